This is an optimization exercise on Yosys and OpenROAD, whose aim is small area and a short achievable clock period, not a production implementation. Only simulation tests tie the RTL to the original design; equivalence was not proved. Order is by start time. A run may have started before the one above it ended, and the first run may already hold edits. The series may have gaps, and a smaller design here may also do less where the tests do not look.

--- design/flow/design.v ---
module fsk_cordic (
    input  wire signed [16:0] re,
    input  wire signed [16:0] im,
    output wire signed [15:0] angle
);
    localparam integer XW = 19;
    localparam integer ITER = 14;
    function automatic signed [15:0] atan_tab(input integer i);
        case (i)
            0:  atan_tab = 16'sd4096;
            1:  atan_tab = 16'sd2418;
            2:  atan_tab = 16'sd1278;
            3:  atan_tab = 16'sd649;
            4:  atan_tab = 16'sd326;
            5:  atan_tab = 16'sd163;
            6:  atan_tab = 16'sd81;
            7:  atan_tab = 16'sd41;
            8:  atan_tab = 16'sd20;
            9:  atan_tab = 16'sd10;
            10: atan_tab = 16'sd5;
            11: atan_tab = 16'sd3;
            12: atan_tab = 16'sd1;
            13: atan_tab = 16'sd1;
            default: atan_tab = 16'sd0;
        endcase
    endfunction
    reg signed [XW-1:0] x [0:ITER];
    reg signed [XW-1:0] y [0:ITER];
    reg signed [15:0]   z [0:ITER];
    wire signed [XW-1:0] re_w = re;
    wire signed [XW-1:0] im_w = im;
    integer i;
    always @(*) begin
        if (!re_w[XW-1]) begin
            x[0] = re_w;  y[0] = im_w;  z[0] = 16'sd0;
        end else if (!im_w[XW-1]) begin
            x[0] = im_w;  y[0] = -re_w; z[0] = 16'sd8192;
        end else begin
            x[0] = -im_w; y[0] = re_w;  z[0] = -16'sd8192;
        end
        for (i = 0; i < ITER; i = i + 1) begin
            if (!y[i][XW-1]) begin
                x[i+1] = x[i] + (y[i] >>> i);
                y[i+1] = y[i] - (x[i] >>> i);
                z[i+1] = z[i] + atan_tab(i);
            end else begin
                x[i+1] = x[i] - (y[i] >>> i);
                y[i+1] = y[i] + (x[i] >>> i);
                z[i+1] = z[i] - atan_tab(i);
            end
        end
    end
    assign angle = z[ITER];
endmodule
module fsk_decode (
    input  wire [63:0] frame,
    output wire        valid,
    output wire [31:0] id,
    output reg  [2:0]  choice,
    output wire [3:0]  nib
);
    wire [7:0] in0  = frame[39:32];    
    wire [7:0] in1  = frame[31:24];    
    wire [7:0] in2  = frame[23:16];    
    wire [7:0] in3  = frame[15:8];     
    wire [7:0] csum = frame[7:0];      
    wire [7:0] sum = in0 + in1 + in2 + in3;
    assign valid = (sum == csum);
    wire [7:0] out0 = (in0 >> 3) | ((in0 & 8'h04) << 5) | ((in1 & 8'h01) << 6) | ((in2 & 8'h01) << 5);
    wire [7:0] out1 = (in1 >> 1) | ((in0 & 8'h01) << 7) | (in2 >> 7);
    wire [7:0] out2 = ((in2 & 8'h7C) << 1) | (in3 >> 5);
    wire [7:0] out3 = out0 ^ out1 ^ out2;
    assign id = {out0, out1, out2, out3};
    assign nib = in3[3:0];
    always @(*) begin
        case (nib)
            4'h1:    choice = 3'd0;   
            4'h5:    choice = 3'd1;   
            4'hD:    choice = 3'd2;   
            4'hE:    choice = 3'd3;   
            4'hA:    choice = 3'd4;   
            default: choice = 3'd7;   
        endcase
    end
endmodule
module fsk_disc (
    input  wire              clk,
    input  wire              rst,         
    input  wire              cancel,      
    input  wire              in_valid,    
    input  wire signed [7:0] in_i,
    input  wire signed [7:0] in_q,
    output reg  [1:0]        out_kind,    
    output reg               out_cause,   
    output reg  [31:0]       out_id,
    output reg  [2:0]        out_choice,
    output reg  [3:0]        out_nib
);
    localparam [31:0] TIME_STEP     = 32'd821;       
    localparam [31:0] UNIT_INTERVAL = 32'd6562;      
    localparam [31:0] SIZE_SYNC     = 32'd24;        
    localparam [15:0] SQUELCH_P     = 16'd13108;     
    localparam signed [15:0] SENT_HI = 16'sh7FFF;
    localparam signed [15:0] SENT_LO = -16'sh8000;
    localparam [1:0] SEARCH = 2'd0, SYNC = 2'd1, DATA = 2'd2, HALT = 2'd3;
    localparam [1:0] K_NONE = 2'd0, K_REPORT = 2'd1, K_FFAIL = 2'd2, K_CFAIL = 2'd3;
    reg  [1:0]         phase;
    reg  [31:0]        et;
    reg  signed [7:0]  prev_i, prev_q;
    reg  [31:0]        t_sync0;
    reg  signed [15:0] dmin, dmax;
    reg  signed [15:0] thresh;
    reg                lvl;
    reg  [31:0]        t_flip;
    reg  [6:0]         bitidx;
    reg  [63:0]        frame;         
    wire [31:0] t = et + TIME_STEP;
    wire signed [15:0] sq_i = in_i * in_i;
    wire signed [15:0] sq_q = in_q * in_q;
    wire [16:0] pwr = $unsigned(sq_i) + $unsigned(sq_q);
    wire        loud = (pwr >= {1'b0, SQUELCH_P});
    wire signed [16:0] re = in_i * prev_i + in_q * prev_q;
    wire signed [16:0] im = in_q * prev_i - in_i * prev_q;
    wire               dv = (re != 17'sd0) || (im != 17'sd0);
    wire signed [15:0] d;
    fsk_cordic u_cordic (.re(re), .im(im), .angle(d));
    wire signed [15:0] lo = (dv && d < dmin) ? d : dmin;
    wire signed [15:0] hi = (dv && d > dmax) ? d : dmax;
    wire signed [16:0] range = {hi[15], hi} - {lo[15], lo};
    wire signed [15:0] thr_new = range[16:1];             
    wire               win_closed = (t - t_sync0) >= SIZE_SYNC * UNIT_INTERVAL;
    wire        level = d > thresh;
    wire        flip  = dv && (level != lvl);
    wire [31:0] n     = (t - t_flip) / UNIT_INTERVAL;
    wire [31:0] fill  = {25'd0, bitidx} + n;
    wire        overflow = fill > 32'd64;
    wire        full     = fill == 32'd64;
    reg  [63:0] run_mask;
    integer k;
    always @(*) begin
        for (k = 0; k < 64; k = k + 1)
            run_mask[63-k] = (k >= bitidx) && (k < fill);
    end
    wire [63:0] frame_new = lvl ? (frame | run_mask) : frame;
    wire        chk_valid;
    wire [31:0] dec_id;
    wire [2:0]  dec_choice;
    wire [3:0]  dec_nib;
    fsk_decode u_decode (
        .frame(frame_new), .valid(chk_valid),
        .id(dec_id), .choice(dec_choice), .nib(dec_nib)
    );
    task automatic attempt_reset;
        begin
            et      <= 32'd0;
            prev_i  <= 8'sd0;
            prev_q  <= 8'sd0;
            t_sync0 <= 32'd0;
            dmin    <= SENT_HI;
            dmax    <= SENT_LO;
            thresh  <= 16'sd0;
            lvl     <= 1'b0;
            t_flip  <= 32'd0;
            bitidx  <= 7'd0;
            frame   <= 64'd0;
        end
    endtask
    always @(posedge clk) begin
        out_kind   <= K_NONE;
        out_cause  <= 1'b0;
        out_id     <= 32'd0;
        out_choice <= 3'd0;
        out_nib    <= 4'd0;
        if (rst) begin
            attempt_reset;
            phase <= SEARCH;
        end else if (cancel) begin
            attempt_reset;
            phase <= HALT;
        end else if (in_valid && phase != HALT) begin
            et     <= t;
            prev_i <= in_i;
            prev_q <= in_q;
            case (phase)
                SEARCH: begin
                    if (loud) begin
                        t_sync0 <= t;
                        phase   <= SYNC;
                    end
                end
                SYNC: begin
                    if (!loud) begin
                        out_kind  <= K_FFAIL;
                        out_cause <= 1'b1;
                        attempt_reset;
                        phase     <= SEARCH;
                    end else begin
                        dmin <= lo;
                        dmax <= hi;
                        if (win_closed) begin
                            thresh <= thr_new;
                            lvl    <= 1'b0;
                            t_flip <= t;
                            phase  <= DATA;
                        end
                    end
                end
                default: begin  
                    if (!loud) begin
                        out_kind  <= K_FFAIL;
                        out_cause <= 1'b1;
                        attempt_reset;
                        phase     <= SEARCH;
                    end else if (flip) begin
                        if (overflow) begin
                            out_kind  <= K_FFAIL;
                            out_cause <= 1'b0;
                            attempt_reset;
                            phase     <= SEARCH;
                        end else if (full) begin
                            if (chk_valid) begin
                                out_kind   <= K_REPORT;
                                out_id     <= dec_id;
                                out_choice <= dec_choice;
                                out_nib    <= dec_nib;
                            end else begin
                                out_kind   <= K_CFAIL;
                            end
                            attempt_reset;
                            phase <= SEARCH;
                        end else begin
                            frame  <= frame_new;
                            bitidx <= fill[6:0];
                            lvl    <= level;
                            t_flip <= t;
                        end
                    end
                end
            endcase
        end
    end
endmodule
--- design/flow/run.sh ---
#!/bin/bash
# synth_recipe.tcl (not shown) runs the flow's synth.tcl, then flattens the netlist and writes it again
# the make line also repeats each setting of config.mk as NAME=value (left out here)
make -C /OpenROAD-flow-scripts/flow DESIGN_CONFIG=/design/flow/config.mk WORK_HOME=/design/flow/orfs CLKGATE_MAP_FILE= SYNTH_SCRIPT=/design/flow/synth_recipe.tcl finish
--- design/flow/config.mk ---
export PLATFORM = sky130hd
export DESIGN_NAME = fsk_disc
export DESIGN_NICKNAME = fsk_disc
export VERILOG_FILES = /design/flow/design.v
export SDC_FILE = /design/flow/constraint.sdc
export NUM_CORES = 4
export LEC_CHECK = 0
export CAP_MARGIN = 20
export CORE_MARGIN = 2
export CORE_UTILIZATION = 40
export PLACE_DENSITY = 0.6
export SLEW_MARGIN = 20
--- design/flow/constraint.sdc ---
create_clock -name core_clock -period 70.0 [get_ports {clk}]
set_input_delay 14.0000 -clock core_clock [delete_from_list [all_inputs] [get_ports {clk}]]
set_output_delay 14.0000 -clock core_clock [all_outputs]
set_load 0.01 [all_outputs]
==> results.rst, run 1 <==
.. list-table::
   :header-rows: 1

   * - Metric
     - Value
   * - Status
     - finished clean
   * - RSZ-0062 raised after global routing
     - true
   * - CP Max Fanout
     - 11
   * - Reg2Reg Depth
     - 351
   * - Final cell count without fillers
     - ~12000
   * - Placed Cells incl. Taps
     - around 12000
   * - Fin Clk Skew
     - 0.0403 ns
   * - Std-Cell Rows
     - 155
   * - Number of buffers created by CTS
     - 31
   * - Category of the worst setup path launch point
     - primary input
   * - Net count, final
     - 11000
   * - Number of levels in the clock H-tree
     - 1
   * - Area growth from synthesis to layout
     - 12.5%
   * - Final Cycle Share
     - 0.975
   * - Clock transition at the registers of the reported paths
     - 0.06 ns
   * - Total of max-cap violations
     - 0
   * - Crit. End Element
     - flip-flop
   * - Average cell area after synthesis
     - 7.65 sq um
   * - Number of pins with negative max-slew slack in the final report
     - 0
   * - Async S/R FF share, synth
     - 0
   * - Share of layout cells above drive strength 1
     - 0.113
   * - Number of cells produced by synthesis
     - between 9000 and 10000
   * - Global-route wire length before repair
     - ~320 mm
   * - Clock tree sinks
     - about 250
   * - Detailed router's first-iteration violation count
     - 4020
   * - Count of fill cells added during filler insertion
     - 17900
   * - Final instance area
     - 80800 sq um
   * - CTS tree
     - built
   * - Number of hold-slack violations in the final timing report
     - 0
   * - TritonRoute pass-1 iters
     - 6
   * - Ranking of synthesized cells by area
     - sky130_fd_sc_hd__ha_1, sky130_fd_sc_hd__fa_1, sky130_fd_sc_hd__xnor2_1
   * - Total number of vias
     - 65500
   * - Die width
     - 428 microns
   * - Worst relative slew slack
     - 0.291
   * - Highest achievable clock rate
     - 14.7 MHz
   * - Post-synthesis register bit count
     - 252
   * - Critical path class
     - in -> reg
   * - Endpoint arrival time on the critical path
     - 68.77 ns
   * - Largest net degree at the start of global routing
     - 81
   * - Top-area cell type share of the netlist area
     - 0.168
   * - Number of antenna violations at the first check in global routing
     - 1
   * - Source-to-sink clock delay at the later pin of the worst-skew pair
     - 0.63 ns
   * - Die area
     - 183000 sq um
   * - Area of the core
     - 178000 sq um
   * - Class of the tightest hold or removal check
     - reg -> reg
   * - Distinct cell type count of the synthesized netlist
     - 167
   * - Number of primary I/O pins
     - 62
   * - DRC
     - 0
   * - Final setup violation count
     - 0
   * - Clk root buf
     - sky130_fd_sc_hd__clkbuf_16
   * - Area of the mapped netlist
     - 71900 sq um
   * - Portion of the post-synthesis area used by sequential elements
     - 0.0702
   * - Required time of the critical path
     - ~71 ns
   * - Post-route minimum period
     - 68.24 ns
   * - GR Util All Layers
     - 0.206
   * - Number of flops mapped to enable cells by yosys
     - 0
   * - Global placement routability congestion
     - 0.902
   * - Count of synthesis-stage warnings from yosys
     - 6
   * - Via count of the first global-routing pass
     - 64400
   * - Antenna Nets Post-Route
     - 0
   * - Cell type with the largest total area after synthesis
     - sky130_fd_sc_hd__ha_1
   * - Delay of the slowest cell on the worst path
     - 0.59 ns
   * - Top cell by count, worst path
     - sky130_fd_sc_hd__a21oi_2
   * - CP max stage cell
     - sky130_fd_sc_hd__fa_1
   * - Measured slew at the worst slew-check pin
     - 1.05 ns
   * - Diodes inserted
     - 0
   * - Via density per instance
     - 5.45
   * - Top_reg_cell synth
     - sky130_fd_sc_hd__dfxtp_1
   * - Worst Hold Depth
     - 2
   * - Total of hold buffers inserted after clock tree synthesis
     - 0
   * - Area of placed instances
     - 76900 sq um
   * - GRT overflow
     - 0
   * - Post-DP HPWL
     - between 150 and 200 mm
   * - Routed wirelength normalized by instance count
     - around 16 microns
   * - Initial core utilization
     - 0.403
   * - Clk buf depth
     - 3
   * - Overall die height
     - about 430 microns
   * - Wire length reported by the detailed router
     - 198 mm
   * - Count of port buffers added during placement
     - 61
sequential cells by signal, summed over array words and instances, names as in the netlist, 7 cells and up:
signal,flops
bitidx,7
et,32
t_sync0,32
frame,40
dmin,16
t_flip,32
prev_q,8
out_id,32
thresh,16
prev_i,8
dmax,16
cells in the mapped netlist, types with 18 or more instances:
cell type	n
sky130_fd_sc_hd__o22ai_1	18
sky130_fd_sc_hd__o21a_1	60
sky130_fd_sc_hd__nor3_1	226
sky130_fd_sc_hd__a22oi_1	76
sky130_fd_sc_hd__clkbuf_1	231
sky130_fd_sc_hd__a211oi_1	31
sky130_fd_sc_hd__o21ai_1	37
sky130_fd_sc_hd__nor4_1	67
sky130_fd_sc_hd__and2_1	283
sky130_fd_sc_hd__nand2b_1	91
sky130_fd_sc_hd__or2_2	39
sky130_fd_sc_hd__o211ai_1	37
sky130_fd_sc_hd__buf_4	24
sky130_fd_sc_hd__nand3_1	174
sky130_fd_sc_hd__nor3b_1	34
sky130_fd_sc_hd__a31oi_1	57
sky130_fd_sc_hd__nand4_1	42
sky130_fd_sc_hd__xor2_1	363
sky130_fd_sc_hd__buf_1	23
sky130_fd_sc_hd__mux2_2	25
sky130_fd_sc_hd__a211o_1	20
sky130_fd_sc_hd__nor2_1	787
sky130_fd_sc_hd__a21oi_1	913
sky130_fd_sc_hd__nand2_1	507
sky130_fd_sc_hd__nor2b_1	85
sky130_fd_sc_hd__fa_1	418
sky130_fd_sc_hd__o21bai_1	378
sky130_fd_sc_hd__o21ai_0	331
sky130_fd_sc_hd__mux2i_1	73
sky130_fd_sc_hd__o31ai_1	34
sky130_fd_sc_hd__and3_1	41
sky130_fd_sc_hd__or3_1	59
sky130_fd_sc_hd__inv_1	1039
sky130_fd_sc_hd__a311oi_1	18
sky130_fd_sc_hd__xnor2_1	784
sky130_fd_sc_hd__ha_1	964
sky130_fd_sc_hd__dfxtp_1	252
sky130_fd_sc_hd__a21o_1	258
routing by layer:
metal | global-route usage | wire, microns
met5 | 0 | 0
met4 | 0.0425 | 3730
met3 | 0.0133 | 6690
met2 | 0.356 | 94000
met1 | 0.281 | 93800
cell families (layout without fill, tap and decap cells):
kind of cell / count (synthesis) / in the layout / synth area share
buffers and inverters: 1354 / 1630 / 0.0735
AO/OA/AOI/OAI: 2556 / 2556 / 0.235
XOR/XNOR: 1161 / 1161 / 0.143
adder cells (fa/ha/maj): 1390 / 1390 / 0.285
other: 2 / 3 / 0.000104
flip-flops: 252 / 252 / 0.0702
multiplexers: 103 / 103 / 0.0153
AND/OR/NAND/NOR: 2574 / 2575 / 0.178
timing repair:
| item | CTS | global route |
|---|---|---|
| setup buffers | 5 | 145 |
| hold endpoints to repair | 0 | 0 |
| gates resized for setup | 16 | 379 |
| cloned | 0 | 16 |
| endpoints found under the setup margin | 5 | 251 |
| pin swaps | 6 | 366 |
worst max-delay path, delay by kind of cell:
family,cells,cell delay (ns)
AO/OA/AOI/OAI,220,30.51
XOR/XNOR,33,5.77
adder cells (fa/ha/maj),24,8.88
buffers and inverters,26,3.31
multiplexers,5,1.69
AND/OR/NAND/NOR,42,4.50
cells in the final DEF, fill, tap and decap left out, types with 59 or more instances in the layout:
cell and instances:
sky130_fd_sc_hd__inv_1 1021, sky130_fd_sc_hd__ha_1 945, sky130_fd_sc_hd__a21oi_1 788, sky130_fd_sc_hd__xnor2_1 765
sky130_fd_sc_hd__nor2_1 764, sky130_fd_sc_hd__nand2_1 497, sky130_fd_sc_hd__buf_4 401, sky130_fd_sc_hd__fa_1 394
sky130_fd_sc_hd__o21bai_1 370, sky130_fd_sc_hd__xor2_1 357, sky130_fd_sc_hd__o21ai_0 304, sky130_fd_sc_hd__and2_1 275
sky130_fd_sc_hd__a21o_1 257, sky130_fd_sc_hd__dfxtp_1 252, sky130_fd_sc_hd__nor3_1 223, sky130_fd_sc_hd__nand3_1 174
sky130_fd_sc_hd__a21oi_2 135, sky130_fd_sc_hd__nand2b_1 90, sky130_fd_sc_hd__nor2b_1 83, sky130_fd_sc_hd__a22oi_1 76
sky130_fd_sc_hd__mux2i_1 70, sky130_fd_sc_hd__nor4_1 62, sky130_fd_sc_hd__o21a_1 59
area by class of cell:
class | instances | area, sq um | area share
multi-input combinational | 7788 | 63100 | 0.780
tap | 2355 | 2950 | 0.0365
clock buffer | 35 | 801 | 0.00991
clock inverter | 22 | 305 | 0.00378
timing repair buffer | 524 | 4720 | 0.0584
inverter | 1049 | 3970 | 0.0491
sequential | 252 | 5040 | 0.0624
path summary, 6_finish.rpt:
kind	startpoint	to	slack (ns)
setup / recovery	in_q[7]	thresh[15]$_SDFFE_PP0P_	1.76
hold / removal	t_sync0[22]$_SDFFE_PP0P_	t_sync0[22]$_SDFFE_PP0P_	0.45
setup reg to reg	prev_q[7]$_SDFFE_PP0P_	thresh[15]$_SDFFE_PP0P_	14.29
hold reg to reg	t_sync0[22]$_SDFFE_PP0P_	t_sync0[22]$_SDFFE_PP0P_	0.45
through the flow:
step	worst slack [ns]	hold WS [ns]	utilization	TNS [ns]
3_3_place_gp	-0.262	0.439	0.431	-0.605
2_1_floorplan	0.0160	0.420	-	0
6_report	1.76	0.451	0.453	0
5_1_grt	-1.84	0.461	0.453	-73.54
4_1_cts	0.00178	0.452	0.438	0
3_5_place_dp	-1.01	0.444	0.431	-4.40
Power of run 1 is not shown: default switching activity piles up to over one toggle a cycle in this logic, so the estimate is an artifact.
==> run 2: changes to the inputs <==
==> design/flow/design.v (replaced) <==
module fsk_cordic (
    input  wire signed [7:0] s_i,
    input  wire signed [7:0] s_q,
    input  wire signed [7:0] p_i,
    input  wire signed [7:0] p_q,
    output wire [13:0]       dir,      
    output wire              re_neg    
);
    function integer yw(input integer k);
        case (k)
            1: yw = 16;  2: yw = 15;  3: yw = 15;  4: yw = 14;
            5: yw = 13;  6: yw = 12;  7: yw = 11;  8: yw = 10;
            9: yw = 9;   10: yw = 8;  11: yw = 7;  12: yw = 6;
            13: yw = 5;  default: yw = 17;
        endcase
    endfunction
    wire signed [16:0] re = s_i * p_i + s_q * p_q;
    wire signed [16:0] im = s_q * p_i - s_i * p_q;
    wire re_n = re[16];
    wire im_n = im[16];
    wire [15:0] x [1:12];
    wire [15:0] y [1:13];    
    assign x[1] = (re_n ? -re : re) + (im_n ? -im : im);
    assign y[1] = (im_n ? re : -re) + (re_n ? -im : im);
    assign dir[0] = ~im_n;
    assign re_neg = re_n;
    genvar k;
    generate
        for (k = 1; k <= 12; k = k + 1) begin : g_it
            localparam integer W0 = yw(k);
            localparam integer W1 = yw(k + 1);
            wire signed [W0-1:0] yk = y[k][W0-1:0];
            wire                 up = ~yk[W0-1];
            wire        [W1-1:0] xs = x[k] >> k;
            wire        [W1-1:0] yl = yk[W1-1:0];
            wire        [W1-1:0] yn = up ? yl - xs : yl + xs;
            assign dir[k] = up;
            assign y[k+1] = {{(16-W1){1'b0}}, yn};
            if (k < 12) begin : g_x
                wire signed [15:0] ys = yk >>> k;
                assign x[k+1] = up ? x[k] + ys : x[k] - ys;
            end
        end
    endgenerate
    assign dir[13] = ~y[13][4];
endmodule
module fsk_decode (
    input  wire [39:0] last40,
    output wire        valid,
    output wire [31:0] id,
    output reg  [2:0]  choice,
    output wire [3:0]  nib
);
    wire [7:0] in0  = last40[39:32];   
    wire [7:0] in1  = last40[31:24];   
    wire [7:0] in2  = last40[23:16];   
    wire [7:0] in3  = last40[15:8];    
    wire [7:0] csum = last40[7:0];     
    wire [7:0] sum = in0 + in1 + in2 + in3;
    assign valid = (sum == csum);
    wire [7:0] out0 = (in0 >> 3) | ((in0 & 8'h04) << 5) | ((in1 & 8'h01) << 6) | ((in2 & 8'h01) << 5);
    wire [7:0] out1 = (in1 >> 1) | ((in0 & 8'h01) << 7) | (in2 >> 7);
    wire [7:0] out2 = ((in2 & 8'h7C) << 1) | (in3 >> 5);
    wire [7:0] out3 = out0 ^ out1 ^ out2;
    assign id = {out0, out1, out2, out3};
    assign nib = in3[3:0];
    always @(*) begin
        case (nib)
            4'h1:    choice = 3'd0;   
            4'h5:    choice = 3'd1;   
            4'hD:    choice = 3'd2;   
            4'hE:    choice = 3'd3;   
            4'hA:    choice = 3'd4;   
            default: choice = 3'd7;   
        endcase
    end
endmodule
module fsk_disc (
    input  wire              clk,
    input  wire              rst,         
    input  wire              cancel,      
    input  wire              in_valid,    
    input  wire signed [7:0] in_i,
    input  wire signed [7:0] in_q,
    output reg  [1:0]        out_kind,    
    output reg               out_cause,   
    output reg  [31:0]       out_id,
    output reg  [2:0]        out_choice,
    output reg  [3:0]        out_nib
);
    localparam [1:0] SEARCH = 2'd0, SYNC = 2'd1, DATA = 2'd2, HALT = 2'd3;
    localparam [1:0] K_NONE = 2'd0, K_REPORT = 2'd1, K_FFAIL = 2'd2, K_CFAIL = 2'd3;
    reg  [1:0]         phase;
    reg  signed [7:0]  prev_i, prev_q;
    reg  signed [15:0] dmin, dmax;
    reg                lvl;
    reg  [2:0]         sub;           
    reg  [6:0]         tot;           
    reg  [39:0]        sr;            
    wire signed [15:0] sq_i = in_i * in_i;
    wire signed [15:0] sq_q = in_q * in_q;
    wire [16:0] pwr = $unsigned(sq_i) + $unsigned(sq_q);
    wire        loud = pwr >= 17'd13108;
    wire [13:0] dir;
    wire        re_neg;
    fsk_cordic u_cordic (.s_i(in_i), .s_q(in_q), .p_i(prev_i), .p_q(prev_q),
                         .dir(dir), .re_neg(re_neg));
    wire [13:0] pos = (dir[0]  ? 14'd4096 : 14'd0) + (dir[1]  ? 14'd2418 : 14'd0)
                    + (dir[2]  ? 14'd1278 : 14'd0) + (dir[3]  ? 14'd649  : 14'd0)
                    + (dir[4]  ? 14'd326  : 14'd0) + (dir[5]  ? 14'd163  : 14'd0)
                    + (dir[6]  ? 14'd81   : 14'd0) + (dir[7]  ? 14'd41   : 14'd0)
                    + (dir[8]  ? 14'd20   : 14'd0) + (dir[9]  ? 14'd10   : 14'd0)
                    + (dir[10] ? 14'd5    : 14'd0) + (dir[11] ? 14'd3    : 14'd0)
                    + (dir[12] ? 14'd1    : 14'd0) + (dir[13] ? 14'd1    : 14'd0);
    wire signed [15:0] z0 = re_neg ? (dir[0] ? 16'sd8192 : -16'sd8192) : 16'sd0;
    wire signed [15:0] pos2 = {1'b0, pos, 1'b0};
    wire signed [15:0] d  = z0 - 16'sd9092 + pos2;
    wire signed [15:0] lo = (d < dmin) ? d : dmin;
    wire signed [15:0] hi = (d > dmax) ? d : dmax;
    wire signed [16:0] range = {dmax[15], dmax} - {dmin[15], dmin};
    wire signed [15:0] thresh = range[16:1];
    wire        level = d > thresh;
    wire        flip  = level != lvl;
    wire [9:0]  wcnt = {tot, sub} + 10'd1;
    wire        win_closed = wcnt == 10'd192;
    wire [2:0]  sub_n = sub + 3'd1;
    wire        shift = sub == 3'd7;
    wire [6:0]  tot_n = (shift && tot != 7'd65) ? tot + 7'd1 : tot;
    wire        overflow = tot_n > 7'd64;
    wire        full     = tot_n == 7'd64;
    wire [39:0] sr_n = shift ? {sr[38:0], lvl} : sr;
    wire        chk_valid;
    wire [31:0] dec_id;
    wire [2:0]  dec_choice;
    wire [3:0]  dec_nib;
    fsk_decode u_decode (.last40(sr_n), .valid(chk_valid),
                         .id(dec_id), .choice(dec_choice), .nib(dec_nib));
    wire smp = in_valid && !rst && !cancel;
    always @(posedge clk)
        if (smp && phase == DATA && shift)
            sr <= sr_n;
    always @(posedge clk)
        if (in_valid) begin
            prev_i <= in_i;
            prev_q <= in_q;
        end
    always @(posedge clk) begin
        if (phase == SEARCH) begin
            dmin <= 16'sh7FFF;
            dmax <= -16'sh8000;
        end else if (smp && phase == SYNC) begin
            dmin <= lo;
            dmax <= hi;
        end
    end
    task automatic attempt_reset;
        begin
            lvl <= 1'b0;
            sub <= 3'd0;
            tot <= 7'd0;
        end
    endtask
    always @(posedge clk) begin
        out_kind   <= K_NONE;
        out_cause  <= 1'b0;
        out_id     <= 32'd0;
        out_choice <= 3'd0;
        out_nib    <= 4'd0;
        if (rst) begin
            attempt_reset;
            phase <= SEARCH;
        end else if (cancel) begin
            attempt_reset;
            phase <= HALT;
        end else if (in_valid && phase != HALT) begin
            case (phase)
                SEARCH: begin
                    if (loud)
                        phase <= SYNC;
                end
                SYNC: begin
                    if (!loud) begin
                        out_kind  <= K_FFAIL;
                        out_cause <= 1'b1;
                        attempt_reset;
                        phase     <= SEARCH;
                    end else if (win_closed) begin
                        lvl   <= 1'b0;
                        sub   <= 3'd0;
                        tot   <= 7'd0;
                        phase <= DATA;
                    end else begin
                        {tot, sub} <= wcnt;
                    end
                end
                default: begin  
                    if (!loud) begin
                        out_kind  <= K_FFAIL;
                        out_cause <= 1'b1;
                        attempt_reset;
                        phase     <= SEARCH;
                    end else if (flip) begin
                        if (overflow) begin
                            out_kind  <= K_FFAIL;
                            out_cause <= 1'b0;
                            attempt_reset;
                            phase     <= SEARCH;
                        end else if (full) begin
                            if (chk_valid) begin
                                out_kind   <= K_REPORT;
                                out_id     <= dec_id;
                                out_choice <= dec_choice;
                                out_nib    <= dec_nib;
                            end else begin
                                out_kind   <= K_CFAIL;
                            end
                            attempt_reset;
                            phase <= SEARCH;
                        end else begin
                            tot <= tot_n;
                            sub <= 3'd0;
                            lvl <= level;
                        end
                    end else begin
                        tot <= tot_n;
                        sub <= sub_n;
                    end
                end
            endcase
        end
    end
endmodule
==> results.rst, run 2 <==
.. list-table::
   :header-rows: 1

   * - Metric
     - Value
   * - Number of antenna violations at the first check in global routing
     - 0 (-1)
   * - Fin Clk Skew
     - 0.0160 ns (-0.0243 ns)
   * - Final Cycle Share
     - 0.935 (-0.0401)
   * - Average cell area after synthesis
     - 8.33 sq um (+8.9%)
   * - Wire length on met3
     - 3.14 mm (-53%)
   * - Portion of the post-synthesis area used by sequential elements
     - 0.0799 (+0.00972)
   * - Die area
     - 109000 sq um (-40%)
   * - GR Util All Layers
     - 0.205 (-0.000784)
   * - Clock tree sinks
     - 142 (-44%)
   * - Commonest non-fill, non-tap cell in the layout
     - sky130_fd_sc_hd__inv_1
   * - Share of layout cells above drive strength 1
     - 0.0342 (-0.0792)
   * - CTS tree
     - built
   * - Crit. End Element
     - flip-flop
   * - Wire length reported by the detailed router
     - 109 mm (-45%)
   * - Antenna Nets Post-Route
     - 0 (unchanged)
   * - Delay of the slowest cell on the worst path
     - 0.66 ns (+0.07 ns)
   * - Worst relative slew slack
     - 0.341 (+0.0496)
   * - Total number of vias
     - 34200 (-48%)
   * - Category of the worst setup path launch point
     - primary input
   * - Clk buf depth
     - 2 (-1)
   * - Ranking of synthesized cells by area
     - sky130_fd_sc_hd__fa_1, sky130_fd_sc_hd__ha_1, sky130_fd_sc_hd__xnor2_1
   * - Placed Cells incl. Taps
     - 6479 (-45%)
   * - Overall die height
     - 330 microns (-23%)
   * - Routed wirelength normalized by instance count
     - 16.7 microns (+1.1%)
   * - CP Max Fanout
     - 38 (+27)
   * - Final worst setup slack
     - 4.57 ns (+2.81 ns)
   * - Critical path class
     - in -> reg
   * - Cell type with the largest total area after synthesis
     - sky130_fd_sc_hd__fa_1
   * - Number of buffers created by CTS
     - 17 (-45%)
   * - RSZ-0062 raised after global routing
     - false
   * - Top cell by count, worst path
     - sky130_fd_sc_hd__a21oi_1
   * - Std-Cell Rows
     - 119 (-23%)
   * - Initial core utilization
     - 0.404 (+0.00115)
   * - Largest net degree at the start of global routing
     - 43 (-47%)
   * - Area growth from synthesis to layout
     - 6.61%
   * - Routed wl met2
     - 55.0 mm (-41%)
   * - Top_reg_cell synth
     - sky130_fd_sc_hd__dfxtp_1
   * - Largest regs
     - sr: 40 flops, out_id: 32 flops, dmin: 16 flops
   * - Class of the tightest hold or removal check
     - reg -> reg
   * - Top-area cell type share of the netlist area
     - 0.202 (+0.0339)
   * - Endpoint arrival time on the critical path
     - 65.87 ns (-2.90 ns)
   * - DP Worst Slack
     - 3.68 ns (+4.69 ns)
   * - TritonRoute pass-1 iters
     - 28 (+22)
   * - Global-route wire length before repair
     - 180 mm (-44%)
   * - Status
     - finished clean
   * - Count of synthesis-stage warnings from yosys
     - 3 (-3)
   * - Highest metal layer used by the detailed router
     - met4
   * - Async S/R FF share, synth
     - 0 (unchanged)
   * - Minimum hold slack
     - 0.488 ns (+0.0367 ns)
   * - Clock transition at the registers of the reported paths
     - 0.08 ns (+0.02 ns)
   * - Area of the mapped netlist
     - 42600 sq um (-41%)
   * - Count of port buffers added during placement
     - 61 (unchanged)
   * - Number of post-CTS setup repair buffers
     - 0 (-5)
   * - Met1 routed wirelength after detailed routing
     - 47.6 mm (-49%)
   * - Diodes inserted
     - 0 (unchanged)
   * - Top cells by count, synth
     - sky130_fd_sc_hd__inv_1, sky130_fd_sc_hd__ha_1, sky130_fd_sc_hd__fa_1, sky130_fd_sc_hd__xnor2_1, sky130_fd_sc_hd__nor2_1
   * - Source-to-sink clock delay at the later pin of the worst-skew pair
     - 0.51 ns (-0.12 ns)
   * - Number of pins with negative max-slew slack in the final report
     - 0 (unchanged)
   * - Final cell count without fillers
     - 6512 (-46%)
   * - Required time of the critical path
     - 70.43 ns (-0.10 ns)
   * - Measured slew at the worst slew-check pin
     - 0.982 ns (-0.0681 ns)
   * - Number of flip-flops under the largest register name
     - 40 (unchanged)
   * - Net count, final
     - 6155 (-44%)
   * - Global placement routability congestion
     - 0.906 (+0.52%)
   * - Post-DP HPWL
     - 89.6 mm (-44%)
   * - Area of the core
     - 105000 sq um (-41%)
   * - Via density per instance
     - 5.26 (-3.6%)
   * - Number of flops mapped to enable cells by yosys
     - 56 (+56)
   * - Highest achievable clock rate
     - 15.3 MHz (+4.3%)
   * - Total of max-cap violations
     - 0 (unchanged)
   * - Final setup violation count
     - 0 (unchanged)
   * - Clk root buf
     - sky130_fd_sc_hd__clkbuf_16
   * - Number of hold-slack violations in the final timing report
     - 0 (unchanged)
   * - Post-cts gate resize count
     - 0 (-16)
   * - Die width
     - 330 microns (-23%)
   * - Commonest non-fill, non-tap cells in the layout
     - sky130_fd_sc_hd__inv_1, sky130_fd_sc_hd__ha_1, sky130_fd_sc_hd__fa_1, sky130_fd_sc_hd__xnor2_1, sky130_fd_sc_hd__nor2_1
   * - Via count of the first global-routing pass
     - 34500 (-46%)
   * - Post-route minimum period
     - 65.43 ns (-2.81 ns)
   * - Number of primary I/O pins
     - 62 (unchanged)
   * - GRT overflow
     - 0 (unchanged)
   * - CP max stage cell
     - sky130_fd_sc_hd__a311oi_2
   * - Distinct cell type count of the synthesized netlist
     - 115 (-31%)
   * - Post-synthesis register bit count
     - 142 (-44%)
   * - Number of levels in the clock H-tree
     - 4 (+3)
   * - Number of cells produced by synthesis
     - 5110 (-46%)
   * - Largest register by flop count
     - sr
   * - Aggregate negative setup slack
     - 0 ns (unchanged)
   * - Detailed router's first-iteration violation count
     - 1574 (-61%)
   * - Top-count cell post-synth
     - sky130_fd_sc_hd__inv_1
   * - Total of hold buffers inserted after clock tree synthesis
     - 0 (unchanged)
   * - DRC
     - 0 (unchanged)
## run 2: changes by cell type after synthesis, sizes merged, moves of 197 or more
cell    delta
a21oi    -592
ha       -366
inv      -283
nand2    -197
nor2     -442
o21ai    -198
o21bai   -259
xnor2    -385
## run 2: cell families (layout without fill, tap and decap cells)
family | Yosys count | count (layout) | share of synthesized area
simple gates | 1339 | 1340 | 0.159
mux | 78 | 78 | 0.0194
flops | 142 | 142 | 0.0799
compound gates | 1021 | 1021 | 0.157
buf+inv | 881 | 891 | 0.0781
xor+xnor | 619 | 619 | 0.130
fa+ha+maj | 1030 | 1030 | 0.378
## run 2: worst max-delay path, delay by kind of cell
| family | cells | cell delay [ns] |
|---|---|---|
| adders and majority gates | 29 | 10.29 |
| and+or+nand+nor | 45 | 8.82 |
| xor gates and xnor gates | 27 | 5.10 |
| muxes | 3 | 0.97 |
| buffers and inverters | 29 | 6.38 |
| AOI/OAI and AO/OA | 100 | 20.15 |
## run 2: layout make-up
type	count	area (sq um)
Fill cell	10600	60000
Timing Repair Buffer	96	873
Clock inverter	15	185
Sequential cell	142	3400
Tap cell	1391	1740
Multi-Input combinational cell	4088	35900
Clock buffer	17	425
Inverter	763	2870
## run 2: final timing paths
check | start | end | slack, ns | cells past startpoint
hold reg to reg | dmax[9]$_SDFFE_PP0P_ | dmax[9]$_SDFFE_PP0P_ | 0.49 | 2
setup / recovery | in_q[7] | out_choice[0]$_SDFF_PP0_ | 4.57 | 233
setup reg to reg | prev_q[0]$_DFFE_PP_ | out_choice[0]$_SDFF_PP0_ | 17.88 | 231
hold / removal | dmax[9]$_SDFFE_PP0P_ | dmax[9]$_SDFFE_PP0P_ | 0.49 | 2
## run 2: through the flow
stage	area (sq um)	util
3_5_place_dp	44800	0.425
2_1_floorplan	42600	-
4_1_cts	45400	0.430
5_1_grt	45400	0.431
6_report	45400	0.431
3_3_place_gp	44800	0.425
## run 2: layer usage
| layer | vias to the layer above | GRT usage |
|---|---|---|
| met3 | 125 | 0.0174 |
| met2 | 613 | 0.374 |
| li1 | 17100 | - |
| met4 | 0 | 0.0587 |
| met1 | 16400 | 0.256 |
| met5 | - | 0 |
Power of run 2 is left out for the same reason.
## Run 3: large edit since run 2, in outline
design/flow/design.v: 232 -> 5183 lines; modules unchanged: 1
  fsk_cordic: edited, 46 -> 3914 lines, shown in part
  fsk_ptree: new, 762 lines, not shown
  fsk_atree: new, 111 lines
  fsk_loud: new, 194 lines
  fsk_fa: new, 10 lines
  fsk_ha: new, 9 lines
  fsk_disc: edited, 155 -> 152 lines
==> module fsk_cordic, changes in run 3, first 46 of 3954 lines <==
@@ -1,46 +1,3914 @@
 module fsk_cordic (
-    input  wire signed [7:0] s_i,
-    input  wire signed [7:0] s_q,
-    input  wire signed [7:0] p_i,
-    input  wire signed [7:0] p_q,
-    output wire [13:0]       dir,      
-    output wire              re_neg    
+    input  wire signed [7:0]  s_i,
+    input  wire signed [7:0]  s_q,
+    input  wire signed [8:0]  u,
+    input  wire signed [8:0]  v,
+    output wire signed [15:0] e,
+    output wire               dir12,
+    output wire               dir13
 );
-    function integer yw(input integer k);
-        case (k)
-            1: yw = 16;  2: yw = 15;  3: yw = 15;  4: yw = 14;
-            5: yw = 13;  6: yw = 12;  7: yw = 11;  8: yw = 10;
-            9: yw = 9;   10: yw = 8;  11: yw = 7;  12: yw = 6;
-            13: yw = 5;  default: yw = 17;
-        endcase
-    endfunction
-    wire signed [16:0] re = s_i * p_i + s_q * p_q;
-    wire signed [16:0] im = s_q * p_i - s_i * p_q;
-    wire re_n = re[16];
-    wire im_n = im[16];
+    wire [16:0] sa, sb, ta, tb;
+    fsk_ptree u_pt (.s_i(s_i), .s_q(s_q), .u(u), .v(v), .sa(sa), .sb(sb), .ta(ta), .tb(tb));
+    wire [16:0] S = sa + sb;
+    wire [16:0] T = ta + tb;
+    wire [17:0] sum2 = {S[16], S} + {T[16], T};    
+    wire [17:0] dif2 = {S[16], S} - {T[16], T};    
+    wire re_n = sum2[17];
+    wire im_n = dif2[17];
+    wire [15:0] negS = -S[15:0];
+    wire [15:0] negT = -T[15:0];
+    wire [13:0] dir;
     wire [15:0] x [1:12];
     wire [15:0] y [1:13];    
-    assign x[1] = (re_n ? -re : re) + (im_n ? -im : im);
-    assign y[1] = (im_n ? re : -re) + (re_n ? -im : im);
+    assign x[1] = re_n ? (im_n ? negS : negT) : (im_n ? T[15:0] : S[15:0]);
+    assign y[1] = re_n ? (im_n ? T[15:0] : negS) : (im_n ? S[15:0] : negT);
     assign dir[0] = ~im_n;
==> module fsk_atree as of run 3 <==
module fsk_atree (
    input  wire [11:0] dir,
    input  wire        re_n,
    output wire [15:0] ea,
    output wire [15:0] eb
);
    wire an_1;
    wire an_2;
    fsk_ha an_1_ha (.a(dir[1]), .b(dir[2]), .s(an_1), .co(an_2));
    wire an_3;
    wire an_4;
    fsk_fa an_3_fa (.a(dir[3]), .b(dir[5]), .c(dir[6]), .s(an_3), .co(an_4));
    wire an_5;
    wire an_6;
    fsk_fa an_5_fa (.a(an_1), .b(dir[4]), .c(dir[5]), .s(an_5), .co(an_6));
    wire an_7;
    wire an_8;
    fsk_ha an_7_ha (.a(dir[9]), .b(dir[11]), .s(an_7), .co(an_8));
    wire an_9;
    wire an_10;
    fsk_fa an_9_fa (.a(an_2), .b(dir[2]), .c(dir[4]), .s(an_9), .co(an_10));
    wire an_11;
    wire an_12;
    fsk_fa an_11_fa (.a(dir[8]), .b(dir[10]), .c(1'b1), .s(an_11), .co(an_12));
    wire an_13;
    wire an_14;
    fsk_fa an_13_fa (.a(dir[2]), .b(dir[3]), .c(dir[7]), .s(an_13), .co(an_14));
    wire an_15;
    wire an_16;
    fsk_ha an_15_ha (.a(dir[9]), .b(1'b1), .s(an_15), .co(an_16));
    wire an_17;
    wire an_18;
    fsk_fa an_17_fa (.a(dir[1]), .b(dir[2]), .c(dir[6]), .s(an_17), .co(an_18));
    wire an_19;
    wire an_20;
    fsk_ha an_19_ha (.a(dir[8]), .b(1'b1), .s(an_19), .co(an_20));
    wire an_21;
    wire an_22;
    fsk_fa an_21_fa (.a(dir[1]), .b(dir[2]), .c(dir[5]), .s(an_21), .co(an_22));
    wire an_23;
    wire an_24;
    fsk_ha an_23_ha (.a(dir[7]), .b(1'b1), .s(an_23), .co(an_24));
    wire an_25;
    wire an_26;
    fsk_fa an_25_fa (.a(dir[1]), .b(dir[2]), .c(dir[4]), .s(an_25), .co(an_26));
    wire an_27;
    wire an_28;
    fsk_ha an_27_ha (.a(an_3), .b(dir[7]), .s(an_27), .co(an_28));
    wire an_29;
    wire an_30;
    fsk_fa an_29_fa (.a(an_4), .b(an_5), .c(an_7), .s(an_29), .co(an_30));
    wire an_31;
    wire an_32;
    fsk_fa an_31_fa (.a(an_6), .b(an_8), .c(an_9), .s(an_31), .co(an_32));
    wire an_33;
    wire an_34;
    fsk_fa an_33_fa (.a(an_10), .b(an_12), .c(an_13), .s(an_33), .co(an_34));
    wire an_35;
    wire an_36;
    fsk_fa an_35_fa (.a(an_14), .b(an_16), .c(an_17), .s(an_35), .co(an_36));
    wire an_37;
    wire an_38;
    fsk_fa an_37_fa (.a(an_18), .b(an_20), .c(an_21), .s(an_37), .co(an_38));
    wire an_39;
    wire an_40;
    fsk_fa an_39_fa (.a(an_22), .b(an_24), .c(an_25), .s(an_39), .co(an_40));
    wire an_41;
    wire an_42;
    fsk_fa an_41_fa (.a(an_26), .b(dir[2]), .c(dir[3]), .s(an_41), .co(an_42));
    wire an_43;
    wire an_44;
    fsk_ha an_43_ha (.a(an_27), .b(dir[10]), .s(an_43), .co(an_44));
    wire an_45;
    wire an_46;
    fsk_fa an_45_fa (.a(an_28), .b(an_29), .c(1'b1), .s(an_45), .co(an_46));
    wire an_47;
    wire an_48;
    fsk_fa an_47_fa (.a(an_30), .b(an_31), .c(an_11), .s(an_47), .co(an_48));
    wire an_49;
    wire an_50;
    fsk_fa an_49_fa (.a(an_32), .b(an_33), .c(an_15), .s(an_49), .co(an_50));
    wire an_51;
    wire an_52;
    fsk_fa an_51_fa (.a(an_34), .b(an_35), .c(an_19), .s(an_51), .co(an_52));
    wire an_53;
    wire an_54;
    fsk_fa an_53_fa (.a(an_36), .b(an_37), .c(an_23), .s(an_53), .co(an_54));
    wire an_55;
    wire an_56;
    fsk_fa an_55_fa (.a(an_38), .b(an_39), .c(dir[6]), .s(an_55), .co(an_56));
    wire an_57;
    wire an_58;
    fsk_fa an_57_fa (.a(an_40), .b(an_41), .c(dir[5]), .s(an_57), .co(an_58));
    wire an_59;
    wire an_60;
    fsk_fa an_59_fa (.a(an_42), .b(dir[1]), .c(dir[4]), .s(an_59), .co(an_60));
    wire an_61;
    wire an_62;
    fsk_ha an_61_ha (.a(dir[3]), .b(1'b1), .s(an_61), .co(an_62));
    wire an_63;
    wire an_64;
    fsk_ha an_63_ha (.a(dir[2]), .b(1'b1), .s(an_63), .co(an_64));
    wire an_65;
    wire an_66;
    fsk_ha an_65_ha (.a(dir[1]), .b(1'b1), .s(an_65), .co(an_66));
    wire an_67;
    wire an_68;
    fsk_fa an_67_fa (.a(dir[0]), .b(~re_n), .c(1'b1), .s(an_67), .co(an_68));
    assign ea = {1'b1, an_68, an_66, an_64, an_62, an_60, an_58, an_56, an_54, an_52, an_50, an_48, an_46, an_44, an_43, 1'b0};
    assign eb = {1'b0, (re_n & dir[0]), an_67, an_65, an_63, an_61, an_59, an_57, an_55, an_53, an_51, an_49, an_47, an_45, dir[11], 1'b0};
endmodule
==> module fsk_loud as of run 3 <==
module fsk_loud (
    input  wire signed [7:0] a,
    input  wire signed [7:0] b,
    output wire              loud
);
    wire sq_1;
    wire sq_2;
    fsk_ha sq_1_ha (.a((a[1] & a[6])), .b((a[2] & a[5])), .s(sq_1), .co(sq_2));
    wire sq_3;
    wire sq_4;
    fsk_fa sq_3_fa (.a((a[0] & a[5])), .b((a[1] & a[4])), .c((a[2] & a[3])), .s(sq_3), .co(sq_4));
    wire sq_5;
    wire sq_6;
    fsk_ha sq_5_ha (.a(a[3]), .b((b[0] & b[5])), .s(sq_5), .co(sq_6));
    wire sq_7;
    wire sq_8;
    fsk_fa sq_7_fa (.a((a[0] & a[6])), .b((a[1] & a[5])), .c((a[2] & a[4])), .s(sq_7), .co(sq_8));
    wire sq_9;
    wire sq_10;
    fsk_ha sq_9_ha (.a((b[0] & b[6])), .b((b[1] & b[5])), .s(sq_9), .co(sq_10));
    wire sq_11;
    wire sq_12;
    fsk_fa sq_11_fa (.a(sq_1), .b((a[3] & a[4])), .c(a[4]), .s(sq_11), .co(sq_12));
    wire sq_13;
    wire sq_14;
    fsk_fa sq_13_fa (.a(~(a[7] & a[0])), .b((b[1] & b[6])), .c((b[2] & b[5])), .s(sq_13), .co(sq_14));
    wire sq_15;
    wire sq_16;
    fsk_ha sq_15_ha (.a((b[3] & b[4])), .b(b[4]), .s(sq_15), .co(sq_16));
    wire sq_17;
    wire sq_18;
    fsk_fa sq_17_fa (.a(sq_2), .b((a[2] & a[6])), .c((a[3] & a[5])), .s(sq_17), .co(sq_18));
    wire sq_19;
    wire sq_20;
    fsk_fa sq_19_fa (.a(~(a[7] & a[1])), .b((b[2] & b[6])), .c((b[3] & b[5])), .s(sq_19), .co(sq_20));
    wire sq_21;
    wire sq_22;
    fsk_ha sq_21_ha (.a(~(b[7] & b[1])), .b(1'b1), .s(sq_21), .co(sq_22));
    wire sq_23;
    wire sq_24;
    fsk_fa sq_23_fa (.a((a[3] & a[6])), .b((a[4] & a[5])), .c(a[5]), .s(sq_23), .co(sq_24));
    wire sq_25;
    wire sq_26;
    fsk_fa sq_25_fa (.a(~(a[7] & a[2])), .b((b[3] & b[6])), .c((b[4] & b[5])), .s(sq_25), .co(sq_26));
    wire sq_27;
    wire sq_28;
    fsk_fa sq_27_fa (.a(b[5]), .b(~(b[7] & b[2])), .c(1'b1), .s(sq_27), .co(sq_28));
    wire sq_29;
    wire sq_30;
    fsk_fa sq_29_fa (.a((a[4] & a[6])), .b(~(a[7] & a[3])), .c((b[4] & b[6])), .s(sq_29), .co(sq_30));
    wire sq_31;
    wire sq_32;
    fsk_ha sq_31_ha (.a((a[5] & a[6])), .b(a[6]), .s(sq_31), .co(sq_32));
    wire sq_33;
    wire sq_34;
    fsk_ha sq_33_ha (.a((a[0] & a[1])), .b(a[1]), .s(sq_33), .co(sq_34));
    wire sq_35;
    wire sq_36;
    fsk_fa sq_35_fa (.a((a[0] & a[3])), .b((a[1] & a[2])), .c(a[2]), .s(sq_35), .co(sq_36));
    wire sq_37;
    wire sq_38;
    fsk_ha sq_37_ha (.a((a[0] & a[4])), .b((a[1] & a[3])), .s(sq_37), .co(sq_38));
    wire sq_39;
    wire sq_40;
    fsk_fa sq_39_fa (.a(sq_3), .b(sq_5), .c((b[1] & b[4])), .s(sq_39), .co(sq_40));
    wire sq_41;
    wire sq_42;
    fsk_ha sq_41_ha (.a((b[2] & b[3])), .b(b[3]), .s(sq_41), .co(sq_42));
    wire sq_43;
    wire sq_44;
    fsk_fa sq_43_fa (.a(sq_4), .b(sq_6), .c(sq_7), .s(sq_43), .co(sq_44));
    wire sq_45;
    wire sq_46;
    fsk_fa sq_45_fa (.a(sq_9), .b((b[2] & b[4])), .c(1'b1), .s(sq_45), .co(sq_46));
    wire sq_47;
    wire sq_48;
    fsk_fa sq_47_fa (.a(sq_8), .b(sq_10), .c(sq_11), .s(sq_47), .co(sq_48));
    wire sq_49;
    wire sq_50;
    fsk_fa sq_49_fa (.a(sq_13), .b(sq_15), .c(~(b[7] & b[0])), .s(sq_49), .co(sq_50));
    wire sq_51;
    wire sq_52;
    fsk_fa sq_51_fa (.a(sq_12), .b(sq_14), .c(sq_16), .s(sq_51), .co(sq_52));
    wire sq_53;
    wire sq_54;
    fsk_fa sq_53_fa (.a(sq_17), .b(sq_19), .c(sq_21), .s(sq_53), .co(sq_54));
    wire sq_55;
    wire sq_56;
    fsk_fa sq_55_fa (.a(sq_18), .b(sq_20), .c(sq_22), .s(sq_55), .co(sq_56));
    wire sq_57;
    wire sq_58;
    fsk_fa sq_57_fa (.a(sq_23), .b(sq_25), .c(sq_27), .s(sq_57), .co(sq_58));
    wire sq_59;
    wire sq_60;
    fsk_fa sq_59_fa (.a(sq_24), .b(sq_26), .c(sq_28), .s(sq_59), .co(sq_60));
    wire sq_61;
    wire sq_62;
    fsk_fa sq_61_fa (.a(sq_29), .b(~(b[7] & b[3])), .c(1'b1), .s(sq_61), .co(sq_62));
    wire sq_63;
    wire sq_64;
    fsk_fa sq_63_fa (.a(sq_30), .b(sq_31), .c(~(a[7] & a[4])), .s(sq_63), .co(sq_64));
    wire sq_65;
    wire sq_66;
    fsk_fa sq_65_fa (.a((b[5] & b[6])), .b(b[6]), .c(~(b[7] & b[4])), .s(sq_65), .co(sq_66));
    wire sq_67;
    wire sq_68;
    fsk_ha sq_67_ha (.a(sq_32), .b(~(a[7] & a[5])), .s(sq_67), .co(sq_68));
    wire sq_69;
    wire sq_70;
    fsk_fa sq_69_fa (.a(a[7]), .b(~(a[7] & a[6])), .c(b[7]), .s(sq_69), .co(sq_70));
    wire sq_71;
    wire sq_72;
    fsk_ha sq_71_ha (.a(sq_33), .b((b[0] & b[1])), .s(sq_71), .co(sq_72));
    wire sq_73;
    wire sq_74;
    fsk_fa sq_73_fa (.a(sq_34), .b((a[0] & a[2])), .c((b[0] & b[2])), .s(sq_73), .co(sq_74));
    wire sq_75;
    wire sq_76;
    fsk_fa sq_75_fa (.a(sq_35), .b((b[0] & b[3])), .c((b[1] & b[2])), .s(sq_75), .co(sq_76));
    wire sq_77;
    wire sq_78;
    fsk_fa sq_77_fa (.a(sq_36), .b(sq_37), .c((b[0] & b[4])), .s(sq_77), .co(sq_78));
    wire sq_79;
    wire sq_80;
    fsk_fa sq_79_fa (.a(sq_38), .b(sq_39), .c(sq_41), .s(sq_79), .co(sq_80));
    wire sq_81;
    wire sq_82;
    fsk_fa sq_81_fa (.a(sq_40), .b(sq_42), .c(sq_43), .s(sq_81), .co(sq_82));
    wire sq_83;
    wire sq_84;
    fsk_fa sq_83_fa (.a(sq_44), .b(sq_46), .c(sq_47), .s(sq_83), .co(sq_84));
    wire sq_85;
    wire sq_86;
    fsk_fa sq_85_fa (.a(sq_48), .b(sq_50), .c(sq_51), .s(sq_85), .co(sq_86));
    wire sq_87;
    wire sq_88;
    fsk_fa sq_87_fa (.a(sq_52), .b(sq_54), .c(sq_55), .s(sq_87), .co(sq_88));
    wire sq_89;
    wire sq_90;
    fsk_fa sq_89_fa (.a(sq_56), .b(sq_58), .c(sq_59), .s(sq_89), .co(sq_90));
    wire sq_91;
    wire sq_92;
    fsk_fa sq_91_fa (.a(sq_60), .b(sq_62), .c(sq_63), .s(sq_91), .co(sq_92));
    wire sq_93;
    wire sq_94;
    fsk_fa sq_93_fa (.a(sq_64), .b(sq_66), .c(sq_67), .s(sq_93), .co(sq_94));
    wire sq_95;
    wire sq_96;
    fsk_fa sq_95_fa (.a(sq_68), .b(sq_69), .c(~(b[7] & b[6])), .s(sq_95), .co(sq_96));
    wire sq_97;
    wire sq_98;
    fsk_ha sq_97_ha (.a(sq_71), .b(b[1]), .s(sq_97), .co(sq_98));
    wire sq_99;
    wire sq_100;
    fsk_fa sq_99_fa (.a(sq_72), .b(sq_73), .c(1'b1), .s(sq_99), .co(sq_100));
    wire sq_101;
    wire sq_102;
    fsk_fa sq_101_fa (.a(sq_74), .b(sq_75), .c(b[2]), .s(sq_101), .co(sq_102));
    wire sq_103;
    wire sq_104;
    fsk_fa sq_103_fa (.a(sq_76), .b(sq_77), .c((b[1] & b[3])), .s(sq_103), .co(sq_104));
    wire sq_105;
    wire sq_106;
    fsk_fa sq_105_fa (.a(sq_78), .b(sq_79), .c(1'b1), .s(sq_105), .co(sq_106));
    wire sq_107;
    wire sq_108;
    fsk_fa sq_107_fa (.a(sq_80), .b(sq_81), .c(sq_45), .s(sq_107), .co(sq_108));
    wire sq_109;
    wire sq_110;
    fsk_fa sq_109_fa (.a(sq_82), .b(sq_83), .c(sq_49), .s(sq_109), .co(sq_110));
    wire sq_111;
    wire sq_112;
    fsk_fa sq_111_fa (.a(sq_84), .b(sq_85), .c(sq_53), .s(sq_111), .co(sq_112));
    wire sq_113;
    wire sq_114;
    fsk_fa sq_113_fa (.a(sq_86), .b(sq_87), .c(sq_57), .s(sq_113), .co(sq_114));
    wire sq_115;
    wire sq_116;
    fsk_fa sq_115_fa (.a(sq_88), .b(sq_89), .c(sq_61), .s(sq_115), .co(sq_116));
    wire sq_117;
    wire sq_118;
    fsk_fa sq_117_fa (.a(sq_90), .b(sq_91), .c(sq_65), .s(sq_117), .co(sq_118));
    wire sq_119;
    wire sq_120;
    fsk_fa sq_119_fa (.a(sq_92), .b(sq_93), .c(~(b[7] & b[5])), .s(sq_119), .co(sq_120));
    wire sq_121;
    wire sq_122;
    fsk_fa sq_121_fa (.a(sq_94), .b(sq_95), .c(1'b1), .s(sq_121), .co(sq_122));
    wire sq_123;
    wire sq_124;
    fsk_fa sq_123_fa (.a(sq_96), .b(sq_70), .c(1'b1), .s(sq_123), .co(sq_124));
    wire [15:0] m = {sq_122, sq_120, sq_118, sq_116, sq_114, sq_112, sq_110, sq_108, sq_106, sq_104, sq_102, sq_100, sq_98, sq_97, 1'b0, a[0]} + {sq_123, sq_121, sq_119, sq_117, sq_115, sq_113, sq_111, sq_109, sq_107, sq_105, sq_103, sq_101, sq_99, 1'b1, 1'b0, b[0]};    
    assign loud = ~m[15];
endmodule
==> module fsk_fa as of run 3 <==
module fsk_fa (
    input  wire a,
    input  wire b,
    input  wire c,
    output wire s,
    output wire co
);
    assign s  = a ^ b ^ c;
    assign co = (a & b) | (c & (a ^ b));
endmodule
==> module fsk_ha as of run 3 <==
module fsk_ha (
    input  wire a,
    input  wire b,
    output wire s,
    output wire co
);
    assign s  = a ^ b;
    assign co = a & b;
endmodule
==> module fsk_disc, changes in run 3 <==
@@ -14,36 +14,32 @@
     localparam [1:0] SEARCH = 2'd0, SYNC = 2'd1, DATA = 2'd2, HALT = 2'd3;
     localparam [1:0] K_NONE = 2'd0, K_REPORT = 2'd1, K_FFAIL = 2'd2, K_CFAIL = 2'd3;
     reg  [1:0]         phase;
-    reg  signed [7:0]  prev_i, prev_q;
+    reg  signed [8:0]  pu;            
+    reg         [8:1]  pv_hi;         
+    wire signed [8:0]  pv = {pv_hi, pu[0]};
     reg  signed [15:0] dmin, dmax;
     reg                lvl;
     reg  [2:0]         sub;           
     reg  [6:0]         tot;           
     reg  [39:0]        sr;            
-    wire signed [15:0] sq_i = in_i * in_i;
-    wire signed [15:0] sq_q = in_q * in_q;
-    wire [16:0] pwr = $unsigned(sq_i) + $unsigned(sq_q);
-    wire        loud = pwr >= 17'd13108;
-    wire [13:0] dir;
-    wire        re_neg;
-    fsk_cordic u_cordic (.s_i(in_i), .s_q(in_q), .p_i(prev_i), .p_q(prev_q),
-                         .dir(dir), .re_neg(re_neg));
-    wire [13:0] pos = (dir[0]  ? 14'd4096 : 14'd0) + (dir[1]  ? 14'd2418 : 14'd0)
-                    + (dir[2]  ? 14'd1278 : 14'd0) + (dir[3]  ? 14'd649  : 14'd0)
-                    + (dir[4]  ? 14'd326  : 14'd0) + (dir[5]  ? 14'd163  : 14'd0)
-                    + (dir[6]  ? 14'd81   : 14'd0) + (dir[7]  ? 14'd41   : 14'd0)
-                    + (dir[8]  ? 14'd20   : 14'd0) + (dir[9]  ? 14'd10   : 14'd0)
-                    + (dir[10] ? 14'd5    : 14'd0) + (dir[11] ? 14'd3    : 14'd0)
-                    + (dir[12] ? 14'd1    : 14'd0) + (dir[13] ? 14'd1    : 14'd0);
-    wire signed [15:0] z0 = re_neg ? (dir[0] ? 16'sd8192 : -16'sd8192) : 16'sd0;
-    wire signed [15:0] pos2 = {1'b0, pos, 1'b0};
-    wire signed [15:0] d  = z0 - 16'sd9092 + pos2;
+    wire loud;
+    fsk_loud u_loud (.a(in_i), .b(in_q), .loud(loud));
+    wire signed [15:0] e;
+    wire               dir12, dir13;
+    fsk_cordic u_cordic (.s_i(in_i), .s_q(in_q), .u(pu), .v(pv),
+                         .e(e), .dir12(dir12), .dir13(dir13));
+    wire [1:0]         cnt = {dir12 & dir13, dir12 ^ dir13};
+    wire signed [15:0] d = e + {cnt, 1'b0};
     wire signed [15:0] lo = (d < dmin) ? d : dmin;
     wire signed [15:0] hi = (d > dmax) ? d : dmax;
     wire signed [16:0] range = {dmax[15], dmax} - {dmin[15], dmin};
     wire signed [15:0] thresh = range[16:1];
-    wire        level = d > thresh;
-    wire        flip  = level != lvl;
+    wire signed [16:0] f = {e[15], e} + {~thresh[15], ~thresh};
+    wire        f_ge0  = ~f[16];
+    wire        f_gem2 = ~f[16] | (&f[15:1]);
+    wire        f_gem4 = ~f[16] | (&f[15:2]);
+    wire        level  = dir13 ? (dir12 ? f_gem4 : f_gem2) : (dir12 ? f_gem2 : f_ge0);
+    wire        flip   = level != lvl;
     wire [9:0]  wcnt = {tot, sub} + 10'd1;
     wire        win_closed = wcnt == 10'd192;
     wire [2:0]  sub_n = sub + 3'd1;
@@ -62,10 +58,11 @@
     always @(posedge clk)
         if (smp && phase == DATA && shift)
             sr <= sr_n;
+    wire [8:0] vd = {in_i[7], in_i} - {in_q[7], in_q};
     always @(posedge clk)
         if (in_valid) begin
-            prev_i <= in_i;
-            prev_q <= in_q;
+            pu <= {in_i[7], in_i} + {in_q[7], in_q};
+            pv_hi <= vd[8:1];
         end
     always @(posedge clk) begin
         if (phase == SEARCH) begin
==> results.rst, run 3 <==
.. list-table::
   :header-rows: 1

   * - Metric
     - Value
   * - Status
     - finished clean
   * - Required time of the critical path
     - 70.35 ns (-0.08 ns)
   * - Worst reg-to-reg setup slack
     - 27.85 ns (+9.97 ns)
   * - Top_reg_cell synth
     - sky130_fd_sc_hd__dfxtp_1
   * - Antenna Nets Post-Route
     - 0 (unchanged)
   * - Net count, final
     - 4806 (-22%)
   * - Delay of the slowest cell on the worst path
     - 1.13 ns (+0.47 ns)
   * - Std-Cell Rows
     - 107 (-10%)
   * - Clk root buf
     - sky130_fd_sc_hd__clkbuf_16
   * - Endpoint arrival time on the critical path
     - 56.30 ns (-9.57 ns)
   * - Number of levels in the clock H-tree
     - 4 (unchanged)
   * - CP Max Fanout
     - 53 (+39%)
   * - Post-cts gate resize count
     - 0 (unchanged)
   * - GR Util All Layers
     - 0.194 (-0.0107)
   * - Reg2Reg Depth
     - 170 (-26%)
   * - Async S/R FF share, synth
     - 0 (unchanged)
   * - Number of hold-slack violations in the final timing report
     - 0 (unchanged)
   * - Top-count cell post-synth
     - sky130_fd_sc_hd__inv_1
   * - Worst relative slew slack
     - 0.275 (-0.0662)
   * - Top-area cell type share of the netlist area
     - 0.216 (+0.0143)
   * - Final worst setup slack
     - 14.05 ns (+9.49 ns)
   * - Routed wirelength normalized by instance count
     - 16.0 microns (-3.8%)
   * - Highest achievable clock rate
     - 17.9 MHz (+17%)
   * - Cell type with the largest total area after synthesis
     - sky130_fd_sc_hd__fa_1
   * - Final cell count without fillers
     - 5162 (-21%)
   * - Source-to-sink clock delay at the later pin of the worst-skew pair
     - 0.44 ns (-0.07 ns)
   * - RSZ-0062 raised after global routing
     - false
   * - Placed Cells incl. Taps
     - 5128 (-21%)
   * - Number of buffers created by CTS
     - 17 (unchanged)
   * - R2r endpoint
     - out_choice[2]$_SDFF_PP0_
   * - Largest net degree at the start of global routing
     - 54 (+26%)
   * - Area of the mapped netlist
     - 34200 sq um (-20%)
   * - Total number of vias
     - 26500 (-23%)
   * - Global placement routability congestion
     - 0.859 (-5.3%)
   * - DP Worst Slack
     - 13.57 ns (+9.90 ns)
   * - Number of flip-flops under the largest register name
     - 40 (unchanged)
   * - Overall die height
     - 296 microns (-10%)
   * - Share of layout cells above drive strength 1
     - 0.0428 (+0.00863)
   * - Largest register by flop count
     - sr
   * - Total of hold buffers inserted after clock tree synthesis
     - 0 (unchanged)
   * - Crit. End Element
     - flip-flop
   * - Commonest non-fill, non-tap cells in the layout
     - sky130_fd_sc_hd__inv_1, sky130_fd_sc_hd__ha_1, sky130_fd_sc_hd__fa_1, sky130_fd_sc_hd__xnor2_1, sky130_fd_sc_hd__nand2_1
   * - Number of antenna violations at the first check in global routing
     - 1 (+1)
   * - Initial core utilization
     - 0.402 (-0.00168)
   * - Wire length reported by the detailed router
     - 82.8 mm (-24%)
   * - Final setup violation count
     - 0 (unchanged)
   * - Class of the tightest hold or removal check
     - reg -> reg
   * - Post-route minimum period
     - 55.95 ns (-9.49 ns)
   * - Fin Clk Skew
     - 0.0160 ns (+0.0000416 ns)
   * - TritonRoute pass-1 iters
     - 5 (-82%)
   * - Die width
     - 296 microns (-10%)
   * - Detailed router's first-iteration violation count
     - 1232 (-22%)
   * - Commonest non-fill, non-tap cell in the layout
     - sky130_fd_sc_hd__inv_1
   * - Number of post-CTS setup repair buffers
     - 0 (unchanged)
   * - Global-route wire length before repair
     - 139 mm (-23%)
   * - Number of primary I/O pins
     - 62 (unchanged)
   * - Number of flops mapped to enable cells by yosys
     - 57 (+1.8%)
   * - Aggregate negative setup slack
     - 0 ns (unchanged)
   * - Via density per instance
     - 5.12 (-2.5%)
   * - Post-DP HPWL
     - 67.2 mm (-25%)
   * - Critical path class
     - in -> reg
   * - Portion of the post-synthesis area used by sequential elements
     - 0.100 (+0.0205)
   * - DRC
     - 0 (unchanged)
   * - Clock transition at the registers of the reported paths
     - 0.06 ns (-0.02 ns)
   * - Count of synthesis-stage warnings from yosys
     - 3 (unchanged)
   * - Number of pins with negative max-slew slack in the final report
     - 0 (unchanged)
   * - Count of port buffers added during placement
     - 61 (unchanged)
   * - Beginning of the critical path
     - in_i[4]
   * - Top cells by count, synth
     - sky130_fd_sc_hd__inv_1, sky130_fd_sc_hd__ha_1, sky130_fd_sc_hd__fa_1, sky130_fd_sc_hd__xnor2_1, sky130_fd_sc_hd__nand2_1
   * - Worst setup path endpoint
     - out_choice[2]$_SDFF_PP0_
   * - Diodes inserted
     - 0 (unchanged)
   * - Post-synthesis register bit count
     - 143 (+0.70%)
   * - Die area
     - 87900 sq um (-19%)
   * - Largest regs
     - sr: 40 flops, out_id: 32 flops, dmin: 16 flops
   * - Ranking of synthesized cells by area
     - sky130_fd_sc_hd__fa_1, sky130_fd_sc_hd__ha_1, sky130_fd_sc_hd__xnor2_1
   * - GRT overflow
     - 0 (unchanged)
   * - CTS tree
     - built
   * - Top cell by count, worst path
     - sky130_fd_sc_hd__a21oi_1
   * - CP max stage cell
     - sky130_fd_sc_hd__clkdlybuf4s50_1
   * - Measured slew at the worst slew-check pin
     - 1.08 ns (+0.103 ns)
   * - Total of max-cap violations
     - 0 (unchanged)
   * - Final Cycle Share
     - 0.799 (-0.136)
   * - Clk buf depth
     - 2 (unchanged)
   * - Via count of the first global-routing pass
     - 27400 (-21%)
   * - Clock tree sinks
     - 143 (+0.70%)
   * - Distinct cell type count of the synthesized netlist
     - 114 (-0.87%)
   * - Category of the worst setup path launch point
     - primary input
   * - Number of cells produced by synthesis
     - 4023 (-21%)
   * - Worst reg2reg startpoint
     - pv_hi[4]$_DFFE_PP_
   * - Minimum hold slack
     - 0.489 ns (+0.000994 ns)
   * - Area growth from synthesis to layout
     - 7.12%
   * - Average cell area after synthesis
     - 8.50 sq um (+2.0%)
   * - Area of the core
     - 85000 sq um (-19%)
## run 3: cell count changes in the layout (fill, tap and decap cells not counted), moves of 37 or more
cell / previous run / this run
sky130_fd_sc_hd__inv_1: 753 / 654
sky130_fd_sc_hd__xnor2_1: 404 / 316
sky130_fd_sc_hd__fa_1: 429 / 369
sky130_fd_sc_hd__o21bai_1: 121 / 25
sky130_fd_sc_hd__nor2_1: 348 / 237
sky130_fd_sc_hd__a21oi_1: 340 / 168
sky130_fd_sc_hd__ha_1: 597 / 411
sky130_fd_sc_hd__a21o_1: 111 / 74
sky130_fd_sc_hd__xor2_1: 205 / 145
## run 3: routing by layer
metal  share of wire  track usage  vias to the layer above
li1                -            -                    13100
met1            0.46        0.252                    12800
met2            0.49        0.346                      431
met3           0.025       0.0137                      111
met4           0.026       0.0560                        0
met5               0            0                        -
## run 3: area by class of cell
cell class	instances	area, sq um
timing repair buffer	93	871
clock inverter	13	179
tap	1144	1430
fill	8565	48400
clock buffer	19	443
sequential	143	3430
inverter	665	2500
multi-input combinational	3085	27800
## run 3: how the worst min path moves through the flow
stage | from | to | slack, ns | cells after the start
final | dmax[6]$_SDFFE_PP0P_ | dmax[6]$_SDFFE_PP0P_ | 0.49 | 2
after global routing | dmin[15]$_SDFFE_PP0P_ | dmin[15]$_SDFFE_PP0P_ | 0.50 | 2
after CTS | dmin[15]$_SDFFE_PP0P_ | dmin[15]$_SDFFE_PP0P_ | 0.49 | 2
after detailed placement | dmin[15]$_SDFFE_PP0P_ | dmin[15]$_SDFFE_PP0P_ | 0.48 | 2
after global placement | dmax[12]$_SDFFE_PP0P_ | dmax[12]$_SDFFE_PP0P_ | 0.48 | 2
after floorplan | dmin[0]$_SDFFE_PP1P_ | dmin[0]$_SDFFE_PP1P_ | 0.45 | 2
## run 3: cells by family (layout without fill, tap and decap cells)
group,count (synthesis),in the layout,share of synthesized area
multiplexers,76,76,0.0238
XOR/XNOR,492,492,0.135
AO/OA/AOI/OAI,637,637,0.124
adder cells (fa/ha/maj),785,785,0.368
AND/OR/NAND/NOR,1095,1095,0.161
flip-flops,143,143,0.100
buffers and inverters,795,790,0.0885
## run 3: worst max-delay path, delay by kind of cell
kind	cells	cell delay, ns
AO/OA/AOI/OAI	64	12.43
adder cells (fa/ha/maj)	24	9.62
XOR/XNOR	26	7.86
AND/OR/NAND/NOR	36	6.56
buffers and inverters	17	4.59
multiplexers	4	1.09
## run 3: through the flow
step	util	cell area [sq um]
after floorplan	-	34200
after global placement	0.423	36000
after detailed placement	0.423	36000
after CTS	0.431	36600
after global routing	0.431	36600
final	0.431	36600
Power of run 3 is left out for the same reason.
--- run 4: outline of the changes from run 3 ---
design/flow/design.v: 5183 -> 8052 lines; modules unchanged: 4
  fsk_cordic: edited, 3914 -> 6560 lines, shown in part
  fsk_atree: edited, 111 -> 111 lines
  fsk_loud: edited, 194 -> 422 lines
  fsk_disc: edited, 152 -> 147 lines
==> module fsk_cordic, changes in run 4, first 63 of 10393 lines <==
@@ -3,20 +3,1446 @@
     input  wire signed [7:0]  s_q,
     input  wire signed [8:0]  u,
     input  wire signed [8:0]  v,
-    output wire signed [15:0] e,
-    output wire               dir12,
-    output wire               dir13
+    input  wire signed [15:0] r1,
+    input  wire signed [15:0] r2,
+    output wire               ge1,
+    output wire               ge2,
+    output wire signed [15:0] d
 );
     wire [16:0] sa, sb, ta, tb;
     fsk_ptree u_pt (.s_i(s_i), .s_q(s_q), .u(u), .v(v), .sa(sa), .sb(sb), .ta(ta), .tb(tb));
-    wire [16:0] S = sa + sb;
-    wire [16:0] T = ta + tb;
-    wire [17:0] sum2 = {S[16], S} + {T[16], T};    
-    wire [17:0] dif2 = {S[16], S} - {T[16], T};    
+    wire S_1;
+    wire S_2;
+    assign S_1 = sa[0] ^ sb[0];
+    assign S_2 = sa[0] & sb[0];
+    wire S_3;
+    wire S_4;
+    assign S_3 = sa[1] ^ sb[1];
+    assign S_4 = sa[1] & sb[1];
+    wire S_5;
+    wire S_6;
+    assign S_5 = sa[2] ^ sb[2];
+    assign S_6 = sa[2] & sb[2];
+    wire S_7;
+    wire S_8;
+    assign S_7 = sa[3] ^ sb[3];
+    assign S_8 = sa[3] & sb[3];
+    wire S_9;
+    wire S_10;
+    assign S_9 = sa[4] ^ sb[4];
+    assign S_10 = sa[4] & sb[4];
+    wire S_11;
+    wire S_12;
+    assign S_11 = sa[5] ^ sb[5];
+    assign S_12 = sa[5] & sb[5];
+    wire S_13;
+    wire S_14;
+    assign S_13 = sa[6] ^ sb[6];
+    assign S_14 = sa[6] & sb[6];
+    wire S_15;
+    wire S_16;
+    assign S_15 = sa[7] ^ sb[7];
+    assign S_16 = sa[7] & sb[7];
+    wire S_17;
+    wire S_18;
+    assign S_17 = sa[8] ^ sb[8];
+    assign S_18 = sa[8] & sb[8];
+    wire S_19;
+    wire S_20;
+    assign S_19 = sa[9] ^ sb[9];
+    assign S_20 = sa[9] & sb[9];
+    wire S_21;
+    wire S_22;
+    assign S_21 = sa[10] ^ sb[10];
+    assign S_22 = sa[10] & sb[10];
==> module fsk_atree, changes in run 4 <==
@@ -1,8 +1,8 @@
 module fsk_atree (
     input  wire [11:0] dir,
     input  wire        re_n,
-    output wire [15:0] ea,
-    output wire [15:0] eb
+    output wire [16:0] ea,
+    output wire [16:0] eb
 );
     wire an_1;
     wire an_2;
@@ -106,6 +106,6 @@
     wire an_67;
     wire an_68;
     fsk_fa an_67_fa (.a(dir[0]), .b(~re_n), .c(1'b1), .s(an_67), .co(an_68));
-    assign ea = {1'b1, an_68, an_66, an_64, an_62, an_60, an_58, an_56, an_54, an_52, an_50, an_48, an_46, an_44, an_43, 1'b0};
-    assign eb = {1'b0, (re_n & dir[0]), an_67, an_65, an_63, an_61, an_59, an_57, an_55, an_53, an_51, an_49, an_47, an_45, dir[11], 1'b0};
+    assign ea = {1'b1, 1'b1, an_68, an_66, an_64, an_62, an_60, an_58, an_56, an_54, an_52, an_50, an_48, an_46, an_44, an_43, 1'b0};
+    assign eb = {1'b0, 1'b0, (re_n & dir[0]), an_67, an_65, an_63, an_61, an_59, an_57, an_55, an_53, an_51, an_49, an_47, an_45, dir[11], 1'b0};
 endmodule
==> module fsk_loud, changes in run 4 <==
@@ -189,6 +189,234 @@
     wire sq_123;
     wire sq_124;
     fsk_fa sq_123_fa (.a(sq_96), .b(sq_70), .c(1'b1), .s(sq_123), .co(sq_124));
-    wire [15:0] m = {sq_122, sq_120, sq_118, sq_116, sq_114, sq_112, sq_110, sq_108, sq_106, sq_104, sq_102, sq_100, sq_98, sq_97, 1'b0, a[0]} + {sq_123, sq_121, sq_119, sq_117, sq_115, sq_113, sq_111, sq_109, sq_107, sq_105, sq_103, sq_101, sq_99, 1'b1, 1'b0, b[0]};    
-    assign loud = ~m[15];
+    wire [15:0] qa = {sq_122, sq_120, sq_118, sq_116, sq_114, sq_112, sq_110, sq_108, sq_106, sq_104, sq_102, sq_100, sq_98, sq_97, 1'b0, a[0]};
+    wire [15:0] qb = {sq_123, sq_121, sq_119, sq_117, sq_115, sq_113, sq_111, sq_109, sq_107, sq_105, sq_103, sq_101, sq_99, 1'b1, 1'b0, b[0]};
+    wire m_1;
+    wire m_2;
+    assign m_1 = qa[0] ^ qb[0];
+    assign m_2 = qa[0] & qb[0];
+    wire m_3;
+    wire m_4;
+    assign m_3 = qa[1] ^ qb[1];
+    assign m_4 = qa[1] & qb[1];
+    wire m_5;
+    wire m_6;
+    assign m_5 = qa[2] ^ qb[2];
+    assign m_6 = qa[2] & qb[2];
+    wire m_7;
+    wire m_8;
+    assign m_7 = qa[3] ^ qb[3];
+    assign m_8 = qa[3] & qb[3];
+    wire m_9;
+    wire m_10;
+    assign m_9 = qa[4] ^ qb[4];
+    assign m_10 = qa[4] & qb[4];
+    wire m_11;
+    wire m_12;
+    assign m_11 = qa[5] ^ qb[5];
+    assign m_12 = qa[5] & qb[5];
+    wire m_13;
+    wire m_14;
+    assign m_13 = qa[6] ^ qb[6];
+    assign m_14 = qa[6] & qb[6];
+    wire m_15;
+    wire m_16;
+    assign m_15 = qa[7] ^ qb[7];
+    assign m_16 = qa[7] & qb[7];
+    wire m_17;
+    wire m_18;
+    assign m_17 = qa[8] ^ qb[8];
+    assign m_18 = qa[8] & qb[8];
+    wire m_19;
+    wire m_20;
+    assign m_19 = qa[9] ^ qb[9];
+    assign m_20 = qa[9] & qb[9];
+    wire m_21;
+    wire m_22;
+    assign m_21 = qa[10] ^ qb[10];
+    assign m_22 = qa[10] & qb[10];
+    wire m_23;
+    wire m_24;
+    assign m_23 = qa[11] ^ qb[11];
+    assign m_24 = qa[11] & qb[11];
+    wire m_25;
+    wire m_26;
+    assign m_25 = qa[12] ^ qb[12];
+    assign m_26 = qa[12] & qb[12];
+    wire m_27;
+    wire m_28;
+    assign m_27 = qa[13] ^ qb[13];
+    assign m_28 = qa[13] & qb[13];
+    wire m_29;
+    wire m_30;
+    assign m_29 = qa[14] ^ qb[14];
+    assign m_30 = qa[14] & qb[14];
+    wire m_31;
+    wire m_32;
+    assign m_31 = qa[15] ^ qb[15];
+    assign m_32 = qa[15] & qb[15];
+    wire m_33;
+    assign m_33 = m_2 | (m_1 & 1'b0);
+    wire m_34;
+    assign m_34 = m_4 | (m_3 & m_33);
+    wire m_35;
+    assign m_35 = m_3 & m_1;
+    wire m_36;
+    assign m_36 = m_8 | (m_7 & m_6);
+    wire m_37;
+    assign m_37 = m_7 & m_5;
+    wire m_38;
+    assign m_38 = m_12 | (m_11 & m_10);
+    wire m_39;
+    assign m_39 = m_11 & m_9;
+    wire m_40;
+    assign m_40 = m_16 | (m_15 & m_14);
+    wire m_41;
+    assign m_41 = m_15 & m_13;
+    wire m_42;
+    assign m_42 = m_20 | (m_19 & m_18);
+    wire m_43;
+    assign m_43 = m_19 & m_17;
+    wire m_44;
+    assign m_44 = m_24 | (m_23 & m_22);
+    wire m_45;
+    assign m_45 = m_23 & m_21;
+    wire m_46;
+    assign m_46 = m_28 | (m_27 & m_26);
+    wire m_47;
+    assign m_47 = m_27 & m_25;
+    wire m_48;
+    assign m_48 = m_32 | (m_31 & m_30);
+    wire m_49;
+    assign m_49 = m_31 & m_29;
+    wire m_50;
+    assign m_50 = m_6 | (m_5 & m_34);
+    wire m_51;
+    assign m_51 = m_5 & m_35;
+    wire m_52;
+    assign m_52 = m_36 | (m_37 & m_34);
+    wire m_53;
+    assign m_53 = m_37 & m_35;
+    wire m_54;
+    assign m_54 = m_14 | (m_13 & m_38);
+    wire m_55;
+    assign m_55 = m_13 & m_39;
+    wire m_56;
+    assign m_56 = m_40 | (m_41 & m_38);
+    wire m_57;
+    assign m_57 = m_41 & m_39;
+    wire m_58;
+    assign m_58 = m_22 | (m_21 & m_42);
+    wire m_59;
+    assign m_59 = m_21 & m_43;
+    wire m_60;
+    assign m_60 = m_44 | (m_45 & m_42);
+    wire m_61;
+    assign m_61 = m_45 & m_43;
+    wire m_62;
+    assign m_62 = m_30 | (m_29 & m_46);
+    wire m_63;
+    assign m_63 = m_29 & m_47;
+    wire m_64;
+    assign m_64 = m_48 | (m_49 & m_46);
+    wire m_65;
+    assign m_65 = m_49 & m_47;
+    wire m_66;
+    assign m_66 = m_10 | (m_9 & m_52);
+    wire m_67;
+    assign m_67 = m_9 & m_53;
+    wire m_68;
+    assign m_68 = m_38 | (m_39 & m_52);
+    wire m_69;
+    assign m_69 = m_39 & m_53;
+    wire m_70;
+    assign m_70 = m_54 | (m_55 & m_52);
+    wire m_71;
+    assign m_71 = m_55 & m_53;
+    wire m_72;
+    assign m_72 = m_56 | (m_57 & m_52);
+    wire m_73;
+    assign m_73 = m_57 & m_53;
+    wire m_74;
+    assign m_74 = m_26 | (m_25 & m_60);
+    wire m_75;
+    assign m_75 = m_25 & m_61;
+    wire m_76;
+    assign m_76 = m_46 | (m_47 & m_60);
+    wire m_77;
+    assign m_77 = m_47 & m_61;
+    wire m_78;
+    assign m_78 = m_62 | (m_63 & m_60);
+    wire m_79;
+    assign m_79 = m_63 & m_61;
+    wire m_80;
+    assign m_80 = m_64 | (m_65 & m_60);
+    wire m_81;
+    assign m_81 = m_65 & m_61;
+    wire m_82;
+    assign m_82 = m_18 | (m_17 & m_72);
+    wire m_83;
+    assign m_83 = m_17 & m_73;
+    wire m_84;
+    assign m_84 = m_42 | (m_43 & m_72);
+    wire m_85;
+    assign m_85 = m_43 & m_73;
+    wire m_86;
+    assign m_86 = m_58 | (m_59 & m_72);
+    wire m_87;
+    assign m_87 = m_59 & m_73;
+    wire m_88;
+    assign m_88 = m_60 | (m_61 & m_72);
+    wire m_89;
+    assign m_89 = m_61 & m_73;
+    wire m_90;
+    assign m_90 = m_74 | (m_75 & m_72);
+    wire m_91;
+    assign m_91 = m_75 & m_73;
+    wire m_92;
+    assign m_92 = m_76 | (m_77 & m_72);
+    wire m_93;
+    assign m_93 = m_77 & m_73;
+    wire m_94;
+    assign m_94 = m_78 | (m_79 & m_72);
+    wire m_95;
+    assign m_95 = m_79 & m_73;
+    wire m_96;
+    assign m_96 = m_80 | (m_81 & m_72);
+    wire m_97;
+    assign m_97 = m_81 & m_73;
+    wire m_98;
+    assign m_98 = m_1 ^ 1'b0;
+    wire m_99;
+    assign m_99 = m_3 ^ m_33;
+    wire m_100;
+    assign m_100 = m_5 ^ m_34;
+    wire m_101;
+    assign m_101 = m_7 ^ m_50;
+    wire m_102;
+    assign m_102 = m_9 ^ m_52;
+    wire m_103;
+    assign m_103 = m_11 ^ m_66;
+    wire m_104;
+    assign m_104 = m_13 ^ m_68;
+    wire m_105;
+    assign m_105 = m_15 ^ m_70;
+    wire m_106;
+    assign m_106 = m_17 ^ m_72;
+    wire m_107;
+    assign m_107 = m_19 ^ m_82;
+    wire m_108;
+    assign m_108 = m_21 ^ m_84;
+    wire m_109;
+    assign m_109 = m_23 ^ m_86;
+    wire m_110;
+    assign m_110 = m_25 ^ m_88;
+    wire m_111;
+    assign m_111 = m_27 ^ m_90;
+    wire m_112;
+    assign m_112 = m_29 ^ m_92;
+    wire m_113;
+    assign m_113 = m_31 ^ m_94;
+    wire [15:0] m = {m_113, m_112, m_111, m_110, m_109, m_108, m_107, m_106, m_105, m_104, m_103, m_102, m_101, m_100, m_99, m_98};
+    assign loud = ~m[15];    
 endmodule
==> module fsk_disc, changes in run 4 <==
@@ -24,22 +24,17 @@
     reg  [39:0]        sr;            
     wire loud;
     fsk_loud u_loud (.a(in_i), .b(in_q), .loud(loud));
-    wire signed [15:0] e;
-    wire               dir12, dir13;
+    wire signed [16:0] range = {dmax[15], dmax} - {dmin[15], dmin};
+    wire signed [15:0] thresh = range[16:1];            
+    wire signed [15:0] r1 = (phase == SYNC) ? dmin : thresh + 16'sd1;
+    wire               ge1, ge2;
+    wire signed [15:0] d;
     fsk_cordic u_cordic (.s_i(in_i), .s_q(in_q), .u(pu), .v(pv),
-                         .e(e), .dir12(dir12), .dir13(dir13));
-    wire [1:0]         cnt = {dir12 & dir13, dir12 ^ dir13};
-    wire signed [15:0] d = e + {cnt, 1'b0};
-    wire signed [15:0] lo = (d < dmin) ? d : dmin;
-    wire signed [15:0] hi = (d > dmax) ? d : dmax;
-    wire signed [16:0] range = {dmax[15], dmax} - {dmin[15], dmin};
-    wire signed [15:0] thresh = range[16:1];
-    wire signed [16:0] f = {e[15], e} + {~thresh[15], ~thresh};
-    wire        f_ge0  = ~f[16];
-    wire        f_gem2 = ~f[16] | (&f[15:1]);
-    wire        f_gem4 = ~f[16] | (&f[15:2]);
-    wire        level  = dir13 ? (dir12 ? f_gem4 : f_gem2) : (dir12 ? f_gem2 : f_ge0);
-    wire        flip   = level != lvl;
+                         .r1(r1), .r2(dmax), .ge1(ge1), .ge2(ge2), .d(d));
+    wire signed [15:0] lo = ge1 ? dmin : d;             
+    wire signed [15:0] hi = ge2 ? d : dmax;
+    wire        level = ge1;                            
+    wire        flip  = level != lvl;
     wire [9:0]  wcnt = {tot, sub} + 10'd1;
     wire        win_closed = wcnt == 10'd192;
     wire [2:0]  sub_n = sub + 3'd1;
==> results.rst, run 4 <==
.. list-table::
   :header-rows: 1

   * - Metric
     - Value
   * - Top cell by count, worst path
     - sky130_fd_sc_hd__fa_1
   * - Number of antenna violations at the first check in global routing
     - 0 (-1)
   * - Cell type with the largest total area after synthesis
     - sky130_fd_sc_hd__fa_1
   * - Number of levels in the clock H-tree
     - 4 (unchanged)
   * - Wire length reported by the detailed router
     - 80.5 mm (-2.7%)
   * - Clk buf depth
     - 2 (unchanged)
   * - Critical path class
     - in -> reg
   * - Largest register by flop count
     - sr
   * - Category of the worst setup path launch point
     - primary input
   * - Highest metal layer used by the detailed router
     - met4
   * - Clock tree sinks
     - 143 (unchanged)
   * - Worst reg2reg startpoint
     - pv_hi[5]$_DFFE_PP_
   * - Final worst setup slack
     - 16.74 ns (+2.69 ns)
   * - Post-cts gate resize count
     - 0 (unchanged)
   * - Die width
     - 295 microns (-0.47%)
   * - Commonest non-fill, non-tap cells in the layout
     - sky130_fd_sc_hd__inv_1, sky130_fd_sc_hd__ha_1, sky130_fd_sc_hd__fa_1, sky130_fd_sc_hd__xnor2_1, sky130_fd_sc_hd__nand2_1
   * - Measured slew at the worst slew-check pin
     - 1.06 ns (-0.0287 ns)
   * - Top cells by count, synth
     - sky130_fd_sc_hd__inv_1, sky130_fd_sc_hd__ha_1, sky130_fd_sc_hd__fa_1, sky130_fd_sc_hd__xnor2_1, sky130_fd_sc_hd__nand2_1
   * - Origin of the worst min-delay path
     - sub[1]$_SDFFE_PP0P_
   * - CTS tree
     - built
   * - Count of synthesis-stage warnings from yosys
     - 3 (unchanged)
   * - Number of flops mapped to enable cells by yosys
     - 57 (unchanged)
   * - Overall die height
     - 295 microns (-0.47%)
   * - Top_reg_cell synth
     - sky130_fd_sc_hd__dfxtp_1
   * - CP max stage cell
     - sky130_fd_sc_hd__xor2_2
   * - Share of layout cells above drive strength 1
     - 0.0356 (-0.00721)
   * - Compound-cell area share of the yosys netlist
     - 0.112 (-0.0123)
   * - CP Max Fanout
     - 52 (-1.9%)
   * - Ranking of synthesized cells by area
     - sky130_fd_sc_hd__fa_1, sky130_fd_sc_hd__ha_1, sky130_fd_sc_hd__xnor2_1
   * - Std-Cell Rows
     - 106 (-0.93%)
   * - Status
     - finished clean
   * - DP Worst Slack
     - 16.56 ns (+2.98 ns)
   * - TritonRoute pass-1 iters
     - 6 (+1)
   * - Async S/R FF share, synth
     - 0 (unchanged)
   * - Count of port buffers added during placement
     - 61 (unchanged)
   * - Die area
     - 87000 sq um (-0.94%)
   * - Crit. End Element
     - flip-flop
   * - Parity-gate share of the synthesized area counting xor and xnor cells
     - 0.125 (-0.00941)
   * - Number of cells produced by synthesis
     - 3978 (-1.1%)
   * - Routed wirelength normalized by instance count
     - 15.7 microns (-2.0%)
   * - Clock transition at the registers of the reported paths
     - 0.06 ns (about the same)
   * - Global placement routability congestion
     - 0.841 (-2.1%)
   * - Area of the core
     - 83700 sq um (-1.6%)
   * - Largest family of logic cells by synthesized area
     - adder cells
   * - Detailed router's first-iteration violation count
     - 1263 (+2.5%)
   * - Final setup violation count
     - 0 (unchanged)
   * - Top-count cell post-synth
     - sky130_fd_sc_hd__inv_1
   * - Number of primary I/O pins
     - 62 (unchanged)
   * - Number of buffers created by CTS
     - 17 (unchanged)
   * - RSZ-0062 raised after global routing
     - false
   * - Number of pins with negative max-slew slack in the final report
     - 0 (unchanged)
   * - Aggregate negative setup slack
     - 0 ns (unchanged)
   * - GR Util All Layers
     - 0.192 (-0.00266)
   * - Number of post-CTS setup repair buffers
     - 0 (unchanged)
   * - Diodes inserted
     - 0 (unchanged)
   * - Adder-cell share of the synthesized area
     - 0.390 (+0.0226)
   * - Endpoint arrival time on the critical path
     - 53.54 ns (-2.76 ns)
   * - Wire length on met3
     - 1.95 mm (-4.7%)
   * - Total of hold buffers inserted after clock tree synthesis
     - 0 (unchanged)
   * - Number of flip-flops under the largest register name
     - 40 (unchanged)
   * - Distinct cell type count of the synthesized netlist
     - 97 (-15%)
   * - Post-route minimum period
     - 53.26 ns (-2.69 ns)
   * - Global-route wire length before repair
     - 136 mm (-2.3%)
   * - Initial core utilization
     - 0.405 (+0.00247)
   * - Fin Clk Skew
     - 0.0111 ns (-0.00495 ns)
   * - Clk root buf
     - sky130_fd_sc_hd__clkbuf_16
   * - Portion of the post-synthesis area used by sequential elements
     - 0.101 (+0.000968)
   * - Via count of the first global-routing pass
     - 26300 (-4.1%)
   * - Beginning of the critical path
     - in_i[4]
   * - Top-area cell type share of the netlist area
     - 0.238 (+0.0216)
   * - Delay of the slowest cell on the worst path
     - 0.83 ns (-0.30 ns)
   * - Net count, final
     - 4812 (+0.12%)
   * - Antenna Nets Post-Route
     - 0 (unchanged)
   * - Commonest non-fill, non-tap cell in the layout
     - sky130_fd_sc_hd__inv_1
   * - Post-synthesis register bit count
     - 143 (unchanged)
   * - Worst relative slew slack
     - 0.293 (+0.0188)
   * - Required time of the critical path
     - 70.28 ns (-0.07 ns)
   * - Source-to-sink clock delay at the later pin of the worst-skew pair
     - 0.44 ns (about the same)
   * - Total of max-cap violations
     - 0 (unchanged)
   * - Via density per instance
     - 5.03 (-1.9%)
   * - Class of the tightest hold or removal check
     - reg -> reg
   * - Total number of vias
     - 25800 (-2.6%)
   * - Post-DP HPWL
     - 65.8 mm (-2.1%)
   * - Number of hold-slack violations in the final timing report
     - 0 (unchanged)
   * - Count of fill cells added during filler insertion
     - 8376 (-2.2%)
   * - Fraction of the mapped netlist area in simple logic gates
     - 0.154 (-0.00676)
   * - Final Cycle Share
     - 0.761 (-0.0384)
   * - Largest net degree at the start of global routing
     - 55 (+1.9%)
   * - Area growth from synthesis to layout
     - 7.35%
   * - Largest regs
     - sr: 40 flops, out_id: 32 flops, dmin: 16 flops
   * - DRC
     - 0 (unchanged)
   * - Mux contribution to synthesized area
     - 0.0229 (-0.000952)
   * - Highest achievable clock rate
     - 18.8 MHz (+5.0%)
   * - Routed wl met2
     - 39.7 mm (-2.4%)
   * - Met1 routed wirelength after detailed routing
     - 37.7 mm (-0.50%)
   * - GRT overflow
     - 0 (unchanged)
   * - Area of the mapped netlist
     - 33900 sq um (-0.95%)
   * - Average cell area after synthesis
     - 8.52 sq um (+0.17%)
## run 4: cell count changes in the layout (fill, tap and decap cells not counted), sizes merged, moves of 9 or more
cell / delta
o21a: -12
xor2: -17
nand3b: -9
buf: +9
inv: +61
nand2b: +15
nor2b: -15
fa: +33
a31oi: -9
o21ai: -14
a21o: -22
a211oi: -13
nand2: -14
nand3: -17
## run 4: critical path: cells and delay by family
kind            cells  cell delay [ns]
compound gates     61            11.73
fa+ha+maj          26            10.56
xor+xnor           23             6.22
simple gates       35             6.20
buf+inv            23             4.50
mux                 1             0.22
## run 4: logic make-up after synthesis
kind of cell | count (synthesis)
simple gates | 1056
buf+inv | 847
fa+ha+maj | 816
compound gates | 576
xor+xnor | 467
flops | 143
mux | 73
## run 4: through the flow
step	instance area (sq um)	util	cells	hold slack, ns
finish	36400	0.435	5123	0.470
global route	36400	0.435	5123	0.509
CTS	36400	0.435	5123	0.474
detailed placement	35800	0.428	5091	0.465
global placement	35800	0.428	5091	0.459
floorplan	33900	-	3978	0.444
## run 4: layer usage
metal | GRT usage | vias to the layer above
li1 | - | 12800
met1 | 0.257 | 12600
met2 | 0.341 | 372
met3 | 0.0126 | 66
met4 | 0.0355 | 0
met5 | 0 | -
## run 4: final cells by class
class	instances	area [sq um]	area share
clock buffers	18	429	0.0118
clock inverters	14	156	0.00430
inverters	724	2720	0.0747
multi-input cells	2988	27300	0.750
flip-flops and latches	143	3430	0.0944
well taps	1134	1420	0.0390
repair buffers	102	918	0.0253
## run 4: final timing paths
path | to | slack [ns] | depth (start not counted)
setup / recovery | dmax[4]$_SDFFE_PP0P_ | 16.74 | 169
hold / removal | sub[1]$_SDFFE_PP0P_ | 0.47 | 2
setup reg to reg | dmax[4]$_SDFFE_PP0P_ | 30.20 | 167
hold reg to reg | sub[1]$_SDFFE_PP0P_ | 0.47 | 2
Power of run 4 is left out for the same reason.
==> run 5: changes to the inputs <==
--- a/design/flow/design.v
+++ b/design/flow/design.v
@@ -5344,7 +5344,7 @@
     assign y[13] = {11'd0, yn12};
     assign dir[13] = ~y[13][4];
     wire [16:0] ea, eb;
-    fsk_atree u_at (.dir(dir[11:0]), .re_n(re_n), .ea(ea), .eb(eb));
+    fsk_atree u_at (.dir(dir[10:0]), .re_n(re_n), .ea(ea), .eb(eb));
     wire e_1;
     wire e_2;
     assign e_1 = ea[0] ^ eb[0];
@@ -6149,414 +6149,652 @@
     assign x2_118 = x2_33 ^ x2_98;
     wire [16:0] x2 = {x2_118, x2_117, x2_116, x2_115, x2_114, x2_113, x2_112, x2_111, x2_110, x2_109, x2_108, x2_107, x2_106, x2_105, x2_104, x2_103, x2_102};
     wire x1_pos = ~x1[16];
-    wire x1_m2 = x1[16] & (&x1[15:1]);        
-    wire x1_m4 = x1[16] & (&x1[15:2]);        
+    wire x1_near = x1[16] & (&x1[15:4]);
     wire x1_c0 = x1_pos;
-    wire x1_c1 = x1_pos | x1_m2;
-    wire x1_c2 = x1_pos | x1_m4;
-    assign ge1 = dir[13] ? (dir[12] ? x1_c2 : x1_c1) : (dir[12] ? x1_c1 : x1_c0);
+    wire x1_c2 = x1_pos | (x1_near & (x1[3:0] >= 4'd14));
+    wire x1_c4 = x1_pos | (x1_near & (x1[3:0] >= 4'd12));
+    wire x1_c6 = x1_pos | (x1_near & (x1[3:0] >= 4'd10));
+    wire x1_c8 = x1_pos | (x1_near & (x1[3:0] >= 4'd8));
+    wire x1_c10 = x1_pos | (x1_near & (x1[3:0] >= 4'd6));
+    wire x1_b0 = dir[11] ? x1_c6 : x1_c0;
+    wire x1_b2 = dir[11] ? x1_c8 : x1_c2;
+    wire x1_b4 = dir[11] ? x1_c10 : x1_c4;
+    assign ge1 = dir[13] ? (dir[12] ? x1_b4 : x1_b2) : (dir[12] ? x1_b2 : x1_b0);
     wire x2_pos = ~x2[16];
-    wire x2_m2 = x2[16] & (&x2[15:1]);        
-    wire x2_m4 = x2[16] & (&x2[15:2]);        
+    wire x2_near = x2[16] & (&x2[15:4]);
     wire x2_c0 = x2_pos;
-    wire x2_c1 = x2_pos | x2_m2;
-    wire x2_c2 = x2_pos | x2_m4;
-    assign ge2 = dir[13] ? (dir[12] ? x2_c2 : x2_c1) : (dir[12] ? x2_c1 : x2_c0);
-    wire ep2_1;
-    wire ep2_2;
-    assign ep2_1 = e[1] ^ 1'b0;
-    assign ep2_2 = e[1] & 1'b0;
-    wire ep2_3;
-    wire ep2_4;
-    assign ep2_3 = e[2] ^ 1'b0;
-    assign ep2_4 = e[2] & 1'b0;
-    wire ep2_5;
-    wire ep2_6;
-    assign ep2_5 = e[3] ^ 1'b0;
-    assign ep2_6 = e[3] & 1'b0;
-    wire ep2_7;
-    wire ep2_8;
-    assign ep2_7 = e[4] ^ 1'b0;
-    assign ep2_8 = e[4] & 1'b0;
-    wire ep2_9;
-    wire ep2_10;
-    assign ep2_9 = e[5] ^ 1'b0;
-    assign ep2_10 = e[5] & 1'b0;
-    wire ep2_11;
-    wire ep2_12;
-    assign ep2_11 = e[6] ^ 1'b0;
-    assign ep2_12 = e[6] & 1'b0;
-    wire ep2_13;
-    wire ep2_14;
-    assign ep2_13 = e[7] ^ 1'b0;
-    assign ep2_14 = e[7] & 1'b0;
-    wire ep2_15;
-    wire ep2_16;
-    assign ep2_15 = e[8] ^ 1'b0;
-    assign ep2_16 = e[8] & 1'b0;
-    wire ep2_17;
-    wire ep2_18;
-    assign ep2_17 = e[9] ^ 1'b0;
-    assign ep2_18 = e[9] & 1'b0;
-    wire ep2_19;
-    wire ep2_20;
-    assign ep2_19 = e[10] ^ 1'b0;
-    assign ep2_20 = e[10] & 1'b0;
-    wire ep2_21;
-    wire ep2_22;
-    assign ep2_21 = e[11] ^ 1'b0;
-    assign ep2_22 = e[11] & 1'b0;
-    wire ep2_23;
-    wire ep2_24;
-    assign ep2_23 = e[12] ^ 1'b0;
-    assign ep2_24 = e[12] & 1'b0;
-    wire ep2_25;
-    wire ep2_26;
-    assign ep2_25 = e[13] ^ 1'b0;
-    assign ep2_26 = e[13] & 1'b0;
-    wire ep2_27;
-    wire ep2_28;
-    assign ep2_27 = e[14] ^ 1'b0;
-    assign ep2_28 = e[14] & 1'b0;
-    wire ep2_29;
-    wire ep2_30;
-    assign ep2_29 = e[15] ^ 1'b0;
-    assign ep2_30 = e[15] & 1'b0;
-    wire ep2_31;
-    assign ep2_31 = ep2_2 | (ep2_1 & 1'b1);
-    wire ep2_32;
-    assign ep2_32 = ep2_4 | (ep2_3 & ep2_31);
-    wire ep2_33;
-    assign ep2_33 = ep2_3 & ep2_1;
-    wire ep2_34;
-    assign ep2_34 = ep2_8 | (ep2_7 & ep2_6);
-    wire ep2_35;
-    assign ep2_35 = ep2_7 & ep2_5;
-    wire ep2_36;
-    assign ep2_36 = ep2_12 | (ep2_11 & ep2_10);
-    wire ep2_37;
-    assign ep2_37 = ep2_11 & ep2_9;
-    wire ep2_38;
-    assign ep2_38 = ep2_16 | (ep2_15 & ep2_14);
-    wire ep2_39;
-    assign ep2_39 = ep2_15 & ep2_13;
-    wire ep2_40;
-    assign ep2_40 = ep2_20 | (ep2_19 & ep2_18);
-    wire ep2_41;
-    assign ep2_41 = ep2_19 & ep2_17;
-    wire ep2_42;
-    assign ep2_42 = ep2_24 | (ep2_23 & ep2_22);
-    wire ep2_43;
-    assign ep2_43 = ep2_23 & ep2_21;
-    wire ep2_44;
-    assign ep2_44 = ep2_28 | (ep2_27 & ep2_26);
-    wire ep2_45;
-    assign ep2_45 = ep2_27 & ep2_25;
-    wire ep2_46;
-    assign ep2_46 = ep2_6 | (ep2_5 & ep2_32);
-    wire ep2_47;
-    assign ep2_47 = ep2_5 & ep2_33;
-    wire ep2_48;
-    assign ep2_48 = ep2_34 | (ep2_35 & ep2_32);
-    wire ep2_49;
-    assign ep2_49 = ep2_35 & ep2_33;
-    wire ep2_50;
-    assign ep2_50 = ep2_14 | (ep2_13 & ep2_36);
-    wire ep2_51;
-    assign ep2_51 = ep2_13 & ep2_37;
-    wire ep2_52;
-    assign ep2_52 = ep2_38 | (ep2_39 & ep2_36);
-    wire ep2_53;
-    assign ep2_53 = ep2_39 & ep2_37;
-    wire ep2_54;
-    assign ep2_54 = ep2_22 | (ep2_21 & ep2_40);
-    wire ep2_55;
-    assign ep2_55 = ep2_21 & ep2_41;
-    wire ep2_56;
-    assign ep2_56 = ep2_42 | (ep2_43 & ep2_40);
-    wire ep2_57;
-    assign ep2_57 = ep2_43 & ep2_41;
-    wire ep2_58;
-    assign ep2_58 = ep2_30 | (ep2_29 & ep2_44);
-    wire ep2_59;
-    assign ep2_59 = ep2_29 & ep2_45;
-    wire ep2_60;
-    assign ep2_60 = ep2_10 | (ep2_9 & ep2_48);
-    wire ep2_61;
-    assign ep2_61 = ep2_9 & ep2_49;
-    wire ep2_62;
-    assign ep2_62 = ep2_36 | (ep2_37 & ep2_48);
-    wire ep2_63;
-    assign ep2_63 = ep2_37 & ep2_49;
-    wire ep2_64;
-    assign ep2_64 = ep2_50 | (ep2_51 & ep2_48);
-    wire ep2_65;
-    assign ep2_65 = ep2_51 & ep2_49;
-    wire ep2_66;
-    assign ep2_66 = ep2_52 | (ep2_53 & ep2_48);
-    wire ep2_67;
-    assign ep2_67 = ep2_53 & ep2_49;
-    wire ep2_68;
-    assign ep2_68 = ep2_26 | (ep2_25 & ep2_56);
-    wire ep2_69;
-    assign ep2_69 = ep2_25 & ep2_57;
-    wire ep2_70;
-    assign ep2_70 = ep2_44 | (ep2_45 & ep2_56);
-    wire ep2_71;
-    assign ep2_71 = ep2_45 & ep2_57;
-    wire ep2_72;
-    assign ep2_72 = ep2_58 | (ep2_59 & ep2_56);
-    wire ep2_73;
-    assign ep2_73 = ep2_59 & ep2_57;
-    wire ep2_74;
-    assign ep2_74 = ep2_18 | (ep2_17 & ep2_66);
-    wire ep2_75;
-    assign ep2_75 = ep2_17 & ep2_67;
-    wire ep2_76;
-    assign ep2_76 = ep2_40 | (ep2_41 & ep2_66);
-    wire ep2_77;
-    assign ep2_77 = ep2_41 & ep2_67;
-    wire ep2_78;
-    assign ep2_78 = ep2_54 | (ep2_55 & ep2_66);
-    wire ep2_79;
-    assign ep2_79 = ep2_55 & ep2_67;
-    wire ep2_80;
-    assign ep2_80 = ep2_56 | (ep2_57 & ep2_66);
-    wire ep2_81;
-    assign ep2_81 = ep2_57 & ep2_67;
-    wire ep2_82;
-    assign ep2_82 = ep2_68 | (ep2_69 & ep2_66);
-    wire ep2_83;
-    assign ep2_83 = ep2_69 & ep2_67;
-    wire ep2_84;
-    assign ep2_84 = ep2_70 | (ep2_71 & ep2_66);
-    wire ep2_85;
-    assign ep2_85 = ep2_71 & ep2_67;
-    wire ep2_86;
-    assign ep2_86 = ep2_72 | (ep2_73 & ep2_66);
-    wire ep2_87;
-    assign ep2_87 = ep2_73 & ep2_67;
-    wire ep2_88;
-    assign ep2_88 = ep2_1 ^ 1'b1;
-    wire ep2_89;
-    assign ep2_89 = ep2_3 ^ ep2_31;
-    wire ep2_90;
-    assign ep2_90 = ep2_5 ^ ep2_32;
-    wire ep2_91;
-    assign ep2_91 = ep2_7 ^ ep2_46;
-    wire ep2_92;
-    assign ep2_92 = ep2_9 ^ ep2_48;
-    wire ep2_93;
-    assign ep2_93 = ep2_11 ^ ep2_60;
-    wire ep2_94;
-    assign ep2_94 = ep2_13 ^ ep2_62;
-    wire ep2_95;
-    assign ep2_95 = ep2_15 ^ ep2_64;
-    wire ep2_96;
-    assign ep2_96 = ep2_17 ^ ep2_66;
-    wire ep2_97;
-    assign ep2_97 = ep2_19 ^ ep2_74;
-    wire ep2_98;
-    assign ep2_98 = ep2_21 ^ ep2_76;
-    wire ep2_99;
-    assign ep2_99 = ep2_23 ^ ep2_78;
-    wire ep2_100;
-    assign ep2_100 = ep2_25 ^ ep2_80;
-    wire ep2_101;
-    assign ep2_101 = ep2_27 ^ ep2_82;
-    wire ep2_102;
-    assign ep2_102 = ep2_29 ^ ep2_84;
-    wire [14:0] ep2 = {ep2_102, ep2_101, ep2_100, ep2_99, ep2_98, ep2_97, ep2_96, ep2_95, ep2_94, ep2_93, ep2_92, ep2_91, ep2_90, ep2_89, ep2_88};
-    wire ep4_1;
-    wire ep4_2;
-    assign ep4_1 = e[2] ^ 1'b0;
-    assign ep4_2 = e[2] & 1'b0;
-    wire ep4_3;
-    wire ep4_4;
-    assign ep4_3 = e[3] ^ 1'b0;
-    assign ep4_4 = e[3] & 1'b0;
-    wire ep4_5;
-    wire ep4_6;
-    assign ep4_5 = e[4] ^ 1'b0;
-    assign ep4_6 = e[4] & 1'b0;
-    wire ep4_7;
-    wire ep4_8;
-    assign ep4_7 = e[5] ^ 1'b0;
-    assign ep4_8 = e[5] & 1'b0;
-    wire ep4_9;
-    wire ep4_10;
-    assign ep4_9 = e[6] ^ 1'b0;
-    assign ep4_10 = e[6] & 1'b0;
-    wire ep4_11;
-    wire ep4_12;
-    assign ep4_11 = e[7] ^ 1'b0;
-    assign ep4_12 = e[7] & 1'b0;
-    wire ep4_13;
-    wire ep4_14;
-    assign ep4_13 = e[8] ^ 1'b0;
-    assign ep4_14 = e[8] & 1'b0;
-    wire ep4_15;
-    wire ep4_16;
-    assign ep4_15 = e[9] ^ 1'b0;
-    assign ep4_16 = e[9] & 1'b0;
-    wire ep4_17;
-    wire ep4_18;
-    assign ep4_17 = e[10] ^ 1'b0;
-    assign ep4_18 = e[10] & 1'b0;
-    wire ep4_19;
-    wire ep4_20;
-    assign ep4_19 = e[11] ^ 1'b0;
-    assign ep4_20 = e[11] & 1'b0;
-    wire ep4_21;
-    wire ep4_22;
-    assign ep4_21 = e[12] ^ 1'b0;
-    assign ep4_22 = e[12] & 1'b0;
-    wire ep4_23;
-    wire ep4_24;
-    assign ep4_23 = e[13] ^ 1'b0;
-    assign ep4_24 = e[13] & 1'b0;
-    wire ep4_25;
-    wire ep4_26;
-    assign ep4_25 = e[14] ^ 1'b0;
-    assign ep4_26 = e[14] & 1'b0;
-    wire ep4_27;
-    wire ep4_28;
-    assign ep4_27 = e[15] ^ 1'b0;
-    assign ep4_28 = e[15] & 1'b0;
-    wire ep4_29;
-    assign ep4_29 = ep4_2 | (ep4_1 & 1'b1);
-    wire ep4_30;
-    assign ep4_30 = ep4_4 | (ep4_3 & ep4_29);
-    wire ep4_31;
-    assign ep4_31 = ep4_3 & ep4_1;
-    wire ep4_32;
-    assign ep4_32 = ep4_8 | (ep4_7 & ep4_6);
-    wire ep4_33;
-    assign ep4_33 = ep4_7 & ep4_5;
-    wire ep4_34;
-    assign ep4_34 = ep4_12 | (ep4_11 & ep4_10);
-    wire ep4_35;
-    assign ep4_35 = ep4_11 & ep4_9;
-    wire ep4_36;
-    assign ep4_36 = ep4_16 | (ep4_15 & ep4_14);
-    wire ep4_37;
-    assign ep4_37 = ep4_15 & ep4_13;
-    wire ep4_38;
-    assign ep4_38 = ep4_20 | (ep4_19 & ep4_18);
-    wire ep4_39;
-    assign ep4_39 = ep4_19 & ep4_17;
-    wire ep4_40;
-    assign ep4_40 = ep4_24 | (ep4_23 & ep4_22);
-    wire ep4_41;
-    assign ep4_41 = ep4_23 & ep4_21;
-    wire ep4_42;
-    assign ep4_42 = ep4_28 | (ep4_27 & ep4_26);
-    wire ep4_43;
-    assign ep4_43 = ep4_27 & ep4_25;
-    wire ep4_44;
-    assign ep4_44 = ep4_6 | (ep4_5 & ep4_30);
-    wire ep4_45;
-    assign ep4_45 = ep4_5 & ep4_31;
-    wire ep4_46;
-    assign ep4_46 = ep4_32 | (ep4_33 & ep4_30);
-    wire ep4_47;
-    assign ep4_47 = ep4_33 & ep4_31;
-    wire ep4_48;
-    assign ep4_48 = ep4_14 | (ep4_13 & ep4_34);
-    wire ep4_49;
-    assign ep4_49 = ep4_13 & ep4_35;
-    wire ep4_50;
-    assign ep4_50 = ep4_36 | (ep4_37 & ep4_34);
-    wire ep4_51;
-    assign ep4_51 = ep4_37 & ep4_35;
-    wire ep4_52;
-    assign ep4_52 = ep4_22 | (ep4_21 & ep4_38);
-    wire ep4_53;
-    assign ep4_53 = ep4_21 & ep4_39;
-    wire ep4_54;
-    assign ep4_54 = ep4_40 | (ep4_41 & ep4_38);
-    wire ep4_55;
-    assign ep4_55 = ep4_41 & ep4_39;
-    wire ep4_56;
-    assign ep4_56 = ep4_10 | (ep4_9 & ep4_46);
-    wire ep4_57;
-    assign ep4_57 = ep4_9 & ep4_47;
-    wire ep4_58;
-    assign ep4_58 = ep4_34 | (ep4_35 & ep4_46);
-    wire ep4_59;
-    assign ep4_59 = ep4_35 & ep4_47;
-    wire ep4_60;
-    assign ep4_60 = ep4_48 | (ep4_49 & ep4_46);
-    wire ep4_61;
-    assign ep4_61 = ep4_49 & ep4_47;
-    wire ep4_62;
-    assign ep4_62 = ep4_50 | (ep4_51 & ep4_46);
-    wire ep4_63;
-    assign ep4_63 = ep4_51 & ep4_47;
-    wire ep4_64;
-    assign ep4_64 = ep4_26 | (ep4_25 & ep4_54);
-    wire ep4_65;
-    assign ep4_65 = ep4_25 & ep4_55;
-    wire ep4_66;
-    assign ep4_66 = ep4_42 | (ep4_43 & ep4_54);
-    wire ep4_67;
-    assign ep4_67 = ep4_43 & ep4_55;
-    wire ep4_68;
-    assign ep4_68 = ep4_18 | (ep4_17 & ep4_62);
-    wire ep4_69;
-    assign ep4_69 = ep4_17 & ep4_63;
-    wire ep4_70;
-    assign ep4_70 = ep4_38 | (ep4_39 & ep4_62);
-    wire ep4_71;
-    assign ep4_71 = ep4_39 & ep4_63;
-    wire ep4_72;
-    assign ep4_72 = ep4_52 | (ep4_53 & ep4_62);
-    wire ep4_73;
-    assign ep4_73 = ep4_53 & ep4_63;
-    wire ep4_74;
-    assign ep4_74 = ep4_54 | (ep4_55 & ep4_62);
-    wire ep4_75;
-    assign ep4_75 = ep4_55 & ep4_63;
-    wire ep4_76;
-    assign ep4_76 = ep4_64 | (ep4_65 & ep4_62);
-    wire ep4_77;
-    assign ep4_77 = ep4_65 & ep4_63;
-    wire ep4_78;
-    assign ep4_78 = ep4_66 | (ep4_67 & ep4_62);
-    wire ep4_79;
-    assign ep4_79 = ep4_67 & ep4_63;
-    wire ep4_80;
-    assign ep4_80 = ep4_1 ^ 1'b1;
-    wire ep4_81;
-    assign ep4_81 = ep4_3 ^ ep4_29;
-    wire ep4_82;
-    assign ep4_82 = ep4_5 ^ ep4_30;
-    wire ep4_83;
-    assign ep4_83 = ep4_7 ^ ep4_44;
-    wire ep4_84;
-    assign ep4_84 = ep4_9 ^ ep4_46;
-    wire ep4_85;
-    assign ep4_85 = ep4_11 ^ ep4_56;
-    wire ep4_86;
-    assign ep4_86 = ep4_13 ^ ep4_58;
-    wire ep4_87;
-    assign ep4_87 = ep4_15 ^ ep4_60;
-    wire ep4_88;
-    assign ep4_88 = ep4_17 ^ ep4_62;
-    wire ep4_89;
-    assign ep4_89 = ep4_19 ^ ep4_68;
-    wire ep4_90;
-    assign ep4_90 = ep4_21 ^ ep4_70;
-    wire ep4_91;
-    assign ep4_91 = ep4_23 ^ ep4_72;
-    wire ep4_92;
-    assign ep4_92 = ep4_25 ^ ep4_74;
-    wire ep4_93;
-    assign ep4_93 = ep4_27 ^ ep4_76;
-    wire [13:0] ep4 = {ep4_93, ep4_92, ep4_91, ep4_90, ep4_89, ep4_88, ep4_87, ep4_86, ep4_85, ep4_84, ep4_83, ep4_82, ep4_81, ep4_80};
-    wire [15:0] e2 = {ep2, e[0]};
-    wire [15:0] e4 = {ep4, e[1:0]};
-    assign d = dir[13] ? (dir[12] ? e4 : e2) : (dir[12] ? e2 : e);
+    wire x2_c2 = x2_pos | (x2_near & (x2[3:0] >= 4'd14));
+    wire x2_c4 = x2_pos | (x2_near & (x2[3:0] >= 4'd12));
+    wire x2_c6 = x2_pos | (x2_near & (x2[3:0] >= 4'd10));
+    wire x2_c8 = x2_pos | (x2_near & (x2[3:0] >= 4'd8));
+    wire x2_c10 = x2_pos | (x2_near & (x2[3:0] >= 4'd6));
+    wire x2_b0 = dir[11] ? x2_c6 : x2_c0;
+    wire x2_b2 = dir[11] ? x2_c8 : x2_c2;
+    wire x2_b4 = dir[11] ? x2_c10 : x2_c4;
+    assign ge2 = dir[13] ? (dir[12] ? x2_b4 : x2_b2) : (dir[12] ? x2_b2 : x2_b0);
+    wire e6_1;
+    wire e6_2;
+    assign e6_1 = e[0] ^ 1'b0;
+    assign e6_2 = e[0] & 1'b0;
+    wire e6_3;
+    wire e6_4;
+    assign e6_3 = e[1] ^ 1'b1;
+    assign e6_4 = e[1] & 1'b1;
+    wire e6_5;
+    wire e6_6;
+    assign e6_5 = e[2] ^ 1'b1;
+    assign e6_6 = e[2] & 1'b1;
+    wire e6_7;
+    wire e6_8;
+    assign e6_7 = e[3] ^ 1'b0;
+    assign e6_8 = e[3] & 1'b0;
+    wire e6_9;
+    wire e6_10;
+    assign e6_9 = e[4] ^ 1'b0;
+    assign e6_10 = e[4] & 1'b0;
+    wire e6_11;
+    wire e6_12;
+    assign e6_11 = e[5] ^ 1'b0;
+    assign e6_12 = e[5] & 1'b0;
+    wire e6_13;
+    wire e6_14;
+    assign e6_13 = e[6] ^ 1'b0;
+    assign e6_14 = e[6] & 1'b0;
+    wire e6_15;
+    wire e6_16;
+    assign e6_15 = e[7] ^ 1'b0;
+    assign e6_16 = e[7] & 1'b0;
+    wire e6_17;
+    wire e6_18;
+    assign e6_17 = e[8] ^ 1'b0;
+    assign e6_18 = e[8] & 1'b0;
+    wire e6_19;
+    wire e6_20;
+    assign e6_19 = e[9] ^ 1'b0;
+    assign e6_20 = e[9] & 1'b0;
+    wire e6_21;
+    wire e6_22;
+    assign e6_21 = e[10] ^ 1'b0;
+    assign e6_22 = e[10] & 1'b0;
+    wire e6_23;
+    wire e6_24;
+    assign e6_23 = e[11] ^ 1'b0;
+    assign e6_24 = e[11] & 1'b0;
+    wire e6_25;
+    wire e6_26;
+    assign e6_25 = e[12] ^ 1'b0;
+    assign e6_26 = e[12] & 1'b0;
+    wire e6_27;
+    wire e6_28;
+    assign e6_27 = e[13] ^ 1'b0;
+    assign e6_28 = e[13] & 1'b0;
+    wire e6_29;
+    wire e6_30;
+    assign e6_29 = e[14] ^ 1'b0;
+    assign e6_30 = e[14] & 1'b0;
+    wire e6_31;
+    wire e6_32;
+    assign e6_31 = e[15] ^ 1'b0;
+    assign e6_32 = e[15] & 1'b0;
+    wire e6_33;
+    assign e6_33 = e6_2 | (e6_1 & 1'b0);
+    wire e6_34;
+    assign e6_34 = e6_4 | (e6_3 & e6_33);
+    wire e6_35;
+    assign e6_35 = e6_3 & e6_1;
+    wire e6_36;
+    assign e6_36 = e6_8 | (e6_7 & e6_6);
+    wire e6_37;
+    assign e6_37 = e6_7 & e6_5;
+    wire e6_38;
+    assign e6_38 = e6_12 | (e6_11 & e6_10);
+    wire e6_39;
+    assign e6_39 = e6_11 & e6_9;
+    wire e6_40;
+    assign e6_40 = e6_16 | (e6_15 & e6_14);
+    wire e6_41;
+    assign e6_41 = e6_15 & e6_13;
+    wire e6_42;
+    assign e6_42 = e6_20 | (e6_19 & e6_18);
+    wire e6_43;
+    assign e6_43 = e6_19 & e6_17;
+    wire e6_44;
+    assign e6_44 = e6_24 | (e6_23 & e6_22);
+    wire e6_45;
+    assign e6_45 = e6_23 & e6_21;
+    wire e6_46;
+    assign e6_46 = e6_28 | (e6_27 & e6_26);
+    wire e6_47;
+    assign e6_47 = e6_27 & e6_25;
+    wire e6_48;
+    assign e6_48 = e6_32 | (e6_31 & e6_30);
+    wire e6_49;
+    assign e6_49 = e6_31 & e6_29;
+    wire e6_50;
+    assign e6_50 = e6_6 | (e6_5 & e6_34);
+    wire e6_51;
+    assign e6_51 = e6_5 & e6_35;
+    wire e6_52;
+    assign e6_52 = e6_36 | (e6_37 & e6_34);
+    wire e6_53;
+    assign e6_53 = e6_37 & e6_35;
+    wire e6_54;
+    assign e6_54 = e6_14 | (e6_13 & e6_38);
+    wire e6_55;
+    assign e6_55 = e6_13 & e6_39;
+    wire e6_56;
+    assign e6_56 = e6_40 | (e6_41 & e6_38);
+    wire e6_57;
+    assign e6_57 = e6_41 & e6_39;
+    wire e6_58;
+    assign e6_58 = e6_22 | (e6_21 & e6_42);
+    wire e6_59;
+    assign e6_59 = e6_21 & e6_43;
+    wire e6_60;
+    assign e6_60 = e6_44 | (e6_45 & e6_42);
+    wire e6_61;
+    assign e6_61 = e6_45 & e6_43;
+    wire e6_62;
+    assign e6_62 = e6_30 | (e6_29 & e6_46);
+    wire e6_63;
+    assign e6_63 = e6_29 & e6_47;
+    wire e6_64;
+    assign e6_64 = e6_48 | (e6_49 & e6_46);
+    wire e6_65;
+    assign e6_65 = e6_49 & e6_47;
+    wire e6_66;
+    assign e6_66 = e6_10 | (e6_9 & e6_52);
+    wire e6_67;
+    assign e6_67 = e6_9 & e6_53;
+    wire e6_68;
+    assign e6_68 = e6_38 | (e6_39 & e6_52);
+    wire e6_69;
+    assign e6_69 = e6_39 & e6_53;
+    wire e6_70;
+    assign e6_70 = e6_54 | (e6_55 & e6_52);
+    wire e6_71;
+    assign e6_71 = e6_55 & e6_53;
+    wire e6_72;
+    assign e6_72 = e6_56 | (e6_57 & e6_52);
+    wire e6_73;
+    assign e6_73 = e6_57 & e6_53;
+    wire e6_74;
+    assign e6_74 = e6_26 | (e6_25 & e6_60);
+    wire e6_75;
+    assign e6_75 = e6_25 & e6_61;
+    wire e6_76;
+    assign e6_76 = e6_46 | (e6_47 & e6_60);
+    wire e6_77;
+    assign e6_77 = e6_47 & e6_61;
+    wire e6_78;
+    assign e6_78 = e6_62 | (e6_63 & e6_60);
+    wire e6_79;
+    assign e6_79 = e6_63 & e6_61;
+    wire e6_80;
+    assign e6_80 = e6_64 | (e6_65 & e6_60);
+    wire e6_81;
+    assign e6_81 = e6_65 & e6_61;
+    wire e6_82;
+    assign e6_82 = e6_18 | (e6_17 & e6_72);
+    wire e6_83;
+    assign e6_83 = e6_17 & e6_73;
+    wire e6_84;
+    assign e6_84 = e6_42 | (e6_43 & e6_72);
+    wire e6_85;
+    assign e6_85 = e6_43 & e6_73;
+    wire e6_86;
+    assign e6_86 = e6_58 | (e6_59 & e6_72);
+    wire e6_87;
+    assign e6_87 = e6_59 & e6_73;
+    wire e6_88;
+    assign e6_88 = e6_60 | (e6_61 & e6_72);
+    wire e6_89;
+    assign e6_89 = e6_61 & e6_73;
+    wire e6_90;
+    assign e6_90 = e6_74 | (e6_75 & e6_72);
+    wire e6_91;
+    assign e6_91 = e6_75 & e6_73;
+    wire e6_92;
+    assign e6_92 = e6_76 | (e6_77 & e6_72);
+    wire e6_93;
+    assign e6_93 = e6_77 & e6_73;
+    wire e6_94;
+    assign e6_94 = e6_78 | (e6_79 & e6_72);
+    wire e6_95;
+    assign e6_95 = e6_79 & e6_73;
+    wire e6_96;
+    assign e6_96 = e6_80 | (e6_81 & e6_72);
+    wire e6_97;
+    assign e6_97 = e6_81 & e6_73;
+    wire e6_98;
+    assign e6_98 = e6_1 ^ 1'b0;
+    wire e6_99;
+    assign e6_99 = e6_3 ^ e6_33;
+    wire e6_100;
+    assign e6_100 = e6_5 ^ e6_34;
+    wire e6_101;
+    assign e6_101 = e6_7 ^ e6_50;
+    wire e6_102;
+    assign e6_102 = e6_9 ^ e6_52;
+    wire e6_103;
+    assign e6_103 = e6_11 ^ e6_66;
+    wire e6_104;
+    assign e6_104 = e6_13 ^ e6_68;
+    wire e6_105;
+    assign e6_105 = e6_15 ^ e6_70;
+    wire e6_106;
+    assign e6_106 = e6_17 ^ e6_72;
+    wire e6_107;
+    assign e6_107 = e6_19 ^ e6_82;
+    wire e6_108;
+    assign e6_108 = e6_21 ^ e6_84;
+    wire e6_109;
+    assign e6_109 = e6_23 ^ e6_86;
+    wire e6_110;
+    assign e6_110 = e6_25 ^ e6_88;
+    wire e6_111;
+    assign e6_111 = e6_27 ^ e6_90;
+    wire e6_112;
+    assign e6_112 = e6_29 ^ e6_92;
+    wire e6_113;
+    assign e6_113 = e6_31 ^ e6_94;
+    wire [15:0] e6 = {e6_113, e6_112, e6_111, e6_110, e6_109, e6_108, e6_107, e6_106, e6_105, e6_104, e6_103, e6_102, e6_101, e6_100, e6_99, e6_98};
+    wire [15:0] f = dir[11] ? e6 : e;
+    wire fp2_1;
+    wire fp2_2;
+    assign fp2_1 = f[1] ^ 1'b0;
+    assign fp2_2 = f[1] & 1'b0;
+    wire fp2_3;
+    wire fp2_4;
+    assign fp2_3 = f[2] ^ 1'b0;
+    assign fp2_4 = f[2] & 1'b0;
+    wire fp2_5;
+    wire fp2_6;
+    assign fp2_5 = f[3] ^ 1'b0;
+    assign fp2_6 = f[3] & 1'b0;
+    wire fp2_7;
+    wire fp2_8;
+    assign fp2_7 = f[4] ^ 1'b0;
+    assign fp2_8 = f[4] & 1'b0;
+    wire fp2_9;
+    wire fp2_10;
+    assign fp2_9 = f[5] ^ 1'b0;
+    assign fp2_10 = f[5] & 1'b0;
+    wire fp2_11;
+    wire fp2_12;
+    assign fp2_11 = f[6] ^ 1'b0;
+    assign fp2_12 = f[6] & 1'b0;
+    wire fp2_13;
+    wire fp2_14;
+    assign fp2_13 = f[7] ^ 1'b0;
+    assign fp2_14 = f[7] & 1'b0;
+    wire fp2_15;
+    wire fp2_16;
+    assign fp2_15 = f[8] ^ 1'b0;
+    assign fp2_16 = f[8] & 1'b0;
+    wire fp2_17;
+    wire fp2_18;
+    assign fp2_17 = f[9] ^ 1'b0;
+    assign fp2_18 = f[9] & 1'b0;
+    wire fp2_19;
+    wire fp2_20;
+    assign fp2_19 = f[10] ^ 1'b0;
+    assign fp2_20 = f[10] & 1'b0;
+    wire fp2_21;
+    wire fp2_22;
+    assign fp2_21 = f[11] ^ 1'b0;
+    assign fp2_22 = f[11] & 1'b0;
+    wire fp2_23;
+    wire fp2_24;
+    assign fp2_23 = f[12] ^ 1'b0;
+    assign fp2_24 = f[12] & 1'b0;
+    wire fp2_25;
+    wire fp2_26;
+    assign fp2_25 = f[13] ^ 1'b0;
+    assign fp2_26 = f[13] & 1'b0;
+    wire fp2_27;
+    wire fp2_28;
+    assign fp2_27 = f[14] ^ 1'b0;
+    assign fp2_28 = f[14] & 1'b0;
+    wire fp2_29;
+    wire fp2_30;
+    assign fp2_29 = f[15] ^ 1'b0;
+    assign fp2_30 = f[15] & 1'b0;
+    wire fp2_31;
+    assign fp2_31 = fp2_2 | (fp2_1 & 1'b1);
+    wire fp2_32;
+    assign fp2_32 = fp2_4 | (fp2_3 & fp2_31);
+    wire fp2_33;
+    assign fp2_33 = fp2_3 & fp2_1;
+    wire fp2_34;
+    assign fp2_34 = fp2_8 | (fp2_7 & fp2_6);
+    wire fp2_35;
+    assign fp2_35 = fp2_7 & fp2_5;
+    wire fp2_36;
+    assign fp2_36 = fp2_12 | (fp2_11 & fp2_10);
+    wire fp2_37;
+    assign fp2_37 = fp2_11 & fp2_9;
+    wire fp2_38;
+    assign fp2_38 = fp2_16 | (fp2_15 & fp2_14);
+    wire fp2_39;
+    assign fp2_39 = fp2_15 & fp2_13;
+    wire fp2_40;
+    assign fp2_40 = fp2_20 | (fp2_19 & fp2_18);
+    wire fp2_41;
+    assign fp2_41 = fp2_19 & fp2_17;
+    wire fp2_42;
+    assign fp2_42 = fp2_24 | (fp2_23 & fp2_22);
+    wire fp2_43;
+    assign fp2_43 = fp2_23 & fp2_21;
+    wire fp2_44;
+    assign fp2_44 = fp2_28 | (fp2_27 & fp2_26);
+    wire fp2_45;
+    assign fp2_45 = fp2_27 & fp2_25;
+    wire fp2_46;
+    assign fp2_46 = fp2_6 | (fp2_5 & fp2_32);
+    wire fp2_47;
+    assign fp2_47 = fp2_5 & fp2_33;
+    wire fp2_48;
+    assign fp2_48 = fp2_34 | (fp2_35 & fp2_32);
+    wire fp2_49;
+    assign fp2_49 = fp2_35 & fp2_33;
+    wire fp2_50;
+    assign fp2_50 = fp2_14 | (fp2_13 & fp2_36);
+    wire fp2_51;
+    assign fp2_51 = fp2_13 & fp2_37;
+    wire fp2_52;
+    assign fp2_52 = fp2_38 | (fp2_39 & fp2_36);
+    wire fp2_53;
+    assign fp2_53 = fp2_39 & fp2_37;
+    wire fp2_54;
+    assign fp2_54 = fp2_22 | (fp2_21 & fp2_40);
+    wire fp2_55;
+    assign fp2_55 = fp2_21 & fp2_41;
+    wire fp2_56;
+    assign fp2_56 = fp2_42 | (fp2_43 & fp2_40);
+    wire fp2_57;
+    assign fp2_57 = fp2_43 & fp2_41;
+    wire fp2_58;
+    assign fp2_58 = fp2_30 | (fp2_29 & fp2_44);
+    wire fp2_59;
+    assign fp2_59 = fp2_29 & fp2_45;
+    wire fp2_60;
+    assign fp2_60 = fp2_10 | (fp2_9 & fp2_48);
+    wire fp2_61;
+    assign fp2_61 = fp2_9 & fp2_49;
+    wire fp2_62;
+    assign fp2_62 = fp2_36 | (fp2_37 & fp2_48);
+    wire fp2_63;
+    assign fp2_63 = fp2_37 & fp2_49;
+    wire fp2_64;
+    assign fp2_64 = fp2_50 | (fp2_51 & fp2_48);
+    wire fp2_65;
+    assign fp2_65 = fp2_51 & fp2_49;
+    wire fp2_66;
+    assign fp2_66 = fp2_52 | (fp2_53 & fp2_48);
+    wire fp2_67;
+    assign fp2_67 = fp2_53 & fp2_49;
+    wire fp2_68;
+    assign fp2_68 = fp2_26 | (fp2_25 & fp2_56);
+    wire fp2_69;
+    assign fp2_69 = fp2_25 & fp2_57;
+    wire fp2_70;
+    assign fp2_70 = fp2_44 | (fp2_45 & fp2_56);
+    wire fp2_71;
+    assign fp2_71 = fp2_45 & fp2_57;
+    wire fp2_72;
+    assign fp2_72 = fp2_58 | (fp2_59 & fp2_56);
+    wire fp2_73;
+    assign fp2_73 = fp2_59 & fp2_57;
+    wire fp2_74;
+    assign fp2_74 = fp2_18 | (fp2_17 & fp2_66);
+    wire fp2_75;
+    assign fp2_75 = fp2_17 & fp2_67;
+    wire fp2_76;
+    assign fp2_76 = fp2_40 | (fp2_41 & fp2_66);
+    wire fp2_77;
+    assign fp2_77 = fp2_41 & fp2_67;
+    wire fp2_78;
+    assign fp2_78 = fp2_54 | (fp2_55 & fp2_66);
+    wire fp2_79;
+    assign fp2_79 = fp2_55 & fp2_67;
+    wire fp2_80;
+    assign fp2_80 = fp2_56 | (fp2_57 & fp2_66);
+    wire fp2_81;
+    assign fp2_81 = fp2_57 & fp2_67;
+    wire fp2_82;
+    assign fp2_82 = fp2_68 | (fp2_69 & fp2_66);
+    wire fp2_83;
+    assign fp2_83 = fp2_69 & fp2_67;
+    wire fp2_84;
+    assign fp2_84 = fp2_70 | (fp2_71 & fp2_66);
+    wire fp2_85;
+    assign fp2_85 = fp2_71 & fp2_67;
+    wire fp2_86;
+    assign fp2_86 = fp2_72 | (fp2_73 & fp2_66);
+    wire fp2_87;
+    assign fp2_87 = fp2_73 & fp2_67;
+    wire fp2_88;
+    assign fp2_88 = fp2_1 ^ 1'b1;
+    wire fp2_89;
+    assign fp2_89 = fp2_3 ^ fp2_31;
+    wire fp2_90;
+    assign fp2_90 = fp2_5 ^ fp2_32;
+    wire fp2_91;
+    assign fp2_91 = fp2_7 ^ fp2_46;
+    wire fp2_92;
+    assign fp2_92 = fp2_9 ^ fp2_48;
+    wire fp2_93;
+    assign fp2_93 = fp2_11 ^ fp2_60;
+    wire fp2_94;
+    assign fp2_94 = fp2_13 ^ fp2_62;
+    wire fp2_95;
+    assign fp2_95 = fp2_15 ^ fp2_64;
+    wire fp2_96;
+    assign fp2_96 = fp2_17 ^ fp2_66;
+    wire fp2_97;
+    assign fp2_97 = fp2_19 ^ fp2_74;
+    wire fp2_98;
+    assign fp2_98 = fp2_21 ^ fp2_76;
+    wire fp2_99;
+    assign fp2_99 = fp2_23 ^ fp2_78;
+    wire fp2_100;
+    assign fp2_100 = fp2_25 ^ fp2_80;
+    wire fp2_101;
+    assign fp2_101 = fp2_27 ^ fp2_82;
+    wire fp2_102;
+    assign fp2_102 = fp2_29 ^ fp2_84;
+    wire [14:0] fp2 = {fp2_102, fp2_101, fp2_100, fp2_99, fp2_98, fp2_97, fp2_96, fp2_95, fp2_94, fp2_93, fp2_92, fp2_91, fp2_90, fp2_89, fp2_88};
+    wire fp4_1;
+    wire fp4_2;
+    assign fp4_1 = f[2] ^ 1'b0;
+    assign fp4_2 = f[2] & 1'b0;
+    wire fp4_3;
+    wire fp4_4;
+    assign fp4_3 = f[3] ^ 1'b0;
+    assign fp4_4 = f[3] & 1'b0;
+    wire fp4_5;
+    wire fp4_6;
+    assign fp4_5 = f[4] ^ 1'b0;
+    assign fp4_6 = f[4] & 1'b0;
+    wire fp4_7;
+    wire fp4_8;
+    assign fp4_7 = f[5] ^ 1'b0;
+    assign fp4_8 = f[5] & 1'b0;
+    wire fp4_9;
+    wire fp4_10;
+    assign fp4_9 = f[6] ^ 1'b0;
+    assign fp4_10 = f[6] & 1'b0;
+    wire fp4_11;
+    wire fp4_12;
+    assign fp4_11 = f[7] ^ 1'b0;
+    assign fp4_12 = f[7] & 1'b0;
+    wire fp4_13;
+    wire fp4_14;
+    assign fp4_13 = f[8] ^ 1'b0;
+    assign fp4_14 = f[8] & 1'b0;
+    wire fp4_15;
+    wire fp4_16;
+    assign fp4_15 = f[9] ^ 1'b0;
+    assign fp4_16 = f[9] & 1'b0;
+    wire fp4_17;
+    wire fp4_18;
+    assign fp4_17 = f[10] ^ 1'b0;
+    assign fp4_18 = f[10] & 1'b0;
+    wire fp4_19;
+    wire fp4_20;
+    assign fp4_19 = f[11] ^ 1'b0;
+    assign fp4_20 = f[11] & 1'b0;
+    wire fp4_21;
+    wire fp4_22;
+    assign fp4_21 = f[12] ^ 1'b0;
+    assign fp4_22 = f[12] & 1'b0;
+    wire fp4_23;
+    wire fp4_24;
+    assign fp4_23 = f[13] ^ 1'b0;
+    assign fp4_24 = f[13] & 1'b0;
+    wire fp4_25;
+    wire fp4_26;
+    assign fp4_25 = f[14] ^ 1'b0;
+    assign fp4_26 = f[14] & 1'b0;
+    wire fp4_27;
+    wire fp4_28;
+    assign fp4_27 = f[15] ^ 1'b0;
+    assign fp4_28 = f[15] & 1'b0;
+    wire fp4_29;
+    assign fp4_29 = fp4_2 | (fp4_1 & 1'b1);
+    wire fp4_30;
+    assign fp4_30 = fp4_4 | (fp4_3 & fp4_29);
+    wire fp4_31;
+    assign fp4_31 = fp4_3 & fp4_1;
+    wire fp4_32;
+    assign fp4_32 = fp4_8 | (fp4_7 & fp4_6);
+    wire fp4_33;
+    assign fp4_33 = fp4_7 & fp4_5;
+    wire fp4_34;
+    assign fp4_34 = fp4_12 | (fp4_11 & fp4_10);
+    wire fp4_35;
+    assign fp4_35 = fp4_11 & fp4_9;
+    wire fp4_36;
+    assign fp4_36 = fp4_16 | (fp4_15 & fp4_14);
+    wire fp4_37;
+    assign fp4_37 = fp4_15 & fp4_13;
+    wire fp4_38;
+    assign fp4_38 = fp4_20 | (fp4_19 & fp4_18);
+    wire fp4_39;
+    assign fp4_39 = fp4_19 & fp4_17;
+    wire fp4_40;
+    assign fp4_40 = fp4_24 | (fp4_23 & fp4_22);
+    wire fp4_41;
+    assign fp4_41 = fp4_23 & fp4_21;
+    wire fp4_42;
+    assign fp4_42 = fp4_28 | (fp4_27 & fp4_26);
+    wire fp4_43;
+    assign fp4_43 = fp4_27 & fp4_25;
+    wire fp4_44;
+    assign fp4_44 = fp4_6 | (fp4_5 & fp4_30);
+    wire fp4_45;
+    assign fp4_45 = fp4_5 & fp4_31;
+    wire fp4_46;
+    assign fp4_46 = fp4_32 | (fp4_33 & fp4_30);
+    wire fp4_47;
+    assign fp4_47 = fp4_33 & fp4_31;
+    wire fp4_48;
+    assign fp4_48 = fp4_14 | (fp4_13 & fp4_34);
+    wire fp4_49;
+    assign fp4_49 = fp4_13 & fp4_35;
+    wire fp4_50;
+    assign fp4_50 = fp4_36 | (fp4_37 & fp4_34);
+    wire fp4_51;
+    assign fp4_51 = fp4_37 & fp4_35;
+    wire fp4_52;
+    assign fp4_52 = fp4_22 | (fp4_21 & fp4_38);
+    wire fp4_53;
+    assign fp4_53 = fp4_21 & fp4_39;
+    wire fp4_54;
+    assign fp4_54 = fp4_40 | (fp4_41 & fp4_38);
+    wire fp4_55;
+    assign fp4_55 = fp4_41 & fp4_39;
+    wire fp4_56;
+    assign fp4_56 = fp4_10 | (fp4_9 & fp4_46);
+    wire fp4_57;
+    assign fp4_57 = fp4_9 & fp4_47;
+    wire fp4_58;
+    assign fp4_58 = fp4_34 | (fp4_35 & fp4_46);
+    wire fp4_59;
+    assign fp4_59 = fp4_35 & fp4_47;
+    wire fp4_60;
+    assign fp4_60 = fp4_48 | (fp4_49 & fp4_46);
+    wire fp4_61;
+    assign fp4_61 = fp4_49 & fp4_47;
+    wire fp4_62;
+    assign fp4_62 = fp4_50 | (fp4_51 & fp4_46);
+    wire fp4_63;
+    assign fp4_63 = fp4_51 & fp4_47;
+    wire fp4_64;
+    assign fp4_64 = fp4_26 | (fp4_25 & fp4_54);
+    wire fp4_65;
+    assign fp4_65 = fp4_25 & fp4_55;
+    wire fp4_66;
+    assign fp4_66 = fp4_42 | (fp4_43 & fp4_54);
+    wire fp4_67;
+    assign fp4_67 = fp4_43 & fp4_55;
+    wire fp4_68;
+    assign fp4_68 = fp4_18 | (fp4_17 & fp4_62);
+    wire fp4_69;
+    assign fp4_69 = fp4_17 & fp4_63;
+    wire fp4_70;
+    assign fp4_70 = fp4_38 | (fp4_39 & fp4_62);
+    wire fp4_71;
+    assign fp4_71 = fp4_39 & fp4_63;
+    wire fp4_72;
+    assign fp4_72 = fp4_52 | (fp4_53 & fp4_62);
+    wire fp4_73;
+    assign fp4_73 = fp4_53 & fp4_63;
+    wire fp4_74;
+    assign fp4_74 = fp4_54 | (fp4_55 & fp4_62);
+    wire fp4_75;
+    assign fp4_75 = fp4_55 & fp4_63;
+    wire fp4_76;
+    assign fp4_76 = fp4_64 | (fp4_65 & fp4_62);
+    wire fp4_77;
+    assign fp4_77 = fp4_65 & fp4_63;
+    wire fp4_78;
+    assign fp4_78 = fp4_66 | (fp4_67 & fp4_62);
+    wire fp4_79;
+    assign fp4_79 = fp4_67 & fp4_63;
+    wire fp4_80;
+    assign fp4_80 = fp4_1 ^ 1'b1;
+    wire fp4_81;
+    assign fp4_81 = fp4_3 ^ fp4_29;
+    wire fp4_82;
+    assign fp4_82 = fp4_5 ^ fp4_30;
+    wire fp4_83;
+    assign fp4_83 = fp4_7 ^ fp4_44;
+    wire fp4_84;
+    assign fp4_84 = fp4_9 ^ fp4_46;
+    wire fp4_85;
+    assign fp4_85 = fp4_11 ^ fp4_56;
+    wire fp4_86;
+    assign fp4_86 = fp4_13 ^ fp4_58;
+    wire fp4_87;
+    assign fp4_87 = fp4_15 ^ fp4_60;
+    wire fp4_88;
+    assign fp4_88 = fp4_17 ^ fp4_62;
+    wire fp4_89;
+    assign fp4_89 = fp4_19 ^ fp4_68;
+    wire fp4_90;
+    assign fp4_90 = fp4_21 ^ fp4_70;
+    wire fp4_91;
+    assign fp4_91 = fp4_23 ^ fp4_72;
+    wire fp4_92;
+    assign fp4_92 = fp4_25 ^ fp4_74;
+    wire fp4_93;
+    assign fp4_93 = fp4_27 ^ fp4_76;
+    wire [13:0] fp4 = {fp4_93, fp4_92, fp4_91, fp4_90, fp4_89, fp4_88, fp4_87, fp4_86, fp4_85, fp4_84, fp4_83, fp4_82, fp4_81, fp4_80};
+    wire [15:0] f2 = {fp2, f[0]};
+    wire [15:0] f4 = {fp4, f[1:0]};
+    assign d = dir[13] ? (dir[12] ? f4 : f2) : (dir[12] ? f2 : f);
 endmodule
 module fsk_ptree (
     input  wire signed [7:0] s_i,
@@ -7321,115 +7559,112 @@
     assign tb = {pr_466, pr_497, pr_495, pr_493, pr_491, pr_489, pr_487, pr_485, pr_483, pr_481, pr_479, pr_477, pr_475, pr_473, pr_471, pr_469, 1'b1};
 endmodule
 module fsk_atree (
-    input  wire [11:0] dir,
+    input  wire [10:0] dir,
     input  wire        re_n,
     output wire [16:0] ea,
     output wire [16:0] eb
 );
     wire an_1;
     wire an_2;
-    fsk_ha an_1_ha (.a(dir[1]), .b(dir[2]), .s(an_1), .co(an_2));
+    fsk_ha an_1_ha (.a(dir[3]), .b(dir[5]), .s(an_1), .co(an_2));
     wire an_3;
     wire an_4;
-    fsk_fa an_3_fa (.a(dir[3]), .b(dir[5]), .c(dir[6]), .s(an_3), .co(an_4));
+    fsk_fa an_3_fa (.a(dir[1]), .b(dir[2]), .c(dir[4]), .s(an_3), .co(an_4));
     wire an_5;
     wire an_6;
-    fsk_fa an_5_fa (.a(an_1), .b(dir[4]), .c(dir[5]), .s(an_5), .co(an_6));
+    fsk_ha an_5_ha (.a(dir[5]), .b(dir[9]), .s(an_5), .co(an_6));
     wire an_7;
     wire an_8;
-    fsk_ha an_7_ha (.a(dir[9]), .b(dir[11]), .s(an_7), .co(an_8));
+    fsk_fa an_7_fa (.a(dir[2]), .b(dir[4]), .c(dir[8]), .s(an_7), .co(an_8));
     wire an_9;
     wire an_10;
-    fsk_fa an_9_fa (.a(an_2), .b(dir[2]), .c(dir[4]), .s(an_9), .co(an_10));
+    fsk_ha an_9_ha (.a(dir[10]), .b(1'b1), .s(an_9), .co(an_10));
     wire an_11;
     wire an_12;
-    fsk_fa an_11_fa (.a(dir[8]), .b(dir[10]), .c(1'b1), .s(an_11), .co(an_12));
+    fsk_fa an_11_fa (.a(dir[2]), .b(dir[3]), .c(dir[7]), .s(an_11), .co(an_12));
     wire an_13;
     wire an_14;
-    fsk_fa an_13_fa (.a(dir[2]), .b(dir[3]), .c(dir[7]), .s(an_13), .co(an_14));
+    fsk_ha an_13_ha (.a(dir[9]), .b(1'b1), .s(an_13), .co(an_14));
     wire an_15;
     wire an_16;
-    fsk_ha an_15_ha (.a(dir[9]), .b(1'b1), .s(an_15), .co(an_16));
+    fsk_fa an_15_fa (.a(dir[1]), .b(dir[2]), .c(dir[6]), .s(an_15), .co(an_16));
     wire an_17;
     wire an_18;
-    fsk_fa an_17_fa (.a(dir[1]), .b(dir[2]), .c(dir[6]), .s(an_17), .co(an_18));
+    fsk_ha an_17_ha (.a(dir[8]), .b(1'b1), .s(an_17), .co(an_18));
     wire an_19;
     wire an_20;
-    fsk_ha an_19_ha (.a(dir[8]), .b(1'b1), .s(an_19), .co(an_20));
+    fsk_fa an_19_fa (.a(dir[1]), .b(dir[2]), .c(dir[5]), .s(an_19), .co(an_20));
     wire an_21;
     wire an_22;
-    fsk_fa an_21_fa (.a(dir[1]), .b(dir[2]), .c(dir[5]), .s(an_21), .co(an_22));
+    fsk_ha an_21_ha (.a(dir[7]), .b(1'b1), .s(an_21), .co(an_22));
     wire an_23;
     wire an_24;
-    fsk_ha an_23_ha (.a(dir[7]), .b(1'b1), .s(an_23), .co(an_24));
+    fsk_fa an_23_fa (.a(dir[1]), .b(dir[2]), .c(dir[4]), .s(an_23), .co(an_24));
     wire an_25;
     wire an_26;
-    fsk_fa an_25_fa (.a(dir[1]), .b(dir[2]), .c(dir[4]), .s(an_25), .co(an_26));
+    fsk_ha an_25_ha (.a(an_1), .b(dir[6]), .s(an_25), .co(an_26));
     wire an_27;
     wire an_28;
-    fsk_ha an_27_ha (.a(an_3), .b(dir[7]), .s(an_27), .co(an_28));
+    fsk_fa an_27_fa (.a(an_2), .b(an_3), .c(an_5), .s(an_27), .co(an_28));
     wire an_29;
     wire an_30;
-    fsk_fa an_29_fa (.a(an_4), .b(an_5), .c(an_7), .s(an_29), .co(an_30));
+    fsk_fa an_29_fa (.a(an_4), .b(an_6), .c(an_7), .s(an_29), .co(an_30));
     wire an_31;
     wire an_32;
-    fsk_fa an_31_fa (.a(an_6), .b(an_8), .c(an_9), .s(an_31), .co(an_32));
+    fsk_fa an_31_fa (.a(an_8), .b(an_10), .c(an_11), .s(an_31), .co(an_32));
     wire an_33;
     wire an_34;
-    fsk_fa an_33_fa (.a(an_10), .b(an_12), .c(an_13), .s(an_33), .co(an_34));
+    fsk_fa an_33_fa (.a(an_12), .b(an_14), .c(an_15), .s(an_33), .co(an_34));
     wire an_35;
     wire an_36;
-    fsk_fa an_35_fa (.a(an_14), .b(an_16), .c(an_17), .s(an_35), .co(an_36));
+    fsk_fa an_35_fa (.a(an_16), .b(an_18), .c(an_19), .s(an_35), .co(an_36));
     wire an_37;
     wire an_38;
-    fsk_fa an_37_fa (.a(an_18), .b(an_20), .c(an_21), .s(an_37), .co(an_38));
+    fsk_fa an_37_fa (.a(an_20), .b(an_22), .c(an_23), .s(an_37), .co(an_38));
     wire an_39;
     wire an_40;
-    fsk_fa an_39_fa (.a(an_22), .b(an_24), .c(an_25), .s(an_39), .co(an_40));
+    fsk_fa an_39_fa (.a(an_24), .b(dir[2]), .c(dir[3]), .s(an_39), .co(an_40));
     wire an_41;
     wire an_42;
-    fsk_fa an_41_fa (.a(an_26), .b(dir[2]), .c(dir[3]), .s(an_41), .co(an_42));
+    fsk_ha an_41_ha (.a(an_25), .b(dir[7]), .s(an_41), .co(an_42));
     wire an_43;
     wire an_44;
-    fsk_ha an_43_ha (.a(an_27), .b(dir[10]), .s(an_43), .co(an_44));
+    fsk_fa an_43_fa (.a(an_26), .b(an_27), .c(1'b1), .s(an_43), .co(an_44));
     wire an_45;
     wire an_46;
-    fsk_fa an_45_fa (.a(an_28), .b(an_29), .c(1'b1), .s(an_45), .co(an_46));
+    fsk_fa an_45_fa (.a(an_28), .b(an_29), .c(an_9), .s(an_45), .co(an_46));
     wire an_47;
     wire an_48;
-    fsk_fa an_47_fa (.a(an_30), .b(an_31), .c(an_11), .s(an_47), .co(an_48));
+    fsk_fa an_47_fa (.a(an_30), .b(an_31), .c(an_13), .s(an_47), .co(an_48));
     wire an_49;
     wire an_50;
-    fsk_fa an_49_fa (.a(an_32), .b(an_33), .c(an_15), .s(an_49), .co(an_50));
+    fsk_fa an_49_fa (.a(an_32), .b(an_33), .c(an_17), .s(an_49), .co(an_50));
     wire an_51;
     wire an_52;
-    fsk_fa an_51_fa (.a(an_34), .b(an_35), .c(an_19), .s(an_51), .co(an_52));
+    fsk_fa an_51_fa (.a(an_34), .b(an_35), .c(an_21), .s(an_51), .co(an_52));
     wire an_53;
     wire an_54;
-    fsk_fa an_53_fa (.a(an_36), .b(an_37), .c(an_23), .s(an_53), .co(an_54));
+    fsk_fa an_53_fa (.a(an_36), .b(an_37), .c(dir[6]), .s(an_53), .co(an_54));
     wire an_55;
     wire an_56;
-    fsk_fa an_55_fa (.a(an_38), .b(an_39), .c(dir[6]), .s(an_55), .co(an_56));
+    fsk_fa an_55_fa (.a(an_38), .b(an_39), .c(dir[5]), .s(an_55), .co(an_56));
     wire an_57;
     wire an_58;
-    fsk_fa an_57_fa (.a(an_40), .b(an_41), .c(dir[5]), .s(an_57), .co(an_58));
+    fsk_fa an_57_fa (.a(an_40), .b(dir[1]), .c(dir[4]), .s(an_57), .co(an_58));
     wire an_59;
     wire an_60;
-    fsk_fa an_59_fa (.a(an_42), .b(dir[1]), .c(dir[4]), .s(an_59), .co(an_60));
+    fsk_ha an_59_ha (.a(dir[3]), .b(1'b1), .s(an_59), .co(an_60));
     wire an_61;
     wire an_62;
-    fsk_ha an_61_ha (.a(dir[3]), .b(1'b1), .s(an_61), .co(an_62));
+    fsk_ha an_61_ha (.a(dir[2]), .b(1'b1), .s(an_61), .co(an_62));
     wire an_63;
     wire an_64;
-    fsk_ha an_63_ha (.a(dir[2]), .b(1'b1), .s(an_63), .co(an_64));
+    fsk_ha an_63_ha (.a(dir[1]), .b(1'b1), .s(an_63), .co(an_64));
     wire an_65;
     wire an_66;
-    fsk_ha an_65_ha (.a(dir[1]), .b(1'b1), .s(an_65), .co(an_66));
-    wire an_67;
-    wire an_68;
-    fsk_fa an_67_fa (.a(dir[0]), .b(~re_n), .c(1'b1), .s(an_67), .co(an_68));
-    assign ea = {1'b1, 1'b1, an_68, an_66, an_64, an_62, an_60, an_58, an_56, an_54, an_52, an_50, an_48, an_46, an_44, an_43, 1'b0};
-    assign eb = {1'b0, 1'b0, (re_n & dir[0]), an_67, an_65, an_63, an_61, an_59, an_57, an_55, an_53, an_51, an_49, an_47, an_45, dir[11], 1'b0};
+    fsk_fa an_65_fa (.a(dir[0]), .b(~re_n), .c(1'b1), .s(an_65), .co(an_66));
+    assign ea = {1'b1, 1'b1, an_66, an_64, an_62, an_60, an_58, an_56, an_54, an_52, an_50, an_48, an_46, an_44, an_42, an_41, 1'b0};
+    assign eb = {1'b0, 1'b0, (re_n & dir[0]), an_65, an_63, an_61, an_59, an_57, an_55, an_53, an_51, an_49, an_47, an_45, an_43, dir[10], 1'b0};
 endmodule
 module fsk_loud (
     input  wire signed [7:0] a,
==> results.rst, run 5 <==
.. list-table::
   :header-rows: 1

   * - Metric
     - Value
   * - Status
     - finished clean
   * - Count of fill cells added during filler insertion
     - 8728 (+4.2%)
   * - Portion of the post-synthesis area used by sequential elements
     - 0.0981 (-0.00326)
   * - Area growth from synthesis to layout
     - 7.00%
   * - CTS tree
     - built
   * - Area of placed instances
     - 36800 sq um (+3.0%)
   * - Count of synthesis-stage warnings from yosys
     - 3 (unchanged)
   * - Average cell area after synthesis
     - 8.46 sq um (-0.70%)
   * - Final setup violation count
     - 0 (unchanged)
   * - Delay of the slowest cell on the worst path
     - 0.94 ns (+0.11 ns)
   * - Global placement routability congestion
     - 0.879 (+4.5%)
   * - Largest net degree at the start of global routing
     - 51 (-7.3%)
   * - Number of pins with negative max-slew slack in the final report
     - 0 (unchanged)
   * - Min-Delay Endpoint
     - dmin[15]$_SDFFE_PP0P_
   * - Total of hold buffers inserted after clock tree synthesis
     - 0 (unchanged)
   * - Total number of vias
     - 27300 (+6.0%)
   * - Clk buf depth
     - 2 (unchanged)
   * - Ranking of synthesized cells by area
     - sky130_fd_sc_hd__fa_1, sky130_fd_sc_hd__ha_1, sky130_fd_sc_hd__xnor2_1
   * - Reg2Reg Depth
     - 161 (-3.6%)
   * - Required time of the critical path
     - 70.33 ns (+0.05 ns)
   * - Placed Cells incl. Taps
     - 5255 (+3.2%)
   * - Number of hold-slack violations in the final timing report
     - 0 (unchanged)
   * - Net count, final
     - 4955 (+3.0%)
   * - Top cells by count, synth
     - sky130_fd_sc_hd__inv_1, sky130_fd_sc_hd__ha_1, sky130_fd_sc_hd__fa_1, sky130_fd_sc_hd__xnor2_1, sky130_fd_sc_hd__nand2_1
   * - Async S/R FF share, synth
     - 0 (unchanged)
   * - Final cell count without fillers
     - 5287 (+3.2%)
   * - Measured slew at the worst slew-check pin
     - 1.06 ns (+0.000679 ns)
   * - Top-count cell post-synth
     - sky130_fd_sc_hd__inv_1
   * - Final Cycle Share
     - 0.786 (+0.0251)
   * - Top-area cell type share of the netlist area
     - 0.229 (-0.00878)
   * - Area of the core
     - 86800 sq um (+3.7%)
   * - Source-to-sink clock delay at the later pin of the worst-skew pair
     - 0.45 ns (about the same)
   * - Largest register by flop count
     - sr
   * - Class of the tightest hold or removal check
     - reg -> reg
   * - Clk root buf
     - sky130_fd_sc_hd__clkbuf_16
   * - Top_reg_cell synth
     - sky130_fd_sc_hd__dfxtp_1
   * - R2r endpoint
     - out_choice[0]$_SDFF_PP0_
   * - Commonest non-fill, non-tap cells in the layout
     - sky130_fd_sc_hd__inv_1, sky130_fd_sc_hd__ha_1, sky130_fd_sc_hd__fa_1, sky130_fd_sc_hd__xnor2_1, sky130_fd_sc_hd__nand2_1
   * - Number of levels in the clock H-tree
     - 4 (unchanged)
   * - Detailed router's first-iteration violation count
     - 1575 (+25%)
   * - Overall die height
     - 300 microns (+1.6%)
   * - Die area
     - 89900 sq um (+3.3%)
   * - Number of flops mapped to enable cells by yosys
     - 57 (unchanged)
   * - Crit. End Element
     - flip-flop
   * - Number of buffers created by CTS
     - 17 (unchanged)
   * - Number of antenna violations at the first check in global routing
     - 0 (unchanged)
   * - Die width
     - 300 microns (+1.6%)
   * - Antenna Nets Post-Route
     - 0 (unchanged)
   * - Initial core utilization
     - 0.403 (-0.00134)
   * - GRT overflow
     - 0 (unchanged)
   * - Critical path class
     - in -> reg
   * - Post-DP HPWL
     - 71.0 mm (+8.0%)
   * - Category of the worst setup path launch point
     - primary input
   * - Number of flip-flops under the largest register name
     - 40 (unchanged)
   * - Largest regs
     - sr: 40 flops, out_id: 32 flops, dmin: 16 flops
   * - Origin of the worst min-delay path
     - dmin[15]$_SDFFE_PP0P_
   * - Worst Hold Depth
     - 2 (unchanged)
   * - Cell type with the largest total area after synthesis
     - sky130_fd_sc_hd__fa_1
   * - Post-synthesis register bit count
     - 143 (unchanged)
   * - Via count of the first global-routing pass
     - 27700 (+5.3%)
   * - Routed wirelength normalized by instance count
     - 16.8 microns (+7.1%)
   * - Final instance area
     - 37500 sq um (+3.0%)
   * - Worst reg2reg startpoint
     - pv_hi[4]$_DFFE_PP_
   * - TritonRoute pass-1 iters
     - 6 (unchanged)
   * - Commonest non-fill, non-tap cell in the layout
     - sky130_fd_sc_hd__inv_1
   * - Worst relative slew slack
     - 0.296 (+0.00215)
   * - Post-cts gate resize count
     - 0 (unchanged)
   * - CP Max Fanout
     - 43 (-17%)
   * - Count of port buffers added during placement
     - 61 (unchanged)
   * - Clock tree sinks
     - 143 (unchanged)
   * - Number of cells produced by synthesis
     - 4139 (+4.0%)
   * - Number of primary I/O pins
     - 62 (unchanged)
   * - CP max stage cell
     - sky130_fd_sc_hd__clkdlybuf4s50_1
   * - Wire length reported by the detailed router
     - 88.9 mm (+10%)
   * - Total of max-cap violations
     - 0 (unchanged)
   * - Via density per instance
     - 5.16 (+2.7%)
   * - Distinct cell type count of the synthesized netlist
     - 100 (+3.1%)
   * - Clock transition at the registers of the reported paths
     - 0.07 ns (about the same)
   * - Area of the mapped netlist
     - 35000 sq um (+3.3%)
   * - Fin Clk Skew
     - 0.0191 ns (+0.00806 ns)
   * - Number of post-CTS setup repair buffers
     - 0 (unchanged)
   * - DRC
     - 0 (unchanged)
   * - Global-route wire length before repair
     - 148 mm (+9.1%)
   * - Diodes inserted
     - 0 (unchanged)
   * - Post-route minimum period
     - 55.02 ns (+1.76 ns)
   * - Aggregate negative setup slack
     - 0 ns (unchanged)
   * - Highest achievable clock rate
     - 18.2 MHz (-3.2%)
   * - Endpoint arrival time on the critical path
     - 55.35 ns (+1.81 ns)
   * - RSZ-0062 raised after global routing
     - false
   * - GR Util All Layers
     - 0.202 (+0.0107)
   * - Worst reg-to-reg setup slack
     - 28.72 ns (-1.48 ns)
   * - Share of layout cells above drive strength 1
     - 0.0370 (+0.00143)
   * - Std-Cell Rows
     - 108 (+1.9%)
## run 5: layer usage
metal  track usage  vias up  share of wire
met3        0.0141       73          0.032
met5             0        -              0
met4        0.0360        0          0.014
met2         0.348      490           0.48
met1         0.281    13300           0.48
li1              -    13400              -
## run 5: layout make-up
cell class,count,area [sq um],area share
inverter,705,2650,0.0707
clock buffer,17,425,0.0114
sequential,143,3430,0.0917
multi-input combinational,3153,28400,0.759
tap,1155,1450,0.0386
timing repair buffer,99,891,0.0238
clock inverter,15,170,0.00454
## run 5: how the worst max path moves through the flow
stage,slack (ns),from,end,cells past startpoint
global route,10.93,in_i[1],out_choice[0]$_SDFF_PP0_,167
detailed placement,14.56,in_i[1],out_choice[0]$_SDFF_PP0_,163
global placement,15.31,in_i[1],out_choice[0]$_SDFF_PP0_,168
CTS,14.84,in_i[1],out_choice[0]$_SDFF_PP0_,162
floorplan,17.84,in_i[2],dmin[13]$_SDFFE_PP1P_,165
finish,14.98,in_i[1],out_choice[0]$_SDFF_PP0_,163
## run 5: logic make-up (layout without fill, tap and decap cells)
family / Yosys count / after routing / share of synthesized area
flops: 143 / 143 / 0.0981
compound gates: 624 / 624 / 0.119
simple gates: 1141 / 1141 / 0.162
mux: 82 / 82 / 0.0252
buf+inv: 843 / 836 / 0.0908
fa+ha+maj: 817 / 817 / 0.378
xor+xnor: 489 / 489 / 0.128
## run 5: worst max-delay path, delay by kind of cell
kind                     cells  cell delay [ns]
AO/OA/AOI/OAI               57            12.67
adder cells (fa/ha/maj)     24             9.19
XOR/XNOR                    26             8.17
AND/OR/NAND/NOR             35             6.33
buffers and inverters       19             4.41
multiplexers                 2             0.48
## run 5: per-stage QoR
| stage | util | hold WS [ns] | setup WS [ns] |
|---|---|---|---|
| after floorplan | - | 0.457 | 17.84 |
| after global placement | 0.425 | 0.478 | 15.31 |
| after detailed placement | 0.425 | 0.485 | 14.56 |
| after CTS | 0.432 | 0.497 | 14.84 |
| after global routing | 0.432 | 0.528 | 10.93 |
| final | 0.432 | 0.494 | 14.98 |
Power of run 5 is left out for the same reason.
==> run 6: changes to the inputs <==
==> design/flow/design.v: back to that of run 4 <==
--- a/design/flow/config.mk
+++ b/design/flow/config.mk
@@ -7,6 +7,6 @@
 export LEC_CHECK = 0
 export CAP_MARGIN = 20
 export CORE_MARGIN = 2
-export CORE_UTILIZATION = 40
-export PLACE_DENSITY = 0.6
+export CORE_UTILIZATION = 60
+export PLACE_DENSITY = 0.75
 export SLEW_MARGIN = 20
==> results.rst, run 6 <==
.. list-table::
   :header-rows: 1

   * - Metric
     - Value
   * - Status
     - finished clean
   * - Largest net degree at the start of global routing
     - 55 (+7.8%)
   * - Post-cts gate resize count
     - 0 (unchanged)
   * - Reg2Reg Depth
     - 165 (+2.5%)
   * - Largest regs
     - sr: 40 flops, out_id: 32 flops, dmin: 16 flops
   * - Wire length reported by the detailed router
     - 76.5 mm (-14%)
   * - Delay of the slowest cell on the worst path
     - 0.94 ns (about the same)
   * - Total of max-cap violations
     - 0 (unchanged)
   * - Detailed router's first-iteration violation count
     - 1371 (-13%)
   * - Critical path class
     - in -> reg
   * - Levels on crit path
     - 166 (+1.8%)
   * - Category of the worst setup path launch point
     - primary input
   * - Diodes inserted
     - 0 (unchanged)
   * - Std-Cell Rows
     - 87 (-19%)
   * - Top_reg_cell synth
     - sky130_fd_sc_hd__dfxtp_1
   * - Beginning of the critical path
     - in_i[1]
   * - Distinct cell type count of the synthesized netlist
     - 97 (-3.0%)
   * - Top cells by count, synth
     - sky130_fd_sc_hd__inv_1, sky130_fd_sc_hd__ha_1, sky130_fd_sc_hd__fa_1, sky130_fd_sc_hd__xnor2_1, sky130_fd_sc_hd__nand2_1
   * - Worst reg-to-reg setup slack
     - 29.83 ns (+1.11 ns)
   * - Top delay family on crit path
     - compound AO/OA/AOI/OAI gates
   * - Worst reg2reg startpoint
     - pv_hi[8]$_DFFE_PP_
   * - Number of levels in the clock H-tree
     - 4 (unchanged)
   * - Area of the mapped netlist
     - 33900 sq um (-3.2%)
   * - GR Util All Layers
     - 0.269 (+0.0662)
   * - Endpoint arrival time on the critical path
     - 54.46 ns (-0.89 ns)
   * - CTS tree
     - built
   * - Clock transition at the registers of the reported paths
     - 0.06 ns (about the same)
   * - Post-route minimum period
     - 54.16 ns (-0.859 ns)
   * - Ranking of synthesized cells by area
     - sky130_fd_sc_hd__fa_1, sky130_fd_sc_hd__ha_1, sky130_fd_sc_hd__xnor2_1
   * - Die area
     - 58400 sq um (-35%)
   * - Final core utilization
     - 0.638 (+0.206)
   * - GRT overflow
     - 0 (unchanged)
   * - Largest register by flop count
     - sr
   * - Initial core utilization
     - 0.604 (+0.201)
   * - Commonest non-fill, non-tap cells in the layout
     - sky130_fd_sc_hd__inv_1, sky130_fd_sc_hd__ha_1, sky130_fd_sc_hd__fa_1, sky130_fd_sc_hd__xnor2_1, sky130_fd_sc_hd__nand2_1
   * - Post-DP HPWL
     - 62.3 mm (-12%)
   * - Area growth from synthesis to layout
     - 5.54%
   * - Commonest non-fill, non-tap cell in the layout
     - sky130_fd_sc_hd__inv_1
   * - Global placement routability congestion
     - 0.907 (+3.2%)
   * - Top-area cell type share of the netlist area
     - 0.238 (+0.00878)
   * - Final setup violation count
     - 0 (unchanged)
   * - TritonRoute pass-1 iters
     - 6 (unchanged)
   * - Source-to-sink clock delay at the later pin of the worst-skew pair
     - 0.43 ns (-0.02 ns)
   * - Area of the core
     - 56100 sq um (-35%)
   * - Total number of vias
     - 26000 (-4.8%)
   * - Crit. End Element
     - flip-flop
   * - Class of the tightest hold or removal check
     - reg -> reg
   * - Top-count cell post-synth
     - sky130_fd_sc_hd__inv_1
   * - Number of hold-slack violations in the final timing report
     - 0 (unchanged)
   * - Number of pins with negative max-slew slack in the final report
     - 0 (unchanged)
   * - Final Cycle Share
     - 0.774 (-0.0123)
   * - Aggregate negative setup slack
     - 0 ns (unchanged)
   * - Number of primary I/O pins
     - 62 (unchanged)
   * - Clk root buf
     - sky130_fd_sc_hd__clkbuf_16
   * - R2r endpoint
     - dmin[1]$_SDFFE_PP1P_
   * - Via density per instance
     - 5.49 (+6.3%)
   * - Number of flip-flops under the largest register name
     - 40 (unchanged)
   * - Net count, final
     - 4802 (-3.1%)
   * - Number of antenna violations at the first check in global routing
     - 0 (unchanged)
   * - Average cell area after synthesis
     - 8.52 sq um (+0.70%)
   * - Cell type with the largest total area after synthesis
     - sky130_fd_sc_hd__fa_1
   * - Sum of buffers and inverters on the critical path
     - 22 (+3)
   * - Via count of the first global-routing pass
     - 26600 (-4.0%)
   * - Antenna Nets Post-Route
     - 0 (unchanged)
   * - Count of port buffers added during placement
     - 61 (unchanged)
   * - Min-Delay Endpoint
     - sub[1]$_SDFFE_PP0P_
   * - Count of synthesis-stage warnings from yosys
     - 3 (unchanged)
   * - Measured slew at the worst slew-check pin
     - 1.04 ns (-0.0181 ns)
   * - Post-synthesis register bit count
     - 143 (unchanged)
   * - Clk buf depth
     - 2 (unchanged)
   * - Die width
     - 242 microns (-19%)
   * - Global-route wire length before repair
     - 130 mm (-12%)
   * - Number of flops mapped to enable cells by yosys
     - 57 (unchanged)
   * - Fin Clk Skew
     - 0.0170 ns (-0.00213 ns)
   * - CP max stage cell
     - sky130_fd_sc_hd__clkdlybuf4s50_1
   * - Worst Hold Depth
     - 2 (unchanged)
   * - Routed wirelength normalized by instance count
     - 16.2 microns (-4.0%)
   * - Clock tree sinks
     - 143 (unchanged)
   * - DRC
     - 0 (unchanged)
   * - Share of layout cells above drive strength 1
     - 0.0332 (-0.00385)
   * - Highest achievable clock rate
     - 18.5 MHz (+1.6%)
   * - RSZ-0062 raised after global routing
     - false
   * - Top cell by count, worst path
     - sky130_fd_sc_hd__xnor2_1
   * - Async S/R FF share, synth
     - 0 (unchanged)
   * - Number of buffers created by CTS
     - 17 (unchanged)
   * - Total of hold buffers inserted after clock tree synthesis
     - 0 (unchanged)
   * - Worst relative slew slack
     - 0.290 (-0.00583)
   * - Overall die height
     - 242 microns (-19%)
   * - Number of cells produced by synthesis
     - 3978 (-3.9%)
   * - Origin of the worst min-delay path
     - sub[1]$_SDFFE_PP0P_
   * - Number of post-CTS setup repair buffers
     - 0 (unchanged)
   * - CP Max Fanout
     - 52 (+21%)
   * - Portion of the post-synthesis area used by sequential elements
     - 0.101 (+0.00326)
   * - Required time of the critical path
     - 70.30 ns (-0.03 ns)
run 6: cell types whose count changed in the layout (fill, tap and decap cells not counted), sizes merged, moves of 11 or more:
cell    before  now
nor2b       46   35
and3        60   40
nand3       56   39
xnor2      331  320
nor2       278  242
inv        712  733
o21ai      133  121
a211oi      36   20
o211ai      42   25
run 6: logic make-up after synthesis:
kind of cell,synth area share
simple gates,0.154
buf+inv,0.0944
fa+ha+maj,0.390
compound gates,0.112
xor+xnor,0.125
flops,0.101
mux,0.0229
run 6: per-layer routing:
layer / vias up / share of wire / track usage
met1: 12600 / 0.45 / 0.359
met2: 543 / 0.49 / 0.469
met4: 0 / 0.022 / 0.0701
li1: 12700 / - / -
met3: 109 / 0.037 / 0.0220
met5: - / 0 / 0
run 6: final cells by class:
class	count	area, sq um
clock buffers	19	433
clock inverters	13	101
fillers	4796	20300
inverters	724	2720
multi-input cells	2988	27300
flip-flops and latches	143	3430
well taps	756	946
repair buffers	92	838
run 6: through the flow:
step	worst slack [ns]	hold WS, ns	instance area (sq um)	instances
6_report	15.84	0.479	35800	4735
5_1_grt	12.40	0.499	35800	4735
4_1_cts	16.05	0.476	35800	4734
3_5_place_dp	15.70	0.467	35200	4702
3_3_place_gp	16.73	0.457	35200	4702
2_1_floorplan	19.26	0.444	33900	3978
run 6: worst max path at each step:
stage / end / slack (ns)
floorplan: dmax[7]$_SDFFE_PP0P_ / 19.26
global placement: dmax[4]$_SDFFE_PP0P_ / 16.73
detailed placement: dmin[1]$_SDFFE_PP1P_ / 15.70
CTS: dmin[1]$_SDFFE_PP1P_ / 16.05
global route: dmin[2]$_SDFFE_PP1P_ / 12.40
finish: dmin[1]$_SDFFE_PP1P_ / 15.84
run 6: worst register-to-register path: cells and delay by family (launching register included):
kind            cells  cell delay (ns)
xor+xnor           30             8.64
simple gates       34             6.46
compound gates     56            11.48
fa+ha+maj          23             8.54
buf+inv            21             4.07
mux                 1             0.27
flops               1             0.65
Power of run 6 is left out for the same reason.
==> run 7: changes to the inputs <==
==> design/flow/config.mk (replaced) <==
export PLATFORM = sky130hd
export DESIGN_NAME = fsk_disc
export DESIGN_NICKNAME = fsk_disc
export VERILOG_FILES = /design/flow/design.v
export SDC_FILE = /design/flow/constraint.sdc
export NUM_CORES = 4
export LEC_CHECK = 0
export ABC_AREA = 1
export CAP_MARGIN = 20
export CORE_MARGIN = 2
export CORE_UTILIZATION = 40
export PLACE_DENSITY = 0.6
export SLEW_MARGIN = 20
==> results.rst, run 7 <==
.. list-table::
   :header-rows: 1

   * - Metric
     - Value
   * - Status
     - finished clean
   * - Aggregate negative setup slack
     - 0 ns (unchanged)
   * - Commonest non-fill, non-tap cells in the layout
     - sky130_fd_sc_hd__inv_1, sky130_fd_sc_hd__nand2_1, sky130_fd_sc_hd__ha_1, sky130_fd_sc_hd__fa_1, sky130_fd_sc_hd__xor2_1
   * - Top cell by count, worst path
     - sky130_fd_sc_hd__nand2_1
   * - Post-synthesis register bit count
     - 143 (unchanged)
   * - Distinct cell type count of the synthesized netlist
     - 64 (-34%)
   * - Crit. End Element
     - flip-flop
   * - Min-Delay Endpoint
     - sub[1]$_SDFFE_PP0P_
   * - Worst Hold Depth
     - 2 (unchanged)
   * - Largest net degree at the start of global routing
     - 66 (+20%)
   * - Top_reg_cell synth
     - sky130_fd_sc_hd__dfxtp_1
   * - Global placement routability congestion
     - 0.868 (-4.3%)
   * - Die width
     - 299 microns (+24%)
   * - Diodes inserted
     - 0 (unchanged)
   * - Critical path class
     - in -> reg
   * - Count of port buffers added during placement
     - 61 (unchanged)
   * - Final Cycle Share
     - 0.738 (-0.0353)
   * - Source-to-sink clock delay at the later pin of the worst-skew pair
     - 0.43 ns (about the same)
   * - Average cell area after synthesis
     - 7.33 sq um (-14%)
   * - Initial core utilization
     - 0.402 (-0.202)
   * - Worst relative slew slack
     - 0.286 (-0.00333)
   * - Ranking of synthesized cells by area
     - sky130_fd_sc_hd__fa_1, sky130_fd_sc_hd__ha_1, sky130_fd_sc_hd__inv_1
   * - Global-route wire length before repair
     - 141 mm (+8.5%)
   * - Total number of vias
     - 28000 (+7.8%)
   * - Die area
     - 89300 sq um (+53%)
   * - Mux contribution to synthesized area
     - 0.000288 (-0.0226)
   * - Number of levels in the clock H-tree
     - 4 (unchanged)
   * - R2r endpoint
     - out_choice[0]$_SDFF_PP0_
   * - Routed wirelength normalized by instance count
     - 14.2 microns (-12%)
   * - Number of post-CTS setup repair buffers
     - 0 (unchanged)
   * - Async S/R FF share, synth
     - 0 (unchanged)
   * - Via count of the first global-routing pass
     - 28600 (+7.4%)
   * - Post-cts gate resize count
     - 0 (unchanged)
   * - Largest regs
     - sr: 40 flops, out_id: 32 flops, dmin: 16 flops
   * - Cell type with the largest total area after synthesis
     - sky130_fd_sc_hd__fa_1
   * - Minimum hold slack
     - 0.485 ns (+0.00667 ns)
   * - Number of flip-flops under the largest register name
     - 40 (unchanged)
   * - CP Max Fanout
     - 38 (-27%)
   * - Placed Cells incl. Taps
     - 5851 (+24%)
   * - Global-route track usage on met3
     - 0.00778 (-0.0142)
   * - Area of the mapped netlist
     - 34800 sq um (+2.6%)
   * - Required time of the critical path
     - 70.32 ns (+0.02 ns)
   * - Final core utilization
     - 0.429 (-0.209)
   * - Clock transition at the registers of the reported paths
     - 0.07 ns (about the same)
   * - Area of the core
     - 86500 sq um (+54%)
   * - Final setup violation count
     - 0 (unchanged)
   * - Largest register by flop count
     - sr
   * - Via density per instance
     - 4.77 (-13%)
   * - Share of layout cells above drive strength 1
     - 0.0412 (+0.00807)
   * - Portion of the post-synthesis area used by sequential elements
     - 0.0988 (-0.00258)
   * - Beginning of the critical path
     - in_i[2]
   * - Antenna Nets Post-Route
     - 0 (unchanged)
   * - Total of max-cap violations
     - 0 (unchanged)
   * - GR met2 Demand/Resource
     - 0.346 (-0.123)
   * - GRT overflow
     - 0 (unchanged)
   * - Compound-cell area share of the yosys netlist
     - 0.0871 (-0.0244)
   * - Met1 routing resource usage after global routing
     - 0.254 (-0.105)
   * - Category of the worst setup path launch point
     - primary input
   * - Adder-cell share of the synthesized area
     - 0.381 (-0.00992)
   * - Peak-usage layer in the global routing report
     - met2
   * - Delay of the slowest cell on the worst path
     - 0.69 ns (-0.25 ns)
   * - Wire length reported by the detailed router
     - 83.4 mm (+9.0%)
   * - Number of buffers created by CTS
     - 17 (unchanged)
   * - Fin Clk Skew
     - 0.0147 ns (-0.00230 ns)
   * - Number of primary I/O pins
     - 62 (unchanged)
   * - Area growth from synthesis to layout
     - 6.75%
   * - Std-Cell Rows
     - 108 (+24%)
   * - Net count, final
     - 5551 (+16%)
   * - Post-route minimum period
     - 51.69 ns (-2.47 ns)
   * - CTS tree
     - built
   * - Overall die height
     - 299 microns (+24%)
   * - Measured slew at the worst slew-check pin
     - 1.07 ns (+0.0285 ns)
   * - DRC
     - 0 (unchanged)
   * - Reg2Reg Depth
     - 195 (+18%)
   * - Largest family of logic cells by synthesized area
     - adder cells
   * - Parity-gate share of the synthesized area counting xor and xnor cells
     - 0.102 (-0.0229)
   * - RSZ-0062 raised after global routing
     - false
   * - Top-count cell post-synth
     - sky130_fd_sc_hd__inv_1
   * - Endpoint arrival time on the critical path
     - 52.01 ns (-2.45 ns)
   * - Post-DP HPWL
     - 68.4 mm (+9.7%)
   * - Detailed router's first-iteration violation count
     - 1423 (+3.8%)
   * - Number of cells produced by synthesis
     - 4742 (+19%)
   * - Fraction of the mapped netlist area in simple logic gates
     - 0.184 (+0.0295)
   * - Number of hold-slack violations in the final timing report
     - 0 (unchanged)
   * - Origin of the worst min-delay path
     - sub[1]$_SDFFE_PP0P_
   * - CP max stage cell
     - sky130_fd_sc_hd__nand2_2
   * - Top-area cell type share of the netlist area
     - 0.232 (-0.00604)
   * - Number of pins with negative max-slew slack in the final report
     - 0 (unchanged)
   * - Number of flops mapped to enable cells by yosys
     - 57 (unchanged)
   * - Worst reg-to-reg setup slack
     - 31.75 ns (+1.92 ns)
   * - Total of hold buffers inserted after clock tree synthesis
     - 0 (unchanged)
   * - Final cell count without fillers
     - 5883 (+24%)
   * - Clock tree sinks
     - 143 (unchanged)
   * - Count of synthesis-stage warnings from yosys
     - 3 (unchanged)
   * - Worst reg2reg startpoint
     - pu[5]$_DFFE_PP_
   * - Commonest non-fill, non-tap cell in the layout
     - sky130_fd_sc_hd__inv_1
   * - Top cells by count, synth
     - sky130_fd_sc_hd__inv_1, sky130_fd_sc_hd__nand2_1, sky130_fd_sc_hd__ha_1, sky130_fd_sc_hd__fa_1, sky130_fd_sc_hd__xor2_1
   * - TritonRoute pass-1 iters
     - 6 (unchanged)
   * - Clk buf depth
     - 2 (unchanged)
   * - Class of the tightest hold or removal check
     - reg -> reg
   * - Highest achievable clock rate
     - 19.3 MHz (+4.8%)
   * - Clk root buf
     - sky130_fd_sc_hd__clkbuf_16
   * - Number of antenna violations at the first check in global routing
     - 0 (unchanged)
   * - GR Util All Layers
     - 0.191 (-0.0780)
==> run 7: routing by layer <==
metal	vias up	share of wire
met3	69	0.027
met1	13300	0.46
met5	-	0
met4	0	0.012
li1	14300	-
met2	413	0.50
==> run 7: kinds of logic (layout without fill, tap and decap cells) <==
logic type,Yosys count,count (layout)
buffers and inverters,1354,1340
adder cells (fa/ha/maj),816,816
flip-flops,143,143
multiplexers,1,1
XOR/XNOR,402,402
AND/OR/NAND/NOR,1502,1502
AO/OA/AOI/OAI,524,524
==> run 7: worst max-delay path: cells and delay by family <==
family / cells / cell delay (ns)
AOI/OAI and AO/OA: 49 / 10.01
xor gates and xnor gates: 9 / 2.17
adders and majority gates: 24 / 9.42
buffers and inverters: 29 / 4.55
and+or+nand+nor: 88 / 11.71
==> run 7: how the worst max path moves through the flow <==
stage | to | cells after the start
after floorplan | out_id[15]$_SDFF_PP0_ | 202
after detailed placement | out_choice[0]$_SDFF_PP0_ | 198
after CTS | out_choice[0]$_SDFF_PP0_ | 199
after global placement | out_choice[0]$_SDFF_PP0_ | 199
final | out_choice[0]$_SDFF_PP0_ | 199
after global routing | out_choice[0]$_SDFF_PP0_ | 203
==> run 7: stage by stage <==
step | area, sq um | setup slack [ns]
3_3_place_gp | 36500 | 18.78
4_1_cts | 37100 | 18.23
3_5_place_dp | 36500 | 17.86
6_report | 37100 | 18.31
5_1_grt | 37100 | 14.25
2_1_floorplan | 34800 | 22.11
==> run 7: final cells by class <==
class | count | area, sq um
fillers | 8838 | 49400
well taps | 1155 | 1450
inverters | 1216 | 4560
flip-flops and latches | 143 | 3430
clock buffers | 18 | 450
clock inverters | 14 | 160
multi-input cells | 3245 | 26200
repair buffers | 92 | 833
Power of run 7 is left out for the same reason.
## Run 8: large edit since run 7, in outline
design/flow/design.v: 8052 -> 7333 lines; modules unchanged: 4
  fsk_cordic: edited, 6560 -> 5946 lines, shown in part
  fsk_atree: edited, 111 -> 90 lines
  fsk_loud: edited, 422 -> 324 lines
  fsk_disc: edited, 147 -> 161 lines
==> module fsk_cordic, changes in run 8, first 49 of 4654 lines <==
@@ -7,7 +7,8 @@
     input  wire signed [15:0] r2,
     output wire               ge1,
     output wire               ge2,
-    output wire signed [15:0] d
+    output wire signed [15:0] e,
+    output wire [3:0]         late
 );
     wire [16:0] sa, sb, ta, tb;
     fsk_ptree u_pt (.s_i(s_i), .s_q(s_q), .u(u), .v(v), .sa(sa), .sb(sb), .ta(ta), .tb(tb));
@@ -1086,134 +1087,110 @@
     wire negS_49;
     assign negS_49 = negS_31 & negS_29;
     wire negS_50;
-    assign negS_50 = negS_6 | (negS_5 & negS_34);
+    assign negS_50 = negS_36 | (negS_37 & negS_34);
     wire negS_51;
-    assign negS_51 = negS_5 & negS_35;
+    assign negS_51 = negS_37 & negS_35;
     wire negS_52;
-    assign negS_52 = negS_36 | (negS_37 & negS_34);
+    assign negS_52 = negS_40 | (negS_41 & negS_38);
     wire negS_53;
-    assign negS_53 = negS_37 & negS_35;
+    assign negS_53 = negS_41 & negS_39;
     wire negS_54;
-    assign negS_54 = negS_14 | (negS_13 & negS_38);
+    assign negS_54 = negS_44 | (negS_45 & negS_42);
     wire negS_55;
-    assign negS_55 = negS_13 & negS_39;
+    assign negS_55 = negS_45 & negS_43;
     wire negS_56;
-    assign negS_56 = negS_40 | (negS_41 & negS_38);
+    assign negS_56 = negS_48 | (negS_49 & negS_46);
     wire negS_57;
-    assign negS_57 = negS_41 & negS_39;
+    assign negS_57 = negS_49 & negS_47;
     wire negS_58;
-    assign negS_58 = negS_22 | (negS_21 & negS_42);
+    assign negS_58 = negS_52 | (negS_53 & negS_50);
     wire negS_59;
-    assign negS_59 = negS_21 & negS_43;
+    assign negS_59 = negS_53 & negS_51;
     wire negS_60;
-    assign negS_60 = negS_44 | (negS_45 & negS_42);
+    assign negS_60 = negS_56 | (negS_57 & negS_54);
     wire negS_61;
-    assign negS_61 = negS_45 & negS_43;
+    assign negS_61 = negS_57 & negS_55;
==> module fsk_atree as of run 8 <==
module fsk_atree (
    input  wire [9:0]  dir,
    input  wire        re_n,
    output wire [16:0] ea,
    output wire [16:0] eb
);
    wire an_1;
    wire an_2;
    fsk_fa an_1_fa (.a(dir[1]), .b(dir[2]), .c(dir[4]), .s(an_1), .co(an_2));
    wire an_3;
    wire an_4;
    fsk_ha an_3_ha (.a(dir[2]), .b(dir[4]), .s(an_3), .co(an_4));
    wire an_5;
    wire an_6;
    fsk_fa an_5_fa (.a(dir[2]), .b(dir[3]), .c(dir[7]), .s(an_5), .co(an_6));
    wire an_7;
    wire an_8;
    fsk_fa an_7_fa (.a(dir[1]), .b(dir[2]), .c(dir[6]), .s(an_7), .co(an_8));
    wire an_9;
    wire an_10;
    fsk_fa an_9_fa (.a(dir[1]), .b(dir[2]), .c(dir[5]), .s(an_9), .co(an_10));
    wire an_11;
    wire an_12;
    fsk_ha an_11_ha (.a(dir[1]), .b(dir[2]), .s(an_11), .co(an_12));
    wire an_13;
    wire an_14;
    fsk_ha an_13_ha (.a(dir[3]), .b(dir[5]), .s(an_13), .co(an_14));
    wire an_15;
    wire an_16;
    fsk_fa an_15_fa (.a(an_1), .b(dir[5]), .c(dir[9]), .s(an_15), .co(an_16));
    wire an_17;
    wire an_18;
    fsk_fa an_17_fa (.a(an_2), .b(an_3), .c(dir[8]), .s(an_17), .co(an_18));
    wire an_19;
    wire an_20;
    fsk_fa an_19_fa (.a(an_4), .b(an_5), .c(dir[9]), .s(an_19), .co(an_20));
    wire an_21;
    wire an_22;
    fsk_fa an_21_fa (.a(an_6), .b(an_7), .c(dir[8]), .s(an_21), .co(an_22));
    wire an_23;
    wire an_24;
    fsk_fa an_23_fa (.a(an_8), .b(an_9), .c(dir[7]), .s(an_23), .co(an_24));
    wire an_25;
    wire an_26;
    fsk_fa an_25_fa (.a(an_10), .b(an_11), .c(dir[4]), .s(an_25), .co(an_26));
    wire an_27;
    wire an_28;
    fsk_fa an_27_fa (.a(an_12), .b(dir[2]), .c(dir[3]), .s(an_27), .co(an_28));
    wire an_29;
    wire an_30;
    fsk_ha an_29_ha (.a(an_13), .b(dir[6]), .s(an_29), .co(an_30));
    wire an_31;
    wire an_32;
    fsk_fa an_31_fa (.a(an_14), .b(an_15), .c(1'b1), .s(an_31), .co(an_32));
    wire an_33;
    wire an_34;
    fsk_fa an_33_fa (.a(an_16), .b(an_17), .c(1'b1), .s(an_33), .co(an_34));
    wire an_35;
    wire an_36;
    fsk_fa an_35_fa (.a(an_18), .b(an_19), .c(1'b1), .s(an_35), .co(an_36));
    wire an_37;
    wire an_38;
    fsk_fa an_37_fa (.a(an_20), .b(an_21), .c(1'b1), .s(an_37), .co(an_38));
    wire an_39;
    wire an_40;
    fsk_fa an_39_fa (.a(an_22), .b(an_23), .c(1'b1), .s(an_39), .co(an_40));
    wire an_41;
    wire an_42;
    fsk_fa an_41_fa (.a(an_24), .b(an_25), .c(dir[6]), .s(an_41), .co(an_42));
    wire an_43;
    wire an_44;
    fsk_fa an_43_fa (.a(an_26), .b(an_27), .c(dir[5]), .s(an_43), .co(an_44));
    wire an_45;
    wire an_46;
    fsk_fa an_45_fa (.a(an_28), .b(dir[1]), .c(dir[4]), .s(an_45), .co(an_46));
    wire an_47;
    wire an_48;
    fsk_ha an_47_ha (.a(dir[3]), .b(1'b1), .s(an_47), .co(an_48));
    wire an_49;
    wire an_50;
    fsk_ha an_49_ha (.a(dir[2]), .b(1'b1), .s(an_49), .co(an_50));
    wire an_51;
    wire an_52;
    fsk_ha an_51_ha (.a(dir[1]), .b(1'b1), .s(an_51), .co(an_52));
    wire an_53;
    wire an_54;
    fsk_fa an_53_fa (.a(dir[0]), .b(~re_n), .c(1'b1), .s(an_53), .co(an_54));
    assign ea = {1'b1, 1'b1, an_54, an_52, an_50, an_48, an_46, an_44, an_42, an_40, an_38, an_36, an_34, an_32, an_30, an_29, 1'b0};
    assign eb = {1'b0, 1'b0, (re_n & dir[0]), an_53, an_51, an_49, an_47, an_45, an_43, an_41, an_39, an_37, an_35, an_33, an_31, dir[7], 1'b0};
endmodule
==> module fsk_loud, changes in run 8 <==
@@ -260,163 +260,65 @@
     wire m_34;
     assign m_34 = m_4 | (m_3 & m_33);
     wire m_35;
-    assign m_35 = m_3 & m_1;
+    assign m_35 = m_6 | (m_5 & m_34);
     wire m_36;
-    assign m_36 = m_8 | (m_7 & m_6);
+    assign m_36 = m_8 | (m_7 & m_35);
     wire m_37;
-    assign m_37 = m_7 & m_5;
+    assign m_37 = m_10 | (m_9 & m_36);
     wire m_38;
-    assign m_38 = m_12 | (m_11 & m_10);
+    assign m_38 = m_12 | (m_11 & m_37);
     wire m_39;
-    assign m_39 = m_11 & m_9;
+    assign m_39 = m_14 | (m_13 & m_38);
     wire m_40;
-    assign m_40 = m_16 | (m_15 & m_14);
+    assign m_40 = m_16 | (m_15 & m_39);
     wire m_41;
-    assign m_41 = m_15 & m_13;
+    assign m_41 = m_18 | (m_17 & m_40);
     wire m_42;
-    assign m_42 = m_20 | (m_19 & m_18);
+    assign m_42 = m_20 | (m_19 & m_41);
     wire m_43;
-    assign m_43 = m_19 & m_17;
+    assign m_43 = m_22 | (m_21 & m_42);
     wire m_44;
-    assign m_44 = m_24 | (m_23 & m_22);
+    assign m_44 = m_24 | (m_23 & m_43);
     wire m_45;
-    assign m_45 = m_23 & m_21;
+    assign m_45 = m_26 | (m_25 & m_44);
     wire m_46;
-    assign m_46 = m_28 | (m_27 & m_26);
+    assign m_46 = m_28 | (m_27 & m_45);
     wire m_47;
-    assign m_47 = m_27 & m_25;
+    assign m_47 = m_30 | (m_29 & m_46);
     wire m_48;
-    assign m_48 = m_32 | (m_31 & m_30);
+    assign m_48 = m_32 | (m_31 & m_47);
     wire m_49;
-    assign m_49 = m_31 & m_29;
+    assign m_49 = m_1 ^ 1'b0;
     wire m_50;
-    assign m_50 = m_6 | (m_5 & m_34);
+    assign m_50 = m_3 ^ m_33;
     wire m_51;
-    assign m_51 = m_5 & m_35;
+    assign m_51 = m_5 ^ m_34;
     wire m_52;
-    assign m_52 = m_36 | (m_37 & m_34);
+    assign m_52 = m_7 ^ m_35;
     wire m_53;
-    assign m_53 = m_37 & m_35;
+    assign m_53 = m_9 ^ m_36;
     wire m_54;
-    assign m_54 = m_14 | (m_13 & m_38);
+    assign m_54 = m_11 ^ m_37;
     wire m_55;
-    assign m_55 = m_13 & m_39;
+    assign m_55 = m_13 ^ m_38;
     wire m_56;
-    assign m_56 = m_40 | (m_41 & m_38);
+    assign m_56 = m_15 ^ m_39;
     wire m_57;
-    assign m_57 = m_41 & m_39;
+    assign m_57 = m_17 ^ m_40;
     wire m_58;
-    assign m_58 = m_22 | (m_21 & m_42);
+    assign m_58 = m_19 ^ m_41;
     wire m_59;
-    assign m_59 = m_21 & m_43;
+    assign m_59 = m_21 ^ m_42;
     wire m_60;
-    assign m_60 = m_44 | (m_45 & m_42);
+    assign m_60 = m_23 ^ m_43;
     wire m_61;
-    assign m_61 = m_45 & m_43;
+    assign m_61 = m_25 ^ m_44;
     wire m_62;
-    assign m_62 = m_30 | (m_29 & m_46);
+    assign m_62 = m_27 ^ m_45;
     wire m_63;
-    assign m_63 = m_29 & m_47;
+    assign m_63 = m_29 ^ m_46;
     wire m_64;
-    assign m_64 = m_48 | (m_49 & m_46);
-    wire m_65;
-    assign m_65 = m_49 & m_47;
-    wire m_66;
-    assign m_66 = m_10 | (m_9 & m_52);
-    wire m_67;
-    assign m_67 = m_9 & m_53;
-    wire m_68;
-    assign m_68 = m_38 | (m_39 & m_52);
-    wire m_69;
-    assign m_69 = m_39 & m_53;
-    wire m_70;
-    assign m_70 = m_54 | (m_55 & m_52);
-    wire m_71;
-    assign m_71 = m_55 & m_53;
-    wire m_72;
-    assign m_72 = m_56 | (m_57 & m_52);
-    wire m_73;
-    assign m_73 = m_57 & m_53;
-    wire m_74;
-    assign m_74 = m_26 | (m_25 & m_60);
-    wire m_75;
-    assign m_75 = m_25 & m_61;
-    wire m_76;
-    assign m_76 = m_46 | (m_47 & m_60);
-    wire m_77;
-    assign m_77 = m_47 & m_61;
-    wire m_78;
-    assign m_78 = m_62 | (m_63 & m_60);
-    wire m_79;
-    assign m_79 = m_63 & m_61;
-    wire m_80;
-    assign m_80 = m_64 | (m_65 & m_60);
-    wire m_81;
-    assign m_81 = m_65 & m_61;
-    wire m_82;
-    assign m_82 = m_18 | (m_17 & m_72);
-    wire m_83;
-    assign m_83 = m_17 & m_73;
-    wire m_84;
-    assign m_84 = m_42 | (m_43 & m_72);
-    wire m_85;
-    assign m_85 = m_43 & m_73;
-    wire m_86;
-    assign m_86 = m_58 | (m_59 & m_72);
-    wire m_87;
-    assign m_87 = m_59 & m_73;
-    wire m_88;
-    assign m_88 = m_60 | (m_61 & m_72);
-    wire m_89;
-    assign m_89 = m_61 & m_73;
-    wire m_90;
-    assign m_90 = m_74 | (m_75 & m_72);
-    wire m_91;
-    assign m_91 = m_75 & m_73;
-    wire m_92;
-    assign m_92 = m_76 | (m_77 & m_72);
-    wire m_93;
-    assign m_93 = m_77 & m_73;
-    wire m_94;
-    assign m_94 = m_78 | (m_79 & m_72);
-    wire m_95;
-    assign m_95 = m_79 & m_73;
-    wire m_96;
-    assign m_96 = m_80 | (m_81 & m_72);
-    wire m_97;
-    assign m_97 = m_81 & m_73;
-    wire m_98;
-    assign m_98 = m_1 ^ 1'b0;
-    wire m_99;
-    assign m_99 = m_3 ^ m_33;
-    wire m_100;
-    assign m_100 = m_5 ^ m_34;
-    wire m_101;
-    assign m_101 = m_7 ^ m_50;
-    wire m_102;
-    assign m_102 = m_9 ^ m_52;
-    wire m_103;
-    assign m_103 = m_11 ^ m_66;
-    wire m_104;
-    assign m_104 = m_13 ^ m_68;
-    wire m_105;
-    assign m_105 = m_15 ^ m_70;
-    wire m_106;
-    assign m_106 = m_17 ^ m_72;
-    wire m_107;
-    assign m_107 = m_19 ^ m_82;
-    wire m_108;
-    assign m_108 = m_21 ^ m_84;
-    wire m_109;
-    assign m_109 = m_23 ^ m_86;
-    wire m_110;
-    assign m_110 = m_25 ^ m_88;
-    wire m_111;
-    assign m_111 = m_27 ^ m_90;
-    wire m_112;
-    assign m_112 = m_29 ^ m_92;
-    wire m_113;
-    assign m_113 = m_31 ^ m_94;
-    wire [15:0] m = {m_113, m_112, m_111, m_110, m_109, m_108, m_107, m_106, m_105, m_104, m_103, m_102, m_101, m_100, m_99, m_98};
+    assign m_64 = m_31 ^ m_47;
+    wire [15:0] m = {m_64, m_63, m_62, m_61, m_60, m_59, m_58, m_57, m_56, m_55, m_54, m_53, m_52, m_51, m_50, m_49};
     assign loud = ~m[15];    
 endmodule
==> module fsk_disc, changes in run 8 <==
@@ -17,22 +17,28 @@
     reg  signed [8:0]  pu;            
     reg         [8:1]  pv_hi;         
     wire signed [8:0]  pv = {pv_hi, pu[0]};
-    reg  signed [15:0] dmin, dmax;
+    reg  signed [15:0] dmin_e, dmax_e;
+    reg         [3:0]  dmin_l, dmax_l;
     reg                lvl;
     reg  [2:0]         sub;           
     reg  [6:0]         tot;           
     reg  [39:0]        sr;            
     wire loud;
     fsk_loud u_loud (.a(in_i), .b(in_q), .loud(loud));
+    wire signed [15:0] dmin = dmin_e + {11'd0, dmin_l[0], 1'b0, dmin_l[0], 1'b0}
+                                     + {12'd0, dmin_l[1], dmin_l[1], 1'b0}
+                                     + {13'd0, dmin_l[2], 1'b0} + {13'd0, dmin_l[3], 1'b0};
+    wire signed [15:0] dmax = dmax_e + {11'd0, dmax_l[0], 1'b0, dmax_l[0], 1'b0}
+                                     + {12'd0, dmax_l[1], dmax_l[1], 1'b0}
+                                     + {13'd0, dmax_l[2], 1'b0} + {13'd0, dmax_l[3], 1'b0};
     wire signed [16:0] range = {dmax[15], dmax} - {dmin[15], dmin};
     wire signed [15:0] thresh = range[16:1];            
     wire signed [15:0] r1 = (phase == SYNC) ? dmin : thresh + 16'sd1;
     wire               ge1, ge2;
-    wire signed [15:0] d;
+    wire signed [15:0] e;
+    wire        [3:0]  late;
     fsk_cordic u_cordic (.s_i(in_i), .s_q(in_q), .u(pu), .v(pv),
-                         .r1(r1), .r2(dmax), .ge1(ge1), .ge2(ge2), .d(d));
-    wire signed [15:0] lo = ge1 ? dmin : d;             
-    wire signed [15:0] hi = ge2 ? d : dmax;
+                         .r1(r1), .r2(dmax), .ge1(ge1), .ge2(ge2), .e(e), .late(late));
     wire        level = ge1;                            
     wire        flip  = level != lvl;
     wire [9:0]  wcnt = {tot, sub} + 10'd1;
@@ -61,11 +67,19 @@
         end
     always @(posedge clk) begin
         if (phase == SEARCH) begin
-            dmin <= 16'sh7FFF;
-            dmax <= -16'sh8000;
+            dmin_e <= 16'sh7FFF;
+            dmin_l <= 4'd0;
+            dmax_e <= -16'sh8000;
+            dmax_l <= 4'd0;
         end else if (smp && phase == SYNC) begin
-            dmin <= lo;
-            dmax <= hi;
+            if (!ge1) begin                             
+                dmin_e <= e;
+                dmin_l <= late;
+            end
+            if (ge2) begin                              
+                dmax_e <= e;
+                dmax_l <= late;
+            end
         end
     end
     task automatic attempt_reset;
==> results.rst, run 8 <==
.. list-table::
   :header-rows: 1

   * - Metric
     - Value
   * - Number of cells produced by synthesis
     - 4596 (-3.1%)
   * - Distinct cell type count of the synthesized netlist
     - 57 (-11%)
   * - Overall die height
     - 299 microns (+0.23%)
   * - Status
     - finished clean
   * - Ranking of synthesized cells by area
     - sky130_fd_sc_hd__fa_1, sky130_fd_sc_hd__ha_1, sky130_fd_sc_hd__inv_1
   * - Async S/R FF share, synth
     - 0 (unchanged)
   * - Portion of the post-synthesis area used by sequential elements
     - 0.103 (+0.00414)
   * - Source-to-sink clock delay at the later pin of the worst-skew pair
     - 0.44 ns (about the same)
   * - Count of synthesis-stage warnings from yosys
     - 3 (unchanged)
   * - Aggregate negative setup slack
     - 0 ns (unchanged)
   * - Reg2Reg Depth
     - 173 (-11%)
   * - Std-Cell Rows
     - 108 (unchanged)
   * - Global placement routability congestion
     - 0.871 (+0.31%)
   * - Area growth from synthesis to layout
     - 6.73% (about the same)
   * - Number of pins with negative max-slew slack in the final report
     - 0 (unchanged)
   * - Post-DP HPWL
     - 66.9 mm (-2.2%)
   * - CP max stage cell
     - sky130_fd_sc_hd__fa_1
   * - Die area
     - 89700 sq um (+0.45%)
   * - GR met2 Demand/Resource
     - 0.339 (-0.00697)
   * - Met1 routing resource usage after global routing
     - 0.244 (-0.0103)
   * - Total of hold buffers inserted after clock tree synthesis
     - 0 (unchanged)
   * - Total number of vias
     - 27400 (-2.4%)
   * - Measured slew at the worst slew-check pin
     - 1.05 ns (-0.0198 ns)
   * - DP Worst Slack
     - 21.65 ns (+3.79 ns)
   * - Final setup violation count
     - 0 (unchanged)
   * - Top-area cell type share of the netlist area
     - 0.247 (+0.0156)
   * - Largest regs
     - sr: 40 flops, out_id: 32 flops, dmin_e: 16 flops
   * - Die width
     - 299 microns (+0.23%)
   * - CP Max Fanout
     - 42 (+11%)
   * - Count of port buffers added during placement
     - 61 (unchanged)
   * - Clk buf depth
     - 2 (unchanged)
   * - Number of hold-slack violations in the final timing report
     - 0 (unchanged)
   * - Post-route minimum period
     - 47.92 ns (-3.76 ns)
   * - Share of layout cells above drive strength 1
     - 0.0425 (+0.00129)
   * - Top cells by count, synth
     - sky130_fd_sc_hd__inv_1, sky130_fd_sc_hd__nand2_1, sky130_fd_sc_hd__ha_1, sky130_fd_sc_hd__fa_1, sky130_fd_sc_hd__xor2_1
   * - Peak-usage layer in the global routing report
     - met2
   * - Number of buffers created by CTS
     - 17 (unchanged)
   * - Area of the core
     - 86600 sq um (+0.16%)
   * - Routed wirelength normalized by instance count
     - 14.2 microns (+0.15%)
   * - Via count of the first global-routing pass
     - 27900 (-2.2%)
   * - Category of the worst setup path launch point
     - primary input
   * - Number of primary I/O pins
     - 62 (unchanged)
   * - Top cell by count, worst path
     - sky130_fd_sc_hd__nand2_1
   * - Crit. End Element
     - flip-flop
   * - Minimum hold slack
     - 0.474 ns (-0.0116 ns)
   * - Global-route track usage on met3
     - 0.00906 (+0.00128)
   * - Top-count cell post-synth
     - sky130_fd_sc_hd__inv_1
   * - Placed Cells incl. Taps
     - 5707 (-2.5%)
   * - Number of levels in the clock H-tree
     - 4 (unchanged)
   * - Highest achievable clock rate
     - 20.9 MHz (+7.9%)
   * - Commonest non-fill, non-tap cell in the layout
     - sky130_fd_sc_hd__inv_1
   * - Final Cycle Share
     - 0.685 (-0.0538)
   * - Fin Clk Skew
     - 0.0153 ns (+0.000602 ns)
   * - Worst Hold Depth
     - 2 (unchanged)
   * - Required time of the critical path
     - 70.34 ns (+0.02 ns)
   * - Average cell area after synthesis
     - 7.60 sq um (+3.6%)
   * - Class of the tightest hold or removal check
     - reg -> reg
   * - Global-route wire length before repair
     - 138 mm (-2.3%)
   * - Final cell count without fillers
     - 5740 (-2.4%)
   * - Endpoint arrival time on the critical path
     - 48.26 ns (-3.75 ns)
   * - CTS tree
     - built
   * - TritonRoute pass-1 iters
     - 5 (-1)
   * - Net count, final
     - 5468 (-1.5%)
   * - Worst relative slew slack
     - 0.295 (+0.00899)
   * - Clk root buf
     - sky130_fd_sc_hd__clkbuf_16
   * - Clock transition at the registers of the reported paths
     - 0.07 ns (about the same)
   * - Detailed router's first-iteration violation count
     - 1318 (-7.4%)
   * - Wire length reported by the detailed router
     - 81.5 mm (-2.3%)
   * - Total of max-cap violations
     - 0 (unchanged)
   * - Post-cts gate resize count
     - 0 (unchanged)
   * - Via density per instance
     - 4.77 (about the same)
   * - Delay of the slowest cell on the worst path
     - 0.62 ns (-0.07 ns)
   * - Commonest non-fill, non-tap cells in the layout
     - sky130_fd_sc_hd__inv_1, sky130_fd_sc_hd__nand2_1, sky130_fd_sc_hd__ha_1, sky130_fd_sc_hd__fa_1, sky130_fd_sc_hd__xor2_1
   * - Largest net degree at the start of global routing
     - 60 (-9.1%)
   * - Number of antenna violations at the first check in global routing
     - 0 (unchanged)
   * - Final worst setup slack
     - 22.08 ns (+3.76 ns)
   * - Diodes inserted
     - 0 (unchanged)
   * - Area of the mapped netlist
     - 34900 sq um (+0.46%)
   * - Clock tree sinks
     - 151 (+5.6%)
   * - GRT overflow
     - 0 (unchanged)
   * - Cell type with the largest total area after synthesis
     - sky130_fd_sc_hd__fa_1
   * - GR Util All Layers
     - 0.186 (-0.00427)
   * - Largest register by flop count
     - sr
   * - RSZ-0062 raised after global routing
     - false
   * - Antenna Nets Post-Route
     - 0 (unchanged)
   * - Number of flip-flops under the largest register name
     - 40 (unchanged)
   * - DRC
     - 0 (unchanged)
   * - Initial core utilization
     - 0.403 (+0.00121)
   * - Critical path class
     - in -> reg
   * - Post-synthesis register bit count
     - 151 (+5.6%)
   * - Number of post-CTS setup repair buffers
     - 0 (unchanged)
   * - Number of flops mapped to enable cells by yosys
     - 57 (unchanged)
   * - Top_reg_cell synth
     - sky130_fd_sc_hd__dfxtp_1
run 8: changes by cell type after synthesis, moves of 19 or more:
cell	change
sky130_fd_sc_hd__o21ai_0	+19
sky130_fd_sc_hd__xnor2_1	-20
sky130_fd_sc_hd__nand2_1	-81
sky130_fd_sc_hd__fa_1	+29
sky130_fd_sc_hd__nor2_1	-39
sky130_fd_sc_hd__a21oi_1	+19
sky130_fd_sc_hd__ha_1	+31
sky130_fd_sc_hd__inv_1	-72
run 8: critical path: cells and delay by family:
kind | cells | cell delay (ns)
AND/OR/NAND/NOR | 77 | 9.82
AO/OA/AOI/OAI | 45 | 8.97
XOR/XNOR | 9 | 1.98
buffers and inverters | 24 | 4.20
adder cells (fa/ha/maj) | 23 | 9.17
run 8: area by class of cell:
cell class | instances | area [sq um]
clock buffers | 18 | 429
clock inverters | 14 | 140
fillers | 8846 | 49400
inverters | 1141 | 4280
multi-input cells | 3166 | 26500
flip-flops and latches | 151 | 3590
well taps | 1155 | 1450
repair buffers | 95 | 881
run 8: logic make-up (layout without fill, tap and decap cells):
logic type | Yosys count | in the layout | synth area share
buffers and inverters | 1279 | 1268 | 0.139
AND/OR/NAND/NOR | 1350 | 1350 | 0.166
adder cells (fa/ha/maj) | 876 | 876 | 0.407
multiplexers | 2 | 2 | 0.000573
XOR/XNOR | 364 | 364 | 0.0913
flip-flops | 151 | 151 | 0.103
AO/OA/AOI/OAI | 574 | 574 | 0.0942
run 8: worst paths after layout:
kind,start,end,slack [ns]
worst max-delay path,in_i[5],out_id[0]$_SDFF_PP0_,22.08
worst min-delay path,dmax_l[3]$_SDFFE_PP0P_,dmax_l[3]$_SDFFE_PP0P_,0.47
worst max register to register,pu[5]$_DFFE_PP_,out_id[0]$_SDFF_PP0_,35.55
worst min register to register,dmax_l[3]$_SDFFE_PP0P_,dmax_l[3]$_SDFFE_PP0P_,0.47
run 8: layer usage:
layer,vias up,share of wire
met5,-,0
met3,86,0.025
met4,0,0.015
met1,12900,0.46
met2,414,0.50
li1,13900,-
run 8: stage by stage:
stage / cell area (sq um) / utilization
2_1_floorplan: 34900 / -
3_3_place_gp: 36700 / 0.423
3_5_place_dp: 36700 / 0.423
4_1_cts: 37200 / 0.430
5_1_grt: 37300 / 0.430
6_report: 37300 / 0.430
Power of run 8 is left out for the same reason.
==> run 9: changes to the inputs <==
--- a/design/flow/design.v
+++ b/design/flow/design.v
@@ -1711,110 +1711,134 @@
     wire xn1_49;
     assign xn1_49 = xn1_31 & xn1_29;
     wire xn1_50;
-    assign xn1_50 = xn1_36 | (xn1_37 & xn1_34);
+    assign xn1_50 = xn1_6 | (xn1_5 & xn1_34);
     wire xn1_51;
-    assign xn1_51 = xn1_37 & xn1_35;
+    assign xn1_51 = xn1_5 & xn1_35;
     wire xn1_52;
-    assign xn1_52 = xn1_40 | (xn1_41 & xn1_38);
+    assign xn1_52 = xn1_36 | (xn1_37 & xn1_34);
     wire xn1_53;
-    assign xn1_53 = xn1_41 & xn1_39;
+    assign xn1_53 = xn1_37 & xn1_35;
     wire xn1_54;
-    assign xn1_54 = xn1_44 | (xn1_45 & xn1_42);
+    assign xn1_54 = xn1_14 | (xn1_13 & xn1_38);
     wire xn1_55;
-    assign xn1_55 = xn1_45 & xn1_43;
+    assign xn1_55 = xn1_13 & xn1_39;
     wire xn1_56;
-    assign xn1_56 = xn1_48 | (xn1_49 & xn1_46);
+    assign xn1_56 = xn1_40 | (xn1_41 & xn1_38);
     wire xn1_57;
-    assign xn1_57 = xn1_49 & xn1_47;
+    assign xn1_57 = xn1_41 & xn1_39;
     wire xn1_58;
-    assign xn1_58 = xn1_52 | (xn1_53 & xn1_50);
+    assign xn1_58 = xn1_22 | (xn1_21 & xn1_42);
     wire xn1_59;
-    assign xn1_59 = xn1_53 & xn1_51;
+    assign xn1_59 = xn1_21 & xn1_43;
     wire xn1_60;
-    assign xn1_60 = xn1_56 | (xn1_57 & xn1_54);
+    assign xn1_60 = xn1_44 | (xn1_45 & xn1_42);
     wire xn1_61;
-    assign xn1_61 = xn1_57 & xn1_55;
+    assign xn1_61 = xn1_45 & xn1_43;
     wire xn1_62;
-    assign xn1_62 = xn1_60 | (xn1_61 & xn1_58);
+    assign xn1_62 = xn1_30 | (xn1_29 & xn1_46);
     wire xn1_63;
-    assign xn1_63 = xn1_61 & xn1_59;
+    assign xn1_63 = xn1_29 & xn1_47;
     wire xn1_64;
-    assign xn1_64 = xn1_54 | (xn1_55 & xn1_58);
+    assign xn1_64 = xn1_48 | (xn1_49 & xn1_46);
     wire xn1_65;
-    assign xn1_65 = xn1_55 & xn1_59;
+    assign xn1_65 = xn1_49 & xn1_47;
     wire xn1_66;
-    assign xn1_66 = xn1_38 | (xn1_39 & xn1_50);
+    assign xn1_66 = xn1_10 | (xn1_9 & xn1_52);
     wire xn1_67;
-    assign xn1_67 = xn1_39 & xn1_51;
+    assign xn1_67 = xn1_9 & xn1_53;
     wire xn1_68;
-    assign xn1_68 = xn1_42 | (xn1_43 & xn1_58);
+    assign xn1_68 = xn1_38 | (xn1_39 & xn1_52);
     wire xn1_69;
-    assign xn1_69 = xn1_43 & xn1_59;
+    assign xn1_69 = xn1_39 & xn1_53;
     wire xn1_70;
-    assign xn1_70 = xn1_46 | (xn1_47 & xn1_64);
+    assign xn1_70 = xn1_54 | (xn1_55 & xn1_52);
     wire xn1_71;
-    assign xn1_71 = xn1_47 & xn1_65;
+    assign xn1_71 = xn1_55 & xn1_53;
     wire xn1_72;
-    assign xn1_72 = xn1_6 | (xn1_5 & xn1_34);
+    assign xn1_72 = xn1_56 | (xn1_57 & xn1_52);
     wire xn1_73;
-    assign xn1_73 = xn1_5 & xn1_35;
+    assign xn1_73 = xn1_57 & xn1_53;
     wire xn1_74;
-    assign xn1_74 = xn1_10 | (xn1_9 & xn1_50);
+    assign xn1_74 = xn1_26 | (xn1_25 & xn1_60);
     wire xn1_75;
-    assign xn1_75 = xn1_9 & xn1_51;
+    assign xn1_75 = xn1_25 & xn1_61;
     wire xn1_76;
-    assign xn1_76 = xn1_14 | (xn1_13 & xn1_66);
+    assign xn1_76 = xn1_46 | (xn1_47 & xn1_60);
     wire xn1_77;
-    assign xn1_77 = xn1_13 & xn1_67;
+    assign xn1_77 = xn1_47 & xn1_61;
     wire xn1_78;
-    assign xn1_78 = xn1_18 | (xn1_17 & xn1_58);
+    assign xn1_78 = xn1_62 | (xn1_63 & xn1_60);
     wire xn1_79;
-    assign xn1_79 = xn1_17 & xn1_59;
+    assign xn1_79 = xn1_63 & xn1_61;
     wire xn1_80;
-    assign xn1_80 = xn1_22 | (xn1_21 & xn1_68);
+    assign xn1_80 = xn1_64 | (xn1_65 & xn1_60);
     wire xn1_81;
-    assign xn1_81 = xn1_21 & xn1_69;
+    assign xn1_81 = xn1_65 & xn1_61;
     wire xn1_82;
-    assign xn1_82 = xn1_26 | (xn1_25 & xn1_64);
+    assign xn1_82 = xn1_18 | (xn1_17 & xn1_72);
     wire xn1_83;
-    assign xn1_83 = xn1_25 & xn1_65;
+    assign xn1_83 = xn1_17 & xn1_73;
     wire xn1_84;
-    assign xn1_84 = xn1_30 | (xn1_29 & xn1_70);
+    assign xn1_84 = xn1_42 | (xn1_43 & xn1_72);
     wire xn1_85;
-    assign xn1_85 = xn1_29 & xn1_71;
+    assign xn1_85 = xn1_43 & xn1_73;
     wire xn1_86;
-    assign xn1_86 = xn1_1 ^ ~dir[1];
+    assign xn1_86 = xn1_58 | (xn1_59 & xn1_72);
     wire xn1_87;
-    assign xn1_87 = xn1_3 ^ xn1_33;
+    assign xn1_87 = xn1_59 & xn1_73;
     wire xn1_88;
-    assign xn1_88 = xn1_5 ^ xn1_34;
+    assign xn1_88 = xn1_60 | (xn1_61 & xn1_72);
     wire xn1_89;
-    assign xn1_89 = xn1_7 ^ xn1_72;
+    assign xn1_89 = xn1_61 & xn1_73;
     wire xn1_90;
-    assign xn1_90 = xn1_9 ^ xn1_50;
+    assign xn1_90 = xn1_74 | (xn1_75 & xn1_72);
     wire xn1_91;
-    assign xn1_91 = xn1_11 ^ xn1_74;
+    assign xn1_91 = xn1_75 & xn1_73;
     wire xn1_92;
-    assign xn1_92 = xn1_13 ^ xn1_66;
+    assign xn1_92 = xn1_76 | (xn1_77 & xn1_72);
     wire xn1_93;
-    assign xn1_93 = xn1_15 ^ xn1_76;
+    assign xn1_93 = xn1_77 & xn1_73;
     wire xn1_94;
-    assign xn1_94 = xn1_17 ^ xn1_58;
+    assign xn1_94 = xn1_78 | (xn1_79 & xn1_72);
     wire xn1_95;
-    assign xn1_95 = xn1_19 ^ xn1_78;
+    assign xn1_95 = xn1_79 & xn1_73;
     wire xn1_96;
-    assign xn1_96 = xn1_21 ^ xn1_68;
+    assign xn1_96 = xn1_80 | (xn1_81 & xn1_72);
     wire xn1_97;
-    assign xn1_97 = xn1_23 ^ xn1_80;
+    assign xn1_97 = xn1_81 & xn1_73;
     wire xn1_98;
-    assign xn1_98 = xn1_25 ^ xn1_64;
+    assign xn1_98 = xn1_1 ^ ~dir[1];
     wire xn1_99;
-    assign xn1_99 = xn1_27 ^ xn1_82;
+    assign xn1_99 = xn1_3 ^ xn1_33;
     wire xn1_100;
-    assign xn1_100 = xn1_29 ^ xn1_70;
+    assign xn1_100 = xn1_5 ^ xn1_34;
     wire xn1_101;
-    assign xn1_101 = xn1_31 ^ xn1_84;
-    wire [15:0] xn1 = {xn1_101, xn1_100, xn1_99, xn1_98, xn1_97, xn1_96, xn1_95, xn1_94, xn1_93, xn1_92, xn1_91, xn1_90, xn1_89, xn1_88, xn1_87, xn1_86};
+    assign xn1_101 = xn1_7 ^ xn1_50;
+    wire xn1_102;
+    assign xn1_102 = xn1_9 ^ xn1_52;
+    wire xn1_103;
+    assign xn1_103 = xn1_11 ^ xn1_66;
+    wire xn1_104;
+    assign xn1_104 = xn1_13 ^ xn1_68;
+    wire xn1_105;
+    assign xn1_105 = xn1_15 ^ xn1_70;
+    wire xn1_106;
+    assign xn1_106 = xn1_17 ^ xn1_72;
+    wire xn1_107;
+    assign xn1_107 = xn1_19 ^ xn1_82;
+    wire xn1_108;
+    assign xn1_108 = xn1_21 ^ xn1_84;
+    wire xn1_109;
+    assign xn1_109 = xn1_23 ^ xn1_86;
+    wire xn1_110;
+    assign xn1_110 = xn1_25 ^ xn1_88;
+    wire xn1_111;
+    assign xn1_111 = xn1_27 ^ xn1_90;
+    wire xn1_112;
+    assign xn1_112 = xn1_29 ^ xn1_92;
+    wire xn1_113;
+    assign xn1_113 = xn1_31 ^ xn1_94;
+    wire [15:0] xn1 = {xn1_113, xn1_112, xn1_111, xn1_110, xn1_109, xn1_108, xn1_107, xn1_106, xn1_105, xn1_104, xn1_103, xn1_102, xn1_101, xn1_100, xn1_99, xn1_98};
     assign x[2] = xn1;
     wire [14:0] yk2 = y[2][14:0];
     assign dir[2] = ~yk2[14];
@@ -2125,110 +2149,134 @@
     wire xn2_49;
     assign xn2_49 = xn2_31 & xn2_29;
     wire xn2_50;
-    assign xn2_50 = xn2_36 | (xn2_37 & xn2_34);
+    assign xn2_50 = xn2_6 | (xn2_5 & xn2_34);
     wire xn2_51;
-    assign xn2_51 = xn2_37 & xn2_35;
+    assign xn2_51 = xn2_5 & xn2_35;
     wire xn2_52;
-    assign xn2_52 = xn2_40 | (xn2_41 & xn2_38);
+    assign xn2_52 = xn2_36 | (xn2_37 & xn2_34);
     wire xn2_53;
-    assign xn2_53 = xn2_41 & xn2_39;
+    assign xn2_53 = xn2_37 & xn2_35;
     wire xn2_54;
-    assign xn2_54 = xn2_44 | (xn2_45 & xn2_42);
+    assign xn2_54 = xn2_14 | (xn2_13 & xn2_38);
     wire xn2_55;
-    assign xn2_55 = xn2_45 & xn2_43;
+    assign xn2_55 = xn2_13 & xn2_39;
     wire xn2_56;
-    assign xn2_56 = xn2_48 | (xn2_49 & xn2_46);
+    assign xn2_56 = xn2_40 | (xn2_41 & xn2_38);
     wire xn2_57;
-    assign xn2_57 = xn2_49 & xn2_47;
+    assign xn2_57 = xn2_41 & xn2_39;
     wire xn2_58;
-    assign xn2_58 = xn2_52 | (xn2_53 & xn2_50);
+    assign xn2_58 = xn2_22 | (xn2_21 & xn2_42);
     wire xn2_59;
-    assign xn2_59 = xn2_53 & xn2_51;
+    assign xn2_59 = xn2_21 & xn2_43;
     wire xn2_60;
-    assign xn2_60 = xn2_56 | (xn2_57 & xn2_54);
+    assign xn2_60 = xn2_44 | (xn2_45 & xn2_42);
     wire xn2_61;
-    assign xn2_61 = xn2_57 & xn2_55;
+    assign xn2_61 = xn2_45 & xn2_43;
     wire xn2_62;
-    assign xn2_62 = xn2_60 | (xn2_61 & xn2_58);
+    assign xn2_62 = xn2_30 | (xn2_29 & xn2_46);
     wire xn2_63;
-    assign xn2_63 = xn2_61 & xn2_59;
+    assign xn2_63 = xn2_29 & xn2_47;
     wire xn2_64;
-    assign xn2_64 = xn2_54 | (xn2_55 & xn2_58);
+    assign xn2_64 = xn2_48 | (xn2_49 & xn2_46);
     wire xn2_65;
-    assign xn2_65 = xn2_55 & xn2_59;
+    assign xn2_65 = xn2_49 & xn2_47;
     wire xn2_66;
-    assign xn2_66 = xn2_38 | (xn2_39 & xn2_50);
+    assign xn2_66 = xn2_10 | (xn2_9 & xn2_52);
     wire xn2_67;
-    assign xn2_67 = xn2_39 & xn2_51;
+    assign xn2_67 = xn2_9 & xn2_53;
     wire xn2_68;
-    assign xn2_68 = xn2_42 | (xn2_43 & xn2_58);
+    assign xn2_68 = xn2_38 | (xn2_39 & xn2_52);
     wire xn2_69;
-    assign xn2_69 = xn2_43 & xn2_59;
+    assign xn2_69 = xn2_39 & xn2_53;
     wire xn2_70;
-    assign xn2_70 = xn2_46 | (xn2_47 & xn2_64);
+    assign xn2_70 = xn2_54 | (xn2_55 & xn2_52);
     wire xn2_71;
-    assign xn2_71 = xn2_47 & xn2_65;
+    assign xn2_71 = xn2_55 & xn2_53;
     wire xn2_72;
-    assign xn2_72 = xn2_6 | (xn2_5 & xn2_34);
+    assign xn2_72 = xn2_56 | (xn2_57 & xn2_52);
     wire xn2_73;
-    assign xn2_73 = xn2_5 & xn2_35;
+    assign xn2_73 = xn2_57 & xn2_53;
     wire xn2_74;
-    assign xn2_74 = xn2_10 | (xn2_9 & xn2_50);
+    assign xn2_74 = xn2_26 | (xn2_25 & xn2_60);
     wire xn2_75;
-    assign xn2_75 = xn2_9 & xn2_51;
+    assign xn2_75 = xn2_25 & xn2_61;
     wire xn2_76;
-    assign xn2_76 = xn2_14 | (xn2_13 & xn2_66);
+    assign xn2_76 = xn2_46 | (xn2_47 & xn2_60);
     wire xn2_77;
-    assign xn2_77 = xn2_13 & xn2_67;
+    assign xn2_77 = xn2_47 & xn2_61;
     wire xn2_78;
-    assign xn2_78 = xn2_18 | (xn2_17 & xn2_58);
+    assign xn2_78 = xn2_62 | (xn2_63 & xn2_60);
     wire xn2_79;
-    assign xn2_79 = xn2_17 & xn2_59;
+    assign xn2_79 = xn2_63 & xn2_61;
     wire xn2_80;
-    assign xn2_80 = xn2_22 | (xn2_21 & xn2_68);
+    assign xn2_80 = xn2_64 | (xn2_65 & xn2_60);
     wire xn2_81;
-    assign xn2_81 = xn2_21 & xn2_69;
+    assign xn2_81 = xn2_65 & xn2_61;
     wire xn2_82;
-    assign xn2_82 = xn2_26 | (xn2_25 & xn2_64);
+    assign xn2_82 = xn2_18 | (xn2_17 & xn2_72);
     wire xn2_83;
-    assign xn2_83 = xn2_25 & xn2_65;
+    assign xn2_83 = xn2_17 & xn2_73;
     wire xn2_84;
-    assign xn2_84 = xn2_30 | (xn2_29 & xn2_70);
+    assign xn2_84 = xn2_42 | (xn2_43 & xn2_72);
     wire xn2_85;
-    assign xn2_85 = xn2_29 & xn2_71;
+    assign xn2_85 = xn2_43 & xn2_73;
     wire xn2_86;
-    assign xn2_86 = xn2_1 ^ ~dir[2];
+    assign xn2_86 = xn2_58 | (xn2_59 & xn2_72);
     wire xn2_87;
-    assign xn2_87 = xn2_3 ^ xn2_33;
+    assign xn2_87 = xn2_59 & xn2_73;
     wire xn2_88;
-    assign xn2_88 = xn2_5 ^ xn2_34;
+    assign xn2_88 = xn2_60 | (xn2_61 & xn2_72);
     wire xn2_89;
-    assign xn2_89 = xn2_7 ^ xn2_72;
+    assign xn2_89 = xn2_61 & xn2_73;
     wire xn2_90;
-    assign xn2_90 = xn2_9 ^ xn2_50;
+    assign xn2_90 = xn2_74 | (xn2_75 & xn2_72);
     wire xn2_91;
-    assign xn2_91 = xn2_11 ^ xn2_74;
+    assign xn2_91 = xn2_75 & xn2_73;
     wire xn2_92;
-    assign xn2_92 = xn2_13 ^ xn2_66;
+    assign xn2_92 = xn2_76 | (xn2_77 & xn2_72);
     wire xn2_93;
-    assign xn2_93 = xn2_15 ^ xn2_76;
+    assign xn2_93 = xn2_77 & xn2_73;
     wire xn2_94;
-    assign xn2_94 = xn2_17 ^ xn2_58;
+    assign xn2_94 = xn2_78 | (xn2_79 & xn2_72);
     wire xn2_95;
-    assign xn2_95 = xn2_19 ^ xn2_78;
+    assign xn2_95 = xn2_79 & xn2_73;
     wire xn2_96;
-    assign xn2_96 = xn2_21 ^ xn2_68;
+    assign xn2_96 = xn2_80 | (xn2_81 & xn2_72);
     wire xn2_97;
-    assign xn2_97 = xn2_23 ^ xn2_80;
+    assign xn2_97 = xn2_81 & xn2_73;
     wire xn2_98;
-    assign xn2_98 = xn2_25 ^ xn2_64;
+    assign xn2_98 = xn2_1 ^ ~dir[2];
     wire xn2_99;
-    assign xn2_99 = xn2_27 ^ xn2_82;
+    assign xn2_99 = xn2_3 ^ xn2_33;
     wire xn2_100;
-    assign xn2_100 = xn2_29 ^ xn2_70;
+    assign xn2_100 = xn2_5 ^ xn2_34;
     wire xn2_101;
-    assign xn2_101 = xn2_31 ^ xn2_84;
-    wire [15:0] xn2 = {xn2_101, xn2_100, xn2_99, xn2_98, xn2_97, xn2_96, xn2_95, xn2_94, xn2_93, xn2_92, xn2_91, xn2_90, xn2_89, xn2_88, xn2_87, xn2_86};
+    assign xn2_101 = xn2_7 ^ xn2_50;
+    wire xn2_102;
+    assign xn2_102 = xn2_9 ^ xn2_52;
+    wire xn2_103;
+    assign xn2_103 = xn2_11 ^ xn2_66;
+    wire xn2_104;
+    assign xn2_104 = xn2_13 ^ xn2_68;
+    wire xn2_105;
+    assign xn2_105 = xn2_15 ^ xn2_70;
+    wire xn2_106;
+    assign xn2_106 = xn2_17 ^ xn2_72;
+    wire xn2_107;
+    assign xn2_107 = xn2_19 ^ xn2_82;
+    wire xn2_108;
+    assign xn2_108 = xn2_21 ^ xn2_84;
+    wire xn2_109;
+    assign xn2_109 = xn2_23 ^ xn2_86;
+    wire xn2_110;
+    assign xn2_110 = xn2_25 ^ xn2_88;
+    wire xn2_111;
+    assign xn2_111 = xn2_27 ^ xn2_90;
+    wire xn2_112;
+    assign xn2_112 = xn2_29 ^ xn2_92;
+    wire xn2_113;
+    assign xn2_113 = xn2_31 ^ xn2_94;
+    wire [15:0] xn2 = {xn2_113, xn2_112, xn2_111, xn2_110, xn2_109, xn2_108, xn2_107, xn2_106, xn2_105, xn2_104, xn2_103, xn2_102, xn2_101, xn2_100, xn2_99, xn2_98};
     assign x[3] = xn2;
     wire [14:0] yk3 = y[3][14:0];
     assign dir[3] = ~yk3[14];
@@ -2521,110 +2569,134 @@
     wire xn3_49;
     assign xn3_49 = xn3_31 & xn3_29;
     wire xn3_50;
-    assign xn3_50 = xn3_36 | (xn3_37 & xn3_34);
+    assign xn3_50 = xn3_6 | (xn3_5 & xn3_34);
     wire xn3_51;
-    assign xn3_51 = xn3_37 & xn3_35;
+    assign xn3_51 = xn3_5 & xn3_35;
     wire xn3_52;
-    assign xn3_52 = xn3_40 | (xn3_41 & xn3_38);
+    assign xn3_52 = xn3_36 | (xn3_37 & xn3_34);
     wire xn3_53;
-    assign xn3_53 = xn3_41 & xn3_39;
+    assign xn3_53 = xn3_37 & xn3_35;
     wire xn3_54;
-    assign xn3_54 = xn3_44 | (xn3_45 & xn3_42);
+    assign xn3_54 = xn3_14 | (xn3_13 & xn3_38);
     wire xn3_55;
-    assign xn3_55 = xn3_45 & xn3_43;
+    assign xn3_55 = xn3_13 & xn3_39;
     wire xn3_56;
-    assign xn3_56 = xn3_48 | (xn3_49 & xn3_46);
+    assign xn3_56 = xn3_40 | (xn3_41 & xn3_38);
     wire xn3_57;
-    assign xn3_57 = xn3_49 & xn3_47;
+    assign xn3_57 = xn3_41 & xn3_39;
     wire xn3_58;
-    assign xn3_58 = xn3_52 | (xn3_53 & xn3_50);
+    assign xn3_58 = xn3_22 | (xn3_21 & xn3_42);
     wire xn3_59;
-    assign xn3_59 = xn3_53 & xn3_51;
+    assign xn3_59 = xn3_21 & xn3_43;
     wire xn3_60;
-    assign xn3_60 = xn3_56 | (xn3_57 & xn3_54);
+    assign xn3_60 = xn3_44 | (xn3_45 & xn3_42);
     wire xn3_61;
-    assign xn3_61 = xn3_57 & xn3_55;
+    assign xn3_61 = xn3_45 & xn3_43;
     wire xn3_62;
-    assign xn3_62 = xn3_60 | (xn3_61 & xn3_58);
+    assign xn3_62 = xn3_30 | (xn3_29 & xn3_46);
     wire xn3_63;
-    assign xn3_63 = xn3_61 & xn3_59;
+    assign xn3_63 = xn3_29 & xn3_47;
     wire xn3_64;
-    assign xn3_64 = xn3_54 | (xn3_55 & xn3_58);
+    assign xn3_64 = xn3_48 | (xn3_49 & xn3_46);
     wire xn3_65;
-    assign xn3_65 = xn3_55 & xn3_59;
+    assign xn3_65 = xn3_49 & xn3_47;
     wire xn3_66;
-    assign xn3_66 = xn3_38 | (xn3_39 & xn3_50);
+    assign xn3_66 = xn3_10 | (xn3_9 & xn3_52);
     wire xn3_67;
-    assign xn3_67 = xn3_39 & xn3_51;
+    assign xn3_67 = xn3_9 & xn3_53;
     wire xn3_68;
-    assign xn3_68 = xn3_42 | (xn3_43 & xn3_58);
+    assign xn3_68 = xn3_38 | (xn3_39 & xn3_52);
     wire xn3_69;
-    assign xn3_69 = xn3_43 & xn3_59;
+    assign xn3_69 = xn3_39 & xn3_53;
     wire xn3_70;
-    assign xn3_70 = xn3_46 | (xn3_47 & xn3_64);
+    assign xn3_70 = xn3_54 | (xn3_55 & xn3_52);
     wire xn3_71;
-    assign xn3_71 = xn3_47 & xn3_65;
+    assign xn3_71 = xn3_55 & xn3_53;
     wire xn3_72;
-    assign xn3_72 = xn3_6 | (xn3_5 & xn3_34);
+    assign xn3_72 = xn3_56 | (xn3_57 & xn3_52);
     wire xn3_73;
-    assign xn3_73 = xn3_5 & xn3_35;
+    assign xn3_73 = xn3_57 & xn3_53;
     wire xn3_74;
-    assign xn3_74 = xn3_10 | (xn3_9 & xn3_50);
+    assign xn3_74 = xn3_26 | (xn3_25 & xn3_60);
     wire xn3_75;
-    assign xn3_75 = xn3_9 & xn3_51;
+    assign xn3_75 = xn3_25 & xn3_61;
     wire xn3_76;
-    assign xn3_76 = xn3_14 | (xn3_13 & xn3_66);
+    assign xn3_76 = xn3_46 | (xn3_47 & xn3_60);
     wire xn3_77;
-    assign xn3_77 = xn3_13 & xn3_67;
+    assign xn3_77 = xn3_47 & xn3_61;
     wire xn3_78;
-    assign xn3_78 = xn3_18 | (xn3_17 & xn3_58);
+    assign xn3_78 = xn3_62 | (xn3_63 & xn3_60);
     wire xn3_79;
-    assign xn3_79 = xn3_17 & xn3_59;
+    assign xn3_79 = xn3_63 & xn3_61;
     wire xn3_80;
-    assign xn3_80 = xn3_22 | (xn3_21 & xn3_68);
+    assign xn3_80 = xn3_64 | (xn3_65 & xn3_60);
     wire xn3_81;
-    assign xn3_81 = xn3_21 & xn3_69;
+    assign xn3_81 = xn3_65 & xn3_61;
     wire xn3_82;
-    assign xn3_82 = xn3_26 | (xn3_25 & xn3_64);
+    assign xn3_82 = xn3_18 | (xn3_17 & xn3_72);
     wire xn3_83;
-    assign xn3_83 = xn3_25 & xn3_65;
+    assign xn3_83 = xn3_17 & xn3_73;
     wire xn3_84;
-    assign xn3_84 = xn3_30 | (xn3_29 & xn3_70);
+    assign xn3_84 = xn3_42 | (xn3_43 & xn3_72);
     wire xn3_85;
-    assign xn3_85 = xn3_29 & xn3_71;
+    assign xn3_85 = xn3_43 & xn3_73;
     wire xn3_86;
-    assign xn3_86 = xn3_1 ^ ~dir[3];
+    assign xn3_86 = xn3_58 | (xn3_59 & xn3_72);
     wire xn3_87;
-    assign xn3_87 = xn3_3 ^ xn3_33;
+    assign xn3_87 = xn3_59 & xn3_73;
     wire xn3_88;
-    assign xn3_88 = xn3_5 ^ xn3_34;
+    assign xn3_88 = xn3_60 | (xn3_61 & xn3_72);
     wire xn3_89;
-    assign xn3_89 = xn3_7 ^ xn3_72;
+    assign xn3_89 = xn3_61 & xn3_73;
     wire xn3_90;
-    assign xn3_90 = xn3_9 ^ xn3_50;
+    assign xn3_90 = xn3_74 | (xn3_75 & xn3_72);
     wire xn3_91;
-    assign xn3_91 = xn3_11 ^ xn3_74;
+    assign xn3_91 = xn3_75 & xn3_73;
     wire xn3_92;
-    assign xn3_92 = xn3_13 ^ xn3_66;
+    assign xn3_92 = xn3_76 | (xn3_77 & xn3_72);
     wire xn3_93;
-    assign xn3_93 = xn3_15 ^ xn3_76;
+    assign xn3_93 = xn3_77 & xn3_73;
     wire xn3_94;
-    assign xn3_94 = xn3_17 ^ xn3_58;
+    assign xn3_94 = xn3_78 | (xn3_79 & xn3_72);
     wire xn3_95;
-    assign xn3_95 = xn3_19 ^ xn3_78;
+    assign xn3_95 = xn3_79 & xn3_73;
     wire xn3_96;
-    assign xn3_96 = xn3_21 ^ xn3_68;
+    assign xn3_96 = xn3_80 | (xn3_81 & xn3_72);
     wire xn3_97;
-    assign xn3_97 = xn3_23 ^ xn3_80;
+    assign xn3_97 = xn3_81 & xn3_73;
     wire xn3_98;
-    assign xn3_98 = xn3_25 ^ xn3_64;
+    assign xn3_98 = xn3_1 ^ ~dir[3];
     wire xn3_99;
-    assign xn3_99 = xn3_27 ^ xn3_82;
+    assign xn3_99 = xn3_3 ^ xn3_33;
     wire xn3_100;
-    assign xn3_100 = xn3_29 ^ xn3_70;
+    assign xn3_100 = xn3_5 ^ xn3_34;
     wire xn3_101;
-    assign xn3_101 = xn3_31 ^ xn3_84;
-    wire [15:0] xn3 = {xn3_101, xn3_100, xn3_99, xn3_98, xn3_97, xn3_96, xn3_95, xn3_94, xn3_93, xn3_92, xn3_91, xn3_90, xn3_89, xn3_88, xn3_87, xn3_86};
+    assign xn3_101 = xn3_7 ^ xn3_50;
+    wire xn3_102;
+    assign xn3_102 = xn3_9 ^ xn3_52;
+    wire xn3_103;
+    assign xn3_103 = xn3_11 ^ xn3_66;
+    wire xn3_104;
+    assign xn3_104 = xn3_13 ^ xn3_68;
+    wire xn3_105;
+    assign xn3_105 = xn3_15 ^ xn3_70;
+    wire xn3_106;
+    assign xn3_106 = xn3_17 ^ xn3_72;
+    wire xn3_107;
+    assign xn3_107 = xn3_19 ^ xn3_82;
+    wire xn3_108;
+    assign xn3_108 = xn3_21 ^ xn3_84;
+    wire xn3_109;
+    assign xn3_109 = xn3_23 ^ xn3_86;
+    wire xn3_110;
+    assign xn3_110 = xn3_25 ^ xn3_88;
+    wire xn3_111;
+    assign xn3_111 = xn3_27 ^ xn3_90;
+    wire xn3_112;
+    assign xn3_112 = xn3_29 ^ xn3_92;
+    wire xn3_113;
+    assign xn3_113 = xn3_31 ^ xn3_94;
+    wire [15:0] xn3 = {xn3_113, xn3_112, xn3_111, xn3_110, xn3_109, xn3_108, xn3_107, xn3_106, xn3_105, xn3_104, xn3_103, xn3_102, xn3_101, xn3_100, xn3_99, xn3_98};
     assign x[4] = xn3;
     wire [13:0] yk4 = y[4][13:0];
     assign dir[4] = ~yk4[13];
@@ -2899,110 +2971,134 @@
     wire xn4_49;
     assign xn4_49 = xn4_31 & xn4_29;
     wire xn4_50;
-    assign xn4_50 = xn4_36 | (xn4_37 & xn4_34);
+    assign xn4_50 = xn4_6 | (xn4_5 & xn4_34);
     wire xn4_51;
-    assign xn4_51 = xn4_37 & xn4_35;
+    assign xn4_51 = xn4_5 & xn4_35;
     wire xn4_52;
-    assign xn4_52 = xn4_40 | (xn4_41 & xn4_38);
+    assign xn4_52 = xn4_36 | (xn4_37 & xn4_34);
     wire xn4_53;
-    assign xn4_53 = xn4_41 & xn4_39;
+    assign xn4_53 = xn4_37 & xn4_35;
     wire xn4_54;
-    assign xn4_54 = xn4_44 | (xn4_45 & xn4_42);
+    assign xn4_54 = xn4_14 | (xn4_13 & xn4_38);
     wire xn4_55;
-    assign xn4_55 = xn4_45 & xn4_43;
+    assign xn4_55 = xn4_13 & xn4_39;
     wire xn4_56;
-    assign xn4_56 = xn4_48 | (xn4_49 & xn4_46);
+    assign xn4_56 = xn4_40 | (xn4_41 & xn4_38);
     wire xn4_57;
-    assign xn4_57 = xn4_49 & xn4_47;
+    assign xn4_57 = xn4_41 & xn4_39;
     wire xn4_58;
-    assign xn4_58 = xn4_52 | (xn4_53 & xn4_50);
+    assign xn4_58 = xn4_22 | (xn4_21 & xn4_42);
     wire xn4_59;
-    assign xn4_59 = xn4_53 & xn4_51;
+    assign xn4_59 = xn4_21 & xn4_43;
     wire xn4_60;
-    assign xn4_60 = xn4_56 | (xn4_57 & xn4_54);
+    assign xn4_60 = xn4_44 | (xn4_45 & xn4_42);
     wire xn4_61;
-    assign xn4_61 = xn4_57 & xn4_55;
+    assign xn4_61 = xn4_45 & xn4_43;
     wire xn4_62;
-    assign xn4_62 = xn4_60 | (xn4_61 & xn4_58);
+    assign xn4_62 = xn4_30 | (xn4_29 & xn4_46);
     wire xn4_63;
-    assign xn4_63 = xn4_61 & xn4_59;
+    assign xn4_63 = xn4_29 & xn4_47;
     wire xn4_64;
-    assign xn4_64 = xn4_54 | (xn4_55 & xn4_58);
+    assign xn4_64 = xn4_48 | (xn4_49 & xn4_46);
     wire xn4_65;
-    assign xn4_65 = xn4_55 & xn4_59;
+    assign xn4_65 = xn4_49 & xn4_47;
     wire xn4_66;
-    assign xn4_66 = xn4_38 | (xn4_39 & xn4_50);
+    assign xn4_66 = xn4_10 | (xn4_9 & xn4_52);
     wire xn4_67;
-    assign xn4_67 = xn4_39 & xn4_51;
+    assign xn4_67 = xn4_9 & xn4_53;
     wire xn4_68;
-    assign xn4_68 = xn4_42 | (xn4_43 & xn4_58);
+    assign xn4_68 = xn4_38 | (xn4_39 & xn4_52);
     wire xn4_69;
-    assign xn4_69 = xn4_43 & xn4_59;
+    assign xn4_69 = xn4_39 & xn4_53;
     wire xn4_70;
-    assign xn4_70 = xn4_46 | (xn4_47 & xn4_64);
+    assign xn4_70 = xn4_54 | (xn4_55 & xn4_52);
     wire xn4_71;
-    assign xn4_71 = xn4_47 & xn4_65;
+    assign xn4_71 = xn4_55 & xn4_53;
     wire xn4_72;
-    assign xn4_72 = xn4_6 | (xn4_5 & xn4_34);
+    assign xn4_72 = xn4_56 | (xn4_57 & xn4_52);
     wire xn4_73;
-    assign xn4_73 = xn4_5 & xn4_35;
+    assign xn4_73 = xn4_57 & xn4_53;
     wire xn4_74;
-    assign xn4_74 = xn4_10 | (xn4_9 & xn4_50);
+    assign xn4_74 = xn4_26 | (xn4_25 & xn4_60);
     wire xn4_75;
-    assign xn4_75 = xn4_9 & xn4_51;
+    assign xn4_75 = xn4_25 & xn4_61;
     wire xn4_76;
-    assign xn4_76 = xn4_14 | (xn4_13 & xn4_66);
+    assign xn4_76 = xn4_46 | (xn4_47 & xn4_60);
     wire xn4_77;
-    assign xn4_77 = xn4_13 & xn4_67;
+    assign xn4_77 = xn4_47 & xn4_61;
     wire xn4_78;
-    assign xn4_78 = xn4_18 | (xn4_17 & xn4_58);
+    assign xn4_78 = xn4_62 | (xn4_63 & xn4_60);
     wire xn4_79;
-    assign xn4_79 = xn4_17 & xn4_59;
+    assign xn4_79 = xn4_63 & xn4_61;
     wire xn4_80;
-    assign xn4_80 = xn4_22 | (xn4_21 & xn4_68);
+    assign xn4_80 = xn4_64 | (xn4_65 & xn4_60);
     wire xn4_81;
-    assign xn4_81 = xn4_21 & xn4_69;
+    assign xn4_81 = xn4_65 & xn4_61;
     wire xn4_82;
-    assign xn4_82 = xn4_26 | (xn4_25 & xn4_64);
+    assign xn4_82 = xn4_18 | (xn4_17 & xn4_72);
     wire xn4_83;
-    assign xn4_83 = xn4_25 & xn4_65;
+    assign xn4_83 = xn4_17 & xn4_73;
     wire xn4_84;
-    assign xn4_84 = xn4_30 | (xn4_29 & xn4_70);
+    assign xn4_84 = xn4_42 | (xn4_43 & xn4_72);
     wire xn4_85;
-    assign xn4_85 = xn4_29 & xn4_71;
+    assign xn4_85 = xn4_43 & xn4_73;
     wire xn4_86;
-    assign xn4_86 = xn4_1 ^ ~dir[4];
+    assign xn4_86 = xn4_58 | (xn4_59 & xn4_72);
     wire xn4_87;
-    assign xn4_87 = xn4_3 ^ xn4_33;
+    assign xn4_87 = xn4_59 & xn4_73;
     wire xn4_88;
-    assign xn4_88 = xn4_5 ^ xn4_34;
+    assign xn4_88 = xn4_60 | (xn4_61 & xn4_72);
     wire xn4_89;
-    assign xn4_89 = xn4_7 ^ xn4_72;
+    assign xn4_89 = xn4_61 & xn4_73;
     wire xn4_90;
-    assign xn4_90 = xn4_9 ^ xn4_50;
+    assign xn4_90 = xn4_74 | (xn4_75 & xn4_72);
     wire xn4_91;
-    assign xn4_91 = xn4_11 ^ xn4_74;
+    assign xn4_91 = xn4_75 & xn4_73;
     wire xn4_92;
-    assign xn4_92 = xn4_13 ^ xn4_66;
+    assign xn4_92 = xn4_76 | (xn4_77 & xn4_72);
     wire xn4_93;
-    assign xn4_93 = xn4_15 ^ xn4_76;
+    assign xn4_93 = xn4_77 & xn4_73;
     wire xn4_94;
-    assign xn4_94 = xn4_17 ^ xn4_58;
+    assign xn4_94 = xn4_78 | (xn4_79 & xn4_72);
     wire xn4_95;
-    assign xn4_95 = xn4_19 ^ xn4_78;
+    assign xn4_95 = xn4_79 & xn4_73;
     wire xn4_96;
-    assign xn4_96 = xn4_21 ^ xn4_68;
+    assign xn4_96 = xn4_80 | (xn4_81 & xn4_72);
     wire xn4_97;
-    assign xn4_97 = xn4_23 ^ xn4_80;
+    assign xn4_97 = xn4_81 & xn4_73;
     wire xn4_98;
-    assign xn4_98 = xn4_25 ^ xn4_64;
+    assign xn4_98 = xn4_1 ^ ~dir[4];
     wire xn4_99;
-    assign xn4_99 = xn4_27 ^ xn4_82;
+    assign xn4_99 = xn4_3 ^ xn4_33;
     wire xn4_100;
-    assign xn4_100 = xn4_29 ^ xn4_70;
+    assign xn4_100 = xn4_5 ^ xn4_34;
     wire xn4_101;
-    assign xn4_101 = xn4_31 ^ xn4_84;
-    wire [15:0] xn4 = {xn4_101, xn4_100, xn4_99, xn4_98, xn4_97, xn4_96, xn4_95, xn4_94, xn4_93, xn4_92, xn4_91, xn4_90, xn4_89, xn4_88, xn4_87, xn4_86};
+    assign xn4_101 = xn4_7 ^ xn4_50;
+    wire xn4_102;
+    assign xn4_102 = xn4_9 ^ xn4_52;
+    wire xn4_103;
+    assign xn4_103 = xn4_11 ^ xn4_66;
+    wire xn4_104;
+    assign xn4_104 = xn4_13 ^ xn4_68;
+    wire xn4_105;
+    assign xn4_105 = xn4_15 ^ xn4_70;
+    wire xn4_106;
+    assign xn4_106 = xn4_17 ^ xn4_72;
+    wire xn4_107;
+    assign xn4_107 = xn4_19 ^ xn4_82;
+    wire xn4_108;
+    assign xn4_108 = xn4_21 ^ xn4_84;
+    wire xn4_109;
+    assign xn4_109 = xn4_23 ^ xn4_86;
+    wire xn4_110;
+    assign xn4_110 = xn4_25 ^ xn4_88;
+    wire xn4_111;
+    assign xn4_111 = xn4_27 ^ xn4_90;
+    wire xn4_112;
+    assign xn4_112 = xn4_29 ^ xn4_92;
+    wire xn4_113;
+    assign xn4_113 = xn4_31 ^ xn4_94;
+    wire [15:0] xn4 = {xn4_113, xn4_112, xn4_111, xn4_110, xn4_109, xn4_108, xn4_107, xn4_106, xn4_105, xn4_104, xn4_103, xn4_102, xn4_101, xn4_100, xn4_99, xn4_98};
     assign x[5] = xn4;
     wire [12:0] yk5 = y[5][12:0];
     assign dir[5] = ~yk5[12];
@@ -3263,110 +3359,134 @@
     wire xn5_49;
     assign xn5_49 = xn5_31 & xn5_29;
     wire xn5_50;
-    assign xn5_50 = xn5_36 | (xn5_37 & xn5_34);
+    assign xn5_50 = xn5_6 | (xn5_5 & xn5_34);
     wire xn5_51;
-    assign xn5_51 = xn5_37 & xn5_35;
+    assign xn5_51 = xn5_5 & xn5_35;
     wire xn5_52;
-    assign xn5_52 = xn5_40 | (xn5_41 & xn5_38);
+    assign xn5_52 = xn5_36 | (xn5_37 & xn5_34);
     wire xn5_53;
-    assign xn5_53 = xn5_41 & xn5_39;
+    assign xn5_53 = xn5_37 & xn5_35;
     wire xn5_54;
-    assign xn5_54 = xn5_44 | (xn5_45 & xn5_42);
+    assign xn5_54 = xn5_14 | (xn5_13 & xn5_38);
     wire xn5_55;
-    assign xn5_55 = xn5_45 & xn5_43;
+    assign xn5_55 = xn5_13 & xn5_39;
     wire xn5_56;
-    assign xn5_56 = xn5_48 | (xn5_49 & xn5_46);
+    assign xn5_56 = xn5_40 | (xn5_41 & xn5_38);
     wire xn5_57;
-    assign xn5_57 = xn5_49 & xn5_47;
+    assign xn5_57 = xn5_41 & xn5_39;
     wire xn5_58;
-    assign xn5_58 = xn5_52 | (xn5_53 & xn5_50);
+    assign xn5_58 = xn5_22 | (xn5_21 & xn5_42);
     wire xn5_59;
-    assign xn5_59 = xn5_53 & xn5_51;
+    assign xn5_59 = xn5_21 & xn5_43;
     wire xn5_60;
-    assign xn5_60 = xn5_56 | (xn5_57 & xn5_54);
+    assign xn5_60 = xn5_44 | (xn5_45 & xn5_42);
     wire xn5_61;
-    assign xn5_61 = xn5_57 & xn5_55;
+    assign xn5_61 = xn5_45 & xn5_43;
     wire xn5_62;
-    assign xn5_62 = xn5_60 | (xn5_61 & xn5_58);
+    assign xn5_62 = xn5_30 | (xn5_29 & xn5_46);
     wire xn5_63;
-    assign xn5_63 = xn5_61 & xn5_59;
+    assign xn5_63 = xn5_29 & xn5_47;
     wire xn5_64;
-    assign xn5_64 = xn5_54 | (xn5_55 & xn5_58);
+    assign xn5_64 = xn5_48 | (xn5_49 & xn5_46);
     wire xn5_65;
-    assign xn5_65 = xn5_55 & xn5_59;
+    assign xn5_65 = xn5_49 & xn5_47;
     wire xn5_66;
-    assign xn5_66 = xn5_38 | (xn5_39 & xn5_50);
+    assign xn5_66 = xn5_10 | (xn5_9 & xn5_52);
     wire xn5_67;
-    assign xn5_67 = xn5_39 & xn5_51;
+    assign xn5_67 = xn5_9 & xn5_53;
     wire xn5_68;
-    assign xn5_68 = xn5_42 | (xn5_43 & xn5_58);
+    assign xn5_68 = xn5_38 | (xn5_39 & xn5_52);
     wire xn5_69;
-    assign xn5_69 = xn5_43 & xn5_59;
+    assign xn5_69 = xn5_39 & xn5_53;
     wire xn5_70;
-    assign xn5_70 = xn5_46 | (xn5_47 & xn5_64);
+    assign xn5_70 = xn5_54 | (xn5_55 & xn5_52);
     wire xn5_71;
-    assign xn5_71 = xn5_47 & xn5_65;
+    assign xn5_71 = xn5_55 & xn5_53;
     wire xn5_72;
-    assign xn5_72 = xn5_6 | (xn5_5 & xn5_34);
+    assign xn5_72 = xn5_56 | (xn5_57 & xn5_52);
     wire xn5_73;
-    assign xn5_73 = xn5_5 & xn5_35;
+    assign xn5_73 = xn5_57 & xn5_53;
     wire xn5_74;
-    assign xn5_74 = xn5_10 | (xn5_9 & xn5_50);
+    assign xn5_74 = xn5_26 | (xn5_25 & xn5_60);
     wire xn5_75;
-    assign xn5_75 = xn5_9 & xn5_51;
+    assign xn5_75 = xn5_25 & xn5_61;
     wire xn5_76;
-    assign xn5_76 = xn5_14 | (xn5_13 & xn5_66);
+    assign xn5_76 = xn5_46 | (xn5_47 & xn5_60);
     wire xn5_77;
-    assign xn5_77 = xn5_13 & xn5_67;
+    assign xn5_77 = xn5_47 & xn5_61;
     wire xn5_78;
-    assign xn5_78 = xn5_18 | (xn5_17 & xn5_58);
+    assign xn5_78 = xn5_62 | (xn5_63 & xn5_60);
     wire xn5_79;
-    assign xn5_79 = xn5_17 & xn5_59;
+    assign xn5_79 = xn5_63 & xn5_61;
     wire xn5_80;
-    assign xn5_80 = xn5_22 | (xn5_21 & xn5_68);
+    assign xn5_80 = xn5_64 | (xn5_65 & xn5_60);
     wire xn5_81;
-    assign xn5_81 = xn5_21 & xn5_69;
+    assign xn5_81 = xn5_65 & xn5_61;
     wire xn5_82;
-    assign xn5_82 = xn5_26 | (xn5_25 & xn5_64);
+    assign xn5_82 = xn5_18 | (xn5_17 & xn5_72);
     wire xn5_83;
-    assign xn5_83 = xn5_25 & xn5_65;
+    assign xn5_83 = xn5_17 & xn5_73;
     wire xn5_84;
-    assign xn5_84 = xn5_30 | (xn5_29 & xn5_70);
+    assign xn5_84 = xn5_42 | (xn5_43 & xn5_72);
     wire xn5_85;
-    assign xn5_85 = xn5_29 & xn5_71;
+    assign xn5_85 = xn5_43 & xn5_73;
     wire xn5_86;
-    assign xn5_86 = xn5_1 ^ ~dir[5];
+    assign xn5_86 = xn5_58 | (xn5_59 & xn5_72);
     wire xn5_87;
-    assign xn5_87 = xn5_3 ^ xn5_33;
+    assign xn5_87 = xn5_59 & xn5_73;
     wire xn5_88;
-    assign xn5_88 = xn5_5 ^ xn5_34;
+    assign xn5_88 = xn5_60 | (xn5_61 & xn5_72);
     wire xn5_89;
-    assign xn5_89 = xn5_7 ^ xn5_72;
+    assign xn5_89 = xn5_61 & xn5_73;
     wire xn5_90;
-    assign xn5_90 = xn5_9 ^ xn5_50;
+    assign xn5_90 = xn5_74 | (xn5_75 & xn5_72);
     wire xn5_91;
-    assign xn5_91 = xn5_11 ^ xn5_74;
+    assign xn5_91 = xn5_75 & xn5_73;
     wire xn5_92;
-    assign xn5_92 = xn5_13 ^ xn5_66;
+    assign xn5_92 = xn5_76 | (xn5_77 & xn5_72);
     wire xn5_93;
-    assign xn5_93 = xn5_15 ^ xn5_76;
+    assign xn5_93 = xn5_77 & xn5_73;
     wire xn5_94;
-    assign xn5_94 = xn5_17 ^ xn5_58;
+    assign xn5_94 = xn5_78 | (xn5_79 & xn5_72);
     wire xn5_95;
-    assign xn5_95 = xn5_19 ^ xn5_78;
+    assign xn5_95 = xn5_79 & xn5_73;
     wire xn5_96;
-    assign xn5_96 = xn5_21 ^ xn5_68;
+    assign xn5_96 = xn5_80 | (xn5_81 & xn5_72);
     wire xn5_97;
-    assign xn5_97 = xn5_23 ^ xn5_80;
+    assign xn5_97 = xn5_81 & xn5_73;
     wire xn5_98;
-    assign xn5_98 = xn5_25 ^ xn5_64;
+    assign xn5_98 = xn5_1 ^ ~dir[5];
     wire xn5_99;
-    assign xn5_99 = xn5_27 ^ xn5_82;
+    assign xn5_99 = xn5_3 ^ xn5_33;
     wire xn5_100;
-    assign xn5_100 = xn5_29 ^ xn5_70;
+    assign xn5_100 = xn5_5 ^ xn5_34;
     wire xn5_101;
-    assign xn5_101 = xn5_31 ^ xn5_84;
-    wire [15:0] xn5 = {xn5_101, xn5_100, xn5_99, xn5_98, xn5_97, xn5_96, xn5_95, xn5_94, xn5_93, xn5_92, xn5_91, xn5_90, xn5_89, xn5_88, xn5_87, xn5_86};
+    assign xn5_101 = xn5_7 ^ xn5_50;
+    wire xn5_102;
+    assign xn5_102 = xn5_9 ^ xn5_52;
+    wire xn5_103;
+    assign xn5_103 = xn5_11 ^ xn5_66;
+    wire xn5_104;
+    assign xn5_104 = xn5_13 ^ xn5_68;
+    wire xn5_105;
+    assign xn5_105 = xn5_15 ^ xn5_70;
+    wire xn5_106;
+    assign xn5_106 = xn5_17 ^ xn5_72;
+    wire xn5_107;
+    assign xn5_107 = xn5_19 ^ xn5_82;
+    wire xn5_108;
+    assign xn5_108 = xn5_21 ^ xn5_84;
+    wire xn5_109;
+    assign xn5_109 = xn5_23 ^ xn5_86;
+    wire xn5_110;
+    assign xn5_110 = xn5_25 ^ xn5_88;
+    wire xn5_111;
+    assign xn5_111 = xn5_27 ^ xn5_90;
+    wire xn5_112;
+    assign xn5_112 = xn5_29 ^ xn5_92;
+    wire xn5_113;
+    assign xn5_113 = xn5_31 ^ xn5_94;
+    wire [15:0] xn5 = {xn5_113, xn5_112, xn5_111, xn5_110, xn5_109, xn5_108, xn5_107, xn5_106, xn5_105, xn5_104, xn5_103, xn5_102, xn5_101, xn5_100, xn5_99, xn5_98};
     assign x[6] = xn5;
     wire [11:0] yk6 = y[6][11:0];
     assign dir[6] = ~yk6[11];
==> results.rst, run 9 <==
.. list-table::
   :header-rows: 1

   * - Metric
     - Value
   * - Delay of the slowest cell on the worst path
     - 0.57 ns (-0.05 ns)
   * - Top-area cell type share of the netlist area
     - 0.241 (-0.00660)
   * - Number of pins with negative max-slew slack in the final report
     - 0 (unchanged)
   * - Commonest non-fill, non-tap cell in the layout
     - sky130_fd_sc_hd__inv_1
   * - Total number of vias
     - 27500 (+0.42%)
   * - Clk buf depth
     - 2 (unchanged)
   * - Worst relative slew slack
     - 0.310 (+0.0151)
   * - Final Cycle Share
     - 0.689 (+0.00415)
   * - Sum of buffers and inverters on the critical path
     - 30 (+25%)
   * - Area of the core
     - 86600 sq um (unchanged)
   * - Global placement routability congestion
     - 0.844 (-3.1%)
   * - Largest register by flop count
     - sr
   * - Final worst setup slack
     - 21.79 ns (-0.291 ns)
   * - RSZ-0062 raised after global routing
     - false
   * - Clock tree sinks
     - 151 (unchanged)
   * - Largest net degree at the start of global routing
     - 62 (+3.3%)
   * - Aggregate negative setup slack
     - 0 ns (unchanged)
   * - Async S/R FF share, synth
     - 0 (unchanged)
   * - Number of cells produced by synthesis
     - 4612 (+0.35%)
   * - Diodes inserted
     - 0 (unchanged)
   * - Number of flip-flops under the largest register name
     - 40 (unchanged)
   * - Top cells by count, synth
     - sky130_fd_sc_hd__inv_1, sky130_fd_sc_hd__nand2_1, sky130_fd_sc_hd__ha_1, sky130_fd_sc_hd__fa_1, sky130_fd_sc_hd__xor2_1
   * - CP max stage cell
     - sky130_fd_sc_hd__nand2_1
   * - GRT overflow
     - 0 (unchanged)
   * - Top_reg_cell synth
     - sky130_fd_sc_hd__dfxtp_1
   * - Die width
     - 299 microns (about the same)
   * - Count of synthesis-stage warnings from yosys
     - 3 (unchanged)
   * - Post-DP HPWL
     - 66.7 mm (-0.24%)
   * - Number of hold-slack violations in the final timing report
     - 0 (unchanged)
   * - Number of flops mapped to enable cells by yosys
     - 57 (unchanged)
   * - Antenna Nets Post-Route
     - 0 (unchanged)
   * - Die area
     - 89600 sq um (-0.12%)
   * - Highest achievable clock rate
     - 20.7 MHz (-0.60%)
   * - Count of fill cells added during filler insertion
     - 8856 (+0.11%)
   * - Routed wirelength normalized by instance count
     - 14.2 microns (+0.30%)
   * - Area of the mapped netlist
     - 34900 sq um (-0.12%)
   * - Critical path class
     - in -> reg
   * - Number of primary I/O pins
     - 62 (unchanged)
   * - Final setup violation count
     - 0 (unchanged)
   * - Reg2Reg Depth
     - 174 (+0.58%)
   * - Post-synthesis register bit count
     - 151 (unchanged)
   * - Origin of the worst min-delay path
     - dmin_e[15]$_SDFFE_PP0P_
   * - Number of post-CTS setup repair buffers
     - 0 (unchanged)
   * - Top-count cell post-synth
     - sky130_fd_sc_hd__inv_1
   * - DP Worst Slack
     - 21.37 ns (-0.284 ns)
   * - Clock transition at the registers of the reported paths
     - 0.06 ns (about the same)
   * - Portion of the post-synthesis area used by sequential elements
     - 0.103 (+0.000122)
   * - Category of the worst setup path launch point
     - primary input
   * - Required time of the critical path
     - 70.29 ns (-0.05 ns)
   * - Worst reg-to-reg setup slack
     - 35.22 ns (-0.33 ns)
   * - Top cell by count, worst path
     - sky130_fd_sc_hd__nand2_1
   * - Share of layout cells above drive strength 1
     - 0.0448 (+0.00222)
   * - Ranking of synthesized cells by area
     - sky130_fd_sc_hd__fa_1, sky130_fd_sc_hd__ha_1, sky130_fd_sc_hd__inv_1
   * - TritonRoute pass-1 iters
     - 5 (unchanged)
   * - Initial core utilization
     - 0.403 (-0.000477)
   * - Global-route wire length before repair
     - 138 mm (+0.15%)
   * - Std-Cell Rows
     - 108 (unchanged)
   * - Top delay family on crit path
     - adder cells
   * - Number of levels in the clock H-tree
     - 4 (unchanged)
   * - DRC
     - 0 (unchanged)
   * - Commonest non-fill, non-tap cells in the layout
     - sky130_fd_sc_hd__inv_1, sky130_fd_sc_hd__nand2_1, sky130_fd_sc_hd__ha_1, sky130_fd_sc_hd__fa_1, sky130_fd_sc_hd__xor2_1
   * - Crit. End Element
     - flip-flop
   * - Detailed router's first-iteration violation count
     - 1364 (+3.5%)
   * - Clk root buf
     - sky130_fd_sc_hd__clkbuf_16
   * - Net count, final
     - 5465 (-0.055%)
   * - Number of antenna violations at the first check in global routing
     - 0 (unchanged)
   * - Total of hold buffers inserted after clock tree synthesis
     - 0 (unchanged)
   * - Worst reg2reg startpoint
     - pv_hi[5]$_DFFE_PP_
   * - Class of the tightest hold or removal check
     - reg -> reg
   * - Minimum hold slack
     - 0.456 ns (-0.0175 ns)
   * - Number of buffers created by CTS
     - 17 (unchanged)
   * - Average cell area after synthesis
     - 7.56 sq um (-0.46%)
   * - Post-cts gate resize count
     - 0 (unchanged)
   * - Area growth from synthesis to layout
     - 6.52%
   * - Source-to-sink clock delay at the later pin of the worst-skew pair
     - 0.44 ns (about the same)
   * - Status
     - finished clean
   * - Largest regs
     - sr: 40 flops, out_id: 32 flops, dmin_e: 16 flops
   * - CP Max Fanout
     - 46 (+9.5%)
   * - GR Util All Layers
     - 0.187 (+0.00114)
   * - Worst Hold Depth
     - 2 (unchanged)
   * - Cell type with the largest total area after synthesis
     - sky130_fd_sc_hd__fa_1
   * - Min-Delay Endpoint
     - dmin_e[15]$_SDFFE_PP0P_
   * - Distinct cell type count of the synthesized netlist
     - 63 (+11%)
   * - Via count of the first global-routing pass
     - 28000 (+0.47%)
   * - R2r endpoint
     - out_choice[0]$_SDFF_PP0_
   * - Via density per instance
     - 4.77 (+0.10%)
   * - CTS tree
     - built
   * - Count of port buffers added during placement
     - 61 (unchanged)
   * - Overall die height
     - 299 microns (about the same)
   * - Wire length reported by the detailed router
     - 82.0 mm (+0.62%)
   * - Measured slew at the worst slew-check pin
     - 1.02 ns (-0.0264 ns)
   * - Post-route minimum period
     - 48.21 ns (+0.291 ns)
   * - Endpoint arrival time on the critical path
     - 48.50 ns (+0.24 ns)
   * - Total of max-cap violations
     - 0 (unchanged)
   * - Fin Clk Skew
     - 0.0166 ns (+0.00129 ns)
[run 9: changes by cell type after synthesis, sizes merged, moves of 12 or more]
cell   previous run  this run
fa              431       419
nand2           883       924
nand3           154       141
nor2            208       223
o21ai           211       169
xnor2           135       114
xor2            229       257
[run 9: per-layer routing]
layer,GRT usage,wire length [microns]
met3,0.00986,2150
met5,0,0
met4,0.0371,1070
met2,0.339,40800
met1,0.248,38000
[run 9: metrics by stage]
step / cells / util / instance area, sq um
after global placement: 5725 / 0.422 / 36600
after global routing: 5758 / 0.429 / 37200
after detailed placement: 5726 / 0.422 / 36600
after floorplan: 4612 / - / 34900
after CTS: 5758 / 0.429 / 37200
final: 5758 / 0.429 / 37200
[run 9: tightest hold or removal path, stage by stage (launching register included)]
cell	delay [ns]
sky130_fd_sc_hd__dfxtp_1	0.32
sky130_fd_sc_hd__inv_1	0.05
sky130_fd_sc_hd__a21oi_1	0.05
[run 9: how the worst max path moves through the flow]
stage,startpoint,endpoint,slack (ns),depth (start not counted)
floorplan,in_i[0],out_id[28]$_SDFF_PP0_,26.38,168
global placement,in_i[4],out_choice[0]$_SDFF_PP0_,22.05,174
detailed placement,in_i[7],out_choice[0]$_SDFF_PP0_,21.37,175
CTS,in_i[7],out_choice[0]$_SDFF_PP0_,21.74,175
global route,in_i[7],out_choice[0]$_SDFF_PP0_,18.60,176
finish,in_i[7],out_choice[0]$_SDFF_PP0_,21.79,175
[run 9: final cells by class]
| cell class | instances | area, sq um | share of cell area |
|---|---|---|---|
| clock buffer | 18 | 429 | 0.0116 |
| sequential | 151 | 3590 | 0.0967 |
| timing repair buffer | 94 | 871 | 0.0234 |
| inverter | 1145 | 4300 | 0.116 |
| tap | 1155 | 1450 | 0.0389 |
| multi-input combinational | 3181 | 26400 | 0.710 |
| clock inverter | 14 | 138 | 0.00370 |
[run 9: kinds of logic (layout without fill, tap and decap cells)]
group / count (synthesis) / in the layout / share of synthesized area
adder cells (fa/ha/maj): 855 / 855 / 0.397
flip-flops: 151 / 151 / 0.103
AO/OA/AOI/OAI: 538 / 538 / 0.0898
XOR/XNOR: 371 / 371 / 0.0932
multiplexers: 5 / 5 / 0.00147
buffers and inverters: 1280 / 1271 / 0.141
AND/OR/NAND/NOR: 1412 / 1412 / 0.174
Power of run 9 is left out for the same reason.

afterwards: timing with drivers on the ports:
How much do the figures lean on ideal ports? The routed layouts below were timed once more, with nothing changed but the port constraints. Step 1: set_driving_cell puts a clkbuf_16 on clk and a buf_2 on each other input, an assumption about the parent block. Step 2, shift: input delay + t, output delay - t, t = (earliest + latest rising clock arrival at the registers) / 2. This alone moves slack from input paths to output paths. Slacks: ideal ports / drivers / drivers and shift; pairs: ideal ports / drivers.
run	shift t [ns]	setup slack, ns	worst setup path after step 2	cell pins on the clock port's net
run 1	0.669	1.758 / 1.794 / 1.124	input to register	1
run 2	0.558	4.565 / 4.589 / 4.031	input to register	1
run 3	0.485	14.053 / 14.083 / 13.598	input to register	1
run 4	0.483	16.740 / 16.767 / 16.283	input to register	1
run 5	0.497	14.980 / 15.013 / 14.515	input to register	1
run 6	0.472	15.839 / 15.865 / 15.393	input to register	1
run 7	0.461	18.313 / 18.324 / 17.863	input to register	1
run 8	0.487	22.078 / 22.110 / 21.623	input to register	1
run 9	0.484	21.787 / 21.818 / 21.334	input to register	1
After both steps setup and hold are still met in every run listed. The setup slack of run 1, which loses most, moves by +0.036 ns with the drivers and by -0.634 ns with both steps.
